This design comes from an exercise in tuning for small area, a short achievable clock period and few clock cycles on the open sky130 flow, not from production work. Only simulation tests tie the RTL to the original design; equivalence was not proved. Order is by start time. A run may have started before the one above it ended, and the first run may already hold edits. Some runs may be left out. An edit can pass the tests and still lose a function that they never use. No activity file was given, so power comes from the tool's default toggle rates.

### flow/config.mk
export PLATFORM = sky130hd
export DESIGN_NAME = sb_core
export DESIGN_NICKNAME = sb_core
export VERILOG_FILES = /design/flow/design.v
export SDC_FILE = /design/flow/constraint.sdc
export NUM_CORES = 4
export LEC_CHECK = 0
export CAP_MARGIN = 20
export CORE_MARGIN = 2
export CORE_UTILIZATION = 40
export PLACE_DENSITY = 0.6
export SLEW_MARGIN = 20
### flow/constraint.sdc
create_clock -name core_clock -period 10.0 [get_ports {clk}]
set_input_delay 2.0000 -clock core_clock [delete_from_list [all_inputs] [get_ports {clk}]]
set_output_delay 2.0000 -clock core_clock [all_outputs]
set_load 0.01 [all_outputs]
### flow/design.v
module sb_crc8_step (
    input  wire [7:0] c_in,    
    output wire [7:0] c_out
);
    reg [15:0] acc;
    integer r;
    always @* begin
        acc = {c_in, 8'h00};
        for (r = 0; r < 8; r = r + 1) begin
            if (acc[15]) acc = acc ^ 16'h8380;
            acc = {acc[14:0], 1'b0};
        end
    end
    assign c_out = acc[15:8];
endmodule
module sb_core (
    input  wire         clk,
    input  wire         rst_n,
    input  wire [7:0]   dev_addr,
    input  wire [31:0]  stale_ms,
    input  wire [31:0]  turn_ms,
    input  wire         en_crc_resp,
    input  wire         en_flag_resp,
    input  wire         full_duplex,
    input  wire         flow_ctrl,
    input  wire [31:0]  now_ms,
    input  wire         poll,
    input  wire         app_start,
    input  wire [2:0]   app_op,
    input  wire [2:0]   app_handle,
    input  wire [127:0] app_wdata,
    input  wire [4:0]   app_wlen,
    output wire         ready,
    output reg          done,
    output reg          app_result,
    output wire [127:0] app_rdata,
    output wire [4:0]   app_rlen,
    output reg          on_write_valid,
    output wire [2:0]   on_write_index,
    input  wire         rx_valid,
    input  wire [7:0]   rx_data,
    output wire         rx_ready,
    output wire         tx_valid,
    output wire [7:0]   tx_data,
    input  wire         tx_ready,
    input  wire         tx_idle,
    output reg          dir
);
    function [7:0] push_cmd;             
        input [2:0] i;
        case (i)
            3'd0:       push_cmd = 8'hDA;
            3'd1:       push_cmd = 8'hDB;
            3'd2, 3'd5: push_cmd = 8'hDC;
            3'd4:       push_cmd = 8'hDE;
            default:    push_cmd = 8'hDD;
        endcase
    endfunction
    function [15:0] item_addr;
        input [2:0] i;
        case (i)
            3'd0: item_addr = 16'h0000;
            3'd1: item_addr = 16'h0010;
            3'd2: item_addr = 16'h0002;
            3'd3: item_addr = 16'h0003;
            3'd4: item_addr = 16'h0004;
            3'd5: item_addr = 16'h0100;
            3'd6: item_addr = 16'h1234;
            default: item_addr = 16'hFFFF;
        endcase
    endfunction
    reg [7:0]   it0;
    reg [15:0]  it1;
    reg [31:0]  it2, it3, it5, it6, it7;
    reg [127:0] it4;
    reg [4:0]   arr_len;
    reg [7:0]   dirty;
    reg [2:0]   cursor;
    reg         in_sweep;
    reg [2:0]   sw_start;
    reg         busy;
    reg         rx_act;      
    reg         got;         
    reg         disc;        
    reg [31:0]  now_q;
    reg [31:0]  last_rx;
    reg [6:0]   cnt;         
    reg         la;          
    reg         cand;        
    reg [6:0]   k;           
    reg [6:0]   rem;         
    reg         nl;          
    reg [7:0]   crc;         
    reg         c_poll, c_read, c_da, c_db, c_d4, c_de;
    reg         f0, f1;      
    reg [7:0]   hb;          
    reg         hit;
    reg [2:0]   hidx;
    reg         n_ok;        
    reg [4:0]   nlen;
    reg [3:0]   di;          
    reg [127:0] stg;         
    reg         ap;          
    reg         crc_ok_r;
    reg [2:0]   sel;         
    reg         sic;         
    reg         wr_app;      
    localparam [2:0] T_IDLE = 3'd0, T_TURN0 = 3'd1, T_TURN = 3'd2,
                     T_SEND = 3'd3, T_FLUSH = 3'd4;
    reg [2:0]   tx_st;
    reg         tx_v;
    reg [7:0]   tx_d;
    reg [4:0]   tk;
    reg [4:0]   tlast;
    reg [7:0]   tx_crc;
    reg         fr_push;
    reg [7:0]   fr_c;
    reg [7:0]   fr_d;
    reg         pa;
    reg [31:0]  t_lo;
    reg         t_wrap;
    reg [127:0] ival;
    always @* begin
        case (sel)
            3'd0: ival = {120'd0, it0};
            3'd1: ival = {112'd0, it1};
            3'd2: ival = {96'd0, it2};
            3'd3: ival = {96'd0, it3};
            3'd4: ival = it4;
            3'd5: ival = {96'd0, it5};
            3'd6: ival = {96'd0, it6};
            default: ival = {96'd0, it7};
        endcase
    end
    wire [4:0] sel_klen = (sel == 3'd0) ? 5'd1 : (sel == 3'd1) ? 5'd2 :
                          (sel == 3'd4) ? 5'd16 : 5'd4;
    wire [4:0] sel_len  = (sel == 3'd4) ? arr_len : sel_klen;
    assign ready          = ~busy;
    assign app_rdata      = ival;
    assign app_rlen       = sel_len;
    assign on_write_index = sel;
    wire wlen_ok_sel = (sel == 3'd4) ? (app_wlen <= 5'd16) : (app_wlen == sel_klen);
    wire wlen_ok_in  = (app_handle == 3'd4) ? (app_wlen <= 5'd16) :
                       (app_handle == 3'd0) ? (app_wlen == 5'd1) :
                       (app_handle == 3'd1) ? (app_wlen == 5'd2) : (app_wlen == 5'd4);
    reg [127:0] wmask;
    integer b;
    always @* begin
        for (b = 0; b < 16; b = b + 1)
            wmask[8*b +: 8] = (b < app_wlen) ? 8'hFF : 8'h00;
    end
    wire same_val = (app_wlen == sel_len) && (((ival ^ app_wdata) & wmask) == 128'd0);
    wire [7:0] c_a, rx_crc_n, tx_crc_n;
    sb_crc8_step u_crc_a  (.c_in(dev_addr),                      .c_out(c_a));
    sb_crc8_step u_crc_rx (.c_in((cand ? crc : c_a) ^ rx_data),  .c_out(rx_crc_n));
    sb_crc8_step u_crc_tx (.c_in(tx_crc ^ tx_d),                 .c_out(tx_crc_n));
    wire full      = cnt[6];
    assign rx_ready = rx_act & ~full;
    wire acc       = rx_act & rx_valid & ~full;
    wire drain_end = rx_act & ~(rx_valid & ~full);
    wire cmd_ok_x  = (rx_data == 8'hD0) || (rx_data == 8'hD1) ||
                     (rx_data >= 8'hDA && rx_data <= 8'hDE);
    wire detect    = acc & ~disc & ~cand & la & cmd_ok_x;
    wire in_frame  = acc & ~disc & cand;
    wire last_b    = in_frame & nl;
    wire crc_ok    = (rx_data == crc);
    wire stale     = (now_q - last_rx) > stale_ms;
    reg       x_hit;
    reg [2:0] x_idx;
    always @* begin
        x_hit = 1'b1;
        case ({rx_data, hb})
            16'h0000: x_idx = 3'd0;
            16'h0010: x_idx = 3'd1;
            16'h0002: x_idx = 3'd2;
            16'h0003: x_idx = 3'd3;
            16'h0004: x_idx = 3'd4;
            16'h0100: x_idx = 3'd5;
            16'h1234: x_idx = 3'd6;
            16'hFFFF: x_idx = 3'd7;
            default: begin x_hit = 1'b0; x_idx = 3'd0; end
        endcase
    end
    wire [7:0] sdirty = f1 ? 8'hFF : dirty;
    wire [2:0] s_st   = in_sweep ? sw_start : cursor;
    wire [2:0] s_wl   = sw_start - cursor;           
    reg        s_found;
    reg  [2:0] s_i;
    integer    si;
    always @* begin
        s_found = 1'b0;
        s_i = 3'd0;
        for (si = 7; si >= 0; si = si - 1)
            if (sdirty[(cursor + si) & 7] && (!in_sweep || si < s_wl)) begin
                s_found = 1'b1;
                s_i = si;
            end
    end
    wire [2:0] s_j    = cursor + s_i;
    wire       s_last = (s_j + 3'd1) == s_st;
    wire       w_cmd  = c_da | c_db | c_d4 | c_de;
    wire       suits  = c_da ? (hidx == 3'd0) :
                        c_db ? (hidx == 3'd1) :
                        c_de ? (hidx == 3'd4 && n_ok) :
                               (hidx != 3'd0 && hidx != 3'd1 && hidx != 3'd4);
    wire       wr_ok  = w_cmd & hit & suits;
    wire       pf     = f0 | f1;
    wire       push_ok = c_poll ? (pf & s_found) : (c_read & hit);
    wire [2:0] item_ok = c_poll ? s_j : hidx;
    wire       resp_ok = c_poll ? (pf | en_flag_resp) : 1'b1;
    wire [7:0] cmd_ok  = push_ok ? push_cmd(item_ok) :
                         c_poll  ? (pf ? 8'hE2 : 8'hE3) :
                         !hit    ? 8'hE4 :
                         c_read  ? 8'hE4 :
                         !suits  ? 8'hE5 : 8'hE0;
    function [4:0] push_last;
        input [2:0] i;
        input [4:0] alen;
        case (i)
            3'd0:    push_last = 5'd5;
            3'd1:    push_last = 5'd6;
            3'd4:    push_last = 5'd6 + alen;
            default: push_last = 5'd8;
        endcase
    endfunction
    wire [4:0]  tk1   = tk + 5'd1;
    wire [15:0] fr_ad = item_addr(sel);
    wire [3:0]  doff  = (sel == 3'd4) ? tk1[3:0] - 4'd6 : tk1[3:0] - 4'd4;
    wire [7:0]  dbyte = ival[8*doff +: 8];
    reg  [7:0]  nbyte;
    always @* begin
        if (tk1 == tlast)
            nbyte = tx_crc_n;
        else if (tk1 == 5'd1)
            nbyte = fr_c;
        else if (!fr_push)
            nbyte = fr_d;
        else if (tk1 == 5'd2)
            nbyte = fr_ad[7:0];
        else if (tk1 == 5'd3)
            nbyte = fr_ad[15:8];
        else if (sel == 3'd4 && tk1 == 5'd4)
            nbyte = {3'b000, arr_len};
        else if (sel == 3'd4 && tk1 == 5'd5)
            nbyte = 8'h00;
        else
            nbyte = dbyte;
    end
    assign tx_valid = tx_v;
    assign tx_data  = tx_d;
    wire turn_zero = (turn_ms == 32'd0);
    wire turn_in   = t_wrap ? (now_ms >= last_rx || now_ms < t_lo)
                            : (now_ms >= last_rx && now_ms < t_lo);
    wire hs        = tx_v & tx_ready;
    wire fr_end    = hs & (tk == tlast);
    reg [2:0] pd_i;
    integer pi;
    always @* begin
        pd_i = 3'd0;
        for (pi = 7; pi >= 0; pi = pi - 1)
            if (dirty[pi]) pd_i = pi;
    end
    reg       go;        
    reg       rx_n;      
    reg [2:0] tx_n;      
    reg       app_n;     
    integer   bi;
    always @(posedge clk) begin
        on_write_valid <= 1'b0;
        ap             <= 1'b0;
        wr_app         <= 1'b0;
        sic            <= 1'b0;
        done           <= 1'b0;
        go    = 1'b0;
        rx_n  = rx_act;
        tx_n  = tx_st;
        app_n = 1'b0;
        if (!rst_n) begin
            busy     <= 1'b0;
            rx_act   <= 1'b0;
            tx_st    <= T_IDLE;
            tx_v     <= 1'b0;
            dir      <= 1'b0;
            pa       <= 1'b0;
            cnt      <= 7'd0;
            la       <= 1'b0;
            cand     <= 1'b0;
            last_rx  <= 32'd0;
            dirty    <= 8'd0;
            cursor   <= 3'd0;
            in_sweep <= 1'b0;
            sw_start <= 3'd0;
            arr_len  <= 5'd0;
            it0 <= 8'd0;  it1 <= 16'd0; it2 <= 32'd0; it3 <= 32'd0;
            it4 <= 128'd0; it5 <= 32'd0; it6 <= 32'd0; it7 <= 32'd0;
            app_result <= 1'b0;
            sel      <= 3'd0;
        end else begin
            if (!busy && poll) begin
                now_q <= now_ms;
                got   <= 1'b0;
                disc  <= 1'b0;
                rx_n  = 1'b1;
            end else if (!busy && app_start) begin
                sel <= app_handle;
                case (app_op)
                3'd0: begin
                    app_result     <= wlen_ok_in;
                    on_write_valid <= wlen_ok_in;
                    wr_app         <= wlen_ok_in;
                end
                3'd1: begin
                    sic   <= 1'b1;
                    app_n = 1'b1;
                end
                3'd2: app_result <= 1'b1;
                3'd3, 3'd4: begin
                    app_result <= full_duplex;
                    if (full_duplex) begin
                        go = 1'b1;
                        fr_d <= 8'h00;
                        if (app_op == 3'd4) begin
                            fr_push <= 1'b0;
                            fr_c    <= 8'hE6;
                            tlast   <= 5'd3;
                            pa      <= 1'b0;
                        end else if (dirty == 8'd0) begin
                            fr_push <= 1'b0;
                            fr_c    <= 8'hE2;
                            tlast   <= 5'd3;
                            pa      <= 1'b0;
                        end else begin
                            fr_push <= 1'b1;
                            sel     <= pd_i;
                            fr_c    <= push_cmd(pd_i);
                            tlast   <= push_last(pd_i, arr_len);
                            dirty[pd_i] <= 1'b0;
                            pa      <= 1'b1;
                        end
                    end
                end
                default: app_result <= 1'b0;
                endcase
            end
            if (sic) begin
                app_result     <= wlen_ok_sel & ~same_val;
                on_write_valid <= wlen_ok_sel & ~same_val;
                wr_app         <= wlen_ok_sel & ~same_val;
            end
            if (wr_app || (ap && crc_ok_r && wr_ok)) begin
                case (sel)
                3'd0: it0 <= wr_app ? app_wdata[7:0]  : stg[7:0];
                3'd1: it1 <= wr_app ? app_wdata[15:0] : stg[15:0];
                3'd2: it2 <= wr_app ? app_wdata[31:0] : stg[31:0];
                3'd3: it3 <= wr_app ? app_wdata[31:0] : stg[31:0];
                3'd4: begin
                    it4     <= wr_app ? app_wdata : stg;
                    arr_len <= wr_app ? app_wlen  : nlen;
                end
                3'd5: it5 <= wr_app ? app_wdata[31:0] : stg[31:0];
                3'd6: it6 <= wr_app ? app_wdata[31:0] : stg[31:0];
                default: it7 <= wr_app ? app_wdata[31:0] : stg[31:0];
                endcase
                if (wr_app)
                    dirty[sel] <= 1'b1;
            end
            if (ap && crc_ok_r) begin
                if (c_poll && pf) begin
                    if (s_found) begin
                        dirty         <= sdirty & ~(8'd1 << s_j);
                        cursor        <= s_last ? s_st + 3'd1 : s_j + 3'd1;
                        in_sweep      <= ~s_last;
                    end else begin
                        cursor        <= s_st + 3'd1;
                        in_sweep      <= 1'b0;
                    end
                    sw_start <= s_st;
                end else if (c_read && hit) begin
                    dirty[hidx] <= 1'b0;
                end
            end
            if (acc) begin
                cnt     <= cnt + 7'd1;
                got     <= 1'b1;
                last_rx <= now_q;
                if (!disc && !cand) begin
                    la <= (rx_data == dev_addr);
                    if (la && cmd_ok_x) begin
                        cand   <= 1'b1;
                        k      <= 7'd2;
                        crc    <= rx_crc_n;
                        c_poll <= (rx_data == 8'hD0);
                        c_read <= (rx_data == 8'hD1);
                        c_da   <= (rx_data == 8'hDA);
                        c_db   <= (rx_data == 8'hDB);
                        c_d4   <= (rx_data == 8'hDC) || (rx_data == 8'hDD);
                        c_de   <= (rx_data == 8'hDE);
                        rem    <= (rx_data == 8'hD0) ? 7'd2 :
                                  (rx_data == 8'hD1) ? 7'd3 :
                                  (rx_data == 8'hDA) ? 7'd4 :
                                  (rx_data == 8'hDB) ? 7'd5 :
                                  (rx_data == 8'hDE) ? 7'd127 : 7'd7;
                        nl     <= 1'b0;
                        di     <= 4'd0;
                    end
                end
                if (in_frame) begin
                    if (nl) begin
                        disc     <= 1'b1;
                        cand     <= 1'b0;
                        ap       <= 1'b1;
                        crc_ok_r <= crc_ok;
                        on_write_valid <= crc_ok & wr_ok;
                        sel      <= item_ok;
                        fr_push  <= crc_ok & push_ok;
                        fr_c     <= crc_ok ? cmd_ok : 8'hE1;
                        fr_d     <= crc_ok ? 8'h00 : crc;
                        tlast    <= (crc_ok & push_ok) ? push_last(item_ok, arr_len) : 5'd3;
                        pa       <= 1'b0;
                        go = crc_ok ? resp_ok : en_crc_resp;
                    end else begin
                        k   <= k + 7'd1;
                        crc <= rx_crc_n;
                        rem <= rem - 7'd1;
                        nl  <= (rem == 7'd2);
                        if (k == 7'd2) begin
                            hb <= rx_data;
                            f0 <= (rx_data == 8'h00);
                            f1 <= (rx_data == 8'h01);
                        end
                        if (k == 7'd3) begin
                            hit  <= x_hit;
                            hidx <= x_idx;
                        end
                        if (k == 7'd4)
                            hb <= rx_data;
                        if (k == 7'd5 && c_de) begin
                            n_ok <= (rx_data == 8'h00) && (hb <= 8'd16);
                            nlen <= hb[4:0];
                            rem  <= (rx_data == 8'h00 && hb < 8'd64) ? hb[6:0] + 7'd1 : 7'd127;
                            nl   <= (rx_data == 8'h00 && hb == 8'h00);
                        end
                        if (c_de ? (k >= 7'd6) : (k >= 7'd4)) begin
                            for (bi = 0; bi < 16; bi = bi + 1)
                                if (di == bi)
                                    stg[8*bi +: 8] <= rx_data;
                            di <= di + 4'd1;
                        end
                    end
                end
            end
            if (drain_end) begin
                rx_n = 1'b0;
                if (disc || (!got && cnt != 7'd0 && stale)) begin
                    cnt  <= 7'd0;
                    la   <= 1'b0;
                    cand <= 1'b0;
                end else if (cand && k >= 7'd4) begin
                    cnt <= k;
                end else if (cnt > 7'd3) begin
                    cnt <= 7'd3;
                end
            end
            case (tx_st)
            T_TURN0: begin
                {t_wrap, t_lo} <= {1'b0, last_rx} + {1'b0, turn_ms};
                tx_n = T_TURN;
            end
            T_TURN: begin
                if (!turn_in) begin
                    tx_n = T_SEND;
                    tx_v   <= 1'b1;
                    tx_d   <= dev_addr;
                    tk     <= 5'd0;
                    tx_crc <= 8'd0;
                    dir    <= flow_ctrl;
                end
            end
            T_SEND: begin
                if (hs) begin
                    tx_crc <= tx_crc_n;
                    tk     <= tk1;
                    tx_d   <= nbyte;
                    if (tk == tlast) begin
                        tx_v <= 1'b0;
                        if (flow_ctrl) begin
                            tx_n = T_FLUSH;
                        end else begin
                            tx_n = T_IDLE;
                        end
                    end
                end
            end
            T_FLUSH: begin
                if (tx_idle) begin
                    dir  <= 1'b0;
                    tx_n = T_IDLE;
                end
            end
            default: ;
            endcase
            if (pa && tx_st != T_IDLE && tx_n == T_IDLE) begin
                if (dirty != 8'd0) begin
                    tx_n = T_TURN0;
                    fr_push <= 1'b1;
                    sel     <= pd_i;
                    fr_c    <= push_cmd(pd_i);
                    tlast   <= push_last(pd_i, arr_len);
                    dirty[pd_i] <= 1'b0;
                end else begin
                    pa <= 1'b0;
                end
            end
            if (go) begin
                if (turn_zero) begin
                    tx_n = T_SEND;
                    tx_v   <= 1'b1;
                    tx_d   <= dev_addr;
                    tk     <= 5'd0;
                    tx_crc <= 8'd0;
                    dir    <= flow_ctrl;
                end else begin
                    tx_n = T_TURN0;
                end
            end
            rx_act <= rx_n;
            tx_st  <= tx_n;
            if (busy || poll || app_start) begin
                if (!rx_n && tx_n == T_IDLE && !app_n) begin
                    busy <= 1'b0;
                    done <= 1'b1;
                end else begin
                    busy <= 1'b1;
                end
            end
        end
    end
endmodule
### flow/run.sh
#!/bin/bash
# synth_recipe.tcl (not shown) runs the flow's synth.tcl, then flattens the netlist and writes it again
# the make line also repeats each setting of config.mk as NAME=value (left out here)
make -C /OpenROAD-flow-scripts/flow DESIGN_CONFIG=/design/flow/config.mk WORK_HOME=/design/flow/orfs CLKGATE_MAP_FILE= SYNTH_SCRIPT=/design/flow/synth_recipe.tcl finish
==> results of run 1 <==
[cells by family (layout without fill, tap and decap cells)]
| family | count (synthesis) | after routing | share of synthesized area, % |
|---|---|---|---|
| compound gates | 1263 | 1263 | 20.9 |
| other cells | 0 | 14 | 0 |
| mux | 223 | 223 | 6.32 |
| fa+ha+maj | 217 | 217 | 6.62 |
| buf+inv | 467 | 813 | 4.39 |
| xor+xnor | 244 | 244 | 5.30 |
| simple gates | 1444 | 1444 | 16.4 |
| flops | 682 | 682 | 40.1 |
[stage by stage]
stage,area (sq um),power (W),worst slack (ns)
final,49500,0.00717,3.24
after global placement,46700,0.00413,3.90
after detailed placement,46700,0.00413,3.81
after floorplan,41400,0.00364,4.58
after global routing,49400,0.00740,3.14
after CTS,49400,0.00720,3.29
[final timing paths]
path               start           end  cells after the start
min          last_rx[15]   last_rx[15]                      2
min reg2reg  last_rx[15]   last_rx[15]                      2
max reg2reg     now_q[0]        cnt[0]                     22
max               sel[2]  app_rdata[8]                      7
[final cells by class]
type,instances,area [sq um]
clock inverter,33,395
antenna,14,35.0
tap,1368,1710
clock buffer,117,2320
inverter,200,758
sequential,682,16600
fill,9848,52700
timing repair buffer,463,4550
multi-input combinational,3391,23100
[layout by cell type (no fill, tap or decap), types with 58 or more instances in the layout]
master / netlist / final
xnor2_1: 158 / 158
mux2i_1: 171 / 171
xor2_1: 81 / 80
nand3_1: 83 / 83
a211oi_1: 358 / 358
and2_1: 111 / 110
a22oi_1: 77 / 77
nand2_1: 322 / 322
dfxtp_1: 390 / 388
clkbuf_16: 0 / 83
inv_1: 199 / 198
a21oi_1: 187 / 186
nand3b_1: 58 / 58
edfxtp_1: 292 / 292
o21ai_0: 235 / 234
ha_1: 211 / 208
clkdlybuf4s50_1: 0 / 411
nor3_1: 64 / 62
nor2_1: 578 / 571
[power breakdown]
part	switching, W	total (W)	internal [W]	leakage [nW]
clock network	0.00127	0.00307	0.00181	1.34
logic	0.000670	0.00112	0.000450	9.82
registers	0.0000380	0.00298	0.00294	5.82
total	0.00198	0.00717	0.00520	17.0
[registers in the layout, summed over array words and instances (netlist names), 8 cells and up]
| name | flops |
|---|---|
| tx_d | 8 |
| it2 | 32 |
| it5 | 32 |
| hb | 8 |
| now_q | 32 |
| tx_crc | 8 |
| t_lo | 32 |
| crc | 8 |
| fr_c | 8 |
| last_rx | 32 |
| it6 | 32 |
| stg | 128 |
| fr_d | 8 |
| it4 | 128 |
| it1 | 16 |
| it0 | 8 |
| it3 | 32 |
| it7 | 32 |
| dirty | 8 |
[worst reg2reg max path, stage by stage (launching register included)]
cell,delay [ns]
edfxtp_1,0.38
inv_1,0.08
ha_1,0.17
inv_1,0.06
fa_1,0.41
a211oi_1,0.33
o21ai_0,0.18
a21boi_0,0.39
o2111ai_1,0.22
a41oi_1,0.43
o21ai_0,0.29
a21o_1,0.23
a21oi_1,0.21
o21ai_0,0.13
xnor2_1,0.14
ha_1,0.28
nand4_1,0.11
nor2_1,0.17
nand2_1,0.13
nor3_1,0.48
o21ai_0,0.20
a22oi_1,0.69
a221oi_1,0.13
[metal layers]
metal	global-route usage (%)	wire length, microns
met5	0	34
met1	38.3	65900
met4	9.42	4810
met2	43.0	69100
met3	5.27	11900
==> impl_metrics.env, run 1 <==
export IMPL_hold_viol=0
export IMPL_track_usage_pct=27.6
export IMPL_initial_core_util_pct=40.5
export IMPL_synth_top_area_share_pct=21.2
export IMPL_post_route_drc_count=0
export IMPL_critPathLaunchType="register"
export IMPL_drt_initial_drc_count=3535
export IMPL_post_dp_hpwl_microns=110000
export IMPL_cts_hold_buf=0
export IMPL_rrSetupSlack_ns=4.00
export IMPL_grt_pass1_wl_microns=225000
export IMPL_powerDensity_nw_per_um2=145
export IMPL_yosysMostFrequentCell="nor2_1"
export IMPL_yosysWarnings=2
export IMPL_syn_area_sq_um=41400
export IMPL_grt_antenna_before_repair=20
export IMPL_hp_class="reg -> reg"
export IMPL_slowest_stage="dfxtp_2"
export IMPL_ant_nets=0
export IMPL_clock_skew_ns=0.0341
export IMPL_cts_sinks=682
export IMPL_crit_type="reg -> out"
export IMPL_fin_nets=5297
export IMPL_synth_main_ff_cell="dfxtp_1"
export IMPL_ys_ff_latch=682
export IMPL_leakagePower_nw=17.0
export IMPL_globalplace_congestion=0.949
export IMPL_numCtsBuffers=82
export IMPL_num_io_pins=413
export IMPL_wl_per_cell_microns=24.2
export IMPL_die_width_microns=326
export IMPL_critPathBufInv=3
export IMPL_setup_tns_ns=0
export IMPL_vias=36800
export IMPL_crit_arrival_ns=4.76
export IMPL_viasPerCell=5.87
export IMPL_syn_to_final_growth_pct=19.5
export IMPL_min_period_ns=6.76
export IMPL_portBuffers=412
export IMPL_post_cts_buffers=0
export IMPL_drive_gt1_share_pct=5.67
export IMPL_syn_nets=5017
export IMPL_syn_area_per_cell_sq_um=9.11
export IMPL_path_max_fanout=54
export IMPL_rows=117
export IMPL_overflow=0
export IMPL_die_h_microns=326
export IMPL_first_global_vias=34500
export IMPL_path_clk_slew_ns=0.06
export IMPL_slowest_delay_ns=0.86
export IMPL_maxCapViolations=0
export IMPL_synth_area_leaders="edfxtp_1, dfxtp_1, a211oi_1"
export IMPL_grt_max_degree=217
export IMPL_finish_utilization_pct=48.4
export IMPL_synthTopCellsByCount="nor2_1, dfxtp_1, a211oi_1"
export IMPL_peakVddDrop_mv=0.127
export IMPL_path_cells="inv_2 -> ha_1 -> or4_4 -> or2_2 -> buf_4 -> a31oi_1 -> clkdlybuf4s50_1"
export IMPL_setup_violations=0
export IMPL_insertion_delay_ns=0.67
export IMPL_fmax_ghz=0.148
export IMPL_cts_buffer_depth=3
export IMPL_core_area_sq_um=102000
export IMPL_floorplan_die_area_sq_um=106000
export IMPL_seq_area_frac_synth_pct=40.1
export IMPL_rsz0062_at_grt="no"
export IMPL_finalCritPeriodShare_pct=67.6
export IMPL_crit_family="buffers and inverters"
export IMPL_yosys_area_top_type="edfxtp_1"
export IMPL_wl_microns=152000
export IMPL_slew_violations=0
export IMPL_syn_inst=4540
export IMPL_status="no timing/DRC/antenna violations"
export IMPL_synth_edf_count=292
export IMPL_ctsResizeCount=0
export IMPL_first_pass_iters=6
export IMPL_timing_hold_ws_ns=0.475
export IMPL_postSynth_asyncResetShare_pct=0
export IMPL_dpl_cell_count=6104
export IMPL_ys_types=94
export IMPL_critPathCaptureType="output port"
export IMPL_cts_tree="built"
export IMPL_root_buffer="clkbuf_16"
export IMPL_layoutNonFillerInstCount=6268
export IMPL_htree_num_levels=3
export IMPL_slew_limit_headroom_pct=19.1
export IMPL_crit_required_ns=8.00
export IMPL_worstMarginPinSlew_ns=1.21
Testbench counts, summed over its fixed seeds: cycles 31,173.
==> run 2, diff against run 1 <==
--- a/flow/design.v
+++ b/flow/design.v
@@ -34,7 +34,7 @@
     output reg          done,
     output reg          app_result,
     output wire [127:0] app_rdata,
-    output wire [4:0]   app_rlen,
+    output reg  [4:0]   app_rlen,
     output reg          on_write_valid,
     output wire [2:0]   on_write_index,
     input  wire         rx_valid,
@@ -69,10 +69,21 @@
             default: item_addr = 16'hFFFF;
         endcase
     endfunction
+    function [4:0] push_last;
+        input [2:0] i;
+        input [4:0] alen;
+        case (i)
+            3'd0:    push_last = 5'd5;
+            3'd1:    push_last = 5'd6;
+            3'd4:    push_last = 5'd6 + alen;
+            default: push_last = 5'd8;
+        endcase
+    endfunction
     reg [7:0]   it0;
     reg [15:0]  it1;
     reg [31:0]  it2, it3, it5, it6, it7;
     reg [127:0] it4;
+    reg [7:0]   iv;
     reg [4:0]   arr_len;
     reg [7:0]   dirty;
     reg [2:0]   cursor;
@@ -82,7 +93,9 @@
     reg         rx_act;      
     reg         got;         
     reg         disc;        
-    reg [31:0]  now_q;
+    reg         chk;         
+    reg         stale_r;
+    reg [31:0]  now_q;       
     reg [31:0]  last_rx;
     reg [6:0]   cnt;         
     reg         la;          
@@ -90,6 +103,7 @@
     reg [6:0]   k;           
     reg [6:0]   rem;         
     reg         nl;          
+    reg         dreg;        
     reg [7:0]   crc;         
     reg         c_poll, c_read, c_da, c_db, c_d4, c_de;
     reg         f0, f1;      
@@ -98,13 +112,17 @@
     reg [2:0]   hidx;
     reg         n_ok;        
     reg [4:0]   nlen;
-    reg [3:0]   di;          
+    reg [4:0]   di;          
     reg [127:0] stg;         
     reg         ap;          
     reg         crc_ok_r;
+    reg         badcrc;      
+    reg         sc_found;
+    reg [2:0]   sc_j;
     reg [2:0]   sel;         
     reg         sic;         
     reg         wr_app;      
+    reg [31:0]  rd_lo;       
     localparam [2:0] T_IDLE = 3'd0, T_TURN0 = 3'd1, T_TURN = 3'd2,
                      T_SEND = 3'd3, T_FLUSH = 3'd4;
     reg [2:0]   tx_st;
@@ -115,29 +133,31 @@
     reg [7:0]   tx_crc;
     reg         fr_push;
     reg [7:0]   fr_c;
-    reg [7:0]   fr_d;
     reg         pa;
-    reg [31:0]  t_lo;
     reg         t_wrap;
-    reg [127:0] ival;
+    wire [2:0] rsel = busy ? sel : app_handle;
+    reg  [31:0] lo_raw;
     always @* begin
-        case (sel)
-            3'd0: ival = {120'd0, it0};
-            3'd1: ival = {112'd0, it1};
-            3'd2: ival = {96'd0, it2};
-            3'd3: ival = {96'd0, it3};
-            3'd4: ival = it4;
-            3'd5: ival = {96'd0, it5};
-            3'd6: ival = {96'd0, it6};
-            default: ival = {96'd0, it7};
+        case (rsel)
+            3'd0: lo_raw = {24'd0, it0};
+            3'd1: lo_raw = {16'd0, it1};
+            3'd2: lo_raw = it2;
+            3'd3: lo_raw = it3;
+            3'd4: lo_raw = it4[31:0];
+            3'd5: lo_raw = it5;
+            3'd6: lo_raw = it6;
+            default: lo_raw = it7;
         endcase
     end
+    wire [31:0]  lo_val = iv[rsel] ? lo_raw : 32'd0;
+    wire [127:0] ival   = {it4[127:32], lo_val};
     wire [4:0] sel_klen = (sel == 3'd0) ? 5'd1 : (sel == 3'd1) ? 5'd2 :
                           (sel == 3'd4) ? 5'd16 : 5'd4;
     wire [4:0] sel_len  = (sel == 3'd4) ? arr_len : sel_klen;
+    wire [4:0] h_len    = (app_handle == 3'd0) ? 5'd1 : (app_handle == 3'd1) ? 5'd2 :
+                          (app_handle == 3'd4) ? arr_len : 5'd4;
     assign ready          = ~busy;
-    assign app_rdata      = ival;
-    assign app_rlen       = sel_len;
+    assign app_rdata      = {it4[127:32], rd_lo};
     assign on_write_index = sel;
     wire wlen_ok_sel = (sel == 3'd4) ? (app_wlen <= 5'd16) : (app_wlen == sel_klen);
     wire wlen_ok_in  = (app_handle == 3'd4) ? (app_wlen <= 5'd16) :
@@ -160,11 +180,8 @@
     wire drain_end = rx_act & ~(rx_valid & ~full);
     wire cmd_ok_x  = (rx_data == 8'hD0) || (rx_data == 8'hD1) ||
                      (rx_data >= 8'hDA && rx_data <= 8'hDE);
-    wire detect    = acc & ~disc & ~cand & la & cmd_ok_x;
     wire in_frame  = acc & ~disc & cand;
-    wire last_b    = in_frame & nl;
     wire crc_ok    = (rx_data == crc);
-    wire stale     = (now_q - last_rx) > stale_ms;
     reg       x_hit;
     reg [2:0] x_idx;
     always @* begin
@@ -181,7 +198,6 @@
             default: begin x_hit = 1'b0; x_idx = 3'd0; end
         endcase
     end
-    wire [7:0] sdirty = f1 ? 8'hFF : dirty;
     wire [2:0] s_st   = in_sweep ? sw_start : cursor;
     wire [2:0] s_wl   = sw_start - cursor;           
     reg        s_found;
@@ -191,13 +207,14 @@
         s_found = 1'b0;
         s_i = 3'd0;
         for (si = 7; si >= 0; si = si - 1)
-            if (sdirty[(cursor + si) & 7] && (!in_sweep || si < s_wl)) begin
+            if (dirty[(cursor + si) & 7] && (!in_sweep || si < s_wl)) begin
                 s_found = 1'b1;
                 s_i = si;
             end
     end
-    wire [2:0] s_j    = cursor + s_i;
-    wire       s_last = (s_j + 3'd1) == s_st;
+    wire       p_found = f1 | sc_found;
+    wire [2:0] p_j     = f1 ? cursor : sc_j;
+    wire       p_last  = (p_j + 3'd1) == s_st;
     wire       w_cmd  = c_da | c_db | c_d4 | c_de;
     wire       suits  = c_da ? (hidx == 3'd0) :
                         c_db ? (hidx == 3'd1) :
@@ -205,24 +222,14 @@
                                (hidx != 3'd0 && hidx != 3'd1 && hidx != 3'd4);
     wire       wr_ok  = w_cmd & hit & suits;
     wire       pf     = f0 | f1;
-    wire       push_ok = c_poll ? (pf & s_found) : (c_read & hit);
-    wire [2:0] item_ok = c_poll ? s_j : hidx;
+    wire       push_ok = c_poll ? (pf & p_found) : (c_read & hit);
+    wire [2:0] item_ok = c_poll ? p_j : hidx;
     wire       resp_ok = c_poll ? (pf | en_flag_resp) : 1'b1;
     wire [7:0] cmd_ok  = push_ok ? push_cmd(item_ok) :
                          c_poll  ? (pf ? 8'hE2 : 8'hE3) :
                          !hit    ? 8'hE4 :
                          c_read  ? 8'hE4 :
                          !suits  ? 8'hE5 : 8'hE0;
-    function [4:0] push_last;
-        input [2:0] i;
-        input [4:0] alen;
-        case (i)
-            3'd0:    push_last = 5'd5;
-            3'd1:    push_last = 5'd6;
-            3'd4:    push_last = 5'd6 + alen;
-            default: push_last = 5'd8;
-        endcase
-    endfunction
     wire [4:0]  tk1   = tk + 5'd1;
     wire [15:0] fr_ad = item_addr(sel);
     wire [3:0]  doff  = (sel == 3'd4) ? tk1[3:0] - 4'd6 : tk1[3:0] - 4'd4;
@@ -234,7 +241,7 @@
         else if (tk1 == 5'd1)
             nbyte = fr_c;
         else if (!fr_push)
-            nbyte = fr_d;
+            nbyte = badcrc ? crc : 8'h00;
         else if (tk1 == 5'd2)
             nbyte = fr_ad[7:0];
         else if (tk1 == 5'd3)
@@ -249,10 +256,9 @@
     assign tx_valid = tx_v;
     assign tx_data  = tx_d;
     wire turn_zero = (turn_ms == 32'd0);
-    wire turn_in   = t_wrap ? (now_ms >= last_rx || now_ms < t_lo)
-                            : (now_ms >= last_rx && now_ms < t_lo);
+    wire turn_in   = t_wrap ? (now_ms >= last_rx || now_ms < now_q)
+                            : (now_ms >= last_rx && now_ms < now_q);
     wire hs        = tx_v & tx_ready;
-    wire fr_end    = hs & (tk == tlast);
     reg [2:0] pd_i;
     integer pi;
     always @* begin
@@ -266,11 +272,22 @@
     reg       app_n;     
     integer   bi;
     always @(posedge clk) begin
+        for (bi = 0; bi < 16; bi = bi + 1)
+            if (di == bi)
+                stg[8*bi +: 8] <= rx_data;    
+        stale_r <= (now_q - last_rx) > stale_ms;
+        sc_found <= s_found;
+        rd_lo    <= lo_val;      
+        app_rlen <= h_len;       
+        sc_j     <= cursor + s_i;
+    end
+    always @(posedge clk) begin
         on_write_valid <= 1'b0;
         ap             <= 1'b0;
         wr_app         <= 1'b0;
         sic            <= 1'b0;
         done           <= 1'b0;
+        chk            <= 1'b0;
         go    = 1'b0;
         rx_n  = rx_act;
         tx_n  = tx_st;
@@ -291,8 +308,7 @@
             in_sweep <= 1'b0;
             sw_start <= 3'd0;
             arr_len  <= 5'd0;
-            it0 <= 8'd0;  it1 <= 16'd0; it2 <= 32'd0; it3 <= 32'd0;
-            it4 <= 128'd0; it5 <= 32'd0; it6 <= 32'd0; it7 <= 32'd0;
+            iv       <= 8'd0;
             app_result <= 1'b0;
             sel      <= 3'd0;
         end else begin
@@ -302,7 +318,7 @@
                 disc  <= 1'b0;
                 rx_n  = 1'b1;
             end else if (!busy && app_start) begin
-                sel <= app_handle;
+                sel   <= app_handle;
                 case (app_op)
                 3'd0: begin
                     app_result     <= wlen_ok_in;
@@ -316,9 +332,9 @@
                 3'd2: app_result <= 1'b1;
                 3'd3, 3'd4: begin
                     app_result <= full_duplex;
+                    badcrc     <= 1'b0;
                     if (full_duplex) begin
                         go = 1'b1;
-                        fr_d <= 8'h00;
                         if (app_op == 3'd4) begin
                             fr_push <= 1'b0;
                             fr_c    <= 8'hE6;
@@ -361,18 +377,19 @@
                 3'd6: it6 <= wr_app ? app_wdata[31:0] : stg[31:0];
                 default: it7 <= wr_app ? app_wdata[31:0] : stg[31:0];
                 endcase
+                iv[sel] <= 1'b1;
                 if (wr_app)
                     dirty[sel] <= 1'b1;
             end
             if (ap && crc_ok_r) begin
                 if (c_poll && pf) begin
-                    if (s_found) begin
-                        dirty         <= sdirty & ~(8'd1 << s_j);
-                        cursor        <= s_last ? s_st + 3'd1 : s_j + 3'd1;
-                        in_sweep      <= ~s_last;
+                    if (p_found) begin
+                        dirty    <= (f1 ? 8'hFF : dirty) & ~(8'd1 << p_j);
+                        cursor   <= p_last ? s_st + 3'd1 : p_j + 3'd1;
+                        in_sweep <= ~p_last;
                     end else begin
-                        cursor        <= s_st + 3'd1;
-                        in_sweep      <= 1'b0;
+                        cursor   <= s_st + 3'd1;
+                        in_sweep <= 1'b0;
                     end
                     sw_start <= s_st;
                 end else if (c_read && hit) begin
@@ -380,9 +397,10 @@
                 end
             end
             if (acc) begin
-                cnt     <= cnt + 7'd1;
-                got     <= 1'b1;
-                last_rx <= now_q;
+                cnt <= cnt + 7'd1;
+                got <= 1'b1;
+                if (!got)
+                    last_rx <= now_q;
                 if (!disc && !cand) begin
                     la <= (rx_data == dev_addr);
                     if (la && cmd_ok_x) begin
@@ -401,7 +419,8 @@
                                   (rx_data == 8'hDB) ? 7'd5 :
                                   (rx_data == 8'hDE) ? 7'd127 : 7'd7;
                         nl     <= 1'b0;
-                        di     <= 4'd0;
+                        dreg   <= 1'b0;
+                        di     <= 5'd0;
                     end
                 end
                 if (in_frame) begin
@@ -414,7 +433,7 @@
                         sel      <= item_ok;
                         fr_push  <= crc_ok & push_ok;
                         fr_c     <= crc_ok ? cmd_ok : 8'hE1;
-                        fr_d     <= crc_ok ? 8'h00 : crc;
+                        badcrc   <= ~crc_ok;
                         tlast    <= (crc_ok & push_ok) ? push_last(item_ok, arr_len) : 5'd3;
                         pa       <= 1'b0;
                         go = crc_ok ? resp_ok : en_crc_resp;
@@ -431,6 +450,7 @@
                         if (k == 7'd3) begin
                             hit  <= x_hit;
                             hidx <= x_idx;
+                            dreg <= ~c_de;
                         end
                         if (k == 7'd4)
                             hb <= rx_data;
@@ -439,19 +459,17 @@
                             nlen <= hb[4:0];
                             rem  <= (rx_data == 8'h00 && hb < 8'd64) ? hb[6:0] + 7'd1 : 7'd127;
                             nl   <= (rx_data == 8'h00 && hb == 8'h00);
+                            dreg <= 1'b1;
                         end
-                        if (c_de ? (k >= 7'd6) : (k >= 7'd4)) begin
-                            for (bi = 0; bi < 16; bi = bi + 1)
-                                if (di == bi)
-                                    stg[8*bi +: 8] <= rx_data;
-                            di <= di + 4'd1;
-                        end
+                        if (dreg && !di[4])
+                            di <= di + 5'd1;
                     end
                 end
             end
             if (drain_end) begin
                 rx_n = 1'b0;
-                if (disc || (!got && cnt != 7'd0 && stale)) begin
+                chk  <= ~got & (cnt != 7'd0);
+                if (disc) begin
                     cnt  <= 7'd0;
                     la   <= 1'b0;
                     cand <= 1'b0;
@@ -461,19 +479,21 @@
                     cnt <= 7'd3;
                 end
             end
+            if (chk && stale_r) begin
+                cnt  <= 7'd0;
+                la   <= 1'b0;
+                cand <= 1'b0;
+            end
             case (tx_st)
             T_TURN0: begin
-                {t_wrap, t_lo} <= {1'b0, last_rx} + {1'b0, turn_ms};
+                {t_wrap, now_q} <= {1'b0, last_rx} + {1'b0, turn_ms};
                 tx_n = T_TURN;
             end
             T_TURN: begin
                 if (!turn_in) begin
                     tx_n = T_SEND;
-                    tx_v   <= 1'b1;
-                    tx_d   <= dev_addr;
-                    tk     <= 5'd0;
-                    tx_crc <= 8'd0;
-                    dir    <= flow_ctrl;
+                    tx_v <= 1'b1;
+                    dir  <= flow_ctrl;
                 end
             end
             T_SEND: begin
@@ -501,7 +521,7 @@
             endcase
             if (pa && tx_st != T_IDLE && tx_n == T_IDLE) begin
                 if (dirty != 8'd0) begin
-                    tx_n = T_TURN0;
+                    go = 1'b1;
                     fr_push <= 1'b1;
                     sel     <= pd_i;
                     fr_c    <= push_cmd(pd_i);
@@ -512,13 +532,13 @@
                 end
             end
             if (go) begin
-                if (turn_zero) begin
+                tx_d   <= dev_addr;
+                tk     <= 5'd0;
+                tx_crc <= 8'd0;
+                if (turn_zero && !pa) begin
                     tx_n = T_SEND;
-                    tx_v   <= 1'b1;
-                    tx_d   <= dev_addr;
-                    tk     <= 5'd0;
-                    tx_crc <= 8'd0;
-                    dir    <= flow_ctrl;
+                    tx_v <= 1'b1;
+                    dir  <= flow_ctrl;
                 end else begin
                     tx_n = T_TURN0;
                 end
--- a/flow/config.mk
+++ b/flow/config.mk
@@ -9,4 +9,5 @@
 export CORE_MARGIN = 2
 export CORE_UTILIZATION = 40
 export PLACE_DENSITY = 0.6
+export SETUP_SLACK_MARGIN = 5
 export SLEW_MARGIN = 20
==> run 2 against run 1 <==
First-iteration DRC count is 9.3% lower; die area down 2.1%; synthesized area is 2.1% lower; clock skew decreased by 0.0045 ns; clock power about the same; largest power group is now sequential cells; still clean; final area decreased by 1.3%; wire length decreased by 3.9%; register-to-register slack better by 1.3 ns.
==> impl_metrics.env, run 2 <==
export IMPL_ant_nets=0
export IMPL_finish_utilization_pct=48.7
export IMPL_grt_max_degree=65
export IMPL_cts_buffer_depth=3
export IMPL_slowest_stage="a221o_2"
export IMPL_powerDensity_nw_per_um2=150
export IMPL_post_dp_hpwl_microns=107000
export IMPL_final_cell_mix="edfxtp_1, clkdlybuf4s50_1, nand2_1"
export IMPL_rsz0062_at_grt="yes"
export IMPL_first_pass_iters=6
export IMPL_vias=32300
export IMPL_initial_core_util_pct=40.4
export IMPL_wl_microns=146000
export IMPL_peakVddDrop_mv=0.149
export IMPL_synth_area_leaders="edfxtp_1, ha_1, dfxtp_1"
export IMPL_finalCritPeriodShare_pct=50.5
export IMPL_crit_arrival_ns=5.43
export IMPL_worstMarginPinSlew_ns=1.11
export IMPL_multi_input_area_sq_um=19200
export IMPL_syn_area_sq_um=40500
export IMPL_die_width_microns=322
export IMPL_cts_tree="built"
export IMPL_floorplan_die_area_sq_um=104000
export IMPL_rows=116
export IMPL_layoutNonFillerInstCount=5535
export IMPL_crit_top_cell="mux4_2"
export IMPL_globalplace_congestion=0.943
export IMPL_fin_nets=4587
export IMPL_post_route_drc_count=0
export IMPL_setup_violations=0
export IMPL_drt_initial_drc_count=3207
export IMPL_min_period_ns=5.05
export IMPL_holdPathEnd="la"
export IMPL_critPathCaptureType="register"
export IMPL_viasPerCell=5.84
export IMPL_root_buffer="clkbuf_16"
export IMPL_hp_class="reg -> reg"
export IMPL_track_usage_pct=27.3
export IMPL_synth_top_area_share_pct=42.0
export IMPL_synth_compound_area_share_pct=13.9
export IMPL_slew_violations=0
export IMPL_register_area_sq_um=19600
export IMPL_yosysMostFrequentCell="edfxtp_1"
export IMPL_synth_main_ff_cell="edfxtp_1"
export IMPL_slowest_delay_ns=0.54
export IMPL_syn_inst=3795
export IMPL_post_synth_xor_area_fraction_pct=5.88
export IMPL_die_h_microns=322
export IMPL_path_clk_slew_ns=0.06
export IMPL_r2r_cells=21
export IMPL_reg_largest_list="it4 x128, stg x128"
export IMPL_path_cells="buf_16 -> buf_12 -> mux2_4 -> a221o_1 -> a221o_2 -> buf_6 -> nand2_4 -> nor2_2 -> mux4_2 -> mux4_2 -> a211o_1 -> a31oi_1 -> o21ai_1"
export IMPL_num_io_pins=413
export IMPL_drive_gt1_share_pct=11.3
export IMPL_setup_tns_ns=0
export IMPL_numCtsBuffers=79
export IMPL_insertion_delay_ns=0.66
export IMPL_clock_skew_ns=0.0296
export IMPL_pre_cts_ws_ns=3.07
export IMPL_grt_antenna_before_repair=18
export IMPL_seq_area_frac_synth_pct=48.4
export IMPL_first_global_vias=31500
export IMPL_crit_type="in -> reg"
export IMPL_fillers=9160
export IMPL_synthMuxAreaShare_pct=7.60
export IMPL_status="no timing/DRC/antenna violations"
export IMPL_ys_ff_latch=696
export IMPL_yosys_area_top_type="edfxtp_1"
export IMPL_postSynth_asyncResetShare_pct=0
export IMPL_r2r_end="stale_r"
export IMPL_wl_per_cell_microns=26.3
export IMPL_core_area_sq_um=100000
export IMPL_hold_viol=0
export IMPL_rrSetupSlack_ns=5.27
export IMPL_maxCapViolations=0
export IMPL_syn_nets=4275
export IMPL_portBuffers=412
export IMPL_htree_num_levels=3
export IMPL_synth_simple_area_share_pct=12.0
export IMPL_dpl_cell_count=5360
export IMPL_synth_edf_count=567
export IMPL_critPathLaunchType="input port"
export IMPL_synthAdderAreaFrac_pct=6.83
export IMPL_fmax_ghz=0.198
export IMPL_synthTopCellsByCount="edfxtp_1, nand2_1, nor2_1"
export IMPL_syn_to_final_growth_pct=20.5
export IMPL_layout_commonest_cell="edfxtp_1"
export IMPL_overflow=0
export IMPL_synth_comb_area_leader="compound AO/OA/AOI/OAI gates"
export IMPL_ys_types=89
export IMPL_slew_limit_headroom_pct=26.2
export IMPL_r2r_start="now_q[8]"
export IMPL_crit_required_ns=10.39
export IMPL_timing_hold_ws_ns=0.481
export IMPL_grt_pass1_wl_microns=210000
export IMPL_yosysWarnings=2
export IMPL_setup_ws_ns=4.95
export IMPL_leakagePower_nw=17.6
export IMPL_syn_area_per_cell_sq_um=10.7
export IMPL_holdCritStartpoint="la"
export IMPL_min_path_cells=2
export IMPL_cts_sinks=696
export IMPL_path_max_fanout=12
-- run 2: cell count changes after synthesis, moves of 116 or more --
cell      before  now
nor2_1       578  250
a211oi_1     358   39
edfxtp_1     292  567
dfxtp_1      390  129
mux2_2        23  145
mux2i_1      171   55
-- run 2: worst max-delay path by stage --
stage                             start              to  slack [ns]  cells after the start
after floorplan           app_handle[1]         tx_d[1]        4.96                     12
after global placement    app_handle[0]  on_write_valid        3.20                     12
after detailed placement  app_handle[0]  on_write_valid        3.07                     12
after CTS                 app_handle[2]         tx_d[1]        4.94                     13
after global routing      app_handle[0]  on_write_valid        4.93                     13
final                     app_handle[1]         tx_d[1]        4.95                     13
-- run 2: cell families after synthesis --
| family | after synthesis |
|---|---|
| compound gates | 882 |
| simple gates | 1024 |
| mux | 241 |
| buf+inv | 461 |
| fa+ha+maj | 219 |
| xor+xnor | 272 |
| flops | 696 |
-- run 2: layout make-up --
type / count / area share, %
Timing Repair Buffer: 482 / 9.86
Antenna cell: 5 / 0.0256
Tap cell: 1357 / 3.48
Clock inverter: 48 / 1.16
Clock buffer: 99 / 4.31
Multi-Input combinational cell: 2641 / 39.4
Sequential cell: 696 / 40.2
Inverter: 207 / 1.59
-- run 2: per-layer routing --
layer / track usage (%) / vias up / share of wire [%]
li1: - / 14600 / -
met1: 36.0 / 15800 / 41
met2: 44.5 / 1568 / 46
met3: 5.90 / 272 / 9.0
met4: 9.53 / 26 / 3.5
met5: 0 / - / 0.12
-- run 2: report_power, final --
part           internal (W)  switching, W  total (W)
clock               0.00177       0.00127    0.00304
sequential          0.00316     0.0000455    0.00320
combinational      0.000461      0.000632    0.00109
total               0.00538       0.00195    0.00733
-- run 2: worst max-delay path, delay by kind of cell --
kind	cells	cell delay (ns)
muxes	3	1.32
buffers and inverters	3	0.45
and+or+nand+nor	2	0.17
AOI/OAI and AO/OA	5	1.47
-- run 2: timing repair --
action / 4_1_cts / 5_1_grt
pin swaps: 5 / 11
gates resized for setup: 52 / 52
cloned: 3 / 3
setup buffers: 4 / 13
endpoints found under the setup margin: 84 / 99
hold buffers: 0 / 0
-- run 2: per-stage QoR --
stage                     instance area [sq um]  total power [W]
final                                     48800          0.00733
after global routing                      48800          0.00755
after CTS                                 48400          0.00731
after detailed placement                  45400          0.00427
after global placement                    45400          0.00427
after floorplan                           40500          0.00383
Testbench counts for the RTL of run 2, summed over its fixed seeds: cycles 31,173.
==> run 3, diff against run 2 <==
--- a/flow/config.mk
+++ b/flow/config.mk
@@ -7,7 +7,7 @@
 export LEC_CHECK = 0
 export CAP_MARGIN = 20
 export CORE_MARGIN = 2
-export CORE_UTILIZATION = 40
-export PLACE_DENSITY = 0.6
+export CORE_UTILIZATION = 55
+export PLACE_DENSITY = 0.7
 export SETUP_SLACK_MARGIN = 5
 export SLEW_MARGIN = 20
==> run 3 against run 2 <==
Fmax increased by 0.83%; critical path depth shrank 1; count of clock-buffer cells in the layout shrank 4; largest power group unchanged; worst hold slack lost 0.0081 ns.
==> impl_metrics.env, run 3 <==
export IMPL_clock_skew_ns=0.0389
export IMPL_dpl_cell_count=4952
export IMPL_fin_nets=4590
export IMPL_drive_gt1_share_pct=11.4
export IMPL_layout_commonest_cell="edfxtp_1"
export IMPL_min_period_ns=5.00
export IMPL_hold_viol=0
export IMPL_synth_main_ff_cell="edfxtp_1"
export IMPL_die_width_microns=275
export IMPL_first_global_vias=30700
export IMPL_synth_area_leaders="edfxtp_1, ha_1, dfxtp_1"
export IMPL_grt_max_degree=79
export IMPL_powerDensity_nw_per_um2=147
export IMPL_crit_type="in -> reg"
export IMPL_multi_input_area_sq_um=19300
export IMPL_numCtsBuffers=77
export IMPL_viasPerCell=6.30
export IMPL_peakVddDrop_mv=0.139
export IMPL_pre_cts_ws_ns=3.31
export IMPL_layoutNonFillerInstCount=5132
export IMPL_crit_family="compound AO/OA/AOI/OAI gates"
export IMPL_post_route_drc_count=0
export IMPL_reg_largest_list="it4 x128, stg x128"
export IMPL_floorplan_die_area_sq_um=75800
export IMPL_leakagePower_nw=17.5
export IMPL_syn_inst=3795
export IMPL_die_h_microns=275
export IMPL_register_area_sq_um=19600
export IMPL_yosys_area_top_type="edfxtp_1"
export IMPL_vias=32300
export IMPL_synth_comb_area_leader="compound AO/OA/AOI/OAI gates"
export IMPL_slew_violations=0
export IMPL_p_sw_share_pct=26.7
export IMPL_path_max_fanout=18
export IMPL_synth_simple_area_share_pct=12.0
export IMPL_synthAdderAreaFrac_pct=6.83
export IMPL_root_buffer="clkbuf_16"
export IMPL_grt_antenna_before_repair=10
export IMPL_cts_tree="built"
export IMPL_synth_top_area_share_pct=42.0
export IMPL_cts_buffer_depth=3
export IMPL_crit_required_ns=10.39
export IMPL_worstMarginPinSlew_ns=1.14
export IMPL_syn_area_sq_um=40500
export IMPL_post_dp_hpwl_microns=97500
export IMPL_ys_ff_latch=696
export IMPL_htree_num_levels=3
export IMPL_fmax_ghz=0.200
export IMPL_final_cell_mix="edfxtp_1, clkdlybuf4s50_1, nand2_1"
export IMPL_syn_nets=4275
export IMPL_yosysWarnings=2
export IMPL_power_switching_w=0.00189
export IMPL_critPathLaunchType="input port"
export IMPL_rsz0062_at_grt="yes"
export IMPL_track_usage_pct=34.6
export IMPL_cts_sinks=696
export IMPL_insertion_delay_ns=0.64
export IMPL_wl_microns=134000
export IMPL_hp_class="reg -> reg"
export IMPL_synth_compound_area_share_pct=13.9
export IMPL_globalplace_congestion=0.953
export IMPL_finalCritPeriodShare_pct=50.0
export IMPL_post_synth_xor_area_fraction_pct=5.88
export IMPL_slew_limit_headroom_pct=23.7
export IMPL_overflow=0
export IMPL_status="no timing/DRC/antenna violations"
export IMPL_num_io_pins=413
export IMPL_grt_pass1_wl_microns=195000
export IMPL_clockPowerShare_pct=39.3
export IMPL_power_share_sequential_pct=45.2
export IMPL_cell_internal_pwr_w=0.00519
export IMPL_slowest_stage="mux4_2"
export IMPL_synthTopCellsByCount="edfxtp_1, nand2_1, nor2_1"
export IMPL_synth_edf_count=567
export IMPL_core_area_sq_um=73000
export IMPL_synthMuxAreaShare_pct=7.60
export IMPL_initial_core_util_pct=55.5
export IMPL_syn_to_final_growth_pct=19.0
export IMPL_path_clk_slew_ns=0.06
export IMPL_setup_ws_ns=5.00
export IMPL_postSynth_asyncResetShare_pct=0
export IMPL_crit_arrival_ns=5.39
export IMPL_crit_top_cell="a221o_1"
export IMPL_fillers=5750
export IMPL_wl_per_cell_microns=26.1
export IMPL_critPathCaptureType="register"
export IMPL_setup_violations=0
export IMPL_comb_power_share_pct=15.5
export IMPL_portBuffers=412
export IMPL_first_pass_iters=6
export IMPL_seq_area_frac_synth_pct=48.4
export IMPL_setup_tns_ns=0
export IMPL_syn_area_per_cell_sq_um=10.7
export IMPL_path_cells="buf_16 -> mux2_4 -> a221o_1 -> a221o_2 -> buf_4 -> o311ai_4 -> nor2_2 -> mux4_2 -> a21o_1 -> a221o_1 -> a221o_1 -> a22o_1"
export IMPL_ys_types=89
export IMPL_yosysMostFrequentCell="edfxtp_1"
export IMPL_drt_initial_drc_count=3932
export IMPL_ant_nets=0
export IMPL_slowest_delay_ns=0.53
export IMPL_maxCapViolations=0
export IMPL_rows=99
export IMPL_critPathBufInv=2
==> run 3: layer usage <==
layer / vias to the layer above / share of wire (%) / track usage (%)
met5: - / 0.046 / 0
met2: 1829 / 45 / 54.6
met1: 15500 / 41 / 47.5
met3: 295 / 10 / 7.33
met4: 8 / 3.7 / 11.8
li1: 14600 / - / -
==> run 3: area by class of cell <==
type                            instances  area share [%]
Inverter                              207            1.61
Clock buffer                           95            4.22
Sequential cell                       696            40.7
Tap cell                              959            2.49
Timing Repair Buffer                  486            10.1
Clock inverter                         43           0.851
Multi-Input combinational cell       2642            40.0
Antenna cell                            4          0.0208
==> run 3: cells by family after synthesis <==
| family | after synthesis |
|---|---|
| DFF | 696 |
| muxes | 241 |
| and+or+nand+nor | 1024 |
| buffers and inverters | 461 |
| adders and majority gates | 219 |
| AOI/OAI and AO/OA | 882 |
| xor gates and xnor gates | 272 |
==> run 3: power groups by stage <==
stage / clock [W] / combinational (W) / sequential [W]
2_1_floorplan: 0 / 0.000579 / 0.00325
3_3_place_gp: 0 / 0.000987 / 0.00326
3_5_place_dp: 0 / 0.000995 / 0.00326
4_1_cts: 0.00281 / 0.00104 / 0.00320
5_1_grt: 0.00292 / 0.00118 / 0.00320
6_report: 0.00279 / 0.00110 / 0.00320
==> run 3: worst register-to-register path: stages, from the launching register on <==
cell and delay (ns):
dfxtp_2 0.78, buf_4 0.57, mux2i_4 0.38, buf_8 0.29
mux2i_1 0.29, o2bb2ai_1 0.10, a222oi_1 0.80, nor3_2 0.14
mux4_2 0.54, nand2_1 0.11, nand3_2 0.11, a21oi_2 0.19
nor3_1 0.05, or3_1 0.32
==> run 3: through the flow <==
step	hold slack, ns	cell area, sq um	power, W	util, %
after floorplan	0.424	40500	0.00383	-
after CTS	0.472	47700	0.00705	65.4
final	0.473	48200	0.00709	66.1
after detailed placement	0.464	44900	0.00426	61.5
after global placement	0.458	44800	0.00425	61.5
after global routing	0.494	48200	0.00730	66.1
==> run 3: worst paths after layout <==
path	startpoint	end	slack, ns	cells after the start
setup / recovery	app_handle[1]	tx_d[3]	5.00	12
hold / removal	last_rx[1]	last_rx[1]	0.47	2
setup reg to reg	busy	tx_d[7]	5.12	13
hold reg to reg	last_rx[1]	last_rx[1]	0.47	2
==> run 3: timing repair <==
action / in CTS / in global routing
pin swaps: 10 / 16
gates cloned: 6 / 3
setup buffers: 11 / 16
setup endpoints to repair: 83 / 16
resized for setup: 58 / 53
hold buffers: 0 / 0
==> run 4, diff against run 3 <==
--- a/flow/design.v
+++ b/flow/design.v
@@ -93,9 +93,8 @@
     reg         rx_act;      
     reg         got;         
     reg         disc;        
-    reg         chk;         
-    reg         stale_r;
-    reg [31:0]  now_q;       
+    reg         stale_r;     
+    reg [31:0]  now_q;
     reg [31:0]  last_rx;
     reg [6:0]   cnt;         
     reg         la;          
@@ -121,11 +120,11 @@
     reg [2:0]   sc_j;
     reg [2:0]   sel;         
     reg         sic;         
+    reg         get;         
     reg         wr_app;      
     reg [31:0]  rd_lo;       
-    localparam [2:0] T_IDLE = 3'd0, T_TURN0 = 3'd1, T_TURN = 3'd2,
-                     T_SEND = 3'd3, T_FLUSH = 3'd4;
-    reg [2:0]   tx_st;
+    localparam [1:0] T_IDLE = 2'd0, T_TURN = 2'd1, T_SEND = 2'd2, T_FLUSH = 2'd3;
+    reg [1:0]   tx_st;
     reg         tx_v;
     reg [7:0]   tx_d;
     reg [4:0]   tk;
@@ -134,8 +133,7 @@
     reg         fr_push;
     reg [7:0]   fr_c;
     reg         pa;
-    reg         t_wrap;
-    wire [2:0] rsel = busy ? sel : app_handle;
+    wire [2:0] rsel = sel;
     reg  [31:0] lo_raw;
     always @* begin
         case (rsel)
@@ -154,8 +152,6 @@
     wire [4:0] sel_klen = (sel == 3'd0) ? 5'd1 : (sel == 3'd1) ? 5'd2 :
                           (sel == 3'd4) ? 5'd16 : 5'd4;
     wire [4:0] sel_len  = (sel == 3'd4) ? arr_len : sel_klen;
-    wire [4:0] h_len    = (app_handle == 3'd0) ? 5'd1 : (app_handle == 3'd1) ? 5'd2 :
-                          (app_handle == 3'd4) ? arr_len : 5'd4;
     assign ready          = ~busy;
     assign app_rdata      = {it4[127:32], rd_lo};
     assign on_write_index = sel;
@@ -256,8 +252,8 @@
     assign tx_valid = tx_v;
     assign tx_data  = tx_d;
     wire turn_zero = (turn_ms == 32'd0);
-    wire turn_in   = t_wrap ? (now_ms >= last_rx || now_ms < now_q)
-                            : (now_ms >= last_rx && now_ms < now_q);
+    wire [31:0] since   = now_ms - last_rx;
+    wire        turn_ok = since >= turn_ms;
     wire hs        = tx_v & tx_ready;
     reg [2:0] pd_i;
     integer pi;
@@ -268,17 +264,16 @@
     end
     reg       go;        
     reg       rx_n;      
-    reg [2:0] tx_n;      
+    reg [1:0] tx_n;      
     reg       app_n;     
     integer   bi;
     always @(posedge clk) begin
         for (bi = 0; bi < 16; bi = bi + 1)
             if (di == bi)
                 stg[8*bi +: 8] <= rx_data;    
-        stale_r <= (now_q - last_rx) > stale_ms;
         sc_found <= s_found;
         rd_lo    <= lo_val;      
-        app_rlen <= h_len;       
+        app_rlen <= sel_len;     
         sc_j     <= cursor + s_i;
     end
     always @(posedge clk) begin
@@ -286,8 +281,8 @@
         ap             <= 1'b0;
         wr_app         <= 1'b0;
         sic            <= 1'b0;
+        get            <= 1'b0;
         done           <= 1'b0;
-        chk            <= 1'b0;
         go    = 1'b0;
         rx_n  = rx_act;
         tx_n  = tx_st;
@@ -314,6 +309,7 @@
         end else begin
             if (!busy && poll) begin
                 now_q <= now_ms;
+                stale_r <= since > stale_ms;
                 got   <= 1'b0;
                 disc  <= 1'b0;
                 rx_n  = 1'b1;
@@ -329,7 +325,11 @@
                     sic   <= 1'b1;
                     app_n = 1'b1;
                 end
-                3'd2: app_result <= 1'b1;
+                3'd2: begin
+                    app_result <= 1'b1;
+                    get   <= 1'b1;
+                    app_n = 1'b1;
+                end
                 3'd3, 3'd4: begin
                     app_result <= full_duplex;
                     badcrc     <= 1'b0;
@@ -468,8 +468,7 @@
             end
             if (drain_end) begin
                 rx_n = 1'b0;
-                chk  <= ~got & (cnt != 7'd0);
-                if (disc) begin
+                if (disc || (!got && stale_r)) begin
                     cnt  <= 7'd0;
                     la   <= 1'b0;
                     cand <= 1'b0;
@@ -479,18 +478,9 @@
                     cnt <= 7'd3;
                 end
             end
-            if (chk && stale_r) begin
-                cnt  <= 7'd0;
-                la   <= 1'b0;
-                cand <= 1'b0;
-            end
             case (tx_st)
-            T_TURN0: begin
-                {t_wrap, now_q} <= {1'b0, last_rx} + {1'b0, turn_ms};
-                tx_n = T_TURN;
-            end
             T_TURN: begin
-                if (!turn_in) begin
+                if (turn_ok) begin
                     tx_n = T_SEND;
                     tx_v <= 1'b1;
                     dir  <= flow_ctrl;
@@ -540,7 +530,7 @@
                     tx_v <= 1'b1;
                     dir  <= flow_ctrl;
                 end else begin
-                    tx_n = T_TURN0;
+                    tx_n = T_TURN;
                 end
             end
             rx_act <= rx_n;
==> run 4 against run 3 <==
Still clean on timing, DRC and antenna; synthesized area decreased by 7.9%; count of clock-buffer cells in the layout rose by 2; final area decreased by 5.1%; register-to-register slack worse by 0.70 ns; sequential power about the same; setup slack worse by 1.3 ns; global-route usage shrank 1.0 points; synthesized cell count decreased by 14%; critical endpoint is now fr_c[2]; largest cell class unchanged.
==> impl_metrics.env, run 4 <==
export IMPL_postSynth_asyncResetShare_pct=0
export IMPL_numCtsBuffers=75
export IMPL_seq_area_frac_synth_pct=52.4
export IMPL_num_io_pins=413
export IMPL_min_period_ns=6.30
export IMPL_gr_max_usage_layer="met2"
export IMPL_fmax_ghz=0.159
export IMPL_yosysWarnings=2
export IMPL_wl_microns=120000
export IMPL_rrSetupSlack_ns=4.42
export IMPL_yosysMostFrequentCell="edfxtp_1"
export IMPL_ant_nets=0
export IMPL_path_max_fanout=4
export IMPL_grt_antenna_before_repair=7
export IMPL_floorplan_die_area_sq_um=69900
export IMPL_grt_util_met2_pct=54.5
export IMPL_hp_class="reg -> reg"
export IMPL_syn_area_sq_um=37300
export IMPL_yosys_area_top_type="edfxtp_1"
export IMPL_reg_largest_list="it4 x128, stg x128"
export IMPL_cts_tree="built"
export IMPL_hold_viol=0
export IMPL_setup_tns_ns=0
export IMPL_grt_max_degree=74
export IMPL_globalplace_congestion=0.946
export IMPL_synth_main_ff_cell="edfxtp_1"
export IMPL_holdPathEnd="la"
export IMPL_viasPerCell=6.37
export IMPL_rows=95
export IMPL_syn_nets=3665
export IMPL_synth_top_area_share_pct=45.7
export IMPL_track_usage_pct=33.5
export IMPL_insertion_delay_ns=0.64
export IMPL_r2r_cells=14
export IMPL_crit_required_ns=10.46
export IMPL_syn_to_final_growth_pct=22.6
export IMPL_synth_area_leaders="edfxtp_1, dfxtp_1, ha_1"
export IMPL_leakagePower_nw=16.2
export IMPL_htree_num_levels=3
export IMPL_fin_nets=4053
export IMPL_root_buffer="clkbuf_16"
export IMPL_syn_inst=3247
export IMPL_worstMarginPinSlew_ns=1.22
export IMPL_cts_hold_buf=0
export IMPL_finish_utilization_pct=68.1
export IMPL_syn_area_per_cell_sq_um=11.5
export IMPL_layoutNonFillerInstCount=4569
export IMPL_status="no timing/DRC/antenna violations"
export IMPL_maxCapViolations=0
export IMPL_r2r_start="sel[2]"
export IMPL_setup_ws_ns=3.70
export IMPL_slew_violations=0
export IMPL_core_area_sq_um=67200
export IMPL_drive_gt1_share_pct=16.5
export IMPL_post_dp_hpwl_microns=82900
export IMPL_crit_type="in -> reg"
export IMPL_pre_cts_ws_ns=2.04
export IMPL_rsz0062_at_grt="yes"
export IMPL_gr_usage_met3_pct=7.61
export IMPL_die_width_microns=264
export IMPL_final_cell_mix="edfxtp_1, clkdlybuf4s50_1, nand2_1"
export IMPL_use_met1_pct=44.3
export IMPL_critPathCaptureType="register"
export IMPL_min_path_cells=2
export IMPL_fillers=4848
export IMPL_clock_skew_ns=0.0355
export IMPL_critPathLaunchType="input port"
export IMPL_holdCritStartpoint="la"
export IMPL_portBuffers=412
export IMPL_drt_initial_drc_count=3245
export IMPL_path_clk_slew_ns=0.05
export IMPL_first_global_vias=28900
export IMPL_ys_types=99
export IMPL_wl_per_cell_microns=26.4
export IMPL_vias=29100
export IMPL_ys_ff_latch=693
export IMPL_slew_limit_headroom_pct=18.6
export IMPL_overflow=0
export IMPL_grt_pass1_wl_microns=178000
export IMPL_powerDensity_nw_per_um2=153
export IMPL_synth_edf_count=567
export IMPL_first_pass_iters=9
export IMPL_crit_arrival_ns=6.76
export IMPL_post_route_drc_count=0
export IMPL_setup_violations=0
export IMPL_r2r_end="on_write_valid"
export IMPL_cts_sinks=693
export IMPL_finalCritPeriodShare_pct=63.0
export IMPL_cts_buffer_depth=3
export IMPL_peakVddDrop_mv=0.129
export IMPL_synthTopCellsByCount="edfxtp_1, nand2_1, nor2_1"
export IMPL_initial_core_util_pct=55.5
export IMPL_layout_commonest_cell="edfxtp_1"
export IMPL_dpl_cell_count=4339
export IMPL_die_h_microns=264
run 4: cell types whose count changed in the layout (fill, tap and decap cells not counted), moves of 22 or more:
cell / delta
nand2_1: -103
ha_4: +22
inv_1: -37
nor2_1: -57
buf_4: +56
ha_1: -85
a21oi_1: -61
o21ai_0: -103
run 4: metrics by stage:
stage / hold slack [ns] / cell area (sq um) / power [W]
finish: 0.459 / 45700 / 0.00698
global route: 0.482 / 45700 / 0.00718
CTS: 0.459 / 45200 / 0.00694
detailed placement: 0.448 / 41700 / 0.00411
global placement: 0.443 / 41700 / 0.00408
floorplan: 0.431 / 37400 / 0.00373
run 4: final cells by class:
| cell class | count | area [sq um] | share of cell area, % |
|---|---|---|---|
| Sequential cell | 693 | 19600 | 42.8 |
| Timing Repair Buffer | 544 | 5200 | 11.4 |
| Multi-Input combinational cell | 2148 | 16700 | 36.6 |
| Inverter | 173 | 666 | 1.46 |
| Clock inverter | 39 | 400 | 0.875 |
| Tap cell | 873 | 1090 | 2.39 |
| Antenna cell | 2 | 5.00 | 0.0109 |
| Clock buffer | 97 | 2080 | 4.55 |
run 4: what timing repair did:
action | CTS | global route
pin swaps | 72 | 64
cloned | 5 | 0
setup endpoints to repair | 180 | 177
resized for setup | 137 | 70
setup buffers | 57 | 30
run 4: critical path, cell delays in order:
cell	delay, ns
buf_12	0.11
inv_12	0.04
ha_4	0.13
inv_2	0.03
fa_2	0.33
a21o_1	0.18
nand4_1	0.12
a21boi_2	0.10
o31a_1	0.34
a21o_1	0.22
nand4_1	0.12
o2111ai_2	0.15
a31oi_2	0.23
buf_4	0.16
xnor2_2	0.07
ha_2	0.19
a21o_1	0.16
a21o_1	0.19
a21oi_2	0.17
o21ai_4	0.11
o31a_1	0.28
o41a_1	0.16
or4_4	0.55
buf_8	0.17
a221o_1	0.32
a22oi_2	0.11
run 4: worst max-delay path by stage:
stage	end	startpoint	slack [ns]
2_1_floorplan	tk[0]	now_ms[0]	3.52
3_3_place_gp	tx_crc[3]	now_ms[0]	2.20
3_5_place_dp	tx_d[5]	now_ms[15]	2.04
4_1_cts	fr_c[2]	now_ms[0]	3.73
5_1_grt	fr_c[2]	now_ms[0]	3.52
6_report	fr_c[2]	now_ms[0]	3.70
run 4: routing by layer:
layer  vias up  wire length [microns]
li1      12800                      -
met1     14300                  46800
met2      1736                  56400
met3       308                  13000
met4        10                   4260
met5         -                     66
run 4: cell families (layout without fill, tap and decap cells):
| kind of cell | count (synthesis) | in the layout | share of synthesized area, % |
|---|---|---|---|
| adder cells (fa/ha/maj) | 156 | 156 | 5.29 |
| AO/OA/AOI/OAI | 684 | 686 | 12.3 |
| XOR/XNOR | 254 | 254 | 5.97 |
| other | 0 | 2 | 0 |
| flip-flops | 693 | 693 | 52.4 |
| AND/OR/NAND/NOR | 825 | 827 | 11.0 |
| multiplexers | 225 | 225 | 7.70 |
| buffers and inverters | 410 | 853 | 5.32 |
run 4: report_power, final:
part	total, W	switching (W)	internal (W)
clock network	0.00282	0.00116	0.00165
logic	0.000999	0.000558	0.000440
registers	0.00317	0.0000300	0.00314
total	0.00698	0.00175	0.00523
Testbench counts for the RTL of run 4, summed over its fixed seeds: cycles 31,409.
==> run 5, diff against run 4 <==
--- a/flow/design.v
+++ b/flow/design.v
@@ -79,6 +79,25 @@
             default: push_last = 5'd8;
         endcase
     endfunction
+    function [32:0] sub32;           
+        input [31:0] a, b;
+        reg   [31:0] p, g, pp;
+        integer l, i, j;
+        begin
+            p  = ~(a ^ b);           
+            g  = a & ~b;
+            g[0] = g[0] | p[0];      
+            pp = p;
+            for (l = 0; l < 5; l = l + 1)
+                for (i = 0; i < 32; i = i + 1)
+                    if (((i >> l) & 1) == 1) begin
+                        j = ((i >> (l + 1)) << (l + 1)) + (1 << l) - 1;
+                        g[i]  = g[i] | (pp[i] & g[j]);
+                        pp[i] = pp[i] & pp[j];
+                    end
+            sub32 = {g[31], p ^ {g[30:0], 1'b1}};
+        end
+    endfunction
     reg [7:0]   it0;
     reg [15:0]  it1;
     reg [31:0]  it2, it3, it5, it6, it7;
@@ -93,8 +112,9 @@
     reg         rx_act;      
     reg         got;         
     reg         disc;        
-    reg         stale_r;     
-    reg [31:0]  now_q;
+    reg         chk;         
+    reg [31:0]  now_q;       
+    reg         t1;          
     reg [31:0]  last_rx;
     reg [6:0]   cnt;         
     reg         la;          
@@ -120,6 +140,7 @@
     reg [2:0]   sc_j;
     reg [2:0]   sel;         
     reg         sic;         
+    reg         sic2;        
     reg         get;         
     reg         wr_app;      
     reg [31:0]  rd_lo;       
@@ -128,10 +149,11 @@
     reg         tx_v;
     reg [7:0]   tx_d;
     reg [4:0]   tk;
-    reg [4:0]   tlast;
+    reg [4:0]   tlast;       
+    reg [3:0]   tdi;         
     reg [7:0]   tx_crc;
     reg         fr_push;
-    reg [7:0]   fr_c;
+    reg [2:0]   fr_c;        
     reg         pa;
     wire [2:0] rsel = sel;
     reg  [31:0] lo_raw;
@@ -147,7 +169,8 @@
             default: lo_raw = it7;
         endcase
     end
-    wire [31:0]  lo_val = iv[rsel] ? lo_raw : 32'd0;
+    wire [7:0]   sel_oh = 8'd1 << sel;
+    wire [31:0]  lo_val = |(iv & sel_oh) ? lo_raw : 32'd0;
     wire [127:0] ival   = {it4[127:32], lo_val};
     wire [4:0] sel_klen = (sel == 3'd0) ? 5'd1 : (sel == 3'd1) ? 5'd2 :
                           (sel == 3'd4) ? 5'd16 : 5'd4;
@@ -155,17 +178,20 @@
     assign ready          = ~busy;
     assign app_rdata      = {it4[127:32], rd_lo};
     assign on_write_index = sel;
-    wire wlen_ok_sel = (sel == 3'd4) ? (app_wlen <= 5'd16) : (app_wlen == sel_klen);
-    wire wlen_ok_in  = (app_handle == 3'd4) ? (app_wlen <= 5'd16) :
+    wire wlen_le16   = ~app_wlen[4] | (app_wlen[3:0] == 4'd0);
+    wire wlen_ok_sel = (sel == 3'd4) ? wlen_le16 : (app_wlen == sel_klen);
+    wire wlen_ok_in  = (app_handle == 3'd4) ? wlen_le16 :
                        (app_handle == 3'd0) ? (app_wlen == 5'd1) :
                        (app_handle == 3'd1) ? (app_wlen == 5'd2) : (app_wlen == 5'd4);
+    wire [15:0] wm16 = app_wlen[4] ? 16'hFFFF : ~(16'hFFFF << app_wlen[3:0]);
     reg [127:0] wmask;
     integer b;
     always @* begin
         for (b = 0; b < 16; b = b + 1)
-            wmask[8*b +: 8] = (b < app_wlen) ? 8'hFF : 8'h00;
+            wmask[8*b +: 8] = {8{wm16[b]}};
     end
-    wire same_val = (app_wlen == sel_len) && (((ival ^ app_wdata) & wmask) == 128'd0);
+    wire same_val = (app_wlen == app_rlen) &&
+                    ((({it4[127:32], rd_lo} ^ app_wdata) & wmask) == 128'd0);
     wire [7:0] c_a, rx_crc_n, tx_crc_n;
     sb_crc8_step u_crc_a  (.c_in(dev_addr),                      .c_out(c_a));
     sb_crc8_step u_crc_rx (.c_in((cand ? crc : c_a) ^ rx_data),  .c_out(rx_crc_n));
@@ -174,8 +200,9 @@
     assign rx_ready = rx_act & ~full;
     wire acc       = rx_act & rx_valid & ~full;
     wire drain_end = rx_act & ~(rx_valid & ~full);
-    wire cmd_ok_x  = (rx_data == 8'hD0) || (rx_data == 8'hD1) ||
-                     (rx_data >= 8'hDA && rx_data <= 8'hDE);
+    wire cmd_ok_x  = (rx_data == 8'hD0) || (rx_data == 8'hD1) || (rx_data == 8'hDA) ||
+                     (rx_data == 8'hDB) || (rx_data == 8'hDC) || (rx_data == 8'hDD) ||
+                     (rx_data == 8'hDE);
     wire in_frame  = acc & ~disc & cand;
     wire crc_ok    = (rx_data == crc);
     reg       x_hit;
@@ -221,21 +248,19 @@
     wire       push_ok = c_poll ? (pf & p_found) : (c_read & hit);
     wire [2:0] item_ok = c_poll ? p_j : hidx;
     wire       resp_ok = c_poll ? (pf | en_flag_resp) : 1'b1;
-    wire [7:0] cmd_ok  = push_ok ? push_cmd(item_ok) :
-                         c_poll  ? (pf ? 8'hE2 : 8'hE3) :
-                         !hit    ? 8'hE4 :
-                         c_read  ? 8'hE4 :
-                         !suits  ? 8'hE5 : 8'hE0;
+    wire [2:0] st_ok   = c_poll  ? (pf ? 3'd2 : 3'd3) :    
+                         !hit    ? 3'd4 :
+                         c_read  ? 3'd4 :
+                         !suits  ? 3'd5 : 3'd0;
     wire [4:0]  tk1   = tk + 5'd1;
     wire [15:0] fr_ad = item_addr(sel);
-    wire [3:0]  doff  = (sel == 3'd4) ? tk1[3:0] - 4'd6 : tk1[3:0] - 4'd4;
-    wire [7:0]  dbyte = ival[8*doff +: 8];
+    wire [7:0]  dbyte = ival[8*tdi +: 8];
     reg  [7:0]  nbyte;
     always @* begin
         if (tk1 == tlast)
             nbyte = tx_crc_n;
         else if (tk1 == 5'd1)
-            nbyte = fr_c;
+            nbyte = fr_push ? push_cmd(sel) : {5'b11100, fr_c};
         else if (!fr_push)
             nbyte = badcrc ? crc : 8'h00;
         else if (tk1 == 5'd2)
@@ -252,9 +277,17 @@
     assign tx_valid = tx_v;
     assign tx_data  = tx_d;
     wire turn_zero = (turn_ms == 32'd0);
-    wire [31:0] since   = now_ms - last_rx;
-    wire        turn_ok = since >= turn_ms;
+    wire [32:0] since_f = sub32((tx_st == T_TURN) ? now_ms : now_q, last_rx);
+    wire [31:0] since   = since_f[31:0];
+    wire [32:0] stale_f = sub32(stale_ms, now_q);    
+    wire [32:0] turn_f  = sub32(now_q, turn_ms);     
     wire hs        = tx_v & tx_ready;
+    wire fr_last   = (tk == tlast);
+    wire fend      = (tx_st == T_SEND) & hs & fr_last & ~flow_ctrl |
+                     (tx_st == T_FLUSH) & tx_idle;
+    wire pa_more   = pa & (dirty != 8'd0);
+    wire [7:0] pj_oh   = 8'd1 << p_j;
+    wire [7:0] hidx_oh = 8'd1 << hidx;
     reg [2:0] pd_i;
     integer pi;
     always @* begin
@@ -262,9 +295,9 @@
         for (pi = 7; pi >= 0; pi = pi - 1)
             if (dirty[pi]) pd_i = pi;
     end
+    wire [7:0] pd_oh = 8'd1 << pd_i;
     reg       go;        
     reg       rx_n;      
-    reg [1:0] tx_n;      
     reg       app_n;     
     integer   bi;
     always @(posedge clk) begin
@@ -281,11 +314,12 @@
         ap             <= 1'b0;
         wr_app         <= 1'b0;
         sic            <= 1'b0;
+        sic2           <= sic;
         get            <= 1'b0;
         done           <= 1'b0;
+        chk            <= 1'b0;
         go    = 1'b0;
         rx_n  = rx_act;
-        tx_n  = tx_st;
         app_n = 1'b0;
         if (!rst_n) begin
             busy     <= 1'b0;
@@ -309,7 +343,6 @@
         end else begin
             if (!busy && poll) begin
                 now_q <= now_ms;
-                stale_r <= since > stale_ms;
                 got   <= 1'b0;
                 disc  <= 1'b0;
                 rx_n  = 1'b1;
@@ -337,20 +370,20 @@
                         go = 1'b1;
                         if (app_op == 3'd4) begin
                             fr_push <= 1'b0;
-                            fr_c    <= 8'hE6;
+                            fr_c    <= 3'd6;
                             tlast   <= 5'd3;
                             pa      <= 1'b0;
                         end else if (dirty == 8'd0) begin
                             fr_push <= 1'b0;
-                            fr_c    <= 8'hE2;
+                            fr_c    <= 3'd2;
                             tlast   <= 5'd3;
                             pa      <= 1'b0;
                         end else begin
                             fr_push <= 1'b1;
                             sel     <= pd_i;
-                            fr_c    <= push_cmd(pd_i);
                             tlast   <= push_last(pd_i, arr_len);
-                            dirty[pd_i] <= 1'b0;
+                            tdi     <= (pd_i == 3'd4) ? 4'd11 : 4'd13;
+                            dirty   <= dirty & ~pd_oh;
                             pa      <= 1'b1;
                         end
                     end
@@ -358,7 +391,9 @@
                 default: app_result <= 1'b0;
                 endcase
             end
-            if (sic) begin
+            if (sic)
+                app_n = 1'b1;
+            if (sic2) begin
                 app_result     <= wlen_ok_sel & ~same_val;
                 on_write_valid <= wlen_ok_sel & ~same_val;
                 wr_app         <= wlen_ok_sel & ~same_val;
@@ -377,14 +412,14 @@
                 3'd6: it6 <= wr_app ? app_wdata[31:0] : stg[31:0];
                 default: it7 <= wr_app ? app_wdata[31:0] : stg[31:0];
                 endcase
-                iv[sel] <= 1'b1;
+                iv <= iv | sel_oh;
                 if (wr_app)
-                    dirty[sel] <= 1'b1;
+                    dirty <= dirty | sel_oh;
             end
             if (ap && crc_ok_r) begin
                 if (c_poll && pf) begin
                     if (p_found) begin
-                        dirty    <= (f1 ? 8'hFF : dirty) & ~(8'd1 << p_j);
+                        dirty    <= (f1 ? 8'hFF : dirty) & ~pj_oh;
                         cursor   <= p_last ? s_st + 3'd1 : p_j + 3'd1;
                         in_sweep <= ~p_last;
                     end else begin
@@ -393,7 +428,7 @@
                     end
                     sw_start <= s_st;
                 end else if (c_read && hit) begin
-                    dirty[hidx] <= 1'b0;
+                    dirty <= dirty & ~hidx_oh;
                 end
             end
             if (acc) begin
@@ -432,9 +467,10 @@
                         on_write_valid <= crc_ok & wr_ok;
                         sel      <= item_ok;
                         fr_push  <= crc_ok & push_ok;
-                        fr_c     <= crc_ok ? cmd_ok : 8'hE1;
+                        fr_c     <= crc_ok ? st_ok : 3'd1;
                         badcrc   <= ~crc_ok;
                         tlast    <= (crc_ok & push_ok) ? push_last(item_ok, arr_len) : 5'd3;
+                        tdi      <= (item_ok == 3'd4) ? 4'd11 : 4'd13;
                         pa       <= 1'b0;
                         go = crc_ok ? resp_ok : en_crc_resp;
                     end else begin
@@ -455,9 +491,10 @@
                         if (k == 7'd4)
                             hb <= rx_data;
                         if (k == 7'd5 && c_de) begin
-                            n_ok <= (rx_data == 8'h00) && (hb <= 8'd16);
+                            n_ok <= (rx_data == 8'h00) && (hb[7:5] == 3'd0) &&
+                                    (~hb[4] || hb[3:0] == 4'd0);
                             nlen <= hb[4:0];
-                            rem  <= (rx_data == 8'h00 && hb < 8'd64) ? hb[6:0] + 7'd1 : 7'd127;
+                            rem  <= (rx_data == 8'h00 && hb[7:6] == 2'd0) ? hb[6:0] + 7'd1 : 7'd127;
                             nl   <= (rx_data == 8'h00 && hb == 8'h00);
                             dreg <= 1'b1;
                         end
@@ -468,55 +505,63 @@
             end
             if (drain_end) begin
                 rx_n = 1'b0;
-                if (disc || (!got && stale_r)) begin
+                if (!got) begin
+                    chk   <= 1'b1;
+                    now_q <= since;
+                end
+                if (disc) begin
                     cnt  <= 7'd0;
                     la   <= 1'b0;
                     cand <= 1'b0;
-                end else if (cand && k >= 7'd4) begin
+                end else if (cand && k[6:2] != 5'd0) begin
                     cnt <= k;
-                end else if (cnt > 7'd3) begin
+                end else if (cnt[6:2] != 5'd0) begin
                     cnt <= 7'd3;
                 end
             end
+            if (chk && !stale_f[32]) begin
+                cnt  <= 7'd0;
+                la   <= 1'b0;
+                cand <= 1'b0;
+            end
             case (tx_st)
             T_TURN: begin
-                if (turn_ok) begin
-                    tx_n = T_SEND;
-                    tx_v <= 1'b1;
-                    dir  <= flow_ctrl;
+                now_q <= since;
+                t1    <= 1'b1;
+                if (t1 && turn_f[32]) begin
+                    tx_st <= T_SEND;
+                    tx_v  <= 1'b1;
+                    dir   <= flow_ctrl;
                 end
             end
             T_SEND: begin
                 if (hs) begin
                     tx_crc <= tx_crc_n;
                     tk     <= tk1;
+                    tdi    <= tdi + 4'd1;
                     tx_d   <= nbyte;
-                    if (tk == tlast) begin
-                        tx_v <= 1'b0;
-                        if (flow_ctrl) begin
-                            tx_n = T_FLUSH;
-                        end else begin
-                            tx_n = T_IDLE;
-                        end
+                    if (fr_last) begin
+                        tx_v  <= 1'b0;
+                        tx_st <= flow_ctrl ? T_FLUSH : T_IDLE;
                     end
                 end
             end
             T_FLUSH: begin
                 if (tx_idle) begin
-                    dir  <= 1'b0;
-                    tx_n = T_IDLE;
+                    dir   <= 1'b0;
+                    tx_st <= T_IDLE;
                 end
             end
             default: ;
             endcase
-            if (pa && tx_st != T_IDLE && tx_n == T_IDLE) begin
-                if (dirty != 8'd0) begin
+            if (fend) begin
+                if (pa_more) begin
                     go = 1'b1;
                     fr_push <= 1'b1;
                     sel     <= pd_i;
-                    fr_c    <= push_cmd(pd_i);
                     tlast   <= push_last(pd_i, arr_len);
-                    dirty[pd_i] <= 1'b0;
+                    tdi     <= (pd_i == 3'd4) ? 4'd11 : 4'd13;
+                    dirty   <= dirty & ~pd_oh;
                 end else begin
                     pa <= 1'b0;
                 end
@@ -525,18 +570,18 @@
                 tx_d   <= dev_addr;
                 tk     <= 5'd0;
                 tx_crc <= 8'd0;
+                t1     <= 1'b0;
                 if (turn_zero && !pa) begin
-                    tx_n = T_SEND;
-                    tx_v <= 1'b1;
-                    dir  <= flow_ctrl;
+                    tx_st <= T_SEND;
+                    tx_v  <= 1'b1;
+                    dir   <= flow_ctrl;
                 end else begin
-                    tx_n = T_TURN;
+                    tx_st <= T_TURN;
                 end
             end
             rx_act <= rx_n;
-            tx_st  <= tx_n;
             if (busy || poll || app_start) begin
-                if (!rx_n && tx_n == T_IDLE && !app_n) begin
+                if (!rx_n && ((tx_st == T_IDLE && !go) || (fend && !pa_more)) && !app_n) begin
                     busy <= 1'b0;
                     done <= 1'b1;
                 end else begin
==> flow/flow/run.sh (new file) <==
#!/bin/bash
set -euo pipefail
bash standard.sh SETUP_SLACK_MARGIN=6.0 finish > standard.log 2>&1
==> flow/standard.sh (new file) <==
#!/bin/bash
# synth_recipe.tcl (not shown) runs the flow's synth.tcl, then flattens the netlist and writes it again
# the make line also repeats each setting of config.mk as NAME=value (left out here)
make -C /OpenROAD-flow-scripts/flow DESIGN_CONFIG=/design/flow/config.mk WORK_HOME=/design/flow/orfs CLKGATE_MAP_FILE= SYNTH_SCRIPT=/design/flow/synth_recipe.tcl "${@:-finish}"
--- a/flow/config.mk
+++ b/flow/config.mk
@@ -9,5 +9,4 @@
 export CORE_MARGIN = 2
 export CORE_UTILIZATION = 55
 export PLACE_DENSITY = 0.7
-export SETUP_SLACK_MARGIN = 5
 export SLEW_MARGIN = 20
removed: flow/run.sh
==> run 5 against run 4 <==
Total power grew 4.2%; utilization is 0.49 points lower; critical path type unchanged; sequential share of layout area down 0.48 points; first-iteration DRC count is 3.9% lower; sequential power grew 1%; wire length grew 7.0%; sequential cell count increased by 1; critical endpoint is now now_q[26]; final area grew 1.2%; still clean; largest cell class unchanged; worst hold slack got worse by 0.0055 ns; via count is 3.0% higher.
==> impl_metrics.env, run 5 <==
export IMPL_status="no timing/DRC/antenna violations"
export IMPL_insertion_delay_ns=0.66
export IMPL_power_switching_w=0.00195
export IMPL_min_period_ns=4.06
export IMPL_ys_types=103
export IMPL_first_pass_iters=8
export IMPL_peakVddDrop_mv=0.167
export IMPL_yosysMostFrequentCell="edfxtp_1"
export IMPL_yosys_area_top_type="edfxtp_1"
export IMPL_wl_per_cell_microns=27.3
export IMPL_rows=96
export IMPL_syn_inst=3427
export IMPL_drt_initial_drc_count=3117
export IMPL_slew_violations=0
export IMPL_r2r_cells=14
export IMPL_worstMarginPinSlew_ns=1.09
export IMPL_cts_buffer_depth=3
export IMPL_rsz0062_at_grt="yes"
export IMPL_dpl_cell_area_sq_um=42200
export IMPL_min_path_cells=2
export IMPL_first_global_vias=29200
export IMPL_wl_microns=129000
export IMPL_syn_nets=3825
export IMPL_post_dp_hpwl_microns=88800
export IMPL_r2r_end="now_q[26]"
export IMPL_seq_area_frac_synth_pct=51.6
export IMPL_die_h_microns=267
export IMPL_track_usage_pct=35.6
export IMPL_p_sw_share_pct=26.8
export IMPL_cts_tree="built"
export IMPL_viasPerCell=6.36
export IMPL_vias=30000
export IMPL_cts_sinks=694
export IMPL_slew_limit_headroom_pct=26.5
export IMPL_synth_main_ff_cell="edfxtp_1"
export IMPL_hold_viol=0
export IMPL_power_total_w=0.00728
export IMPL_syn_area_per_cell_sq_um=11.1
export IMPL_comb_power_share_pct=15.7
export IMPL_rrSetupSlack_ns=6.10
export IMPL_synth_edf_count=566
export IMPL_layout_commonest_cell="edfxtp_1"
export IMPL_final_cell_mix="edfxtp_1, clkdlybuf4s50_1, nand2_1"
export IMPL_ant_nets=0
export IMPL_reg_largest_list="it4 x128, stg x128"
export IMPL_clock_skew_ns=0.0498
export IMPL_setup_tns_ns=0
export IMPL_overflow=0
export IMPL_crit_type="in -> reg"
export IMPL_maxCapViolations=0
export IMPL_grt_antenna_before_repair=10
export IMPL_globalplace_congestion=0.971
export IMPL_crit_arrival_ns=4.43
export IMPL_layoutNonFillerInstCount=4715
export IMPL_clockPowerShare_pct=40.1
export IMPL_fmax_ghz=0.246
export IMPL_ys_ff_latch=694
export IMPL_r2r_start="tx_st[1]"
export IMPL_path_max_fanout=5
export IMPL_floorplan_die_area_sq_um=71100
export IMPL_yosysWarnings=2
export IMPL_num_io_pins=413
export IMPL_fin_nets=4163
export IMPL_cell_internal_pwr_w=0.00533
export IMPL_leakagePower_nw=16.3
export IMPL_synth_top_area_share_pct=44.8
export IMPL_crit_required_ns=10.37
export IMPL_dpl_cell_count=4500
export IMPL_initial_core_util_pct=55.4
export IMPL_syn_to_final_growth_pct=22.0
export IMPL_hp_class="reg -> reg"
export IMPL_synth_area_leaders="edfxtp_1, dfxtp_1, mux2_2"
export IMPL_syn_area_sq_um=37900
export IMPL_grt_max_degree=129
export IMPL_root_buffer="clkbuf_16"
export IMPL_synthTopCellsByCount="edfxtp_1, nand2_1, nor2_1"
export IMPL_portBuffers=412
export IMPL_postSynth_asyncResetShare_pct=0
export IMPL_critPathLaunchType="input port"
export IMPL_path_clk_slew_ns=0.07
export IMPL_htree_num_levels=3
export IMPL_numCtsBuffers=76
export IMPL_drive_gt1_share_pct=15.7
export IMPL_power_share_sequential_pct=44.2
export IMPL_design_area_sq_um=46300
export IMPL_post_route_drc_count=0
export IMPL_powerDensity_nw_per_um2=157
export IMPL_core_area_sq_um=68500
export IMPL_finalCritPeriodShare_pct=40.6
export IMPL_cts_hold_buf=0
export IMPL_pre_cts_ws_ns=4.32
export IMPL_grt_pass1_wl_microns=187000
export IMPL_setup_ws_ns=5.94
export IMPL_critPathCaptureType="register"
export IMPL_setup_violations=0
export IMPL_die_width_microns=267
export IMPL_holdPathEnd="iv[0]"
export IMPL_holdCritStartpoint="iv[0]"
[run 5: cell count changes in the layout (fill, tap and decap cells not counted), sizes merged, moves of 23 or more]
cell	change
clkdlybuf4s50	-29
a22oi	-23
nor2	+23
buf	-32
o21ai	+76
nand2	+105
nor3	+26
ha	-24
a21o	-27
[run 5: critical path: stages]
cell and delay [ns]:
buf_6 0.09, mux2i_1 0.14, ha_2 0.20, inv_2 0.04
fa_2 0.38, a211oi_4 0.29, o21ai_2 0.12, nand3_2 0.12
a2111oi_4 0.11, o21ai_4 0.26, a21boi_2 0.10, or3_1 0.32
a31o_2 0.25
[run 5: worst max path at each step]
stage | from | endpoint | slack [ns] | cells after the start
finish | now_ms[0] | now_q[26] | 5.94 | 13
global route | now_ms[0] | now_q[15] | 5.84 | 15
CTS | now_ms[0] | now_q[26] | 6.00 | 13
detailed placement | poll | tx_d[4] | 4.32 | 7
global placement | poll | tx_crc[3] | 4.47 | 7
floorplan | rst_n | it4[0] | 4.25 | 3
[run 5: cell type report]
| type | count | area, sq um |
|---|---|---|
| clock buffer | 95 | 2010 |
| sequential | 694 | 19600 |
| timing repair buffer | 526 | 5290 |
| antenna | 5 | 12.5 |
| clock inverter | 46 | 563 |
| inverter | 163 | 618 |
| multi-input combinational | 2304 | 17100 |
| tap | 882 | 1100 |
| fill | 4999 | 22200 |
[run 5: cells by family (layout without fill, tap and decap cells)]
| family | Yosys count | after routing | share of synthesized area, % |
|---|---|---|---|
| other | 0 | 5 | 0 |
| buffers and inverters | 431 | 830 | 5.51 |
| flip-flops | 694 | 694 | 51.6 |
| multiplexers | 258 | 258 | 8.78 |
| XOR/XNOR | 271 | 271 | 6.28 |
| adder cells (fa/ha/maj) | 136 | 136 | 4.62 |
| AO/OA/AOI/OAI | 695 | 697 | 11.5 |
| AND/OR/NAND/NOR | 942 | 942 | 11.8 |
[run 5: power by group through the flow]
stage / clock (W) / combinational [W] / sequential, W
after detailed placement: 0 / 0.000977 / 0.00327
after floorplan: 0 / 0.000623 / 0.00324
after global routing: 0.00305 / 0.00123 / 0.00322
final: 0.00292 / 0.00114 / 0.00321
after CTS: 0.00294 / 0.00106 / 0.00321
after global placement: 0 / 0.000954 / 0.00327
[run 5: layer usage]
layer	part of all wire [%]	GRT usage (%)	up-vias
met5	0.029	0	-
met4	4.6	16.1	6
met3	10	8.02	317
met2	48	58.1	1733
met1	38	45.5	14800
li1	-	-	13200
[run 5: timing repair]
item                       4_1_cts  5_1_grt
setup endpoints to repair      120       92
pin swaps                       53       46
hold endpoints to repair         0        0
gates cloned                    10        0
setup buffers                   41       18
gates resized for setup        143      103
[run 5: per-stage QoR]
stage	utilization [%]	hold WS [ns]
floorplan	-	0.332
global placement	61.7	0.437
detailed placement	61.7	0.444
CTS	66.8	0.453
global route	67.6	0.474
finish	67.6	0.454
Testbench counts for the RTL of run 5, summed over its fixed seeds: cycles 31,650.
==> run 6, diff against run 5 <==
--- a/flow/design.v
+++ b/flow/design.v
@@ -114,7 +114,7 @@
     reg         disc;        
     reg         chk;         
     reg [31:0]  now_q;       
-    reg         t1;          
+    reg [1:0]   tp;          
     reg [31:0]  last_rx;
     reg [6:0]   cnt;         
     reg         la;          
@@ -141,6 +141,8 @@
     reg [2:0]   sel;         
     reg         sic;         
     reg         sic2;        
+    reg         pa_go;       
+    reg         greet;       
     reg         get;         
     reg         wr_app;      
     reg [31:0]  rd_lo;       
@@ -277,7 +279,7 @@
     assign tx_valid = tx_v;
     assign tx_data  = tx_d;
     wire turn_zero = (turn_ms == 32'd0);
-    wire [32:0] since_f = sub32((tx_st == T_TURN) ? now_ms : now_q, last_rx);
+    wire [32:0] since_f = sub32(now_q, last_rx);
     wire [31:0] since   = since_f[31:0];
     wire [32:0] stale_f = sub32(stale_ms, now_q);    
     wire [32:0] turn_f  = sub32(now_q, turn_ms);     
@@ -315,6 +317,7 @@
         wr_app         <= 1'b0;
         sic            <= 1'b0;
         sic2           <= sic;
+        pa_go          <= 1'b0;
         get            <= 1'b0;
         done           <= 1'b0;
         chk            <= 1'b0;
@@ -365,32 +368,36 @@
                 end
                 3'd3, 3'd4: begin
                     app_result <= full_duplex;
-                    badcrc     <= 1'b0;
-                    if (full_duplex) begin
-                        go = 1'b1;
-                        if (app_op == 3'd4) begin
-                            fr_push <= 1'b0;
-                            fr_c    <= 3'd6;
-                            tlast   <= 5'd3;
-                            pa      <= 1'b0;
-                        end else if (dirty == 8'd0) begin
-                            fr_push <= 1'b0;
-                            fr_c    <= 3'd2;
-                            tlast   <= 5'd3;
-                            pa      <= 1'b0;
-                        end else begin
-                            fr_push <= 1'b1;
-                            sel     <= pd_i;
-                            tlast   <= push_last(pd_i, arr_len);
-                            tdi     <= (pd_i == 3'd4) ? 4'd11 : 4'd13;
-                            dirty   <= dirty & ~pd_oh;
-                            pa      <= 1'b1;
-                        end
-                    end
+                    pa_go      <= full_duplex;
+                    greet      <= app_op[2];      
+                    if (full_duplex)
+                        app_n = 1'b1;
                 end
                 default: app_result <= 1'b0;
                 endcase
             end
+            if (pa_go) begin
+                badcrc <= 1'b0;
+                go = 1'b1;
+                if (greet) begin
+                    fr_push <= 1'b0;
+                    fr_c    <= 3'd6;
+                    tlast   <= 5'd3;
+                    pa      <= 1'b0;
+                end else if (dirty == 8'd0) begin
+                    fr_push <= 1'b0;
+                    fr_c    <= 3'd2;
+                    tlast   <= 5'd3;
+                    pa      <= 1'b0;
+                end else begin
+                    fr_push <= 1'b1;
+                    sel     <= pd_i;
+                    tlast   <= push_last(pd_i, arr_len);
+                    tdi     <= (pd_i == 3'd4) ? 4'd11 : 4'd13;
+                    dirty   <= dirty & ~pd_oh;
+                    pa      <= 1'b1;
+                end
+            end
             if (sic)
                 app_n = 1'b1;
             if (sic2) begin
@@ -524,15 +531,31 @@
                 la   <= 1'b0;
                 cand <= 1'b0;
             end
+            if (tx_st == T_IDLE || tx_st == T_TURN) begin
+                tx_d   <= dev_addr;
+                tk     <= 5'd0;
+                tx_crc <= 8'd0;
+            end
             case (tx_st)
             T_TURN: begin
-                now_q <= since;
-                t1    <= 1'b1;
-                if (t1 && turn_f[32]) begin
-                    tx_st <= T_SEND;
-                    tx_v  <= 1'b1;
-                    dir   <= flow_ctrl;
+                case (tp)
+                2'd0: begin
+                    now_q <= now_ms;
+                    tp    <= 2'd1;
+                end
+                2'd1: begin
+                    now_q <= since;
+                    tp    <= 2'd2;
                 end
+                default: begin
+                    tp <= 2'd0;
+                    if (turn_f[32]) begin
+                        tx_st <= T_SEND;
+                        tx_v  <= 1'b1;
+                        dir   <= flow_ctrl;
+                    end
+                end
+                endcase
             end
             T_SEND: begin
                 if (hs) begin
@@ -567,10 +590,7 @@
                 end
             end
             if (go) begin
-                tx_d   <= dev_addr;
-                tk     <= 5'd0;
-                tx_crc <= 8'd0;
-                t1     <= 1'b0;
+                tp     <= 2'd0;
                 if (turn_zero && !pa) begin
                     tx_st <= T_SEND;
                     tx_v  <= 1'b1;
==> flow/flow/run.sh (replaced) <==
#!/bin/bash
set -euo pipefail
bash standard.sh "BUFFER_PORTS_ARGS=-buffer_cell sky130_fd_sc_hd__buf_1" SETUP_SLACK_MARGIN=6.4 finish > standard.log 2>&1
==> run 6 against run 5 <==
Via count shrank 1.4%; critical path depth shrank 2; clock skew shrank 0.0061 ns; wire length shrank 5.6%; final cell count is essentially flat; sequential cell count grew 3; sequential power grew 1%; largest power group unchanged; critical endpoint is now tx_d[5].
==> impl_metrics.env, run 6 <==
export IMPL_seq_area_frac_synth_pct=51.6
export IMPL_grt_pass1_wl_microns=176000
export IMPL_ys_types=96
export IMPL_floorplan_die_area_sq_um=71300
export IMPL_setup_violations=0
export IMPL_yosys_area_top_type="edfxtp_1"
export IMPL_critPathCaptureType="register"
export IMPL_first_pass_iters=6
export IMPL_die_width_microns=267
export IMPL_crit_arrival_ns=4.11
export IMPL_clock_skew_ns=0.0437
export IMPL_finalCritPeriodShare_pct=36.3
export IMPL_drive_gt1_share_pct=15.6
export IMPL_reg_largest_list="it4 x128, stg x128"
export IMPL_ys_ff_latch=697
export IMPL_overflow=0
export IMPL_globalplace_congestion=0.923
export IMPL_crit_required_ns=10.47
export IMPL_status="no timing/DRC/antenna violations"
export IMPL_fmax_ghz=0.275
export IMPL_p_sw_share_pct=26.3
export IMPL_cts_sinks=697
export IMPL_powerDensity_nw_per_um2=162
export IMPL_hold_viol=0
export IMPL_rrSetupSlack_ns=6.37
export IMPL_comb_power_share_pct=14.1
export IMPL_htree_num_levels=3
export IMPL_rows=96
export IMPL_numCtsBuffers=74
export IMPL_wl_per_cell_microns=25.8
export IMPL_num_io_pins=413
export IMPL_r2r_start="sel[0]"
export IMPL_initial_core_util_pct=55.5
export IMPL_rsz0062_at_grt="yes"
export IMPL_peakVddDrop_mv=0.134
export IMPL_final_cell_mix="edfxtp_1, buf_1, nor2_1"
export IMPL_hp_class="reg -> reg"
export IMPL_critPathLaunchType="register"
export IMPL_worstMarginPinSlew_ns=1.15
export IMPL_yosysWarnings=2
export IMPL_portBuffers=412
export IMPL_r2r_cells=11
export IMPL_core_area_sq_um=68600
export IMPL_min_period_ns=3.63
export IMPL_die_h_microns=267
export IMPL_clockPowerShare_pct=40.2
export IMPL_cell_internal_pwr_w=0.00523
export IMPL_cts_tree="built"
export IMPL_leakagePower_nw=15.1
export IMPL_power_total_w=0.00710
export IMPL_track_usage_pct=33.0
export IMPL_syn_area_sq_um=38100
export IMPL_holdCritStartpoint="sic"
export IMPL_setup_tns_ns=0
export IMPL_wl_microns=122000
export IMPL_timing_hold_ws_ns=0.376
export IMPL_ant_nets=0
export IMPL_vias=29600
export IMPL_synth_main_ff_cell="edfxtp_1"
export IMPL_root_buffer="clkbuf_16"
export IMPL_cts_buffer_depth=3
export IMPL_min_path_cells=0
export IMPL_path_max_fanout=14
export IMPL_fin_nets=4118
export IMPL_synth_top_area_share_pct=44.8
export IMPL_crit_type="reg -> reg"
export IMPL_slew_limit_headroom_pct=23.4
export IMPL_slew_violations=0
export IMPL_post_route_drc_count=0
export IMPL_insertion_delay_ns=0.66
export IMPL_path_clk_slew_ns=0.06
export IMPL_syn_nets=3774
export IMPL_viasPerCell=6.26
export IMPL_synthTopCellsByCount="edfxtp_1, nor2_1, nand2_1"
export IMPL_first_global_vias=28000
export IMPL_synth_area_leaders="edfxtp_1, dfxtp_1, mux2_2"
export IMPL_syn_area_per_cell_sq_um=11.3
export IMPL_finish_utilization_pct=64.1
export IMPL_syn_inst=3376
export IMPL_layout_commonest_cell="edfxtp_1"
export IMPL_power_switching_w=0.00187
export IMPL_power_share_sequential_pct=45.8
export IMPL_drt_initial_drc_count=3389
export IMPL_postSynth_asyncResetShare_pct=0
export IMPL_post_dp_hpwl_microns=80900
export IMPL_r2r_end="tx_d[5]"
export IMPL_grt_antenna_before_repair=8
export IMPL_maxCapViolations=0
export IMPL_synth_edf_count=568
export IMPL_grt_max_degree=82
export IMPL_yosysMostFrequentCell="edfxtp_1"
export IMPL_syn_to_final_growth_pct=15.4
export IMPL_cts_hold_buf=0
export IMPL_holdPathEnd="sic2"
-- run 6: cell count changes after synthesis, sizes merged, moves of 12 or more --
| cell | previous run | this run |
|---|---|---|
| o22ai | 24 | 37 |
| a21oi | 203 | 181 |
| xor2 | 140 | 83 |
| o21ai | 199 | 171 |
| xnor2 | 131 | 185 |
| mux2i | 60 | 75 |
| nand2 | 334 | 231 |
| nand2b | 18 | 37 |
| nand4 | 37 | 54 |
| a221oi | 25 | 13 |
| nor2 | 230 | 249 |
| o211ai | 14 | 26 |
-- run 6: per-stage QoR --
stage / setup slack (ns) / std cells / area, sq um
6_report: 6.37 / 4719 / 43900
5_1_grt: 6.34 / 4713 / 43900
3_3_place_gp: 5.05 / 4492 / 39900
3_5_place_dp: 5.00 / 4492 / 39900
4_1_cts: 6.35 / 4676 / 43300
2_1_floorplan: 6.00 / 3376 / 38400
-- run 6: layout make-up --
class	count	area [sq um]
sequential	697	19700
tap	931	1160
clock inverter	25	413
timing repair buffer	542	3040
multi-input combinational	2252	16900
clock buffer	112	2110
fill	5302	24700
antenna	7	17.5
inverter	153	593
-- run 6: power by group through the flow --
stage	registers, W	logic (W)	clock network [W]
after floorplan	0.00328	0.000629	0
after global placement	0.00331	0.000880	0
after detailed placement	0.00331	0.000892	0
after CTS	0.00325	0.000947	0.00286
after global routing	0.00325	0.00108	0.00298
final	0.00325	0.000998	0.00285
-- run 6: repair_timing --
item / CTS / global route
pin swaps: 22 / 28
endpoints found under the setup margin: 229 / 153
gates cloned: 6 / 5
gates resized for setup: 97 / 72
setup buffers: 41 / 31
-- run 6: cell families (layout without fill, tap and decap cells) --
logic type / after synthesis / in the layout / synth area share [%]
buffers and inverters: 432 / 832 / 5.54
multiplexers: 276 / 276 / 9.10
AO/OA/AOI/OAI: 713 / 713 / 12.1
flip-flops: 697 / 697 / 51.6
other: 0 / 7 / 0
AND/OR/NAND/NOR: 854 / 859 / 10.8
XOR/XNOR: 268 / 268 / 6.17
adder cells (fa/ha/maj): 136 / 136 / 4.61
-- run 6: worst max-delay path by stage --
| stage | from | end | slack (ns) |
|---|---|---|---|
| 2_1_floorplan | rx_data[5] | hit | 6.00 |
| 3_3_place_gp | app_wdata[6] | on_write_valid | 5.05 |
| 3_5_place_dp | app_wdata[3] | on_write_valid | 5.00 |
| 4_1_cts | rx_data[6] | hit | 6.35 |
| 5_1_grt | rx_data[5] | busy | 6.34 |
| 6_report | sel[0] | tx_d[5] | 6.37 |
-- run 6: layer usage --
metal | GRT usage (%) | wire length, microns
met1 | 43.5 | 46400
met2 | 53.9 | 57600
met3 | 6.78 | 12900
met4 | 12.4 | 4590
met5 | 0 | 29
-- run 6: critical path: stages, from the launching register on --
cell,delay (ns)
dfxtp_4,0.37
buf_4,0.16
buf_4,0.18
nor3b_4,0.48
buf_4,0.36
nand2_1,0.08
o221ai_1,0.07
o21ai_0,0.28
mux4_2,0.57
o311ai_0,0.51
nand2_1,0.20
a21oi_1,0.18
Testbench counts for the RTL of run 6, summed over its fixed seeds: cycles 31,650.
==> run 7, diff against run 6 <==
--- a/flow/config.mk
+++ b/flow/config.mk
@@ -7,6 +7,6 @@
 export LEC_CHECK = 0
 export CAP_MARGIN = 20
 export CORE_MARGIN = 2
-export CORE_UTILIZATION = 55
-export PLACE_DENSITY = 0.7
+export CORE_UTILIZATION = 70
+export PLACE_DENSITY = 0.8
 export SLEW_MARGIN = 20
==> run 7 against run 6 <==
Critical path depth decreased by 1; setup slack got worse by 0.12 ns; via count increased by 4.8%; critical path type is now in -> reg; die area decreased by 21%; still clean on timing, DRC and antenna; global-route usage increased by 10 points; worst hold slack got worse by 0.020 ns; utilization increased by 17 points; synthesized cell count unchanged; count of clock-buffer cells in the layout decreased by 12; register-to-register slack got worse by 0.02 ns.
==> impl_metrics.env, run 7 <==
export IMPL_status="no timing/DRC/antenna violations"
export IMPL_path_clk_slew_ns=0.06
export IMPL_initial_core_util_pct=70.7
export IMPL_final_cell_mix="edfxtp_1, buf_1, nor2_1"
export IMPL_min_period_ns=3.76
export IMPL_path_max_fanout=3
export IMPL_slew_limit_headroom_pct=27.6
export IMPL_drt_initial_drc_count=4629
export IMPL_numCtsBuffers=73
export IMPL_hold_viol=0
export IMPL_power_share_sequential_pct=46.3
export IMPL_postSynth_asyncResetShare_pct=0
export IMPL_syn_area_sq_um=38100
export IMPL_powerDensity_nw_per_um2=161
export IMPL_num_io_pins=413
export IMPL_synth_top_area_share_pct=44.8
export IMPL_floorplan_die_area_sq_um=56300
export IMPL_viasPerCell=6.94
export IMPL_setup_tns_ns=0
export IMPL_crit_type="in -> reg"
export IMPL_setup_violations=0
export IMPL_cts_tree="built"
export IMPL_yosys_area_top_type="edfxtp_1"
export IMPL_synthTopCellsByCount="edfxtp_1, nor2_1, nand2_1"
export IMPL_die_h_microns=237
export IMPL_grt_max_degree=81
export IMPL_reg_largest_list="it4 x128, stg x128"
export IMPL_first_pass_iters=6
export IMPL_clock_skew_ns=0.0343
export IMPL_first_global_vias=29800
export IMPL_critPathLaunchType="input port"
export IMPL_synth_edf_count=568
export IMPL_post_dp_hpwl_microns=82300
export IMPL_synth_main_ff_cell="edfxtp_1"
export IMPL_track_usage_pct=43.3
export IMPL_power_switching_w=0.00186
export IMPL_insertion_delay_ns=0.64
export IMPL_power_total_w=0.00703
export IMPL_seq_area_frac_synth_pct=51.6
export IMPL_worstMarginPinSlew_ns=1.08
export IMPL_r2r_start="sel[2]"
export IMPL_fin_nets=4101
export IMPL_grt_antenna_before_repair=9
export IMPL_cp_startpoint="app_wdata[2]"
export IMPL_hp_class="reg -> reg"
export IMPL_crit_required_ns=10.48
export IMPL_overflow=0
export IMPL_core_area_sq_um=53800
export IMPL_post_route_drc_count=0
export IMPL_ant_nets=0
export IMPL_vias=31000
export IMPL_cts_sinks=697
export IMPL_slew_violations=0
export IMPL_crit_arrival_ns=4.24
export IMPL_syn_area_per_cell_sq_um=11.3
export IMPL_die_width_microns=237
export IMPL_finalCritPeriodShare_pct=37.6
export IMPL_globalplace_congestion=0.977
export IMPL_rrSetupSlack_ns=6.35
export IMPL_p_sw_share_pct=26.5
export IMPL_root_buffer="clkbuf_16"
export IMPL_holdCritStartpoint="sic"
export IMPL_leakagePower_nw=15.0
export IMPL_cts_buffer_depth=3
export IMPL_portBuffers=412
export IMPL_drive_gt1_share_pct=15.9
export IMPL_maxCapViolations=0
export IMPL_layout_commonest_cell="edfxtp_1"
export IMPL_yosysMostFrequentCell="edfxtp_1"
export IMPL_syn_inst=3376
export IMPL_syn_to_final_growth_pct=14.5
export IMPL_wl_microns=126000
export IMPL_clockPowerShare_pct=39.2
export IMPL_grt_pass1_wl_microns=182000
export IMPL_syn_nets=3774
export IMPL_critPathCaptureType="register"
export IMPL_yosysWarnings=2
export IMPL_wl_per_cell_microns=28.2
export IMPL_ys_ff_latch=697
export IMPL_htree_num_levels=3
export IMPL_rows=85
export IMPL_synth_area_leaders="edfxtp_1, dfxtp_1, mux2_2"
export IMPL_ys_types=96
export IMPL_rsz0062_at_grt="yes"
export IMPL_fmax_ghz=0.266
export IMPL_peakVddDrop_mv=0.176
export IMPL_cell_internal_pwr_w=0.00517
export IMPL_timing_hold_ws_ns=0.356
export IMPL_comb_power_share_pct=14.5
## run 7: layer usage
layer / up-vias / GRT usage (%) / share of wire (%)
li1: 13100 / - / -
met1: 14800 / 57.1 / 35
met2: 2537 / 65.9 / 44
met3: 506 / 11.7 / 14
met4: 10 / 23.0 / 6.1
met5: - / 0.606 / 0.078
## run 7: worst paths after layout
check                        end  depth (start not counted)
setup reg to reg         tx_d[1]                          9
hold reg to reg             sic2                          0
hold / removal              sic2                          0
setup / recovery  on_write_valid                         10
## run 7: logic make-up after synthesis
logic type,count (synthesis),share of synthesized area (%)
and+or+nand+nor,854,10.8
adders and majority gates,136,4.61
buffers and inverters,432,5.54
AOI/OAI and AO/OA,713,12.1
muxes,276,9.10
xor gates and xnor gates,268,6.17
DFF,697,51.6
## run 7: power by group through the flow
stage	combinational [W]	clock [W]	sequential, W
floorplan	0.000629	0	0.00328
global placement	0.000867	0	0.00331
detailed placement	0.000901	0	0.00331
CTS	0.000948	0.00273	0.00325
global route	0.00109	0.00286	0.00326
finish	0.00102	0.00276	0.00325
## run 7: what timing repair did
item,4_1_cts,5_1_grt
setup buffers,25,28
gates cloned,8,4
setup endpoints to repair,235,166
hold buffers,0,0
endpoints found under the hold margin,0,0
pin swaps,25,38
resized for setup,127,109
## run 7: stage by stage
| stage | worst slack [ns] | std cells | instance area (sq um) | utilization [%] |
|---|---|---|---|---|
| finish | 6.24 | 4462 | 43600 | 81.0 |
| global route | 6.18 | 4460 | 43600 | 81.0 |
| CTS | 6.36 | 4423 | 42800 | 79.5 |
| detailed placement | 4.82 | 4259 | 39700 | 73.7 |
| global placement | 4.91 | 4259 | 39700 | 73.7 |
| floorplan | 6.00 | 3376 | 38400 | - |
## run 7: final cells by class
type / instances / area, sq um
Fill cell: 3097 / 10200
Tap cell: 696 / 871
Clock inverter: 31 / 358
Antenna cell: 7 / 17.5
Sequential cell: 697 / 19700
Inverter: 153 / 594
Clock buffer: 100 / 2010
Multi-Input combinational cell: 2252 / 17100
Timing Repair Buffer: 526 / 2970
## run 7: worst max-delay path: stages
cell and delay, ns:
buf_8 0.10, xnor2_2 0.16, nand4_1 0.14, buf_6 0.17
o22ai_4 0.23, nand4_1 0.20, or4_4 0.59, o311a_4 0.44
o21ai_2 0.13, a21oi_1 0.09
==> run 8, diff against run 7 <==
--- a/flow/design.v
+++ b/flow/design.v
@@ -127,6 +127,7 @@
     reg         c_poll, c_read, c_da, c_db, c_d4, c_de;
     reg         f0, f1;      
     reg [7:0]   hb;          
+    reg [7:0]   lom;         
     reg         hit;
     reg [2:0]   hidx;
     reg         n_ok;        
@@ -140,10 +141,9 @@
     reg [2:0]   sc_j;
     reg [2:0]   sel;         
     reg         sic;         
-    reg         sic2;        
+    reg         hi_eq;       
     reg         pa_go;       
     reg         greet;       
-    reg         get;         
     reg         wr_app;      
     reg [31:0]  rd_lo;       
     localparam [1:0] T_IDLE = 2'd0, T_TURN = 2'd1, T_SEND = 2'd2, T_FLUSH = 2'd3;
@@ -157,7 +157,7 @@
     reg         fr_push;
     reg [2:0]   fr_c;        
     reg         pa;
-    wire [2:0] rsel = sel;
+    wire [2:0] rsel = busy ? sel : app_handle;
     reg  [31:0] lo_raw;
     always @* begin
         case (rsel)
@@ -172,11 +172,12 @@
         endcase
     end
     wire [7:0]   sel_oh = 8'd1 << sel;
-    wire [31:0]  lo_val = |(iv & sel_oh) ? lo_raw : 32'd0;
-    wire [127:0] ival   = {it4[127:32], lo_val};
+    wire [31:0]  lo_val = |(iv & (8'd1 << rsel)) ? lo_raw : 32'd0;
     wire [4:0] sel_klen = (sel == 3'd0) ? 5'd1 : (sel == 3'd1) ? 5'd2 :
                           (sel == 3'd4) ? 5'd16 : 5'd4;
     wire [4:0] sel_len  = (sel == 3'd4) ? arr_len : sel_klen;
+    wire [4:0] h_len    = (app_handle == 3'd0) ? 5'd1 : (app_handle == 3'd1) ? 5'd2 :
+                          (app_handle == 3'd4) ? arr_len : 5'd4;
     assign ready          = ~busy;
     assign app_rdata      = {it4[127:32], rd_lo};
     assign on_write_index = sel;
@@ -192,8 +193,9 @@
         for (b = 0; b < 16; b = b + 1)
             wmask[8*b +: 8] = {8{wm16[b]}};
     end
-    wire same_val = (app_wlen == app_rlen) &&
-                    ((({it4[127:32], rd_lo} ^ app_wdata) & wmask) == 128'd0);
+    wire hi_same  = (((it4[127:32] ^ app_wdata[127:32]) & wmask[127:32]) == 96'd0);
+    wire same_val = (app_wlen == app_rlen) && hi_eq &&
+                    (((rd_lo ^ app_wdata[31:0]) & wmask[31:0]) == 32'd0);
     wire [7:0] c_a, rx_crc_n, tx_crc_n;
     sb_crc8_step u_crc_a  (.c_in(dev_addr),                      .c_out(c_a));
     sb_crc8_step u_crc_rx (.c_in((cand ? crc : c_a) ^ rx_data),  .c_out(rx_crc_n));
@@ -207,22 +209,16 @@
                      (rx_data == 8'hDE);
     wire in_frame  = acc & ~disc & cand;
     wire crc_ok    = (rx_data == crc);
-    reg       x_hit;
-    reg [2:0] x_idx;
-    always @* begin
-        x_hit = 1'b1;
-        case ({rx_data, hb})
-            16'h0000: x_idx = 3'd0;
-            16'h0010: x_idx = 3'd1;
-            16'h0002: x_idx = 3'd2;
-            16'h0003: x_idx = 3'd3;
-            16'h0004: x_idx = 3'd4;
-            16'h0100: x_idx = 3'd5;
-            16'h1234: x_idx = 3'd6;
-            16'hFFFF: x_idx = 3'd7;
-            default: begin x_hit = 1'b0; x_idx = 3'd0; end
-        endcase
-    end
+    wire [7:0] lom_x = {rx_data == 8'hFF, rx_data == 8'h34, rx_data == 8'h00,
+                        rx_data == 8'h04, rx_data == 8'h03, rx_data == 8'h02,
+                        rx_data == 8'h10, rx_data == 8'h00};
+    wire [7:0] him_x = {rx_data == 8'hFF, rx_data == 8'h12, rx_data == 8'h01,
+                        rx_data == 8'h00, rx_data == 8'h00, rx_data == 8'h00,
+                        rx_data == 8'h00, rx_data == 8'h00};
+    wire [7:0] am    = lom & him_x;      
+    wire       x_hit = |am;
+    wire [2:0] x_idx = {|am[7:4], am[7] | am[6] | am[3] | am[2],
+                        am[7] | am[5] | am[3] | am[1]};
     wire [2:0] s_st   = in_sweep ? sw_start : cursor;
     wire [2:0] s_wl   = sw_start - cursor;           
     reg        s_found;
@@ -256,7 +252,8 @@
                          !suits  ? 3'd5 : 3'd0;
     wire [4:0]  tk1   = tk + 5'd1;
     wire [15:0] fr_ad = item_addr(sel);
-    wire [7:0]  dbyte = ival[8*tdi +: 8];
+    wire [127:0] rval = {it4[127:32], rd_lo};
+    wire [7:0]  dbyte = rval[8*tdi +: 8];
     reg  [7:0]  nbyte;
     always @* begin
         if (tk1 == tlast)
@@ -308,7 +305,7 @@
                 stg[8*bi +: 8] <= rx_data;    
         sc_found <= s_found;
         rd_lo    <= lo_val;      
-        app_rlen <= sel_len;     
+        app_rlen <= busy ? sel_len : h_len;      
         sc_j     <= cursor + s_i;
     end
     always @(posedge clk) begin
@@ -316,9 +313,8 @@
         ap             <= 1'b0;
         wr_app         <= 1'b0;
         sic            <= 1'b0;
-        sic2           <= sic;
+        hi_eq          <= hi_same;
         pa_go          <= 1'b0;
-        get            <= 1'b0;
         done           <= 1'b0;
         chk            <= 1'b0;
         go    = 1'b0;
@@ -361,11 +357,7 @@
                     sic   <= 1'b1;
                     app_n = 1'b1;
                 end
-                3'd2: begin
-                    app_result <= 1'b1;
-                    get   <= 1'b1;
-                    app_n = 1'b1;
-                end
+                3'd2: app_result <= 1'b1;
                 3'd3, 3'd4: begin
                     app_result <= full_duplex;
                     pa_go      <= full_duplex;
@@ -398,9 +390,7 @@
                     pa      <= 1'b1;
                 end
             end
-            if (sic)
-                app_n = 1'b1;
-            if (sic2) begin
+            if (sic) begin
                 app_result     <= wlen_ok_sel & ~same_val;
                 on_write_valid <= wlen_ok_sel & ~same_val;
                 wr_app         <= wlen_ok_sel & ~same_val;
@@ -486,7 +476,7 @@
                         rem <= rem - 7'd1;
                         nl  <= (rem == 7'd2);
                         if (k == 7'd2) begin
-                            hb <= rx_data;
+                            lom <= lom_x;
                             f0 <= (rx_data == 8'h00);
                             f1 <= (rx_data == 8'h01);
                         end
--- a/flow/config.mk
+++ b/flow/config.mk
@@ -7,6 +7,6 @@
 export LEC_CHECK = 0
 export CAP_MARGIN = 20
 export CORE_MARGIN = 2
-export CORE_UTILIZATION = 70
-export PLACE_DENSITY = 0.8
+export CORE_UTILIZATION = 55
+export PLACE_DENSITY = 0.7
 export SLEW_MARGIN = 20
==> run 8 against run 7 <==
Worst hold slack better by 0.098 ns; synthesized area fell by 0.27%; register-to-register slack improved by 0.22 ns; global-route usage is 11 points lower; sequential cell count increased by 6; largest cell class unchanged; highest routed layer unchanged.
==> impl_metrics.env, run 8 <==
export IMPL_post_dp_hpwl_microns=82200
export IMPL_die_h_microns=267
export IMPL_crit_type="in -> reg"
export IMPL_powerDensity_nw_per_um2=161
export IMPL_path_max_fanout=5
export IMPL_seq_area_frac_synth_pct=52.2
export IMPL_syn_to_final_growth_pct=13.5
export IMPL_globalplace_congestion=0.924
export IMPL_wl_per_cell_microns=25.6
export IMPL_root_buffer="clkbuf_16"
export IMPL_peakVddDrop_mv=0.145
export IMPL_post_route_drc_count=0
export IMPL_clock_skew_ns=0.0219
export IMPL_insertion_delay_ns=0.62
export IMPL_overflow=0
export IMPL_crit_arrival_ns=4.08
export IMPL_critPathCaptureType="register"
export IMPL_synth_edf_count=574
export IMPL_fin_nets=4084
export IMPL_status="no timing/DRC/antenna violations"
export IMPL_core_area_sq_um=68500
export IMPL_die_width_microns=267
export IMPL_floorplan_die_area_sq_um=71100
export IMPL_syn_area_sq_um=38000
export IMPL_yosysMostFrequentCell="edfxtp_1"
export IMPL_maxCapViolations=0
export IMPL_fmax_ghz=0.278
export IMPL_finish_utilization_pct=62.9
export IMPL_postSynth_asyncResetShare_pct=0
export IMPL_drive_gt1_share_pct=13.7
export IMPL_crit_required_ns=10.47
export IMPL_hold_viol=0
export IMPL_layout_commonest_cell="edfxtp_1"
export IMPL_setup_tns_ns=0
export IMPL_initial_core_util_pct=55.4
export IMPL_yosysWarnings=2
export IMPL_hp_class="reg -> reg"
export IMPL_rows=96
export IMPL_first_global_vias=27400
export IMPL_htree_num_levels=3
export IMPL_cts_buffer_depth=3
export IMPL_portBuffers=412
export IMPL_rsz0062_at_grt="yes"
export IMPL_first_pass_iters=6
export IMPL_cp_startpoint="stale_ms[25]"
export IMPL_syn_area_per_cell_sq_um=11.2
export IMPL_slew_violations=0
export IMPL_numCtsBuffers=75
export IMPL_cts_tree="built"
export IMPL_yosys_area_top_type="edfxtp_1"
export IMPL_wl_microns=119000
export IMPL_ant_nets=0
export IMPL_track_usage_pct=32.5
export IMPL_path_clk_slew_ns=0.06
export IMPL_critPathLaunchType="input port"
export IMPL_synth_area_leaders="edfxtp_1, dfxtp_1, ha_1"
export IMPL_synth_main_ff_cell="edfxtp_1"
export IMPL_worstMarginPinSlew_ns=1.12
export IMPL_grt_pass1_wl_microns=173000
export IMPL_viasPerCell=6.27
export IMPL_cts_hold_buf=0
export IMPL_ys_ff_latch=703
export IMPL_cts_sinks=703
export IMPL_syn_inst=3392
export IMPL_slew_limit_headroom_pct=25.2
export IMPL_synthTopCellsByCount="edfxtp_1, nand2_1, nor2_1"
export IMPL_num_io_pins=413
export IMPL_setup_violations=0
export IMPL_vias=29000
export IMPL_reg_largest_list="it4 x128, stg x128"
export IMPL_drt_initial_drc_count=3109
export IMPL_finalCritPeriodShare_pct=36.0
export IMPL_holdCritStartpoint="last_rx[17]"
export IMPL_leakagePower_nw=14.9
export IMPL_r2r_start="hidx[1]"
export IMPL_grt_max_degree=75
export IMPL_synth_top_area_share_pct=45.4
export IMPL_ys_types=96
export IMPL_final_cell_mix="edfxtp_1, buf_1, nand2_1"
export IMPL_syn_nets=3789
export IMPL_grt_antenna_before_repair=9
export IMPL_min_period_ns=3.60
-- run 8: changes by cell type after synthesis, moves of 22 or more --
cell / delta
nand2_1: +94
xor2_1: +24
a21oi_1: +27
o21ai_0: +23
mux2i_1: -22
mux2_2: -25
xnor2_1: -36
nor3_1: -29
-- run 8: power breakdown --
group / internal (W) / leakage, nW / total, W / switching, W
Clock: 0.00167 / 1.25 / 0.00286 / 0.00119
Sequential: 0.00319 / 6.27 / 0.00325 / 0.0000558
Combinational: 0.000341 / 7.40 / 0.000856 / 0.000515
Total: 0.00520 / 14.9 / 0.00696 / 0.00176
-- run 8: cell type report --
class                   count  area (sq um)
flip-flops and latches    703         19800
multi-input cells        2271         16700
well taps                 882          1100
fillers                  5405         25400
repair buffers            489          2360
inverters                 147           559
diodes                      3          7.51
clock inverters            34           328
clock buffers             104          2190
-- run 8: per-stage QoR --
step / cell area (sq um) / setup slack (ns) / power (W) / std cells / hold slack [ns]
6_report: 43100 / 6.40 / 0.00696 / 4633 / 0.454
5_1_grt: 43100 / 6.30 / 0.00717 / 4631 / 0.466
4_1_cts: 42700 / 6.22 / 0.00694 / 4604 / 0.454
3_5_place_dp: 39900 / 4.96 / 0.00412 / 4463 / 0.446
3_3_place_gp: 39900 / 5.02 / 0.00411 / 4463 / 0.441
2_1_floorplan: 38400 / 3.30 / 0.00384 / 3392 / 0.435
-- run 8: path summary, 6_finish.rpt --
kind / to / slack [ns] / cells past startpoint
max: cand / 6.40 / 11
min: last_rx[17] / 0.45 / 2
max reg2reg: it6[12] / 6.57 / 8
min reg2reg: last_rx[17] / 0.45 / 2
-- run 8: layer usage --
layer / part of all wire (%) / global-route usage [%] / routed length (microns)
met1: 39 / 44.1 / 46400
met2: 46 / 51.3 / 54800
met3: 10 / 6.54 / 12400
met4: 4.3 / 13.8 / 5070
met5: 0.082 / 0 / 97
-- run 8: critical path, cell delays in order --
cell and delay, ns:
buf_6 0.10, ha_4 0.20, a21o_1 0.15, a21o_1 0.15
a21o_1 0.20, a211oi_4 0.36, o211ai_1 0.19, a2111oi_4 0.29
buf_4 0.20, a211o_4 0.18, nor4b_4 0.06
-- run 8: kinds of logic after synthesis --
group	synth area share, %
simple gates	10.8
fa+ha+maj	4.59
xor+xnor	6.28
compound gates	12.3
flops	52.2
mux	8.42
buf+inv	5.33
-- run 8: repair_timing --
item,in CTS,in global routing
gates resized for setup,58,55
setup buffers,3,23
pin swaps,3,15
endpoints found under the setup margin,175,296
gates cloned,0,3
Testbench counts for the RTL of run 8, summed over its fixed seeds: cycles 31,173.
==> run 9, diff against run 8 <==
--- a/flow/config.mk
+++ b/flow/config.mk
@@ -7,6 +7,7 @@
 export LEC_CHECK = 0
 export CAP_MARGIN = 20
 export CORE_MARGIN = 2
-export CORE_UTILIZATION = 55
-export PLACE_DENSITY = 0.7
+export CORE_UTILIZATION = 70
+export CTS_BUF_LIST = sky130_fd_sc_hd__clkbuf_4 sky130_fd_sc_hd__clkbuf_8
+export PLACE_DENSITY = 0.8
 export SLEW_MARGIN = 20
==> run 9 against run 8 <==
Still clean; final cell count decreased by 2.6%; clock skew increased by 0.040 ns; via count increased by 5.0%; largest cell class unchanged; largest power group unchanged.
==> impl_metrics.env, run 9 <==
export IMPL_dpl_cell_area_sq_um=39700
export IMPL_root_buffer="clkbuf_8"
export IMPL_comb_power_share_pct=13.0
export IMPL_syn_area_sq_um=38000
export IMPL_worstMarginPinSlew_ns=1.07
export IMPL_htree_num_levels=3
export IMPL_globalplace_congestion=0.997
export IMPL_design_area_sq_um=42500
export IMPL_first_global_vias=29400
export IMPL_synth_comb_area_leader="compound AO/OA/AOI/OAI gates"
export IMPL_postSynth_asyncResetShare_pct=0
export IMPL_layout_commonest_cell="edfxtp_1"
export IMPL_grt_max_degree=80
export IMPL_cts_tree="built"
export IMPL_slowest_delay_ns=0.55
export IMPL_first_pass_iters=6
export IMPL_syn_inst=3392
export IMPL_wl_microns=122000
export IMPL_synthAdderAreaFrac_pct=4.59
export IMPL_grt_pass1_wl_microns=178000
export IMPL_powerDensity_nw_per_um2=156
export IMPL_post_synth_xor_area_fraction_pct=6.28
export IMPL_clock_skew_ns=0.0616
export IMPL_fillers=3309
export IMPL_multi_input_area_sq_um=16700
export IMPL_die_width_microns=237
export IMPL_seq_area_frac_synth_pct=52.2
export IMPL_grt_antenna_before_repair=13
export IMPL_synthMuxAreaShare_pct=8.42
export IMPL_track_usage_pct=42.4
export IMPL_numCtsBuffers=110
export IMPL_core_area_sq_um=53700
export IMPL_dpl_cell_count=4282
export IMPL_finish_utilization_pct=79.1
export IMPL_peakVddDrop_mv=0.153
export IMPL_setup_violations=0
export IMPL_synth_top_area_share_pct=45.4
export IMPL_path_cells="or3_1 -> nand2_1 -> o31ai_1 -> nor3_1 -> a21oi_4 -> nor4_4 -> buf_12 -> buf_12"
export IMPL_synth_simple_area_share_pct=10.8
export IMPL_post_dp_hpwl_microns=84400
export IMPL_hold_viol=0
export IMPL_vias=30500
export IMPL_yosysMostFrequentCell="edfxtp_1"
export IMPL_slew_limit_headroom_pct=28.8
export IMPL_leakagePower_nw=14.8
export IMPL_num_io_pins=413
export IMPL_critPathCaptureType="register"
export IMPL_crit_top_cell="buf_12"
export IMPL_syn_area_per_cell_sq_um=11.2
export IMPL_slew_violations=0
export IMPL_crit_family="simple AND/OR/NAND/NOR gates"
export IMPL_insertion_delay_ns=0.75
export IMPL_overflow=0
export IMPL_critPathBufInv=2
export IMPL_rsz0062_at_grt="yes"
export IMPL_layoutNonFillerInstCount=4511
export IMPL_cts_sinks=703
export IMPL_synth_main_ff_cell="edfxtp_1"
export IMPL_synthTopCellsByCount="edfxtp_1, nand2_1, nor2_1"
export IMPL_maxCapViolations=0
export IMPL_cts_buffer_depth=3
export IMPL_status="no timing/DRC/antenna violations"
export IMPL_wl_per_cell_microns=27.0
export IMPL_finalCritPeriodShare_pct=35.9
export IMPL_synth_edf_count=574
export IMPL_synth_area_leaders="edfxtp_1, dfxtp_1, ha_1"
export IMPL_clockPowerShare_pct=37.8
export IMPL_syn_to_final_growth_pct=11.9
export IMPL_syn_nets=3789
export IMPL_critPathLaunchType="register"
export IMPL_rows=85
export IMPL_min_period_ns=3.59
export IMPL_power_share_sequential_pct=49.1
export IMPL_crit_type="reg -> reg"
export IMPL_viasPerCell=6.76
export IMPL_power_switching_w=0.00179
export IMPL_portBuffers=412
export IMPL_cell_internal_pwr_w=0.00483
export IMPL_setup_tns_ns=0
export IMPL_crit_arrival_ns=3.96
export IMPL_initial_core_util_pct=70.7
export IMPL_fmax_ghz=0.279
export IMPL_yosys_area_top_type="edfxtp_1"
export IMPL_post_route_drc_count=0
export IMPL_slowest_stage="edfxtp_1"
export IMPL_yosysWarnings=2
export IMPL_final_cell_mix="edfxtp_1, buf_1, nand2_1"
export IMPL_floorplan_die_area_sq_um=56100
export IMPL_hp_class="reg -> reg"
export IMPL_ys_types=96
export IMPL_register_area_sq_um=19800
export IMPL_cts_hold_buf=0
export IMPL_reg_largest_list="it4 x128, stg x128"
export IMPL_drive_gt1_share_pct=14.6
export IMPL_ant_nets=0
export IMPL_p_sw_share_pct=27.0
export IMPL_path_max_fanout=67
export IMPL_path_clk_slew_ns=0.06
export IMPL_drt_initial_drc_count=3883
export IMPL_crit_required_ns=10.37
export IMPL_ys_ff_latch=703
export IMPL_synth_compound_area_share_pct=12.3
export IMPL_fin_nets=4116
export IMPL_die_h_microns=237
## run 9: worst reg2reg max path, delay by kind of cell (launching register included)
family / cells / cell delay (ns)
flops: 1 / 0.55
buf+inv: 2 / 0.86
compound gates: 2 / 0.41
simple gates: 4 / 1.41
## run 9: power by group through the flow
stage,Sequential (W),Combinational [W],Clock (W)
global placement,0.00331,0.000783,0
floorplan,0.00328,0.000552,0
CTS,0.00325,0.000829,0.00250
finish,0.00325,0.000862,0.00250
global route,0.00325,0.000928,0.00262
detailed placement,0.00331,0.000813,0
## run 9: per-layer routing
metal  part of all wire (%)  global-route usage [%]
met4                    5.4                    21.7
met2                     46                    66.2
met5                  0.050                       0
met1                     35                    55.4
met3                     14                    10.7
## run 9: layout make-up
cell class / count / area share, %
Clock inverter: 47 / 0.730
Clock buffer: 154 / 4.55
Sequential cell: 703 / 46.7
Inverter: 147 / 1.33
Tap cell: 696 / 2.05
Timing Repair Buffer: 486 / 5.41
Antenna cell: 7 / 0.0412
Multi-Input combinational cell: 2271 / 39.2
## run 9: repair_timing
action | in CTS | in global routing
setup endpoints to repair | 336 | 279
pin swaps | 4 | 8
gates resized for setup | 40 | 48
gates cloned | 0 | 1
setup buffers | 9 | 11
## run 9: through the flow
stage	total power (W)	hold WS [ns]	setup WS, ns
3_3_place_gp	0.00409	0.442	5.08
6_report	0.00661	0.455	6.41
5_1_grt	0.00680	0.468	6.35
4_1_cts	0.00657	0.455	6.39
3_5_place_dp	0.00412	0.447	4.91
2_1_floorplan	0.00384	0.435	3.30
## run 9: path summary, 6_finish.rpt
check	end	from	cells past startpoint	slack, ns
worst max-delay path	it4[75]	hidx[1]	8	6.41
worst min-delay path	last_rx[21]	last_rx[21]	2	0.46
worst max register to register	it4[75]	hidx[1]	8	6.41
worst min register to register	last_rx[21]	last_rx[21]	2	0.46
## run 9: cell families after synthesis
| group | count (synthesis) |
|---|---|
| fa+ha+maj | 135 |
| compound gates | 740 |
| buf+inv | 419 |
| flops | 703 |
| simple gates | 895 |
| xor+xnor | 263 |
| mux | 237 |
==> run 10, diff against run 9 <==
==> flow/flow/run.sh (replaced) <==
#!/bin/bash
set -euo pipefail
bash standard.sh "BUFFER_PORTS_ARGS=-buffer_cell sky130_fd_sc_hd__buf_1" SETUP_SLACK_MARGIN=6.7 finish > standard.log 2>&1
--- a/flow/config.mk
+++ b/flow/config.mk
@@ -7,7 +7,7 @@
 export LEC_CHECK = 0
 export CAP_MARGIN = 20
 export CORE_MARGIN = 2
-export CORE_UTILIZATION = 70
+export CORE_UTILIZATION = 55
 export CTS_BUF_LIST = sky130_fd_sc_hd__clkbuf_4 sky130_fd_sc_hd__clkbuf_8
-export PLACE_DENSITY = 0.8
+export PLACE_DENSITY = 0.7
 export SLEW_MARGIN = 20
==> run 10 against run 9 <==
Still clean on timing, DRC and antenna; wire length rose by 6.7%; final area is 8.3% higher; setup slack improved by 0.042 ns; sequential cell count is the same; critical endpoint is now ready; highest routed layer unchanged.
==> impl_metrics.env, run 10 <==
export IMPL_overflow=0
export IMPL_yosysWarnings=2
export IMPL_setup_tns_ns=0
export IMPL_grt_max_degree=81
export IMPL_drt_initial_drc_count=3919
export IMPL_post_dp_hpwl_microns=83300
export IMPL_seq_area_frac_synth_pct=52.2
export IMPL_drive_gt1_share_pct=25.8
export IMPL_setup_violations=0
export IMPL_layoutNonFillerInstCount=4932
export IMPL_crit_required_ns=8.00
export IMPL_cts_sinks=703
export IMPL_min_path_cells=2
export IMPL_postSynth_asyncResetShare_pct=0
export IMPL_first_pass_iters=6
export IMPL_syn_area_sq_um=38000
export IMPL_numCtsBuffers=114
export IMPL_initial_core_util_pct=55.4
export IMPL_post_synth_xor_area_fraction_pct=6.28
export IMPL_powerDensity_nw_per_um2=149
export IMPL_grt_pass1_wl_microns=183000
export IMPL_synthAdderAreaFrac_pct=4.59
export IMPL_fillers=5032
export IMPL_ant_nets=0
export IMPL_synthMuxAreaShare_pct=8.42
export IMPL_peakVddDrop_mv=0.131
export IMPL_finalCritPeriodShare_pct=35.5
export IMPL_synth_top_area_share_pct=45.4
export IMPL_power_total_w=0.00684
export IMPL_vias=31100
export IMPL_synth_compound_area_share_pct=12.3
export IMPL_critPathCaptureType="output port"
export IMPL_floorplan_die_area_sq_um=71100
export IMPL_layout_commonest_cell="edfxtp_1"
export IMPL_path_max_fanout=2
export IMPL_holdCritStartpoint="last_rx[5]"
export IMPL_syn_nets=3789
export IMPL_timing_hold_ws_ns=0.452
export IMPL_post_route_drc_count=0
export IMPL_yosys_area_top_type="edfxtp_1"
export IMPL_ys_types=96
export IMPL_core_area_sq_um=68500
export IMPL_reg_largest_list="it4 x128, stg x128"
export IMPL_crit_arrival_ns=1.55
export IMPL_fin_nets=4345
export IMPL_finish_utilization_pct=67.2
export IMPL_synth_main_ff_cell="edfxtp_1"
export IMPL_path_clk_slew_ns=0.06
export IMPL_min_period_ns=3.55
export IMPL_yosysMostFrequentCell="edfxtp_1"
export IMPL_ys_ff_latch=703
export IMPL_holdPathEnd="last_rx[5]"
export IMPL_insertion_delay_ns=0.77
export IMPL_cts_tree="built"
export IMPL_die_h_microns=267
export IMPL_viasPerCell=6.31
export IMPL_synthTopCellsByCount="edfxtp_1, nand2_1, nor2_1"
export IMPL_root_buffer="clkbuf_8"
export IMPL_syn_to_final_growth_pct=21.2
export IMPL_wl_per_cell_microns=26.4
export IMPL_portBuffers=412
export IMPL_die_width_microns=267
export IMPL_status="no timing/DRC/antenna violations"
export IMPL_num_io_pins=413
export IMPL_track_usage_pct=34.9
export IMPL_cts_buffer_depth=3
export IMPL_leakagePower_nw=16.9
export IMPL_synth_simple_area_share_pct=10.8
export IMPL_rsz0062_at_grt="yes"
export IMPL_slew_violations=0
export IMPL_wl_microns=130000
export IMPL_syn_inst=3392
export IMPL_r2r_cells=7
export IMPL_synth_area_leaders="edfxtp_1, dfxtp_1, ha_1"
export IMPL_r2r_end="tx_d[2]"
export IMPL_crit_type="reg -> out"
export IMPL_rrSetupSlack_ns=6.74
export IMPL_syn_area_per_cell_sq_um=11.2
export IMPL_r2r_start="tdi[1]"
export IMPL_rows=96
export IMPL_synth_edf_count=574
export IMPL_fmax_ghz=0.282
export IMPL_first_global_vias=28800
export IMPL_clock_skew_ns=0.0465
export IMPL_synth_comb_area_leader="compound AO/OA/AOI/OAI gates"
export IMPL_maxCapViolations=0
export IMPL_dpl_cell_count=4457
export IMPL_worstMarginPinSlew_ns=1.23
export IMPL_hp_class="reg -> reg"
export IMPL_globalplace_congestion=0.957
export IMPL_grt_antenna_before_repair=18
export IMPL_critPathLaunchType="register"
export IMPL_final_cell_mix="edfxtp_1, nand2_1, buf_4"
export IMPL_htree_num_levels=3
export IMPL_hold_viol=0
export IMPL_slew_limit_headroom_pct=18.1
==> run 10: changes by cell type in the layout (fill, tap and decap cells not counted), moves of 13 or more <==
| cell | before | now |
|---|---|---|
| clkbuf_2 | 8 | 68 |
| dfxtp_4 | 1 | 29 |
| buf_6 | 14 | 35 |
| buf_4 | 48 | 258 |
| buf_1 | 398 | 256 |
| dfxtp_2 | 2 | 15 |
| o21ai_0 | 175 | 161 |
| buf_2 | 6 | 44 |
| dfxtp_1 | 126 | 85 |
| buf_12 | 6 | 20 |
==> run 10: how the worst max path moves through the flow <==
stage                   from         to  slack (ns)  depth (start not counted)
3_5_place_dp   app_handle[0]  rd_lo[12]        4.64                          5
6_report                busy      ready        6.45                          3
2_1_floorplan          rst_n     it4[0]        3.30                          3
3_3_place_gp   app_handle[0]  rd_lo[12]        4.69                          5
5_1_grt                 busy      ready        6.47                          3
4_1_cts                 busy      ready        6.49                          3
==> run 10: power by group <==
| group | internal (W) | leakage, nW | switching (W) |
|---|---|---|---|
| Clock | 0.00142 | 1.27 | 0.00124 |
| Sequential | 0.00318 | 6.30 | 0.0000597 |
| Combinational | 0.000393 | 9.29 | 0.000546 |
| Total | 0.00499 | 16.9 | 0.00184 |
==> run 10: worst max-delay path, cell delays in order, from the launching register on <==
cell	delay, ns
dfxtp_2	0.34
buf_12	0.12
clkinvlp_4	0.17
buf_6	0.18
==> run 10: cells by family after synthesis <==
logic type	count (synthesis)
simple gates	895
compound gates	740
flops	703
buf+inv	419
xor+xnor	263
mux	237
fa+ha+maj	135
==> run 10: routing by layer <==
layer / part of all wire, % / vias up / routed length [microns] / GRT usage [%]
li1: - / 13600 / - / -
met1: 36 / 14800 / 47000 / 46.0
met2: 45 / 2230 / 58600 / 54.5
met3: 13 / 422 / 16900 / 8.44
met4: 5.6 / 24 / 7240 / 16.5
met5: 0.17 / - / 216 / 0
==> run 10: cell type report <==
cell class                 instances  area (sq um)  share of cell area, %
antenna                            5          12.5                 0.0272
clock buffer                     154          1930                   4.19
clock inverter                    59           467                   1.01
inverter                         147           573                   1.25
multi-input combinational       2275         17200                   37.4
sequential                       703         19900                   43.4
tap                              882          1100                   2.40
timing repair buffer             707          4790                   10.4
==> run 10: repair_timing <==
| action | 4_1_cts | 5_1_grt |
|---|---|---|
| cloned | 11 | 5 |
| resized for setup | 306 | 151 |
| pin swaps | 22 | 35 |
| setup buffers | 145 | 96 |
| hold buffers | 0 | 0 |
| endpoints found under the setup margin | 569 | 388 |
==> run 10: metrics by stage <==
step                      area, sq um  setup slack [ns]
final                           46000              6.45
after CTS                       44700              6.49
after global placement          40100              4.69
after detailed placement        40100              4.64
after floorplan                 38700              3.30
after global routing            46000              6.47
==> run 11, diff against run 10 <==
==> flow/flow/run.sh (replaced) <==
#!/bin/bash
set -euo pipefail
bash standard.sh "BUFFER_PORTS_ARGS=-buffer_cell sky130_fd_sc_hd__buf_1" SETUP_SLACK_MARGIN=6.4 finish > standard.log 2>&1
==> run 11 against run 10 <==
Still clean on timing, DRC and antenna; first-iteration DRC count fell by 20%; count of clock-buffer cells in the layout grew 29; largest cell class unchanged; non-clock buffer count is 234 lower; combinational power is about 10% lower; register-to-register slack lost 0.22 ns; final cell count is 4.9% lower; highest routed layer unchanged; clock power barely moved.
==> impl_metrics.env, run 11 <==
export IMPL_pre_cts_ws_ns=4.96
export IMPL_grt_pass1_wl_microns=172000
export IMPL_floorplan_die_area_sq_um=71100
export IMPL_gr_max_usage_layer="met2"
export IMPL_leakagePower_nw=14.9
export IMPL_gr_usage_met3_pct=7.57
export IMPL_portBuffers=412
export IMPL_use_met1_pct=43.5
export IMPL_slowest_delay_ns=0.41
export IMPL_rows=96
export IMPL_fmax_ghz=0.279
export IMPL_cts_hold_buf=0
export IMPL_vias=29100
export IMPL_path_cells="buf_1 -> ha_4 -> a21o_1 -> a21o_1 -> a21o_1 -> a211oi_4 -> o211ai_1 -> a2111oi_4 -> buf_4 -> a211o_1 -> a211oi_2"
export IMPL_first_global_vias=27500
export IMPL_slew_violations=0
export IMPL_htree_num_levels=3
export IMPL_insertion_delay_ns=0.78
export IMPL_cts_buffer_depth=3
export IMPL_powerDensity_nw_per_um2=158
export IMPL_seq_area_frac_synth_pct=52.2
export IMPL_peakVddDrop_mv=0.127
export IMPL_path_max_fanout=4
export IMPL_wl_per_cell_microns=25.2
export IMPL_post_dp_hpwl_microns=82200
export IMPL_synth_area_leaders="edfxtp_1, dfxtp_1, ha_1"
export IMPL_min_period_ns=3.59
export IMPL_finalCritPeriodShare_pct=35.9
export IMPL_layout_commonest_cell="edfxtp_1"
export IMPL_grt_max_degree=75
export IMPL_crit_type="in -> reg"
export IMPL_holdCritStartpoint="last_rx[22]"
export IMPL_cts_sinks=703
export IMPL_critPathLaunchType="input port"
export IMPL_synthTopCellsByCount="edfxtp_1, nand2_1, nor2_1"
export IMPL_track_usage_pct=32.5
export IMPL_root_buffer="clkbuf_8"
export IMPL_first_pass_iters=10
export IMPL_setup_violations=0
export IMPL_initial_core_util_pct=55.4
export IMPL_postSynth_asyncResetShare_pct=0
export IMPL_syn_inst=3392
export IMPL_die_h_microns=267
export IMPL_holdPathEnd="last_rx[22]"
export IMPL_slowest_stage="a211oi_4"
export IMPL_globalplace_congestion=0.924
export IMPL_slew_limit_headroom_pct=25.8
export IMPL_crit_arrival_ns=4.23
export IMPL_path_clk_slew_ns=0.05
export IMPL_register_area_sq_um=19800
export IMPL_synth_main_ff_cell="edfxtp_1"
export IMPL_r2r_start="hidx[1]"
export IMPL_r2r_end="it4[122]"
export IMPL_crit_top_cell="a21o_1"
export IMPL_fin_nets=4106
export IMPL_grt_antenna_before_repair=11
export IMPL_post_route_drc_count=0
export IMPL_cts_tree="built"
export IMPL_syn_to_final_growth_pct=12.6
export IMPL_overflow=0
export IMPL_syn_area_sq_um=38000
export IMPL_core_area_sq_um=68500
export IMPL_hold_viol=0
export IMPL_min_path_cells=2
export IMPL_setup_tns_ns=0
export IMPL_viasPerCell=6.20
export IMPL_ant_nets=0
export IMPL_clock_skew_ns=0.0644
export IMPL_maxCapViolations=0
export IMPL_rrSetupSlack_ns=6.52
export IMPL_grt_util_met2_pct=50.8
export IMPL_worstMarginPinSlew_ns=1.11
export IMPL_synth_edf_count=574
export IMPL_rsz0062_at_grt="yes"
export IMPL_syn_nets=3789
export IMPL_drive_gt1_share_pct=14.8
export IMPL_reg_largest_list="it4 x128, stg x128"
export IMPL_yosysWarnings=2
export IMPL_hp_class="reg -> reg"
export IMPL_setup_ws_ns=6.41
export IMPL_numCtsBuffers=113
export IMPL_drt_initial_drc_count=3150
export IMPL_ys_ff_latch=703
export IMPL_num_io_pins=413
export IMPL_crit_required_ns=10.64
export IMPL_wl_microns=118000
export IMPL_ys_types=96
export IMPL_yosysMostFrequentCell="edfxtp_1"
export IMPL_status="no timing/DRC/antenna violations"
export IMPL_syn_area_per_cell_sq_um=11.2
export IMPL_fillers=5465
export IMPL_critPathCaptureType="register"
export IMPL_final_cell_mix="edfxtp_1, buf_1, nand2_1"
export IMPL_synth_top_area_share_pct=45.4
export IMPL_die_width_microns=267
export IMPL_yosys_area_top_type="edfxtp_1"
export IMPL_r2r_cells=8
export IMPL_multi_input_area_sq_um=16700
-- run 11: changes by cell type in the layout (fill, tap and decap cells not counted), moves of 27 or more --
cell      before  now
dfxtp_1       85  126
buf_4        258   48
buf_1        256  395
clkbuf_2      68    9
dfxtp_4       29    2
buf_6         35    7
buf_2         44    4
-- run 11: cell type report --
class / count / area share (%)
antenna: 3 / 0.0176
tap: 882 / 2.58
clock buffer: 183 / 5.15
clock inverter: 29 / 0.606
inverter: 147 / 1.31
sequential: 703 / 46.4
multi-input combinational: 2271 / 39.0
timing repair buffer: 473 / 4.99
-- run 11: metrics by stage --
stage / instances / area (sq um) / utilization, % / power, W / hold slack (ns)
CTS: 4675 / 42500 / 62.1 / 0.00676 / 0.455
finish: 4691 / 42700 / 62.4 / 0.00676 / 0.453
floorplan: 3392 / 38400 / - / 0.00384 / 0.435
global route: 4690 / 42700 / 62.4 / 0.00698 / 0.466
global placement: 4463 / 39900 / 58.3 / 0.00411 / 0.441
detailed placement: 4463 / 39900 / 58.3 / 0.00412 / 0.446
-- run 11: power by group --
part | total (W) | switching, W | internal (W) | leakage [nW]
sequential | 0.00325 | 0.0000557 | 0.00319 | 6.27
combinational | 0.000841 | 0.000511 | 0.000330 | 7.26
clock | 0.00268 | 0.00122 | 0.00146 | 1.32
-- run 11: layer usage --
metal / wire length (microns) / up-vias / share of wire [%]
met3: 12000 / 297 / 10
met1: 46100 / 14100 / 39
li1: - / 13100 / -
met2: 54500 / 1610 / 46
met4: 5510 / 16 / 4.7
met5: 100 / - / 0.085
-- run 11: worst max-delay path by stage --
stage,cells past startpoint,start,end
after detailed placement,10,stale_ms[25],cand
after floorplan,3,rst_n,it4[0]
after global routing,14,cursor[1],sc_j[2]
final,11,stale_ms[25],cnt[1]
after global placement,10,stale_ms[25],cand
after CTS,2,busy,ready
-- run 11: kinds of logic (layout without fill, tap and decap cells) --
kind of cell | Yosys count | after routing | share of synthesized area, %
DFF | 703 | 703 | 52.2
adders and majority gates | 135 | 135 | 4.59
AOI/OAI and AO/OA | 740 | 741 | 12.3
buffers and inverters | 419 | 832 | 5.33
and+or+nand+nor | 895 | 895 | 10.8
xor gates and xnor gates | 263 | 263 | 6.28
muxes | 237 | 237 | 8.42
other | 0 | 3 | 0
-- run 11: critical path: cells and delay by family --
kind / cells / cell delay, ns
buf+inv: 2 / 0.31
compound gates: 8 / 1.71
fa+ha+maj: 1 / 0.21
-- run 11: timing repair --
action                                 4_1_cts  5_1_grt
endpoints found under the hold margin        0        0
cloned                                       0        1
setup buffers                                0       12
pin swaps                                    1        7
setup endpoints to repair                  158      297
resized for setup                           43       27

==> what the ideal ports hide <==
The flow's constraints put no driver on any port. The routed layouts listed below were extracted and timed again, unchanged, in two steps.
Step 1 assumes that a clkbuf_16 drives the clock port and a buf_2 every other input.
Step 2, shift: input delay + t, output delay - t, t = (earliest + latest rising clock arrival at the registers) / 2. This alone moves slack from input paths to output paths.
a / b / c = ideal ports / drivers / drivers and shift; a / b = the first two.
| run | t, ns | setup slack, ns | latest minus earliest clock arrival (ns) |
|---|---|---|---|
| run 1 | 0.726 | 3.235 / 3.163 / 3.758 | 0.037 / 0.037 |
| run 2 | 0.710 | 4.955 / 4.854 / 4.144 | 0.031 / 0.031 |
| run 3 | 0.691 | 4.996 / 4.887 / 4.197 | 0.041 / 0.041 |
| run 4 | 0.680 | 3.700 / 3.701 / 3.020 | 0.036 / 0.035 |
| run 5 | 0.699 | 5.936 / 5.969 / 5.271 | 0.050 / 0.049 |
| run 6 | 0.701 | 6.365 / 6.365 / 5.708 | 0.046 / 0.046 |
| run 7 | 0.693 | 6.241 / 6.261 / 5.568 | 0.035 / 0.035 |
| run 8 | 0.679 | 6.397 / 6.394 / 5.751 | 0.028 / 0.029 |
| run 9 | 0.778 | 6.411 / 6.377 / 5.670 | 0.062 / 0.062 |
| run 10 | 0.816 | 6.453 / 6.387 / 5.845 | 0.051 / 0.051 |
| run 11 | 0.811 | 6.413 / 6.328 / 5.517 | 0.086 / 0.086 |
After both steps setup and hold are still met in every run listed. The setup slack of run 11, which loses most, moves by -0.085 ns with the drivers and by -0.896 ns with both steps.
